This is an optimization exercise on Yosys and OpenROAD, whose aim is small area, a short achievable clock period and few clock cycles, not a production implementation. RTL that was checked went through simulation tests only; none was proved equivalent to the original. Order is by start time. A run may have started before the one above it ended, and the first run may already hold edits. Not every run is shown, and edits may drop behaviour that the tests do not exercise. No functional check of the RTL was part of run 2. Power is estimated from default activity; no workload was simulated.

<file path="flow/config.mk">
export PLATFORM = sky130hd
export DESIGN_NAME = orc_rle2_dec
export DESIGN_NICKNAME = orc_rle2_dec
export VERILOG_FILES = /design/flow/design.v
export SDC_FILE = /design/flow/constraint.sdc
export NUM_CORES = 4
export LEC_CHECK = 0
export CAP_MARGIN = 20
export CORE_MARGIN = 2
export CORE_UTILIZATION = 35
export SLEW_MARGIN = 20
</file>
<file path="flow/constraint.sdc">
create_clock -name core_clock -period 10.0 [get_ports {clk}]
set_input_delay 2.0000 -clock core_clock [delete_from_list [all_inputs] [get_ports {clk}]]
set_output_delay 2.0000 -clock core_clock [all_outputs]
set_load 0.01 [all_outputs]
</file>
<file path="flow/design.v">
module orc_rle2_dec (
    input  wire        clk,
    input  wire        rst,          
    input  wire        cfg_signed,   
    input  wire        in_valid,
    input  wire [7:0]  in_data,
    output wire        in_ready,
    output wire        out_valid,
    output wire [63:0] out_data,
    output wire        out_last,     
    input  wire        out_ready,
    output wire        err           
);
    localparam [1:0] TAG_SR     = 2'd0;
    localparam [1:0] TAG_DIRECT = 2'd1;
    localparam [1:0] TAG_PB     = 2'd2;
    localparam [1:0] TAG_DELTA  = 2'd3;
    localparam [2:0] S_HDR0   = 3'd0;   
    localparam [2:0] S_HDR1   = 3'd1;   
    localparam [2:0] S_SRVAL  = 3'd2;   
    localparam [2:0] S_VARINT = 3'd3;   
    localparam [2:0] S_PACK   = 3'd4;   
    localparam [2:0] S_EMIT   = 3'd5;   
    localparam [2:0] S_ERR    = 3'd6;   
    function [6:0] width_of;
        input [4:0] code;
        begin
            if (code < 5'd24)
                width_of = {2'b00, code} + 7'd1;
            else if (code < 5'd28)
                width_of = 7'd26 + {4'd0, code[1:0], 1'b0};
            else
                width_of = 7'd40 + {2'd0, code[1:0], 3'b000};
        end
    endfunction
    function [63:0] zigzag_dec;
        input [63:0] z;
        begin
            zigzag_dec = (z >> 1) ^ {64{z[0]}};
        end
    endfunction
    reg [2:0]  state;
    reg [1:0]  tag;
    reg        h0_len8;      
    reg [4:0]  h0_code;      
    reg [9:0]  remain;       
    reg [6:0]  width;        
    reg [3:0]  nbytes;       
    reg [63:0] acc;          
    reg [6:0]  voff;         
    reg        vsel;         
    reg        dstep;        
    reg [63:0] fd;           
    reg [63:0] val;          
    reg [7:0]  curbyte;      
    reg [3:0]  bitsleft;     
    reg [6:0]  need;         
    wire in_fire  = in_valid & in_ready;
    wire out_fire = out_valid & out_ready;
    assign in_ready  = (state == S_HDR0) || (state == S_HDR1) ||
                       (state == S_SRVAL) || (state == S_VARINT) ||
                       (state == S_PACK && bitsleft == 4'd0);
    assign out_valid = (state == S_EMIT);
    assign out_data  = val;
    assign out_last  = (remain == 10'd1);
    assign err       = (state == S_ERR);
    wire [3:0]  avail    = (bitsleft == 4'd0) ? 4'd8 : bitsleft;
    wire [7:0]  src_byte = (bitsleft == 4'd0) ? in_data : curbyte;
    wire [3:0]  take     = (need < {3'd0, avail}) ? need[3:0] : avail;
    wire [7:0]  src_bits = (src_byte >> (avail - take)) & ((8'd1 << take) - 8'd1);
    wire [63:0] acc_next = (acc << take) | {56'd0, src_bits};
    wire [6:0]  need_next = need - {3'd0, take};
    wire [63:0] direct_val = cfg_signed ? zigzag_dec(acc_next) : acc_next;
    wire [63:0] delta_val  = fd[63] ? (val - acc_next) : (val + acc_next);
    wire [63:0] var_next = acc | ({57'd0, in_data[6:0]} << voff);
    always @(posedge clk) begin
        if (rst) begin
            state    <= S_HDR0;
            tag      <= TAG_SR;
            h0_len8  <= 1'b0;
            h0_code  <= 5'd0;
            remain   <= 10'd0;
            width    <= 7'd0;
            nbytes   <= 4'd0;
            acc      <= 64'd0;
            voff     <= 7'd0;
            vsel     <= 1'b0;
            dstep    <= 1'b0;
            fd       <= 64'd0;
            val      <= 64'd0;
            curbyte  <= 8'd0;
            bitsleft <= 4'd0;
            need     <= 7'd0;
        end else begin
            case (state)
            S_HDR0: if (in_fire) begin
                tag      <= in_data[7:6];
                h0_code  <= in_data[5:1];
                h0_len8  <= in_data[0];
                bitsleft <= 4'd0;
                curbyte  <= 8'd0;
                acc      <= 64'd0;
                case (in_data[7:6])
                TAG_SR: begin
                    nbytes <= {1'b0, in_data[5:3]} + 4'd1;
                    remain <= {7'd0, in_data[2:0]} + 10'd3;
                    state  <= S_SRVAL;
                end
                TAG_PB:  state <= S_ERR;
                default: state <= S_HDR1;
                endcase
            end
            S_HDR1: if (in_fire) begin
                remain <= {h0_len8, in_data} + 10'd1;
                if (tag == TAG_DELTA) begin
                    width <= (h0_code == 5'd0) ? 7'd0 : width_of(h0_code);
                    voff  <= 7'd0;
                    vsel  <= 1'b0;
                    dstep <= 1'b0;
                    state <= S_VARINT;
                end else begin
                    width <= width_of(h0_code);
                    need  <= width_of(h0_code);
                    state <= S_PACK;
                end
            end
            S_SRVAL: if (in_fire) begin
                acc    <= {acc[55:0], in_data};
                nbytes <= nbytes - 4'd1;
                if (nbytes == 4'd1) begin
                    val   <= cfg_signed ? zigzag_dec({acc[55:0], in_data})
                                        : {acc[55:0], in_data};
                    state <= S_EMIT;
                end
            end
            S_VARINT: if (in_fire) begin
                if (voff < 7'd64)
                    voff <= voff + 7'd7;
                if (in_data[7]) begin
                    acc <= var_next;
                end else begin
                    acc  <= 64'd0;
                    voff <= 7'd0;
                    if (!vsel) begin
                        val  <= zigzag_dec(var_next);
                        vsel <= 1'b1;
                    end else begin
                        fd    <= zigzag_dec(var_next);
                        state <= S_EMIT;
                    end
                end
            end
            S_PACK: if (bitsleft != 4'd0 || in_fire) begin
                acc      <= acc_next;
                need     <= need_next;
                curbyte  <= src_byte;
                bitsleft <= avail - take;
                if (need_next == 7'd0) begin
                    val   <= (tag == TAG_DELTA) ? delta_val : direct_val;
                    state <= S_EMIT;
                end
            end
            S_EMIT: if (out_fire) begin
                remain <= remain - 10'd1;
                if (remain == 10'd1) begin
                    state <= S_HDR0;
                end else begin
                    case (tag)
                    TAG_DIRECT: begin
                        acc   <= 64'd0;
                        need  <= width;
                        state <= S_PACK;
                    end
                    TAG_DELTA: begin
                        if (!dstep || width == 7'd0) begin
                            val   <= val + fd;
                            dstep <= 1'b1;
                        end else begin
                            acc   <= 64'd0;
                            need  <= width;
                            state <= S_PACK;
                        end
                    end
                    default: ;   
                    endcase
                end
            end
            S_ERR: ;
            default: state <= S_HDR0;
            endcase
        end
    end
endmodule
</file>
<file path="flow/run.sh">
#!/bin/bash
# synth_recipe.tcl (not shown) runs the flow's synth.tcl, then flattens the netlist and writes it again
# the make line also repeats each setting of config.mk as NAME=value (left out here)
make -C /OpenROAD-flow-scripts/flow DESIGN_CONFIG=/design/flow/config.mk WORK_HOME=/design/flow/orfs CLKGATE_MAP_FILE= SYNTH_SCRIPT=/design/flow/synth_recipe.tcl finish
</file>
==> impl_metrics.csv, run 1 <==
group,metric,value,unit
global_routing,gr-total-overflow,0,
clock_network,htree_levels,2,
floorplan,start_util,0.354,
global_routing,grt_pass1_vias,33800,
floorplan,rows,111,
timing,max_slew_margin,0.177,
synth,async_reset_ff_frac,0,
setup_path,crit_type,"flop to flop",
timing,hold_violations,0,
clock_network,root_buffer,"clkbuf_16",
timing,period_share,0.960,
synth,syn_avg_cell_area,6.95,um^2
cells_and_area,drive_gt1_frac,0.0724,
timing,setup_violations,0,
place,io_buffers,80,
timing,drv_slew,0,
hold_path,hold_path_class,"flop to flop",
global_routing,grt_usage,0.300,
synth,yosys_warnings,1,
global_routing,antenna_found_initial,2,
synth,syn_area,32500,um^2
timing,worstMarginPinSlew,1230,ps
floorplan,coreArea,91800,um^2
timing,max_freq,0.104,GHz
setup_path,slowest_delay,790,ps
timing,min_period,9600,ps
synth,synth_flop_cell,"dfxtp_1",
synth,synth_area_leaders,"dfxtp_1 16%, xnor2_1 7.7%, a21oi_1 7.1%, nor2_1 6.0%, mux2i_1 5.9%",
drt,routed_wl,148000,um
synth,ys_ff_latch,252,
synth,ys_seq_area_frac,0.155,
synth,netlist.area_leader.share,0.155,
status,status,"no timing/DRC/antenna violations",
cells_and_area,final_common_cell,"nor2_1",
drt,vias,36900,
synth,synthCells,4677,
global_routing,grt_max_degree,101,
setup_path,cp-start-kind,"flop",
cells_and_area,area_growth,9.35,%
drt,drc,0,
cells_and_area,fin_nets,4659,
clock_network,clockBufferDepth,3,
setup_path,worstSetupEndpointType,"flop",
timing,setup_tns,0,ps
place,finalWeightedCongestion,1.02,
synth,synth.distinct_cells,95,
timing,clock_skew,23.0,ps
clock_network,clkLatencyLatePin,590,ps
cells_and_area,num-fill-cells,9667,
setup_path,cpMaxStageDelayCell,"a2bb2oi_1",
global_routing,grt_pass1_wl,220000,um
clock_network,numCtsBuffers,34,
synth,synth_area_leader_cell,"dfxtp_1",
place,dp_hpwl,107000,um
drt,ant_nets,0,
drt,via_per_inst,6.39,
setup_path,crit_required,10450,ps
clock_network,cts_tree,"built",
floorplan,pin_count,81,
floorplan,dieWidth,309,um
floorplan,dieHeight,309,um
clock_network,clk_pin_slew,70,ps
cells_and_area,register_area,5050,um^2
floorplan,die-area,95300,um^2
timing,rsz0062_at_grt,"no",
clock_network,clock-sinks,252,
cells_and_area,final_cell_mix,"516 x nor2_1, 456 x a21oi_1, 433 x nand2_1, 286 x xnor2_1, 248 x dfxtp_1",
cells_and_area,multi_input_area,25600,um^2
synth,synth_edf_count,0,
drt,dr.pass1.iters,7,
setup_path,cpMostUsedCell,"buf_4",
drt,post_drt_wl_per_cell,25.6,um
drt,drtIter0Drc,4705,
setup_path,cp_max_fo,39,
flow_run,drv_cap,0,
setup_path,critPathArrivalTime,10050,ps
[registers in the layout, indices dropped and copies added, names as in the netlist]
| signal | count |
|---|---|
| nbytes | 4 |
| state | 3 |
| val | 64 |
| curbyte | 8 |
| tag | 2 |
| h0_len8 | 1 |
| dstep | 1 |
| remain | 10 |
| width | 7 |
| fd | 64 |
| acc | 64 |
| voff | 7 |
| need | 7 |
| bitsleft | 4 |
| vsel | 1 |
| h0_code | 5 |
[stage by stage]
| step | utilization | hold WS, ps | area (um^2) | std cells | worst slack [ps] |
|---|---|---|---|---|---|
| after global placement | 0.373 | 471 | 34200 | 5694 | 401 |
| final | 0.387 | 485 | 35500 | 5766 | 400 |
| after detailed placement | 0.373 | 477 | 34300 | 5695 | 213 |
| after CTS | 0.386 | 491 | 35500 | 5756 | 153 |
| after global routing | 0.387 | 513 | 35500 | 5761 | 53.1 |
| after floorplan | - | 436 | 32500 | 4677 | 15.8 |
[final timing paths]
check / from / end / slack (ps) / cells past startpoint
setup / recovery: bitsleft[1]$_SDFFE_PP0P_ / val[63]$_SDFFE_PP0P_ / 400 / 34
hold / removal: curbyte[6]$_SDFFE_PP0P_ / curbyte[6]$_SDFFE_PP0P_ / 480 / 2
setup reg to reg: bitsleft[1]$_SDFFE_PP0P_ / val[63]$_SDFFE_PP0P_ / 400 / 34
hold reg to reg: curbyte[6]$_SDFFE_PP0P_ / curbyte[6]$_SDFFE_PP0P_ / 480 / 2
[kinds of logic (layout without fill, tap and decap cells)]
logic type      after synthesis  in the layout  synth area share
xor+xnor                    387            387             0.104
simple gates               1630           1630             0.236
other cells                   0              5                 0
mux                         231            231            0.0742
compound gates             1503           1503             0.306
flops                       252            252             0.155
fa+ha+maj                   153            153            0.0598
buf+inv                     521            362            0.0643
[repair_timing]
item                                    4_1_cts  5_1_grt
resized for setup                             0        9
setup buffers                                 0        4
hold buffers                                  0        0
endpoints found under the setup margin        0       13
[final cells by class]
| cell class | instances | area share |
|---|---|---|
| diodes | 5 | 0.000352 |
| repair buffers | 225 | 0.0533 |
| inverters | 76 | 0.00803 |
| multi-input cells | 3904 | 0.719 |
| flip-flops and latches | 252 | 0.142 |
| well taps | 1243 | 0.0438 |
| clock buffers | 50 | 0.0283 |
| clock inverters | 11 | 0.00528 |
[routing by layer]
metal / wire [um] / global-route usage / vias up
li1: - / - / 16900
met1: 61900 / 0.400 / 17600
met2: 63100 / 0.457 / 2035
met3: 14000 / 0.0494 / 375
met4: 8680 / 0.169 / 0
met5: 0 / 0 / -
[synth_stat cells (36+ instances only)]
cell      number
a211oi_1     135
mux2i_1      190
a21o_1        76
xnor2_1      286
a31oi_1       54
xor2_1       101
nor2b_1       68
clkbuf_1     338
nand3_1      192
o21ai_0      237
a22oi_1       75
a221oi_1      64
dfxtp_1      252
o221ai_1      61
o211ai_1      57
mux2_2        36
buf_1         56
nor3_1       131
nand2_1      438
a221o_1       47
a21oi_1      459
ha_1         149
inv_1         69
nor2_1       523
[critical path: cells and delay by family, from the launching register on]
kind	cells	cell delay, ps
AOI/OAI and AO/OA	13	3700
and+or+nand+nor	12	3590
buffers and inverters	5	1010
adders and majority gates	2	540
xor gates and xnor gates	2	290
DFF	1	320
Testbench counts, summed over its fixed seeds: cycles 84,323.
Power of run 1 is not shown: default switching activity piles up to over one toggle a cycle in this logic, so the estimate is an artifact.
==> run 2, diff against run 1 <==
==> flow/design.v (replaced) <==
module orc_rle2_dec (
    input  wire        clk,
    input  wire        rst,          
    input  wire        cfg_signed,   
    input  wire        in_valid,
    input  wire [7:0]  in_data,
    output wire        in_ready,
    output wire        out_valid,
    output wire [63:0] out_data,
    output wire        out_last,     
    input  wire        out_ready,
    output wire        err           
);
    localparam [1:0] TAG_SR     = 2'd0;
    localparam [1:0] TAG_DIRECT = 2'd1;
    localparam [1:0] TAG_PB     = 2'd2;
    localparam [1:0] TAG_DELTA  = 2'd3;
    localparam [2:0] A_HDR0 = 3'd0;   
    localparam [2:0] A_HDR1 = 3'd1;   
    localparam [2:0] A_SRV  = 3'd2;   
    localparam [2:0] A_VAR  = 3'd3;   
    localparam [2:0] A_DATA = 3'd4;   
    localparam [2:0] A_ERR  = 3'd5;   
    function [6:0] width_of;
        input [4:0] code;
        begin
            if (code < 5'd24)
                width_of = {2'b00, code} + 7'd1;
            else if (code < 5'd28)
                width_of = 7'd26 + {4'd0, code[1:0], 1'b0};
            else
                width_of = 7'd40 + {2'd0, code[1:0], 3'b000};
        end
    endfunction
    function [63:0] zigzag_dec;
        input [63:0] z;
        begin
            zigzag_dec = (z >> 1) ^ {64{z[0]}};
        end
    endfunction
    reg [2:0]  astate;
    reg [1:0]  tag;
    reg        h0_len8;      
    reg [4:0]  h0_code;      
    reg [9:0]  arem;         
    reg        lone;         
    reg [6:0]  width;        
    reg signed [7:0] d;      
    reg [78:0] bb;           
    reg [3:0]  vi;           
    reg        vsel;         
    reg        ov;
    reg [63:0] od;
    reg        ol;
    reg [9:0]  brep;         
    reg        bmode;        
    reg [63:0] fd;           
    wire in_fire  = in_valid & in_ready;
    wire out_fire = ov & out_ready;
    wire tok_v    = ~d[7] & ((astate == A_SRV) | (astate == A_VAR) | (astate == A_DATA));
    wire is_var   = (astate == A_VAR);
    wire is_data  = (astate == A_DATA);
    wire tok_null = is_var & vsel & lone;            
    wire tok_add  = (is_data & (tag == TAG_DELTA)) | (is_var & vsel);
    wire tok_zz   = is_var | (cfg_signed & (tag != TAG_DELTA));
    wire tok_last = (astate == A_SRV) ? 1'b0 :
                    (is_var & ~vsel) ? lone : (arem == 10'd0);
    wire e_free   = (brep == 10'd0) & (~ov | out_ready);
    wire take     = tok_v & (tok_null | e_free);
    wire rep      = out_fire & (brep != 10'd0);
    wire [3:0]  sh   = d[3:0];
    wire [78:0] bsh  = bb >> sh;
    reg  [63:0] wmask;
    integer k;
    always @(*)
        for (k = 0; k < 64; k = k + 1)
            wmask[k] = (k < width);
    wire [63:0] ext  = bsh[63:0] & wmask;
    wire [63:0] ez   = tok_zz ? zigzag_dec(ext) : ext;
    wire        neg    = is_data & fd[63];
    wire [63:0] addend = (brep != 10'd0) ? fd : (neg ? ~ez : ez);
    wire [63:0] sum    = od + addend + {63'd0, neg & (brep == 10'd0)};
    wire dat_more = (arem != 10'd0) & (d < $signed({1'b0, width})) & (d < 8'sd8);
    assign in_ready = (astate == A_HDR0) | (astate == A_HDR1) |
                      (((astate == A_SRV) | is_var) & d[7]) |
                      (is_data & (d[7] | dat_more));
    assign out_valid = ov;
    assign out_data  = od;
    assign out_last  = ol;
    assign err       = (astate == A_ERR) & ~ov;
    wire [6:0] code_w = width_of(h0_code);
    always @(posedge clk) begin
        if (rst) begin
            astate  <= A_HDR0;
            tag     <= TAG_SR;
            h0_len8 <= 1'b0;
            h0_code <= 5'd0;
            arem    <= 10'd0;
            lone    <= 1'b0;
            width   <= 7'd0;
            d       <= -8'sd1;
            bb      <= 79'd0;
            vi      <= 4'd0;
            vsel    <= 1'b0;
        end else begin
            case (astate)
            A_HDR0: if (in_fire) begin
                tag     <= in_data[7:6];
                h0_code <= in_data[5:1];
                h0_len8 <= in_data[0];
                case (in_data[7:6])
                TAG_SR: begin
                    width  <= {1'b0, in_data[5:3], 3'b000} + 7'd8;
                    d      <= -$signed({1'b0, {1'b0, in_data[5:3], 3'b000} + 7'd8});
                    arem   <= {7'd0, in_data[2:0]} + 10'd2;
                    astate <= A_SRV;
                end
                TAG_DIRECT: begin
                    width  <= width_of(in_data[5:1]);
                    astate <= A_HDR1;
                end
                TAG_DELTA: begin
                    width  <= 7'd64;
                    astate <= A_HDR1;
                end
                default: astate <= A_ERR;
                endcase
            end
            A_HDR1: if (in_fire) begin
                arem <= {h0_len8, in_data};
                lone <= ({h0_len8, in_data} == 9'd0);
                if (tag == TAG_DELTA) begin
                    d      <= -8'sd1;
                    vi     <= 4'd0;
                    vsel   <= 1'b0;
                    astate <= A_VAR;
                end else begin
                    d      <= -$signed({1'b0, width});
                    astate <= A_DATA;
                end
            end
            A_SRV: begin
                if (in_fire) begin
                    bb <= {bb[70:0], in_data};
                    d  <= d + 8'sd8;
                end
                if (take)
                    astate <= A_HDR0;
            end
            A_VAR: begin
                if (in_fire) begin
                    if (vi == 4'd0)
                        bb[63:0] <= {57'd0, in_data[6:0]};
                    else if (vi < 4'd9)
                        bb[7*vi +: 7] <= in_data[6:0];
                    else if (vi == 4'd9)
                        bb[63] <= in_data[0];
                    if (vi != 4'd15)
                        vi <= vi + 4'd1;
                    if (!in_data[7])
                        d <= 8'sd0;
                end
                if (take) begin
                    arem <= arem - 10'd1;
                    if (!vsel) begin
                        vsel <= 1'b1;
                        vi   <= 4'd0;
                        d    <= -8'sd1;
                    end else if (lone || h0_code == 5'd0 || arem == 10'd0) begin
                        astate <= A_HDR0;
                    end else begin
                        width  <= code_w;
                        d      <= -$signed({1'b0, code_w});
                        astate <= A_DATA;
                    end
                end
            end
            A_DATA: begin
                if (in_fire)
                    bb <= {bb[70:0], in_data};
                d <= d + (in_fire ? 8'sd8 : 8'sd0)
                       - (take ? $signed({1'b0, width}) : 8'sd0);
                if (take) begin
                    arem <= arem - 10'd1;
                    if (arem == 10'd0)
                        astate <= A_HDR0;
                end
            end
            A_ERR: ;
            default: astate <= A_HDR0;
            endcase
        end
    end
    always @(posedge clk) begin
        if (rst) begin
            ov    <= 1'b0;
            od    <= 64'd0;
            ol    <= 1'b0;
            brep  <= 10'd0;
            bmode <= 1'b0;
            fd    <= 64'd0;
        end else if (take && !tok_null) begin
            ov <= 1'b1;
            ol <= tok_last;
            od <= tok_add ? sum : ez;
            if (is_var && vsel) begin
                fd    <= ez;
                bmode <= 1'b1;
                brep  <= (h0_code == 5'd0) ? arem : 10'd0;
            end else begin
                bmode <= 1'b0;
                brep  <= (astate == A_SRV) ? arem : 10'd0;
            end
        end else if (rep) begin
            brep <= brep - 10'd1;
            ol   <= (brep == 10'd1);
            if (bmode)
                od <= sum;
        end else if (out_fire) begin
            ov <= 1'b0;
        end
    end
endmodule
==> impl_metrics.csv, run 2 <==
group,metric,value,unit
drt,post_drt_wl_per_cell,20.4,um
place,io_buffers,80,
cells_and_area,top_register,"bb",
floorplan,die-area,71400,um^2
cells_and_area,largest_reg_flops,79,
timing,hold_violations,0,
setup_path,cpMaxStageDelayCell,"a21oi_1",
cells_and_area,final_cell_mix,"440 x nand2_1, 420 x nor2_1, 316 x a21oi_1, 258 x dfxtp_1, 156 x o21ai_0",
timing,clock_skew,31.5,ps
setup_path,critPathBufInv,2,
timing,period_share,0.715,
synth,synth_area_leaders,"dfxtp_1 22%, nand2_1 6.8%, nor2_1 6.5%, a21oi_1 6.5%, mux4_2 6.0%",
setup_path,crit_required,10410,ps
cells_and_area,fin_nets,3271,
clock_network,numCtsBuffers,34,
drt,vias,24000,
global_routing,antenna_found_initial,0,
global_routing,grt_pass1_wl,130000,um
synth,ys_ff_latch,262,
timing,hold_slack,454,ps
clock_network,clk_pin_slew,60,ps
synth,synth_area_leader_cell,"dfxtp_1",
clock_network,root_buffer,"clkbuf_16",
cells_and_area,register_area,5260,um^2
power_and_ir_drop,leakagePower,9.84,nW
drt,routed_wl,83900,um
setup_path,cp_max_fo,11,
synth,netlist.area_leader.share,0.216,
drt,drc,0,
cells_and_area,diodes,0,
synth,synth.distinct_cells,97,
setup_path,worstSetupEndpointType,"flop",
floorplan,rows,96,
clock_network,clock-sinks,262,
synth,synth_flop_cell,"dfxtp_1",
drt,dr.pass1.iters,5,
cells_and_area,final_common_cell,"nand2_1",
timing,min_period,7150,ps
setup_path,slowest_delay,710,ps
synth,syn_avg_cell_area,7.43,um^2
place,finalWeightedCongestion,0.950,
place,dp_hpwl,59600,um
hold_path,hold_path_class,"flop to flop",
timing,setup_tns,0,ps
clock_network,cts_resized,0,
synth,syn_area,24200,um^2
drt,via_per_inst,5.85,
global_routing,grt_usage,0.229,
flow_run,drv_cap,0,
setup_path,path_cells,"clkdlybuf4s50_1, a21oi_1, nor2_1, xnor2_1, xnor2_1, nor2_1, a21oi_1, fa_1, inv_1, fa_1, a21oi_1, o221ai_1, a221oi_2, nor4_1, a2111oi_0, nor2_1, a21o_1, nor3b_1, o221ai_1, o21ai_1",
global_routing,grt_pass1_vias,22100,
timing,setup_violations,0,
setup_path,critPathArrivalTime,7560,ps
power_and_ir_drop,pwr_density_cell,224,nW/um^2
synth,ys_seq_area_frac,0.216,
setup_path,crit_type,"input pin to flop",
floorplan,dieHeight,267,um
timing,rsz0062_at_grt,"no",
global_routing,grt_max_degree,114,
clock_network,cts_tree,"built",
timing,worstMarginPinSlew,1240,ps
synth,synthCells,3263,
clock_network,cts_setup_buffers,0,
synth,yosysMostFrequentCell,"nand2_1",
synth,async_reset_ff_frac,0,
timing,drv_slew,0,
setup_path,path_delay_family,"compound AO/OA/AOI/OAI gates",
clock_network,clkLatencyLatePin,560,ps
drt,drtIter0Drc,2113,
timing,max_slew_margin,0.167,
cells_and_area,num-fill-cells,7224,
cells_and_area,multi_input_area,17600,um^2
cells_and_area,drive_gt1_frac,0.0809,
clock_network,cts.hold.buffers_added,0,
clock_network,htree_levels,2,
status,status,"no timing/DRC/antenna violations",
floorplan,start_util,0.353,
global_routing,gr-total-overflow,0,
setup_path,cp-start-kind,"input pin",
synth,yosys_warnings,1,
cells_and_area,largestRegisters,"bb (79), fd (64), od (64)",
timing,max_freq,0.140,GHz
floorplan,coreArea,68600,um^2
power_and_ir_drop,max-vdd-ir-drop,0.141,mV
clock_network,clockBufferDepth,3,
synth,synth_edf_count,0,
cells_and_area,area_growth,9.49,%
floorplan,dieWidth,267,um
drt,ant_nets,0,
floorplan,pin_count,81,
synth,synth_common_cells,"441 x nand2_1, 422 x nor2_1, 316 x a21oi_1, 262 x dfxtp_1, 169 x clkbuf_1",
## run 2: cell types whose count changed in the layout (fill, tap and decap cells not counted), moves of 79 or more
| cell | before | now |
|---|---|---|
| mux2i_1 | 189 | 78 |
| xnor2_1 | 286 | 78 |
| o21ai_0 | 235 | 156 |
| nand3_1 | 191 | 66 |
| a21oi_1 | 456 | 316 |
| buf_4 | 145 | 40 |
| nor2_1 | 516 | 420 |
## run 2: kinds of logic after synthesis
group / share of synthesized area
xor gates and xnor gates: 0.0748
buffers and inverters: 0.0597
DFF: 0.216
muxes: 0.106
adders and majority gates: 0.0560
and+or+nand+nor: 0.208
AOI/OAI and AO/OA: 0.279
## run 2: through the flow
stage	setup slack [ps]	instances	total power [mW]	area, um^2	util
2_1_floorplan	4240	3263	3.80	24200	-
3_3_place_gp	2350	4047	4.56	25400	0.370
3_5_place_dp	2340	4047	4.57	25400	0.370
4_1_cts	2880	4106	5.92	26500	0.387
5_1_grt	2430	4106	6.32	26500	0.387
6_report	2850	4106	5.93	26500	0.387
## run 2: final cells by class
cell class,count,area share
clock inverter,12,0.00726
clock buffer,47,0.0370
timing repair buffer,121,0.0421
sequential,262,0.198
inverter,51,0.00721
multi-input combinational,2682,0.665
tap,931,0.0439
## run 2: final timing paths
check	start	to	slack, ps	depth (start not counted)
worst min-delay path	fd[59]$_SDFFE_PP0P_	fd[59]$_SDFFE_PP0P_	450	2
worst max register to register	d[1]$_SDFFE_PP1P_	od[56]$_SDFFE_PP0P_	2980	21
worst max-delay path	cfg_signed	od[56]$_SDFFE_PP0P_	2850	20
worst min register to register	fd[59]$_SDFFE_PP0P_	fd[59]$_SDFFE_PP0P_	450	2
## run 2: power breakdown
| part | internal, mW | switching (mW) | total (mW) | leakage [nW] |
|---|---|---|---|---|
| clock | 0.814 | 0.511 | 1.32 | 0.580 |
| sequential | 1.19 | 0.313 | 1.50 | 2.12 |
| combinational | 1.19 | 1.92 | 3.11 | 7.13 |
## run 2: metal layers
metal  global-route usage  wire length (um)  vias up  share of wire
li1                     -                 -    11600              -
met1                0.317             38900    11500           0.46
met2                0.369             38000      754           0.45
met3               0.0301              4590      146          0.055
met4               0.0677              2370        0          0.028
met5                    0                 0        -              0
## run 2: tightest hold or removal path, delay by kind of cell, from the launching register on
family             cells  cell delay [ps]
AOI/OAI and AO/OA      1               50
DFF                    1              300
and+or+nand+nor        1               50
==> run 3, diff against run 2 <==
==> flow/design.v (replaced) <==
module orc_rle2_dec (
    input  wire        clk,
    input  wire        rst,          
    input  wire        cfg_signed,   
    input  wire        in_valid,
    input  wire [7:0]  in_data,
    output wire        in_ready,
    output wire        out_valid,
    output wire [63:0] out_data,
    output wire        out_last,     
    input  wire        out_ready,
    output wire        err           
);
    localparam [1:0] TAG_SR     = 2'd0;
    localparam [1:0] TAG_DIRECT = 2'd1;
    localparam [1:0] TAG_PB     = 2'd2;
    localparam [1:0] TAG_DELTA  = 2'd3;
    localparam [2:0] A_HDR0 = 3'd0;   
    localparam [2:0] A_HDR1 = 3'd1;   
    localparam [2:0] A_SRV  = 3'd2;   
    localparam [2:0] A_VAR  = 3'd3;   
    localparam [2:0] A_DATA = 3'd4;   
    localparam [2:0] A_ERR  = 3'd5;   
    function [6:0] width_of;
        input [4:0] code;
        begin
            if (code < 5'd24)
                width_of = {2'b00, code} + 7'd1;
            else if (code < 5'd28)
                width_of = 7'd26 + {4'd0, code[1:0], 1'b0};
            else
                width_of = 7'd40 + {2'd0, code[1:0], 3'b000};
        end
    endfunction
    function [63:0] zigzag_dec;
        input [63:0] z;
        begin
            zigzag_dec = (z >> 1) ^ {64{z[0]}};
        end
    endfunction
    reg [2:0]  astate;
    reg [1:0]  tag;
    reg        h0_len8;      
    reg [4:0]  h0_code;      
    reg [9:0]  arem;         
    reg        lone;         
    reg        fdneg;        
    reg        sgn;          
    reg [6:0]  width;        
    reg [7:0]  d;            
    reg [78:0] bb;           
    reg [3:0]  vi;           
    reg        vsel;         
    reg        ir;           
    reg        errq;         
    reg        xv;
    reg [63:0] xd;
    reg        x_add;        
    reg        x_cin;
    reg [9:0]  x_cnt;        
    reg        x_last;       
    reg        ov;
    reg [63:0] od;
    reg        ol;
    wire in_fire  = in_valid & in_ready;
    wire out_fire = ov & out_ready;
    wire b_go    = xv & (~ov | out_ready);
    wire x_cnt0  = (x_cnt == 10'd0);
    wire x_free  = ~xv | (b_go & x_cnt0);
    wire is_srv  = (astate == A_SRV);
    wire is_var  = (astate == A_VAR);
    wire is_data = (astate == A_DATA);
    wire tok_v   = ~d[7] & (is_srv | is_var | is_data);
    wire tok_null = is_var & vsel & lone;           
    wire take_now = tok_v & (tok_null | ~xv | (x_cnt0 & ~ov));
    wire take_rdy = tok_v & xv & x_cnt0;
    wire take    = take_now | (take_rdy & out_ready);
    wire load_x  = take & ~tok_null;
    wire [3:0]  sh   = d[3:0];
    wire [78:0] bsh  = bb >> sh;
    reg  [63:0] wmask;
    integer k;
    always @(*)
        for (k = 0; k < 64; k = k + 1)
            wmask[k] = (k < width);
    wire [63:0] ext  = bsh[63:0] & wmask;
    wire        t_zz = is_var | (sgn & (tag != TAG_DELTA));
    wire        t_neg = is_data & (tag == TAG_DELTA) & fdneg;
    wire [63:0] ez   = t_zz ? zigzag_dec(ext) : (t_neg ? ~ext : ext);
    wire t_add  = (is_data & (tag == TAG_DELTA)) | (is_var & vsel);
    wire dw0    = (h0_code == 5'd0);
    wire [9:0] t_cnt = (is_srv) ? arem :
                       (is_var & vsel & dw0) ? arem : 10'd0;
    wire t_last = is_srv | (is_var & ~vsel & lone) |
                  (is_var & vsel & (dw0 | (arem == 10'd0))) |
                  (is_data & (arem == 10'd0));
    assign out_valid = ov;
    assign out_data  = od;
    assign out_last  = ol;
    assign err       = errq;
    assign in_ready  = ir;
    wire [6:0] code_w = width_of(h0_code);
    wire [6:0] hdr_w  = width_of(in_data[5:1]);
    wire [7:0] d_in   = d + 8'd8;
    wire [7:0] d_tk   = d - {1'b0, width};
    wire [7:0] d_both = d_in - {1'b0, width};
    reg [2:0]  astate_n;
    reg [1:0]  tag_n;
    reg        h0_len8_n;
    reg [4:0]  h0_code_n;
    reg [9:0]  arem_n;
    reg        lone_n;
    reg        fdneg_n;
    reg [6:0]  width_n;
    reg [7:0]  d_n;
    reg [3:0]  vi_n;
    reg        vsel_n;
    reg        ir_n;
    always @(*) begin
        astate_n  = astate;
        tag_n     = tag;
        h0_len8_n = h0_len8;
        h0_code_n = h0_code;
        arem_n    = arem;
        lone_n    = lone;
        fdneg_n   = fdneg;
        width_n   = width;
        d_n       = d;
        vi_n      = vi;
        vsel_n    = vsel;
        case (astate)
        A_HDR0: if (in_fire) begin
            tag_n     = in_data[7:6];
            h0_code_n = in_data[5:1];
            h0_len8_n = in_data[0];
            case (in_data[7:6])
            TAG_SR: begin
                width_n  = {1'b0, in_data[5:3], 3'b000} + 7'd8;
                d_n      = {2'b11, ~in_data[5:3], 3'b000};   
                arem_n   = {7'd0, in_data[2:0]} + 10'd2;
                astate_n = A_SRV;
            end
            TAG_DIRECT: begin
                width_n  = hdr_w;
                astate_n = A_HDR1;
            end
            TAG_DELTA: begin
                width_n  = 7'd0;
                astate_n = A_HDR1;
            end
            default: astate_n = A_ERR;
            endcase
        end
        A_HDR1: if (in_fire) begin
            arem_n = {h0_len8, in_data};
            lone_n = ({h0_len8, in_data} == 9'd0);
            if (tag == TAG_DELTA) begin
                d_n      = 8'hff;
                vi_n     = 4'd0;
                vsel_n   = 1'b0;
                astate_n = A_VAR;
            end else begin
                d_n      = 8'd0 - {1'b0, width};
                astate_n = A_DATA;
            end
        end
        A_SRV: begin
            if (in_fire)
                d_n = d_in;
            if (take)
                astate_n = A_HDR0;
        end
        A_VAR: begin
            if (in_fire) begin
                if (vi != 4'd15)
                    vi_n = vi + 4'd1;
                if (vi < 4'd9)
                    width_n = width + 7'd7;
                else
                    width_n = 7'd64;
                if (!in_data[7])
                    d_n = 8'd0;
            end
            if (take) begin
                arem_n = arem - 10'd1;
                if (!vsel) begin
                    vsel_n  = 1'b1;
                    vi_n    = 4'd0;
                    width_n = 7'd0;
                    d_n     = 8'hff;
                end else begin
                    fdneg_n = ez[63];
                    if (lone || dw0 || arem == 10'd0) begin
                        astate_n = A_HDR0;
                    end else begin
                        width_n  = code_w;
                        d_n      = 8'd0 - {1'b0, code_w};
                        astate_n = A_DATA;
                    end
                end
            end
        end
        A_DATA: begin
            case ({in_fire, take})
            2'b10:   d_n = d_in;
            2'b01:   d_n = d_tk;
            2'b11:   d_n = d_both;
            default: ;
            endcase
            if (take) begin
                arem_n = arem - 10'd1;
                if (arem == 10'd0)
                    astate_n = A_HDR0;
            end
        end
        A_ERR: ;
        default: astate_n = A_HDR0;
        endcase
    end
    function lim;
        input [7:0] x;
        begin
            lim = (x[6:0] < width) & (x[6:3] == 4'd0);
        end
    endfunction
    wire arem_nz = (arem != 10'd0);
    wire arem_gt1 = (arem > 10'd1);
    wire c_nn = d[7]      | (arem_nz & lim(d));
    wire c_in = d_in[7]   | (arem_nz & lim(d_in));
    wire c_tk = ~arem_nz  | d_tk[7]   | (arem_gt1 & lim(d_tk));
    wire c_bo = ~arem_nz  | d_both[7] | (arem_gt1 & lim(d_both));
    always @(*) begin
        case (astate)
        A_HDR0: ir_n = ~(in_fire & (in_data[7:6] == TAG_PB));
        A_HDR1: ir_n = 1'b1;
        A_SRV:  ir_n = take | (in_fire ? d_in[7] : d[7]);
        A_VAR:  ir_n = take | (in_fire ? in_data[7] : d[7]);
        A_DATA: case ({in_fire, take})
                2'b00: ir_n = c_nn;
                2'b10: ir_n = c_in;
                2'b01: ir_n = c_tk;
                default: ir_n = c_bo;
                endcase
        default: ir_n = 1'b0;
        endcase
    end
    always @(posedge clk) begin
        sgn <= cfg_signed;
        if (rst) begin
            astate  <= A_HDR0;
            tag     <= TAG_SR;
            h0_len8 <= 1'b0;
            h0_code <= 5'd0;
            arem    <= 10'd0;
            lone    <= 1'b0;
            fdneg   <= 1'b0;
            width   <= 7'd0;
            d       <= 8'hff;
            vi      <= 4'd0;
            vsel    <= 1'b0;
            ir      <= 1'b1;
        end else begin
            astate  <= astate_n;
            tag     <= tag_n;
            h0_len8 <= h0_len8_n;
            h0_code <= h0_code_n;
            arem    <= arem_n;
            lone    <= lone_n;
            fdneg   <= fdneg_n;
            width   <= width_n;
            d       <= d_n;
            vi      <= vi_n;
            vsel    <= vsel_n;
            ir      <= ir_n;
        end
    end
    always @(posedge clk) begin
        if (in_fire) begin
            if (is_var) begin
                if (vi < 4'd9)
                    bb[7*vi +: 7] <= in_data[6:0];
                else if (vi == 4'd9)
                    bb[63] <= in_data[0];
            end else if (is_srv | is_data) begin
                bb <= {bb[70:0], in_data};
            end
        end
    end
    always @(posedge clk) begin
        if (rst) begin
            xv <= 1'b0;
            ov <= 1'b0;
            errq <= 1'b0;
        end else begin
            errq <= (astate_n == A_ERR) & ~b_go & (~ov | out_ready);
            if (load_x)
                xv <= 1'b1;
            else if (b_go && x_cnt0)
                xv <= 1'b0;
            if (b_go)
                ov <= 1'b1;
            else if (out_fire)
                ov <= 1'b0;
        end
    end
    always @(posedge clk) begin
        if (load_x) begin
            xd     <= ez;
            x_add  <= t_add;
            x_cin  <= t_neg;
            x_cnt  <= t_cnt;
            x_last <= t_last;
        end else if (b_go && !x_cnt0) begin
            x_cnt  <= x_cnt - 10'd1;
        end
        if (b_go) begin
            od <= x_add ? od + xd + {63'd0, x_cin} : xd;
            ol <= x_last & x_cnt0;
        end
    end
endmodule
--- a/flow/config.mk
+++ b/flow/config.mk
@@ -8,4 +8,5 @@
 export CAP_MARGIN = 20
 export CORE_MARGIN = 2
 export CORE_UTILIZATION = 35
+export SETUP_SLACK_MARGIN = 5
 export SLEW_MARGIN = 20
==> impl_metrics.csv, run 3 <==
group,metric,value,unit
global_routing,gr-total-overflow,0,
floorplan,dieWidth,261,um
global_routing,grt_pass1_wl,111000,um
clock_network,root_buffer,"clkbuf_16",
floorplan,start_util,0.353,
synth,netlist.area_leader.share,0.286,
global_routing,antenna_found_initial,0,
setup_path,crit_required,10170,ps
cells_and_area,final_cell_mix,"406 x nand2_1, 221 x edfxtp_1, 220 x nor2_1, 213 x o21ai_0, 188 x xnor2_1",
timing,max_freq,0.224,GHz
drt,via_per_inst,5.89,
synth,ys_ff_latch,269,
setup_path,worstSetupEndpointType,"flop",
place,finalWeightedCongestion,0.908,
power_and_ir_drop,swShare,0.380,
cells_and_area,final_common_cell,"nand2_1",
timing,max_slew_margin,0.254,
power_and_ir_drop,leakagePower,9.33,nW
setup_path,reg2reg_from,"d[0]$_SDFFE_PP1P_",
flow_run,drv_cap,0,
place,io_buffers,80,
clock_network,cts.hold.buffers_added,0,
global_routing,gr-usage-met3,0.0256,
setup_path,r2r_end,"ir$_SDFF_PP1_",
cells_and_area,final_cells,3499,
timing,drv_slew,0,
drt,drtIter0Drc,1801,
hold_path,hold_path_class,"flop to flop",
synth,yosys_warnings,1,
power_and_ir_drop,p_switching,1.70,mW
cells_and_area,area_growth,11.0,%
setup_path,cp-startpoint,"out_ready",
clock_network,cts_setup_buffers,0,
cells_and_area,largestRegisters,"bb (79), od (64), xd (64)",
drt,dr.pass1.iters,5,
timing,hold_violations,0,
synth,syn_avg_cell_area,8.78,um^2
timing,worstMarginPinSlew,1110,ps
synth,synth_flop_cell,"edfxtp_1",
setup_path,crit_type,"input pin to flop",
drt,post_drt_wl_per_cell,20.0,um
power_and_ir_drop,max-vdd-ir-drop,0.107,mV
synth,async_reset_ff_frac,0,
drt,ant_nets,0,
cells_and_area,diodes,0,
cells_and_area,num-fill-cells,6596,
synth,synth_edf_count,221,
synth,yosysMostFrequentCell,"nand2_1",
drt,vias,20600,
synth,synth_common_cells,"407 x nand2_1, 222 x nor2_1, 221 x edfxtp_1, 214 x o21ai_0, 188 x xnor2_1",
floorplan,dieHeight,261,um
setup_path,reg2reg_depth,15,
timing,period_share,0.446,
floorplan,coreArea,65600,um^2
timing,setup_violations,0,
clock_network,htree_levels,2,
place,dp_hpwl,51500,um
setup_path,crit_end,"xd[47]$_DFFE_PP_",
place,place_ws,5020,ps
floorplan,die-area,68300,um^2
synth,ys_seq_area_frac,0.328,
power_and_ir_drop,finalPower,4.47,mW
global_routing,grt_max_degree,113,
setup_path,critPathArrivalTime,4620,ps
floorplan,rows,94,
synth,syn_area,23200,um^2
clock_network,clock-sinks,269,
cells_and_area,largest_reg_flops,79,
setup_path,cp-start-kind,"input pin",
synth,synth_area_leader_cell,"edfxtp_1",
power_and_ir_drop,sequentialPowerShare,0.325,
timing,setup_tns,0,ps
cells_and_area,utilization,0.392,
global_routing,grt_usage,0.203,
timing,clock_skew,36.9,ps
cells_and_area,top_register,"bb",
synth,synthCells,2641,
cells_and_area,drive_gt1_frac,0.0964,
cells_and_area,fin_nets,2728,
power_and_ir_drop,power_frac_clock,0.274,
timing,worst_slack,5540,ps
clock_network,cts_resized,0,
clock_network,clkLatencyLatePin,560,ps
global_routing,grtUsageMet1,0.280,
synth,synth_area_leaders,"edfxtp_1 29%, xnor2_1 7.1%, nand2_1 6.6%, mux4_2 5.9%, ha_1 5.6%",
timing,rsz0062_at_grt,"no",
floorplan,pin_count,81,
global_routing,grt_pass1_vias,19600,
global_routing,use_met2,0.332,
synth,synth.distinct_cells,81,
clock_network,clk_pin_slew,60,ps
drt,routed_wl,70100,um
drt,drc,0,
global_routing,busiest_layer,"met2",
power_and_ir_drop,combPwrFrac,0.401,
clock_network,cts_tree,"built",
power_and_ir_drop,power.internal,2.77,mW
status,status,"no timing/DRC/antenna violations",
setup_path,cp_max_fo,66,
power_and_ir_drop,pwr_density_cell,173,nW/um^2
place,placed_cells,3436,
clock_network,numCtsBuffers,35,
timing,min_period,4460,ps
setup_path,r2r_slack,5630,ps
clock_network,clockBufferDepth,3,
==> run 3: cell types whose count changed in the layout (fill, tap and decap cells not counted), sizes merged, moves of 55 or more <==
cell and change:
xor2 -90, a21oi -138, a22oi -55, nor2 -201, xnor2 +110, dfxtp -214, edfxtp +221, a211oi -84
==> run 3: cell families (layout without fill, tap and decap cells) <==
logic type,Yosys count,in the layout,synth area share
AO/OA/AOI/OAI,726,726,0.200
XOR/XNOR,227,227,0.0857
adder cells (fa/ha/maj),106,106,0.0582
buffers and inverters,237,231,0.0405
flip-flops,269,269,0.328
multiplexers,190,190,0.119
AND/OR/NAND/NOR,886,886,0.169
==> run 3: worst min-delay path by stage <==
| stage | slack [ps] | startpoint | cells after the start | endpoint |
|---|---|---|---|---|
| 5_1_grt | 490 | h0_len8$_SDFFE_PP0P_ | 2 | h0_len8$_SDFFE_PP0P_ |
| 6_report | 480 | tag[0]$_SDFFE_PP0P_ | 2 | tag[0]$_SDFFE_PP0P_ |
| 2_1_floorplan | 440 | fdneg$_SDFFE_PP0P_ | 2 | fdneg$_SDFFE_PP0P_ |
| 3_5_place_dp | 470 | fdneg$_SDFFE_PP0P_ | 2 | fdneg$_SDFFE_PP0P_ |
| 3_3_place_gp | 450 | tag[1]$_SDFFE_PP0P_ | 2 | tag[1]$_SDFFE_PP0P_ |
| 4_1_cts | 480 | fdneg$_SDFFE_PP0P_ | 2 | fdneg$_SDFFE_PP0P_ |
==> run 3: critical path, stage by stage <==
cell             delay (ps)
clkdlybuf4s50_1         440
nand2b_1                160
a21boi_2                100
a221o_1                 590
nor2b_4                 500
buf_4                   710
==> run 3: through the flow <==
step | hold slack [ps] | instance area (um^2)
2_1_floorplan | 437 | 23200
3_3_place_gp | 454 | 24700
3_5_place_dp | 467 | 24700
4_1_cts | 477 | 25700
5_1_grt | 492 | 25700
6_report | 477 | 25700
==> run 3: layout make-up <==
class	count	area, um^2	share of cell area
clock buffer	48	966	0.0375
clock inverter	15	118	0.00457
inverter	52	195	0.00758
multi-input combinational	2135	14700	0.571
sequential	269	7610	0.296
tap	864	1080	0.0420
timing repair buffer	116	1070	0.0416
==> run 3: per-layer routing <==
metal / vias up / part of all wire
met5: - / 0
li1: 9706 / -
met1: 9953 / 0.45
met4: 0 / 0.029
met3: 151 / 0.063
met2: 790 / 0.46
==> run 3: power groups by stage <==
stage	Combinational, mW	Clock, mW	Sequential (mW)
6_report	1.79	1.22	1.45
5_1_grt	1.98	1.29	1.46
4_1_cts	1.78	1.25	1.45
3_5_place_dp	1.77	0	1.47
3_3_place_gp	1.74	0	1.47
2_1_floorplan	1.40	0	1.40
Testbench counts for the RTL of run 3, summed over its fixed seeds: cycles 46,386.
==> run 4, diff against run 3 <==
--- a/flow/design.v
+++ b/flow/design.v
@@ -303,6 +303,8 @@
                 ov <= 1'b0;
         end
     end
+    wire [64:0] sum65 = {od, 1'b1} + {xd, x_cin};
+    wire [63:0] sum   = sum65[64:1];
     always @(posedge clk) begin
         if (load_x) begin
             xd     <= ez;
@@ -314,7 +316,7 @@
             x_cnt  <= x_cnt - 10'd1;
         end
         if (b_go) begin
-            od <= x_add ? od + xd + {63'd0, x_cin} : xd;
+            od <= x_add ? sum : xd;
             ol <= x_last & x_cnt0;
         end
     end
--- a/flow/config.mk
+++ b/flow/config.mk
@@ -5,8 +5,9 @@
 export SDC_FILE = /design/flow/constraint.sdc
 export NUM_CORES = 4
 export LEC_CHECK = 0
+export ABC_CLOCK_PERIOD_IN_PS = 3000
 export CAP_MARGIN = 20
 export CORE_MARGIN = 2
-export CORE_UTILIZATION = 35
+export CORE_UTILIZATION = 60
 export SETUP_SLACK_MARGIN = 5
 export SLEW_MARGIN = 20
==> impl_metrics.csv, run 4 <==
group,metric,value,unit
timing,period_share,0.456,
cells_and_area,fin_nets,2765,
setup_path,crit_required,10490,ps
cells_and_area,diodes,0,
global_routing,grt_pass1_vias,19800,
power_and_ir_drop,p_switching,1.87,mW
synth,synthCells,2704,
drt,vias,21300,
cells_and_area,fin_area,25500,um^2
power_and_ir_drop,max-vdd-ir-drop,0.210,mV
synth,yosysMostFrequentCell,"nand2_1",
drt,drtIter0Drc,2308,
timing,rsz0062_at_grt,"no",
timing,max_freq,0.219,GHz
timing,worstMarginPinSlew,1030,ps
clock_network,root_buffer,"clkbuf_16",
drt,routed_wl,69700,um
synth,async_reset_ff_frac,0,
clock_network,clk_pin_slew,70,ps
cells_and_area,num-fill-cells,3219,
global_routing,grt_max_degree,96,
cells_and_area,largestRegisters,"bb (79), od (64), xd (64)",
floorplan,dieWidth,202,um
floorplan,start_util,0.608,
synth,syn_area,23600,um^2
drt,dr.pass1.iters,6,
place,placed_cell_area,24400,um^2
floorplan,rows,72,
power_and_ir_drop,swShare,0.396,
clock_network,clkLatencyLatePin,600,ps
timing,setup_tns,0,ps
drt,drc,0,
cells_and_area,final_cell_mix,"375 x nand2_1, 273 x nor2_1, 221 x edfxtp_1, 196 x o21ai_0, 184 x a21oi_1",
power_and_ir_drop,power_frac_clock,0.260,
synth,synth_edf_count,221,
place,finalWeightedCongestion,0.995,
timing,clock_skew,17.2,ps
synth,netlist.area_leader.share,0.282,
flow_run,drv_cap,0,
clock_network,cts_resized,0,
place,io_buffers,80,
synth,synth.distinct_cells,88,
timing,setup_violations,0,
global_routing,antenna_found_initial,0,
synth,synth_area_leaders,"edfxtp_1 28%, xnor2_1 6.4%, nand2_1 6.0%, mux4_2 5.5%, ha_1 5.5%",
setup_path,cp-start-kind,"input pin",
setup_path,crit_type,"input pin to flop",
synth,syn_avg_cell_area,8.71,um^2
timing,hold_violations,0,
synth,yosys_warnings,1,
synth,synth_common_cells,"375 x nand2_1, 273 x nor2_1, 221 x edfxtp_1, 197 x o21ai_0, 186 x a21oi_1",
status,status,"no timing/DRC/antenna violations",
cells_and_area,drive_gt1_frac,0.0955,
drt,via_per_inst,6.69,
hold_path,hold_path_class,"flop to flop",
floorplan,die-area,40900,um^2
setup_path,cp_max_fo,17,
setup_path,r2r_slack,5500,ps
cells_and_area,final_common_cell,"nand2_1",
timing,drv_slew,0,
place,dp_hpwl,51800,um
setup_path,critPathArrivalTime,5050,ps
floorplan,coreArea,38700,um^2
cells_and_area,largest_reg_flops,79,
synth,synth_flop_cell,"edfxtp_1",
power_and_ir_drop,pwr_density_cell,185,nW/um^2
global_routing,grt_pass1_wl,110000,um
synth,synth_area_leader_cell,"edfxtp_1",
clock_network,clock-sinks,269,
clock_network,cts_setup_buffers,0,
clock_network,numCtsBuffers,31,
clock_network,clockBufferDepth,3,
synth,ys_seq_area_frac,0.323,
clock_network,cts.hold.buffers_added,0,
drt,post_drt_wl_per_cell,21.9,um
cells_and_area,top_register,"bb",
power_and_ir_drop,sequentialPowerShare,0.311,
power_and_ir_drop,combPwrFrac,0.429,
drt,ant_nets,0,
global_routing,gr-total-overflow,0,
clock_network,cts_tree,"built",
timing,max_slew_margin,0.302,
synth,ys_ff_latch,269,
clock_network,htree_levels,1,
floorplan,dieHeight,202,um
timing,min_period,4560,ps
global_routing,grt_usage,0.335,
power_and_ir_drop,leakagePower,9.31,nW
power_and_ir_drop,power.internal,2.85,mW
cells_and_area,area_growth,8.46,%
setup_path,worstSetupEndpointType,"flop",
floorplan,pin_count,81,
## run 4: cell types whose count changed in the layout (fill, tap and decap cells not counted), moves of 8 or more
cell,delta
a31oi_1,+8
and2_1,+10
o21ai_0,-17
clkbuf_1,-10
a21o_1,+8
nand2_1,-31
nor2_1,+53
xnor2_1,-15
a32oi_1,-11
a221oi_1,+14
nand4_1,-8
## run 4: area by class of cell
| class | count | area [um^2] | share of cell area |
|---|---|---|---|
| Clock buffer | 31 | 776 | 0.0304 |
| Clock inverter | 27 | 315 | 0.0123 |
| Inverter | 50 | 188 | 0.00735 |
| Multi-Input combinational cell | 2185 | 15000 | 0.587 |
| Sequential cell | 269 | 7610 | 0.298 |
| Tap cell | 518 | 648 | 0.0254 |
| Timing Repair Buffer | 109 | 1010 | 0.0397 |
## run 4: cells by family (layout without fill, tap and decap cells)
family,count (synthesis),after routing,synth area share
and+or+nand+nor,907,907,0.169
AOI/OAI and AO/OA,766,766,0.213
DFF,269,269,0.323
buffers and inverters,250,217,0.0431
xor gates and xnor gates,218,218,0.0811
muxes,188,188,0.114
adders and majority gates,106,106,0.0569
## run 4: final timing paths
kind / start / endpoint / cells past startpoint
max reg2reg: d[0]$_SDFFE_PP1P_ / ir$_SDFF_PP1_ / 14
min reg2reg: fdneg$_SDFFE_PP0P_ / fdneg$_SDFFE_PP0P_ / 2
min: fdneg$_SDFFE_PP0P_ / fdneg$_SDFFE_PP0P_ / 2
max: in_valid / d[0]$_SDFFE_PP1P_ / 8
## run 4: metrics by stage
| stage | utilization | instances | total power, mW | worst slack (ps) | hold slack [ps] |
|---|---|---|---|---|---|
| after floorplan | - | 2704 | 2.97 | 5300 | 460 |
| after global placement | 0.631 | 3131 | 3.42 | 4890 | 482 |
| after detailed placement | 0.631 | 3131 | 3.46 | 4840 | 493 |
| after CTS | 0.659 | 3189 | 4.68 | 5460 | 512 |
| after global routing | 0.659 | 3189 | 4.96 | 5050 | 578 |
| final | 0.659 | 3189 | 4.73 | 5440 | 516 |
## run 4: power groups by stage
stage                     Combinational, mW  Clock (mW)  Sequential [mW]
after CTS                              1.98        1.23             1.47
after global routing                   2.20        1.27             1.48
final                                  2.03        1.23             1.47
after global placement                 1.94           0             1.48
after detailed placement               1.97           0             1.49
after floorplan                        1.57           0             1.39
## run 4: critical path: stages
cell	delay, ps
clkdlybuf4s50_1	490
and2_1	600
nand2b_1	420
nor2_1	190
nor4_1	90
a311o_1	530
or2_2	410
a211o_1	300
## run 4: layer usage
layer,track usage,vias to the layer above,wire (um)
li1,-,9911,-
met1,0.483,10200,30300
met2,0.530,1106,31400
met3,0.0405,152,5940
met4,0.104,0,2130
met5,0,-,0
Testbench counts for the RTL of run 4, summed over its fixed seeds: cycles 46,386.
==> run 5, diff against run 4 <==
==> flow/flow/run.sh (new file) <==
#!/bin/bash
# The standard ORFS layout (standard.sh, standard synthesis unchanged),
# with a stricter setup-repair target: the resizer keeps repairing until the
# setup slack is at least SETUP_SLACK_MARGIN ns. Constraints and clock period
# are the design's. make's full output goes to make.log here; each ORFS step
# keeps its own log under orfs/logs/.
set -euo pipefail
bash standard.sh SETUP_SLACK_MARGIN=7 finish > make.log 2>&1
==> flow/standard.sh (new file) <==
#!/bin/bash
# synth_recipe.tcl (not shown) runs the flow's synth.tcl, then flattens the netlist and writes it again
# the make line also repeats each setting of config.mk as NAME=value (left out here)
make -C /OpenROAD-flow-scripts/flow DESIGN_CONFIG=/design/flow/config.mk WORK_HOME=/design/flow/orfs CLKGATE_MAP_FILE= SYNTH_SCRIPT=/design/flow/synth_recipe.tcl "${@:-finish}"
--- a/flow/config.mk
+++ b/flow/config.mk
@@ -9,5 +9,4 @@
 export CAP_MARGIN = 20
 export CORE_MARGIN = 2
 export CORE_UTILIZATION = 60
-export SETUP_SLACK_MARGIN = 5
 export SLEW_MARGIN = 20
removed: flow/run.sh
==> impl_metrics.csv, run 5 <==
group,metric,value,unit
status,status,"no timing/DRC/antenna violations",
floorplan,dieHeight,202,um
synth,ys_ff_latch,269,
clock_network,numCtsBuffers,31,
setup_path,cp-start-kind,"flop",
hold_path,hold_depth,2,
cells_and_area,final_common_cell,"nand2_1",
power_and_ir_drop,pwr_density_cell,180,nW/um^2
timing,hold_slack,510,ps
cells_and_area,drive_gt1_frac,0.246,
timing,min_period,3360,ps
setup_path,cpMostUsedCell,"ha_1",
setup_path,cp_max_fo,9,
floorplan,die-area,40900,um^2
synth,syn_area,23600,um^2
flow_run,drv_cap,0,
power_and_ir_drop,leakagePower,10.5,nW
timing,setup_tns,0,ps
setup_path,r2r_slack,6640,ps
synth,synth_flop_cell,"edfxtp_1",
drt,dr.pass1.iters,6,
floorplan,pin_count,81,
synth,yosysMostFrequentCell,"nand2_1",
timing,period_share,0.336,
clock_network,htree_levels,1,
cells_and_area,diodes,0,
cells_and_area,final_cells,3339,
cells_and_area,largest_reg_flops,79,
clock_network,clockBufferDepth,3,
place,io_buffers,80,
power_and_ir_drop,finalPower,5.10,mW
setup_path,reg2reg_from,"width[4]$_SDFFE_PP0P_",
synth,ys_seq_area_frac,0.323,
cells_and_area,area_growth,20.5,%
setup_path,path_delay_family,"compound AO/OA/AOI/OAI gates",
global_routing,grt_pass1_vias,20800,
clock_network,cts.hold.buffers_added,0,
cells_and_area,top_register,"bb",
setup_path,reg2reg_depth,11,
setup_path,crit_required,10460,ps
global_routing,gr-total-overflow,0,
clock_network,clock-sinks,269,
global_routing,grt_pass1_wl,116000,um
cells_and_area,fin_nets,2916,
setup_path,critPathArrivalTime,3820,ps
timing,rsz0062_at_grt,"yes",
place,place_ws,4790,ps
drt,vias,22400,
drt,drc,0,
synth,yosys_warnings,1,
timing,max_freq,0.298,GHz
timing,setup_violations,0,
synth,syn_avg_cell_area,8.71,um^2
synth,netlist.area_leader.share,0.282,
timing,clock_skew,30.8,ps
synth,synth.distinct_cells,88,
setup_path,cpMaxStageDelayCell,"dfxtp_1",
floorplan,start_util,0.608,
timing,max_slew_margin,0.327,
synth,synth_common_cells,"375 x nand2_1, 273 x nor2_1, 221 x edfxtp_1, 197 x o21ai_0, 186 x a21oi_1",
drt,routed_wl,76800,um
synth,async_reset_ff_frac,0,
drt,via_per_inst,6.72,
power_and_ir_drop,max-vdd-ir-drop,0.200,mV
setup_path,slowest_delay,610,ps
timing,drv_slew,0,
floorplan,coreArea,38700,um^2
setup_path,worstSetupEndpointType,"flop",
place,placed_cells,3131,
hold_path,hold_path_class,"flop to flop",
floorplan,dieWidth,202,um
synth,synth_edf_count,221,
drt,drtIter0Drc,2791,
setup_path,path_cells,"clkinvlp_4, ha_1, a21o_1, a21oi_1, xnor2_1, ha_1, a2111oi_2, o211ai_1, o31ai_1, a2111oi_1, o41ai_1",
drt,post_drt_wl_per_cell,23.0,um
cells_and_area,final_cell_mix,"360 x nand2_1, 256 x nor2_1, 221 x edfxtp_1, 171 x xnor2_1, 159 x o21ai_0",
timing,hold_violations,0,
timing,worst_slack,6640,ps
setup_path,r2r_end,"ir$_SDFF_PP1_",
clock_network,root_buffer,"clkbuf_16",
floorplan,rows,72,
hold_path,hold_start,"fdneg$_SDFFE_PP0P_",
synth,synth_area_leaders,"edfxtp_1 28%, xnor2_1 6.4%, nand2_1 6.0%, mux4_2 5.5%, ha_1 5.5%",
global_routing,antenna_found_initial,0,
synth,synthCells,2704,
drt,ant_nets,0,
clock_network,clk_pin_slew,60,ps
setup_path,critPathBufInv,1,
place,dp_hpwl,51500,um
place,finalWeightedCongestion,0.955,
clock_network,clkLatencyLatePin,590,ps
setup_path,cp-startpoint,"width[4]$_SDFFE_PP0P_",
setup_path,crit_type,"flop to flop",
clock_network,cts_tree,"built",
hold_path,min_to,"fdneg$_SDFFE_PP0P_",
synth,synth_area_leader_cell,"edfxtp_1",
global_routing,grt_usage,0.354,
timing,worstMarginPinSlew,995,ps
cells_and_area,largestRegisters,"bb (79), od (64), xd (64)",
global_routing,grt_max_degree,101,
run 5: layout make-up:
class,instances,area (um^2)
multi-input cells,2188,16500
fillers,2768,10400
inverters,50,224
clock inverters,20,308
well taps,518,648
clock buffers,37,808
repair buffers,257,2260
flip-flops and latches,269,7630
run 5: repair_timing:
action / in CTS / in global routing
setup endpoints to repair: 500 / 265
gates cloned: 7 / 4
setup buffers: 102 / 38
resized for setup: 548 / 154
pin swaps: 80 / 72
run 5: metal layers:
metal | global-route usage | vias up | wire (um)
li1 | - | 10200 | -
met1 | 0.496 | 10700 | 31700
met2 | 0.568 | 1305 | 35100
met3 | 0.0497 | 229 | 6790
met4 | 0.117 | 0 | 3230
met5 | 0 | - | 0
run 5: power by group:
part,switching [mW],internal [mW]
sequential,0.136,1.32
combinational,1.38,0.998
clock,0.479,0.781
run 5: worst register-to-register path: stages (launching register included):
cell        delay (ps)
dfxtp_1            610
clkinvlp_4         280
ha_1               380
a21o_1             170
a21oi_1            170
xnor2_1            170
ha_1               300
a2111oi_2          300
o211ai_1           170
o31ai_1            240
a2111oi_1          120
o41ai_1            320
run 5: how the worst max path moves through the flow:
stage / to / slack (ps) / cells past startpoint
after detailed placement: x_cnt[1]$_DFFE_PP_ / 4790 / 7
final: ir$_SDFF_PP1_ / 6640 / 11
after global placement: x_cnt[6]$_DFFE_PP_ / 4870 / 7
after CTS: out_data[5] / 6780 / 1
after global routing: ir$_SDFF_PP1_ / 6390 / 14
after floorplan: bb[0]$_DFFE_PP_ / 5970 / 4
run 5: metrics by stage:
stage	cell area, um^2	util
floorplan	24000	-
global placement	24600	0.636
detailed placement	24600	0.636
CTS	27300	0.704
global route	28400	0.733
finish	28400	0.733
run 5: cell families after synthesis:
group / synth area share
AND/OR/NAND/NOR: 0.169
AO/OA/AOI/OAI: 0.213
flip-flops: 0.323
buffers and inverters: 0.0431
XOR/XNOR: 0.0811
multiplexers: 0.114
adder cells (fa/ha/maj): 0.0569
==> run 6, diff against run 5 <==
--- a/flow/design.v
+++ b/flow/design.v
@@ -47,8 +47,10 @@
     reg        fdneg;        
     reg        sgn;          
     reg [6:0]  width;        
-    reg [7:0]  d;            
-    reg [78:0] bb;           
+    reg [7:0]  d;      
+    reg [70:0] bb;           
+    reg [7:0]  hb;           
+    reg        hbv;
     reg [3:0]  vi;           
     reg        vsel;         
     reg        ir;           
@@ -76,8 +78,8 @@
     wire take_rdy = tok_v & xv & x_cnt0;
     wire take    = take_now | (take_rdy & out_ready);
     wire load_x  = take & ~tok_null;
-    wire [3:0]  sh   = d[3:0];
-    wire [78:0] bsh  = bb >> sh;
+    wire [2:0]  sh   = d[2:0];
+    wire [70:0] bsh  = bb >> sh;
     reg  [63:0] wmask;
     integer k;
     always @(*)
@@ -201,12 +203,10 @@
             end
         end
         A_DATA: begin
-            case ({in_fire, take})
-            2'b10:   d_n = d_in;
-            2'b01:   d_n = d_tk;
-            2'b11:   d_n = d_both;
-            default: ;
-            endcase
+            if (take)
+                d_n = (hbv | in_fire) & d_tk[7] ? d_both : d_tk;
+            else
+                d_n = (hbv | in_fire) & d[7] ? d_in : d;
             if (take) begin
                 arem_n = arem - 10'd1;
                 if (arem == 10'd0)
@@ -220,27 +220,24 @@
     function lim;
         input [7:0] x;
         begin
-            lim = (x[6:0] < width) & (x[6:3] == 4'd0);
+            lim = (width[6:3] != 4'd0) | (x[2:0] < width[2:0]);
         end
     endfunction
     wire arem_nz = (arem != 10'd0);
     wire arem_gt1 = (arem > 10'd1);
-    wire c_nn = d[7]      | (arem_nz & lim(d));
-    wire c_in = d_in[7]   | (arem_nz & lim(d_in));
-    wire c_tk = ~arem_nz  | d_tk[7]   | (arem_gt1 & lim(d_tk));
-    wire c_bo = ~arem_nz  | d_both[7] | (arem_gt1 & lim(d_both));
+    wire c0_s0 = d[7]    | (arem_nz  & lim(d));
+    wire c0_s1 = d[7]    & (d_in[7]   | (arem_nz  & lim(d_in)));
+    wire c1_s0 = d_tk[7] | (arem_gt1 & lim(d_tk));
+    wire c1_s1 = d_tk[7] & (d_both[7] | (arem_gt1 & lim(d_both)));
+    wire src   = hbv | in_fire;
     always @(*) begin
         case (astate)
         A_HDR0: ir_n = ~(in_fire & (in_data[7:6] == TAG_PB));
         A_HDR1: ir_n = 1'b1;
         A_SRV:  ir_n = take | (in_fire ? d_in[7] : d[7]);
         A_VAR:  ir_n = take | (in_fire ? in_data[7] : d[7]);
-        A_DATA: case ({in_fire, take})
-                2'b00: ir_n = c_nn;
-                2'b10: ir_n = c_in;
-                2'b01: ir_n = c_tk;
-                default: ir_n = c_bo;
-                endcase
+        A_DATA: ir_n = take ? (~arem_nz | (src ? c1_s1 : c1_s0))
+                            : (src ? c0_s1 : c0_s0);
         default: ir_n = 1'b0;
         endcase
     end
@@ -281,10 +278,20 @@
                     bb[7*vi +: 7] <= in_data[6:0];
                 else if (vi == 4'd9)
                     bb[63] <= in_data[0];
-            end else if (is_srv | is_data) begin
-                bb <= {bb[70:0], in_data};
+            end else if (is_srv) begin
+                bb <= {bb[62:0], in_data};
             end
         end
+        if (is_data && src && (take ? d_tk[7] : d[7]))
+            bb <= {bb[62:0], hbv ? hb : in_data};
+        if (in_fire)
+            hb <= in_data;
+    end
+    always @(posedge clk) begin
+        if (rst)
+            hbv <= 1'b0;
+        else if (is_data)
+            hbv <= src & ~(take ? d_tk[7] : d[7]);
     end
     always @(posedge clk) begin
         if (rst) begin
==> impl_metrics.csv, run 6 <==
group,metric,value,unit
status,status,"no timing/DRC/antenna violations",
timing,period_share,0.365,
power_and_ir_drop,pwr_density_cell,144,nW/um^2
cells_and_area,largest_reg_flops,71,
setup_path,cpMaxStageDelayCell,"o41a_1",
power_and_ir_drop,power.internal,2.69,mW
timing,hold_slack,474,ps
setup_path,r2r_slack,6500,ps
timing,min_period,3650,ps
power_and_ir_drop,max-vdd-ir-drop,0.156,mV
cells_and_area,final_cells,3263,
clock_network,clk_pin_slew,60,ps
floorplan,coreArea,35700,um^2
global_routing,gr-usage-met3,0.0547,
synth,syn_avg_cell_area,8.52,um^2
place,io_buffers,80,
place,place_ws,4610,ps
synth,netlist.area_leader.share,0.304,
setup_path,cp_max_fo,4,
flow_run,drv_cap,0,
timing,max_slew_margin,0.234,
drt,via_per_inst,6.77,
global_routing,gr-total-overflow,0,
global_routing,use_met2,0.594,
timing,rsz0062_at_grt,"yes",
cells_and_area,fin_nets,2886,
drt,dr.pass1.iters,10,
timing,setup_violations,0,
cells_and_area,area_growth,30.8,%
global_routing,grt_max_degree,113,
setup_path,worstSetupEndpointType,"flop",
setup_path,reg2reg_depth,11,
timing,drv_slew,0,
clock_network,cts_tree,"built",
synth,synth_edf_count,221,
floorplan,pin_count,81,
power_and_ir_drop,p_switching,1.43,mW
global_routing,antenna_found_initial,0,
power_and_ir_drop,swShare,0.346,
synth,yosysMostFrequentCell,"nor2_1",
place,dp_hpwl,45700,um
clock_network,htree_levels,2,
floorplan,rows,69,
synth,synthCells,2559,
cells_and_area,largestRegisters,"bb (71), od (64), xd (64)",
global_routing,busiest_layer,"met2",
synth,syn_area,21800,um^2
setup_path,cp-startpoint,"out_ready",
power_and_ir_drop,combPwrFrac,0.338,
cells_and_area,fin_area,28500,um^2
clock_network,numCtsBuffers,34,
cells_and_area,final_common_cell,"nor2_1",
cells_and_area,diodes,0,
place,finalWeightedCongestion,0.948,
power_and_ir_drop,power_frac_clock,0.326,
synth,async_reset_ff_frac,0,
clock_network,clkLatencyLatePin,560,ps
clock_network,clock-sinks,270,
floorplan,dieWidth,195,um
floorplan,start_util,0.611,
setup_path,slowest_delay,340,ps
place,placed_cell_area,23100,um^2
clock_network,root_buffer,"clkbuf_16",
clock_network,cts.hold.buffers_added,0,
synth,synth_area_leader_cell,"edfxtp_1",
setup_path,cp-start-kind,"input pin",
setup_path,crit_required,10280,ps
synth,ys_seq_area_frac,0.349,
global_routing,grt_pass1_vias,20200,
clock_network,clockBufferDepth,3,
hold_path,hold_path_class,"flop to flop",
synth,yosys_warnings,1,
power_and_ir_drop,leakagePower,10.7,nW
synth,ys_ff_latch,270,
timing,worst_slack,6350,ps
setup_path,cpMostUsedCell,"buf_6",
drt,routed_wl,75700,um
global_routing,grt_pass1_wl,112000,um
timing,setup_tns,0,ps
drt,drtIter0Drc,2601,
cells_and_area,top_register,"bb",
drt,vias,22100,
setup_path,path_cells,"buf_6, nor2b_4, o41a_1, a21o_4, buf_12, nor2_4, nor2_2, nor2_2, a22oi_2, a21oi_4, buf_6, buf_6, clkbuf_16",
global_routing,grtUsageMet1,0.504,
cells_and_area,final_cell_mix,"320 x nor2_1, 245 x nand2_1, 221 x edfxtp_1, 212 x a21oi_1, 157 x xnor2_1",
setup_path,crit_type,"input pin to flop",
synth,synth_area_leaders,"edfxtp_1 30%, xnor2_1 6.5%, nor2_1 6.0%, a21oi_1 5.6%, ha_1 5.5%",
setup_path,reg2reg_from,"od[22]$_DFFE_PP_",
power_and_ir_drop,sequentialPowerShare,0.336,
timing,max_freq,0.274,GHz
global_routing,grt_usage,0.368,
floorplan,dieHeight,195,um
timing,hold_violations,0,
setup_path,crit_end,"bb[57]$_DFFE_PP_",
synth,synth_flop_cell,"edfxtp_1",
place,placed_cells,2961,
synth,synth.distinct_cells,82,
cells_and_area,drive_gt1_frac,0.277,
synth,synth_common_cells,"346 x nor2_1, 264 x nand2_1, 245 x a21oi_1, 221 x edfxtp_1, 178 x o21ai_0",
timing,clock_skew,18.3,ps
timing,worstMarginPinSlew,1150,ps
setup_path,critPathArrivalTime,3930,ps
floorplan,die-area,37900,um^2
setup_path,r2r_end,"od[60]$_DFFE_PP_",
drt,post_drt_wl_per_cell,23.2,um
drt,drc,0,
drt,ant_nets,0,
[run 6: cell count changes in the layout (fill, tap and decap cells not counted), moves of 28 or more]
cell / change
nand2_1: -115
nor2_1: +64
a21oi_1: +60
mux4_2: -53
buf_6: +46
and3_1: -28
[run 6: layer usage]
metal / part of all wire / up-vias
met4: 0.048 / 0
met2: 0.45 / 1481
li1: - / 9875
met3: 0.10 / 315
met5: 0 / -
met1: 0.40 / 10400
[run 6: final cells by class]
cell class              count  area [um^2]
repair buffers            346         3690
inverters                  42          169
fillers                  2205         7140
flip-flops and latches    270         7640
multi-input cells        2082        15200
clock inverters            19          269
well taps                 461          577
clock buffers              43          936
[run 6: kinds of logic (layout without fill, tap and decap cells)]
logic type,count (synthesis),in the layout,share of synthesized area
compound gates,747,749,0.217
xor+xnor,218,218,0.0876
fa+ha+maj,97,97,0.0564
buf+inv,209,450,0.0366
flops,270,270,0.349
mux,155,155,0.0789
simple gates,863,863,0.175
[run 6: stage by stage]
stage          power (mW)   util
3_3_place_gp         2.48  0.647
4_1_cts              3.98  0.760
6_report             4.12  0.800
3_5_place_dp         2.50  0.647
2_1_floorplan        2.24      -
5_1_grt              4.28  0.800
[run 6: worst min path at each step]
| stage | start | end | depth (start not counted) |
|---|---|---|---|
| floorplan | tag[1]$_SDFFE_PP0P_ | tag[1]$_SDFFE_PP0P_ | 2 |
| global placement | tag[0]$_SDFFE_PP0P_ | tag[0]$_SDFFE_PP0P_ | 2 |
| detailed placement | tag[1]$_SDFFE_PP0P_ | tag[1]$_SDFFE_PP0P_ | 2 |
| CTS | tag[1]$_SDFFE_PP0P_ | tag[1]$_SDFFE_PP0P_ | 2 |
| global route | tag[0]$_SDFFE_PP0P_ | tag[0]$_SDFFE_PP0P_ | 2 |
| finish | tag[1]$_SDFFE_PP0P_ | tag[1]$_SDFFE_PP0P_ | 2 |
[run 6: timing repair]
action	in CTS	in global routing
hold endpoints to repair	0	0
cloned	26	7
pin swaps	105	88
setup buffers	153	54
setup endpoints to repair	499	428
resized for setup	608	199
[run 6: critical path: cells and delay by family]
family	cells	cell delay (ps)
AOI/OAI and AO/OA	4	930
buffers and inverters	5	620
and+or+nand+nor	4	370
[run 6: power groups by stage]
stage	logic (mW)	registers, mW	clock network [mW]
floorplan	0.884	1.35	0
global placement	1.09	1.39	0
detailed placement	1.11	1.39	0
CTS	1.27	1.37	1.34
global route	1.50	1.39	1.39
finish	1.39	1.38	1.34
Testbench counts for the RTL of run 6, summed over its fixed seeds: cycles 46,386.
==> run 7, diff against run 6 <==
--- a/flow/config.mk
+++ b/flow/config.mk
@@ -10,3 +10,4 @@
 export CORE_MARGIN = 2
 export CORE_UTILIZATION = 60
 export SLEW_MARGIN = 20
+export TNS_END_PERCENT = 0
==> impl_metrics.csv, run 7 <==
group,metric,value,unit
status,status,"no timing/DRC/antenna violations",
cells_and_area,largest_reg_flops,71,
synth,synth_xor_area_frac,0.0876,
clock_network,cts_tree,"built",
global_routing,grt_pass1_vias,18600,
clock_network,htree_levels,2,
drt,routed_wl,65700,um
timing,min_period,3680,ps
synth,synthCells,2559,
floorplan,dieHeight,195,um
clock_network,root_buffer,"clkbuf_16",
clock_network,numCtsBuffers,35,
setup_path,cp-start-kind,"input pin",
drt,drtIter0Drc,2109,
drt,via_per_inst,6.54,
flow_run,drv_cap,0,
global_routing,antenna_found_initial,0,
cells_and_area,fin_nets,2679,
setup_path,cp-startpoint,"out_ready",
drt,dr.pass1.iters,5,
synth,ys_ff_latch,270,
setup_path,cpMaxStageDelayCell,"o41a_1",
cells_and_area,top_register,"bb",
floorplan,rows,69,
timing,period_share,0.368,
synth,synth_comb_area_leader,"compound AO/OA/AOI/OAI gates",
synth,ys_seq_area_frac,0.349,
global_routing,grt_pass1_wl,103000,um
setup_path,worstSetupEndpointType,"flop",
timing,max_freq,0.272,GHz
place,finalWeightedCongestion,0.956,
synth,muxShareOfSynthArea,0.0789,
power_and_ir_drop,combPwrFrac,0.311,
power_and_ir_drop,power.internal,2.49,mW
clock_network,clkLatencyLatePin,550,ps
timing,setup_tns,0,ps
cells_and_area,final_cells,3056,
power_and_ir_drop,swShare,0.346,
hold_path,hold_path_class,"flop to flop",
hold_path,hold_start,"tag[1]$_SDFFE_PP0P_",
timing,drv_slew,0,
place,dp_hpwl,45900,um
floorplan,die-area,37900,um^2
power_and_ir_drop,leakagePower,8.98,nW
timing,hold_violations,0,
synth,syn_area,21800,um^2
synth,syn_avg_cell_area,8.52,um^2
cells_and_area,final_cell_mix,"341 x nor2_1, 262 x nand2_1, 237 x a21oi_1, 221 x edfxtp_1, 176 x o21ai_0",
floorplan,pin_count,81,
synth,synth_fa_ha_area_frac,0.0564,
setup_path,cp_max_fo,17,
power_and_ir_drop,sequentialPowerShare,0.362,
synth,yosysMostFrequentCell,"nor2_1",
drt,ant_nets,0,
synth,synth.distinct_cells,82,
global_routing,gr-total-overflow,0,
synth,synthSimpleGateAreaFrac,0.175,
setup_path,critPathArrivalTime,3930,ps
synth,synth_common_cells,"346 x nor2_1, 264 x nand2_1, 245 x a21oi_1, 221 x edfxtp_1, 178 x o21ai_0",
timing,setup_violations,0,
timing,max_slew_margin,0.253,
setup_path,slowest_delay,360,ps
synth,synth_flop_cell,"edfxtp_1",
setup_path,crit_required,10250,ps
clock_network,clockBufferDepth,3,
power_and_ir_drop,max-vdd-ir-drop,0.169,mV
drt,vias,20000,
cells_and_area,drive_gt1_frac,0.109,
timing,rsz0062_at_grt,"yes",
timing,clock_skew,17.4,ps
clock_network,clk_pin_slew,60,ps
setup_path,path_cells,"buf_6, nor2b_4, o41a_1, a21o_4, buf_4, nor2_4, nor2_1, nor2_1, a22oi_2, a21oi_4, bufbuf_16",
place,io_buffers,80,
setup_path,reg2reg_from,"xd[18]$_DFFE_PP_",
global_routing,grt_usage,0.341,
place,placed_cell_area,22800,um^2
cells_and_area,final_common_cell,"nor2_1",
synth,synth_edf_count,221,
cells_and_area,fin_area,24700,um^2
power_and_ir_drop,power_frac_clock,0.327,
floorplan,coreArea,35700,um^2
synth,netlist.area_leader.share,0.304,
clock_network,clock-sinks,270,
drt,drc,0,
place,placed_cells,2962,
floorplan,dieWidth,195,um
global_routing,grt_max_degree,101,
power_and_ir_drop,pwr_density_cell,155,nW/um^2
drt,post_drt_wl_per_cell,21.5,um
cells_and_area,area_growth,13.2,%
power_and_ir_drop,finalPower,3.81,mW
clock_network,cts.hold.buffers_added,0,
synth,synth_area_leaders,"edfxtp_1 30%, xnor2_1 6.5%, nor2_1 6.0%, a21oi_1 5.6%, ha_1 5.5%",
synth,synth_area_leader_cell,"edfxtp_1",
setup_path,cpMostUsedCell,"nor2_1",
synth,yosys_warnings,1,
synth,synth_compound_area_frac,0.217,
synth,async_reset_ff_frac,0,
power_and_ir_drop,p_switching,1.32,mW
timing,worstMarginPinSlew,1120,ps
cells_and_area,largestRegisters,"bb (71), od (64), xd (64)",
cells_and_area,diodes,0,
setup_path,crit_type,"input pin to flop",
floorplan,start_util,0.611,
[run 7: path summary, 6_finish.rpt]
check                         to  slack [ps]  depth (start not counted)
min reg2reg  tag[1]$_SDFFE_PP0P_         480                          2
max             bb[68]$_DFFE_PP_        6320                         11
max reg2reg     od[60]$_DFFE_PP_        6480                         11
min          tag[1]$_SDFFE_PP0P_         480                          2
[run 7: power groups by stage]
stage / Combinational [mW] / Sequential (mW) / Clock (mW)
floorplan: 0.868 / 1.35 / 0
global placement: 1.08 / 1.40 / 0
detailed placement: 1.10 / 1.40 / 0
CTS: 1.14 / 1.38 / 1.26
global route: 1.29 / 1.39 / 1.30
finish: 1.19 / 1.38 / 1.25
[run 7: cell type report]
class	count	area (um^2)
Multi-Input combinational cell	2082	13800
Fill cell	2852	11000
Sequential cell	270	7630
Timing Repair Buffer	138	1420
Clock buffer	50	995
Tap cell	461	577
Inverter	42	164
Clock inverter	13	126
[run 7: cell families after synthesis]
group	count (synthesis)
compound gates	747
flops	270
mux	155
simple gates	863
fa+ha+maj	97
xor+xnor	218
buf+inv	209
[run 7: critical path: cells and delay by family]
family          cells  cell delay (ps)
buf+inv             3              580
simple gates        4              380
compound gates      4              950
[run 7: per-stage QoR]
stage	hold WS [ps]	utilization	worst slack, ps
2_1_floorplan	446	-	5240
3_3_place_gp	455	0.640	4770
3_5_place_dp	461	0.640	4640
4_1_cts	469	0.685	6370
5_1_grt	494	0.692	6270
6_report	476	0.692	6320
[run 7: timing repair]
| action | CTS | global route |
|---|---|---|
| pin swaps | 13 | 13 |
| setup buffers | 19 | 6 |
| endpoints found under the setup margin | 505 | 497 |
| cloned | 4 | 2 |
| resized for setup | 58 | 38 |
[run 7: metal layers]
metal / vias to the layer above / wire (um) / share of wire / global-route usage
met4: 0 / 1890 / 0.029 / 0.109
li1: 9448 / - / - / -
met1: 9436 / 28200 / 0.43 / 0.479
met3: 141 / 6140 / 0.093 / 0.0590
met2: 974 / 29500 / 0.45 / 0.536
met5: - / 0 / 0 / 0
==> run 8, diff against run 7 <==
==> flow/design.v: back to that of run 4 <==
==> impl_metrics.csv, run 8 <==
group,metric,value,unit
setup_path,critPathBufInv,2,
timing,drv_slew,0,
cells_and_area,area_growth,11.9,%
setup_path,crit_required,8000,ps
timing,setup_violations,0,
setup_path,crit_type,"flop to output port",
hold_path,min_to,"fdneg$_SDFFE_PP0P_",
floorplan,pin_count,81,
synth,synth_area_leaders,"edfxtp_1 28%, xnor2_1 6.4%, nand2_1 6.0%, mux4_2 5.5%, ha_1 5.5%",
drt,dr.pass1.iters,8,
place,placed_cell_area,24500,um^2
power_and_ir_drop,leakagePower,9.79,nW
setup_path,path_cells,"buf_4, dlygate4sd2_1",
drt,routed_wl,71800,um
timing,min_period,3470,ps
power_and_ir_drop,sequentialPowerShare,0.305,
setup_path,worstSetupEndpointType,"output port",
clock_network,clockBufferDepth,3,
cells_and_area,fin_nets,2816,
drt,via_per_inst,6.65,
setup_path,slowest_delay,440,ps
timing,max_freq,0.288,GHz
synth,synth_flop_cell,"edfxtp_1",
place,finalWeightedCongestion,0.976,
drt,drc,0,
synth,async_reset_ff_frac,0,
timing,hold_violations,0,
floorplan,die-area,40900,um^2
floorplan,rows,72,
global_routing,grt_max_degree,96,
power_and_ir_drop,pwr_density_cell,181,nW/um^2
timing,hold_slack,505,ps
setup_path,path_delay_family,"buffers and inverters",
global_routing,grt_usage,0.340,
synth,ys_seq_area_frac,0.323,
floorplan,coreArea,38700,um^2
hold_path,hold_path_class,"flop to flop",
cells_and_area,final_cell_mix,"370 x nand2_1, 270 x nor2_1, 221 x edfxtp_1, 190 x o21ai_0, 176 x a21oi_1",
cells_and_area,fin_area,26300,um^2
floorplan,start_util,0.608,
clock_network,htree_levels,1,
drt,vias,21500,
synth,synth.distinct_cells,88,
timing,max_slew_margin,0.371,
cells_and_area,diodes,0,
clock_network,cts.hold.buffers_added,0,
timing,setup_tns,0,ps
synth,yosysMostFrequentCell,"nand2_1",
place,dp_hpwl,51400,um
setup_path,reg2reg_depth,11,
clock_network,cts_tree,"built",
power_and_ir_drop,swShare,0.402,
clock_network,root_buffer,"clkbuf_16",
hold_path,hold_depth,2,
timing,period_share,0.347,
global_routing,grt_pass1_wl,112000,um
synth,syn_area,23600,um^2
timing,rsz0062_at_grt,"yes",
timing,worstMarginPinSlew,940,ps
cells_and_area,drive_gt1_frac,0.134,
synth,syn_avg_cell_area,8.71,um^2
setup_path,r2r_slack,6550,ps
clock_network,clk_pin_slew,70,ps
synth,synth_edf_count,221,
power_and_ir_drop,p_switching,1.92,mW
power_and_ir_drop,max-vdd-ir-drop,0.156,mV
flow_run,drv_cap,0,
synth,ys_ff_latch,269,
clock_network,clock-sinks,269,
setup_path,cpMaxStageDelayCell,"edfxtp_1",
cells_and_area,largest_reg_flops,79,
drt,post_drt_wl_per_cell,22.2,um
cells_and_area,top_register,"bb",
drt,drtIter0Drc,2225,
synth,synth_common_cells,"375 x nand2_1, 273 x nor2_1, 221 x edfxtp_1, 197 x o21ai_0, 186 x a21oi_1",
global_routing,grt_pass1_vias,19700,
clock_network,clkLatencyLatePin,580,ps
setup_path,critPathArrivalTime,1470,ps
cells_and_area,largestRegisters,"bb (79), od (64), xd (64)",
synth,synth_area_leader_cell,"edfxtp_1",
hold_path,hold_start,"fdneg$_SDFFE_PP0P_",
cells_and_area,final_common_cell,"nand2_1",
power_and_ir_drop,power.internal,2.85,mW
setup_path,cp_max_fo,3,
floorplan,dieHeight,202,um
synth,yosys_warnings,1,
power_and_ir_drop,power_frac_clock,0.238,
floorplan,dieWidth,202,um
place,io_buffers,80,
global_routing,antenna_found_initial,1,
synth,synthCells,2704,
setup_path,r2r_end,"ir$_SDFF_PP1_",
status,status,"no timing/DRC/antenna violations",
global_routing,gr-total-overflow,0,
timing,clock_skew,15.3,ps
synth,netlist.area_leader.share,0.282,
drt,ant_nets,0,
power_and_ir_drop,combPwrFrac,0.457,
setup_path,cp-start-kind,"flop",
setup_path,reg2reg_from,"width[4]$_SDFFE_PP0P_",
clock_network,numCtsBuffers,31,
==> run 8: cell count changes after synthesis, moves of 21 or more <==
cell	previous run	this run
mux4_2	5	58
and3_1	10	40
a21o_1	39	60
nor2_1	346	273
a21oi_1	245	186
nand2_1	264	375
==> run 8: worst min-delay path, delay by kind of cell (launching register included) <==
kind | cells | cell delay [ps]
flops | 1 | 330
mux | 1 | 70
simple gates | 1 | 70
==> run 8: kinds of logic after synthesis <==
kind of cell	synth area share
buf+inv	0.0431
flops	0.323
fa+ha+maj	0.0569
compound gates	0.213
xor+xnor	0.0811
mux	0.114
simple gates	0.169
==> run 8: per-layer routing <==
metal,track usage,vias to the layer above,share of wire
li1,-,10000,-
met1,0.484,10200,0.42
met2,0.544,1169,0.45
met3,0.0456,148,0.094
met4,0.0993,2,0.034
met5,0,-,0.00018
==> run 8: power by group through the flow <==
stage	logic, mW	registers (mW)	clock network [mW]
CTS	2.09	1.44	1.14
floorplan	1.58	1.39	0
global route	2.36	1.46	1.18
global placement	1.94	1.48	0
detailed placement	1.97	1.48	0
finish	2.18	1.45	1.14
==> run 8: cell type report <==
type,instances,area (um^2)
tap,518,648
clock buffer,33,783
sequential,269,7620
fill,3132,12400
timing repair buffer,159,1570
clock inverter,22,211
multi-input combinational,2186,15300
inverter,50,204
==> run 8: through the flow <==
step           instances   util  worst slack [ps]  total power [mW]
2_1_floorplan       2704      -              5960              2.97
3_3_place_gp        3134  0.632              4960              3.42
3_5_place_dp        3134  0.632              4870              3.46
4_1_cts             3225  0.673              6540              4.68
5_1_grt             3237  0.680              6510              5.00
6_report            3237  0.680              6530              4.77
==> run 8: how the worst max path moves through the flow <==
stage	startpoint	endpoint	slack (ps)	cells past startpoint
finish	od[0]$_DFFE_PP_	out_data[0]	6530	2
global route	od[0]$_DFFE_PP_	od[54]$_DFFE_PP_	6510	11
CTS	d[0]$_SDFFE_PP1P_	fdneg$_SDFFE_PP0P_	6540	10
detailed placement	out_ready	x_cnt[5]$_DFFE_PP_	4870	8
global placement	out_ready	x_cnt[7]$_DFFE_PP_	4960	8
floorplan	in_valid	bb[0]$_DFFE_PP_	5960	4
==> run 8: repair_timing <==
| item | in CTS | in global routing |
|---|---|---|
| setup endpoints to repair | 486 | 500 |
| hold endpoints to repair | 0 | 0 |
| gates resized for setup | 156 | 38 |
| setup buffers | 31 | 9 |
| cloned | 5 | 3 |
| pin swaps | 25 | 4 |
Testbench counts for the RTL of run 8, summed over its fixed seeds: cycles 46,386.
==> run 9, diff against run 8 <==
==> flow/design.v: back to that of run 6 <==
==> flow/flow/run.sh (replaced) <==
#!/bin/bash
# The standard ORFS layout (standard.sh, standard synthesis unchanged)
# with two changes to how the layout is made, none to the constraints:
#  * the resizer's setup repair aims for 7 ns of setup slack (SETUP_SLACK_MARGIN)
#    on the worst path only (TNS_END_PERCENT 0 in config.mk);
#  * the port buffers that every input and output gets are buf_4 cells.
# make's full output goes to make.log here; each ORFS step keeps its own log
# under orfs/logs/.
set -euo pipefail
bash standard.sh SETUP_SLACK_MARGIN=7 "BUFFER_PORTS_ARGS=-buffer_cell sky130_fd_sc_hd__buf_4" finish > make.log 2>&1
==> impl_metrics.csv, run 9 <==
group,metric,value,unit
timing,min_period,3650,ps
synth,yosys_warnings,1,
clock_network,clkLatencyLatePin,550,ps
setup_path,worstSetupEndpointType,"flop",
power_and_ir_drop,leakagePower,8.97,nW
flow_run,drv_cap,0,
floorplan,dieWidth,195,um
cells_and_area,final_cell_mix,"342 x nor2_1, 263 x nand2_1, 237 x a21oi_1, 221 x edfxtp_1, 178 x o21ai_0",
setup_path,reg2reg_from,"xd[17]$_DFFE_PP_",
setup_path,crit_required,10290,ps
synth,synth_common_cells,"346 x nor2_1, 264 x nand2_1, 245 x a21oi_1, 221 x edfxtp_1, 178 x o21ai_0",
cells_and_area,fin_nets,2664,
synth,synth.distinct_cells,82,
drt,vias,19900,
cells_and_area,drive_gt1_frac,0.131,
synth,ys_ff_latch,270,
drt,drc,0,
setup_path,crit_type,"flop to flop",
hold_path,hold_start,"tag[0]$_SDFFE_PP0P_",
synth,yosysMostFrequentCell,"nor2_1",
clock_network,cts_tree,"built",
timing,hold_slack,471,ps
cells_and_area,diodes,0,
timing,drv_slew,0,
synth,async_reset_ff_frac,0,
timing,rsz0062_at_grt,"yes",
drt,dr.pass1.iters,6,
global_routing,grt_pass1_wl,103000,um
timing,clock_skew,26.7,ps
timing,max_freq,0.274,GHz
setup_path,path_cells,"ha_1, nand2_1, or4_1, a2111oi_2, a21boi_4, buf_4, o21ai_1, and3b_1, o21a_1, o21bai_1, xor2_1, mux2_2",
floorplan,die-area,37900,um^2
clock_network,clk_pin_slew,60,ps
synth,synth_area_leaders,"edfxtp_1 30%, xnor2_1 6.5%, nor2_1 6.0%, a21oi_1 5.6%, ha_1 5.5%",
setup_path,cpMaxStageDelayCell,"or4_1",
cells_and_area,largestRegisters,"bb (71), od (64), xd (64)",
synth,synth_area_leader_cell,"edfxtp_1",
synth,ys_seq_area_frac,0.349,
cells_and_area,area_growth,11.5,%
timing,period_share,0.365,
global_routing,grt_max_degree,101,
place,io_buffers,80,
setup_path,cp-startpoint,"xd[17]$_DFFE_PP_",
global_routing,grt_usage,0.338,
floorplan,coreArea,35700,um^2
setup_path,slowest_delay,510,ps
floorplan,dieHeight,195,um
clock_network,numCtsBuffers,35,
clock_network,clockBufferDepth,3,
timing,hold_violations,0,
power_and_ir_drop,pwr_density_cell,157,nW/um^2
drt,post_drt_wl_per_cell,21.3,um
cells_and_area,largest_reg_flops,71,
global_routing,antenna_found_initial,0,
clock_network,root_buffer,"clkbuf_16",
status,status,"no timing/DRC/antenna violations",
hold_path,hold_depth,2,
power_and_ir_drop,max-vdd-ir-drop,0.221,mV
setup_path,cp-start-kind,"flop",
cells_and_area,final_common_cell,"nor2_1",
timing,worstMarginPinSlew,1110,ps
synth,synth_flop_cell,"edfxtp_1",
drt,via_per_inst,6.53,
setup_path,reg2reg_depth,12,
floorplan,rows,69,
synth,synth_edf_count,221,
floorplan,pin_count,81,
synth,syn_avg_cell_area,8.52,um^2
place,placed_cells,2956,
setup_path,critPathArrivalTime,3940,ps
cells_and_area,final_cells,3041,
setup_path,cp_max_fo,6,
drt,routed_wl,64800,um
global_routing,gr-total-overflow,0,
synth,syn_area,21800,um^2
clock_network,htree_levels,2,
timing,setup_tns,0,ps
drt,ant_nets,0,
floorplan,start_util,0.611,
timing,max_slew_margin,0.256,
drt,drtIter0Drc,1997,
cells_and_area,top_register,"bb",
clock_network,cts.hold.buffers_added,0,
global_routing,grt_pass1_vias,18700,
synth,synthCells,2559,
timing,setup_violations,0,
synth,netlist.area_leader.share,0.304,
setup_path,r2r_slack,6350,ps
place,dp_hpwl,45500,um
clock_network,clock-sinks,270,
place,finalWeightedCongestion,0.930,
hold_path,hold_path_class,"flop to flop",
run 9: cell types whose count changed in the layout (fill, tap and decap cells not counted), moves of 15 or more:
cell	previous run	this run
nor2_1	270	342
and3_1	38	10
nand2_1	370	263
dlygate4sd2_1	70	0
mux4_2	58	5
nor3_1	35	50
a21oi_1	176	237
buf_4	54	114
a31oi_1	37	16
a21o_1	59	37
run 9: power by group:
group          total, mW  switching (mW)  internal (mW)
Combinational       1.15           0.715          0.439
Clock               1.28           0.503          0.778
Sequential          1.38          0.0872           1.29
Total               3.81            1.31           2.51
run 9: stage by stage:
stage	power (mW)	util	worst slack [ps]	instance area, um^2
after CTS	3.78	0.675	6360	24100
after floorplan	2.22	-	5240	21800
after global routing	4.00	0.681	6230	24300
after detailed placement	2.48	0.633	4990	22600
final	3.81	0.681	6350	24300
after global placement	2.46	0.633	5150	22600
run 9: cell type report:
cell class                 count  area [um^2]
clock buffer                  47          952
clock inverter                16          203
fill                        2931        11400
inverter                      42          169
multi-input combinational   2080        13700
sequential                   270         7630
tap                          461          577
timing repair buffer         125         1070
run 9: cells by family (layout without fill, tap and decap cells):
| logic type | after synthesis | in the layout | synth area share |
|---|---|---|---|
| fa+ha+maj | 97 | 97 | 0.0564 |
| buf+inv | 209 | 230 | 0.0366 |
| xor+xnor | 218 | 218 | 0.0876 |
| flops | 270 | 270 | 0.349 |
| simple gates | 863 | 863 | 0.175 |
| compound gates | 747 | 747 | 0.217 |
| mux | 155 | 155 | 0.0789 |
run 9: what timing repair did:
item	in CTS	in global routing
setup buffers	10	8
gates resized for setup	34	26
setup endpoints to repair	418	453
pin swaps	8	7
gates cloned	2	2
run 9: path summary, 6_finish.rpt:
check	to
worst max-delay path	od[50]$_DFFE_PP_
worst max register to register	od[50]$_DFFE_PP_
worst min register to register	tag[0]$_SDFFE_PP0P_
worst min-delay path	tag[0]$_SDFFE_PP0P_
run 9: worst max-delay path: cells and delay by family (launching register included):
kind            cells  cell delay, ps
mux                 1             260
buf+inv             1             160
xor+xnor            1             100
flops               1             420
fa+ha+maj           1             420
simple gates        3             850
compound gates      5            1180
run 9: layer usage:
metal / routed length (um) / vias up / track usage / share of wire
met5: 0 / - / 0 / 0
met4: 1810 / 0 / 0.112 / 0.028
met3: 6010 / 131 / 0.0604 / 0.093
met2: 29200 / 973 / 0.535 / 0.45
met1: 27800 / 9325 / 0.470 / 0.43
li1: - / 9427 / - / -
Testbench counts for the RTL of run 9, summed over its fixed seeds: cycles 46,386.
==> run 10, diff against run 9 <==
--- a/flow/design.v
+++ b/flow/design.v
@@ -47,7 +47,8 @@
     reg        fdneg;        
     reg        sgn;          
     reg [6:0]  width;        
-    reg [7:0]  d;      
+    reg [7:0]  d;
+    reg [7:0]  e;            
     reg [70:0] bb;           
     reg [7:0]  hb;           
     reg        hbv;
@@ -64,9 +65,11 @@
     reg        ov;
     reg [63:0] od;
     reg        ol;
-    wire in_fire  = in_valid & in_ready;
+    wire in_fire;
+    orc_rle2_dec_late u_in_fire (.p(1'b0), .q(ir), .s(in_valid), .y(in_fire));
     wire out_fire = ov & out_ready;
-    wire b_go    = xv & (~ov | out_ready);
+    wire b_go;
+    orc_rle2_dec_late u_b_go (.p(xv & ~ov), .q(xv), .s(out_ready), .y(b_go));
     wire x_cnt0  = (x_cnt == 10'd0);
     wire x_free  = ~xv | (b_go & x_cnt0);
     wire is_srv  = (astate == A_SRV);
@@ -76,8 +79,10 @@
     wire tok_null = is_var & vsel & lone;           
     wire take_now = tok_v & (tok_null | ~xv | (x_cnt0 & ~ov));
     wire take_rdy = tok_v & xv & x_cnt0;
-    wire take    = take_now | (take_rdy & out_ready);
-    wire load_x  = take & ~tok_null;
+    wire take, load_x;
+    orc_rle2_dec_late u_take (.p(take_now), .q(take_rdy), .s(out_ready), .y(take));
+    orc_rle2_dec_late u_load_x (.p(take_now & ~tok_null), .q(take_rdy & ~tok_null),
+                                .s(out_ready), .y(load_x));
     wire [2:0]  sh   = d[2:0];
     wire [70:0] bsh  = bb >> sh;
     reg  [63:0] wmask;
@@ -104,8 +109,9 @@
     wire [6:0] code_w = width_of(h0_code);
     wire [6:0] hdr_w  = width_of(in_data[5:1]);
     wire [7:0] d_in   = d + 8'd8;
-    wire [7:0] d_tk   = d - {1'b0, width};
-    wire [7:0] d_both = d_in - {1'b0, width};
+    wire [7:0] e_in   = e + 8'd8;
+    wire [7:0] e_tk   = e - {1'b0, width};
+    wire [7:0] e_both = e_tk + 8'd8;
     reg [2:0]  astate_n;
     reg [1:0]  tag_n;
     reg        h0_len8_n;
@@ -115,6 +121,7 @@
     reg        fdneg_n;
     reg [6:0]  width_n;
     reg [7:0]  d_n;
+    reg [7:0]  e_n;
     reg [3:0]  vi_n;
     reg        vsel_n;
     reg        ir_n;
@@ -128,6 +135,7 @@
         fdneg_n   = fdneg;
         width_n   = width;
         d_n       = d;
+        e_n       = e;
         vi_n      = vi;
         vsel_n    = vsel;
         case (astate)
@@ -163,6 +171,7 @@
                 astate_n = A_VAR;
             end else begin
                 d_n      = 8'd0 - {1'b0, width};
+                e_n      = 8'd0 - {width, 1'b0};
                 astate_n = A_DATA;
             end
         end
@@ -197,16 +206,20 @@
                     end else begin
                         width_n  = code_w;
                         d_n      = 8'd0 - {1'b0, code_w};
+                        e_n      = 8'd0 - {code_w, 1'b0};
                         astate_n = A_DATA;
                     end
                 end
             end
         end
         A_DATA: begin
-            if (take)
-                d_n = (hbv | in_fire) & d_tk[7] ? d_both : d_tk;
-            else
+            if (take) begin
+                d_n = (hbv | in_fire) & e[7] ? e_in : e;
+                e_n = (hbv | in_fire) & e[7] ? e_both : e_tk;
+            end else begin
                 d_n = (hbv | in_fire) & d[7] ? d_in : d;
+                e_n = (hbv | in_fire) & d[7] ? e_in : e;
+            end
             if (take) begin
                 arem_n = arem - 10'd1;
                 if (arem == 10'd0)
@@ -227,9 +240,13 @@
     wire arem_gt1 = (arem > 10'd1);
     wire c0_s0 = d[7]    | (arem_nz  & lim(d));
     wire c0_s1 = d[7]    & (d_in[7]   | (arem_nz  & lim(d_in)));
-    wire c1_s0 = d_tk[7] | (arem_gt1 & lim(d_tk));
-    wire c1_s1 = d_tk[7] & (d_both[7] | (arem_gt1 & lim(d_both)));
-    wire src   = hbv | in_fire;
+    wire c1_s0 = e[7]    | (arem_gt1 & lim(e));
+    wire c1_s1 = e[7]    & (e_in[7]   | (arem_gt1 & lim(e_in)));
+    wire src, room, app;
+    orc_rle2_dec_late u_src (.p(hbv), .q(ir), .s(in_valid), .y(src));
+    orc_rle2_dec_late u_room (.p(d[7] | (e[7] & take_now)), .q(e[7] & take_rdy),
+                              .s(out_ready), .y(room));
+    orc_rle2_dec_late u_app (.p(1'b0), .q(src), .s(room), .y(app));
     always @(*) begin
         case (astate)
         A_HDR0: ir_n = ~(in_fire & (in_data[7:6] == TAG_PB));
@@ -253,6 +270,7 @@
             fdneg   <= 1'b0;
             width   <= 7'd0;
             d       <= 8'hff;
+            e       <= 8'hff;
             vi      <= 4'd0;
             vsel    <= 1'b0;
             ir      <= 1'b1;
@@ -266,6 +284,7 @@
             fdneg   <= fdneg_n;
             width   <= width_n;
             d       <= d_n;
+            e       <= e_n;
             vi      <= vi_n;
             vsel    <= vsel_n;
             ir      <= ir_n;
@@ -282,7 +301,7 @@
                 bb <= {bb[62:0], in_data};
             end
         end
-        if (is_data && src && (take ? d_tk[7] : d[7]))
+        if (is_data && app)
             bb <= {bb[62:0], hbv ? hb : in_data};
         if (in_fire)
             hb <= in_data;
@@ -291,7 +310,7 @@
         if (rst)
             hbv <= 1'b0;
         else if (is_data)
-            hbv <= src & ~(take ? d_tk[7] : d[7]);
+            hbv <= src & ~(take ? e[7] : d[7]);
     end
     always @(posedge clk) begin
         if (rst) begin
@@ -328,3 +347,11 @@
         end
     end
 endmodule
+module orc_rle2_dec_late (
+    input  wire p,
+    input  wire q,
+    input  wire s,
+    output wire y
+);
+    assign y = p | (q & s);
+endmodule
--- a/flow/config.mk
+++ b/flow/config.mk
@@ -10,4 +10,6 @@
 export CORE_MARGIN = 2
 export CORE_UTILIZATION = 60
 export SLEW_MARGIN = 20
+export SYNTH_HIERARCHICAL = 1
+export SYNTH_MINIMUM_KEEP_SIZE = 0
 export TNS_END_PERCENT = 0
==> impl_metrics.csv, run 10 <==
group,metric,value,unit
synth,yosys_warnings,7,
hold_path,hold_path_class,"flop to flop",
global_routing,grt_usage,0.342,
synth,synth_edf_count,221,
global_routing,busiest_layer,"met2",
synth,syn_area,22300,um^2
timing,rsz0062_at_grt,"yes",
clock_network,clkLatencyLatePin,560,ps
global_routing,grt_max_degree,114,
clock_network,htree_levels,2,
timing,clock_skew,36.6,ps
power_and_ir_drop,power.internal,2.99,mW
synth,synth_area_leaders,"edfxtp_1 30%, xnor2_1 6.2%, nor2_1 5.5%, a21oi_1 5.3%, ha_1 5.2%",
place,io_buffers,80,
clock_network,clockBufferDepth,3,
clock_network,numCtsBuffers,35,
timing,drv_slew,0,
timing,worst_slack,6540,ps
clock_network,root_buffer,"clkbuf_16",
synth,synth_area_leader_cell,"edfxtp_1",
setup_path,path_delay_family,"compound AO/OA/AOI/OAI gates",
power_and_ir_drop,power_frac_clock,0.282,
clock_network,clock-sinks,278,
place,placed_cell_area,23100,um^2
place,finalWeightedCongestion,0.945,
power_and_ir_drop,swShare,0.372,
power_and_ir_drop,max-vdd-ir-drop,0.193,mV
global_routing,grt_pass1_vias,19000,
cells_and_area,largestRegisters,"bb (71), od (64), xd (64)",
clock_network,cts.hold.buffers_added,0,
cells_and_area,num-fill-cells,2949,
synth,synth_common_cells,"326 x nor2_1, 298 x nand2_1, 237 x a21oi_1, 221 x edfxtp_1, 172 x o21ai_0",
setup_path,worstSetupEndpointType,"flop",
drt,ant_nets,0,
global_routing,gr-total-overflow,0,
floorplan,rows,70,
status,status,"no timing/DRC/antenna violations",
synth,yosysMostFrequentCell,"nor2_1",
setup_path,critPathArrivalTime,3760,ps
cells_and_area,diodes,0,
cells_and_area,fin_area,25100,um^2
setup_path,slowest_delay,440,ps
timing,worstMarginPinSlew,1080,ps
synth,synth.distinct_cells,84,
drt,post_drt_wl_per_cell,21.5,um
timing,max_slew_margin,0.263,
floorplan,dieHeight,197,um
drt,drc,0,
cells_and_area,final_common_cell,"nor2_1",
synth,async_reset_ff_frac,0,
floorplan,pin_count,81,
global_routing,grt_pass1_wl,105000,um
floorplan,coreArea,36600,um^2
power_and_ir_drop,pwr_density_cell,190,nW/um^2
cells_and_area,drive_gt1_frac,0.148,
synth,ys_ff_latch,278,
global_routing,gr-usage-met3,0.0546,
synth,syn_avg_cell_area,8.57,um^2
cells_and_area,area_growth,12.7,%
drt,via_per_inst,6.57,
timing,max_freq,0.289,GHz
setup_path,path_cells,"ha_4, o21ai_0, o211ai_1, nand3_2, o211ai_1, buf_4, a311oi_4, o21ai_2, a41oi_4, o31ai_4, buf_4, a41oi_2, xnor2_1, mux2_4",
timing,setup_violations,0,
power_and_ir_drop,sequentialPowerShare,0.331,
timing,min_period,3460,ps
power_and_ir_drop,leakagePower,9.51,nW
global_routing,use_met2,0.537,
floorplan,die-area,38700,um^2
place,dp_hpwl,47000,um
cells_and_area,fin_nets,2723,
power_and_ir_drop,p_switching,1.77,mW
synth,ys_seq_area_frac,0.349,
floorplan,dieWidth,197,um
place,place_ws,5580,ps
global_routing,antenna_found_initial,0,
timing,setup_tns,0,ps
drt,vias,20400,
synth,synthCells,2598,
drt,routed_wl,66800,um
setup_path,critPathBufInv,2,
cells_and_area,final_cell_mix,"323 x nor2_1, 292 x nand2_1, 232 x a21oi_1, 221 x edfxtp_1, 168 x o21ai_0",
clock_network,clk_pin_slew,60,ps
synth,synth_flop_cell,"edfxtp_1",
floorplan,start_util,0.608,
timing,hold_violations,0,
synth,netlist.area_leader.share,0.298,
setup_path,cpMaxStageDelayCell,"edfxtp_1",
cells_and_area,top_register,"bb",
timing,period_share,0.346,
setup_path,cp-start-kind,"flop",
drt,dr.pass1.iters,5,
clock_network,cts_tree,"built",
power_and_ir_drop,combPwrFrac,0.388,
cells_and_area,largest_reg_flops,71,
drt,drtIter0Drc,2047,
global_routing,grtUsageMet1,0.478,
flow_run,drv_cap,0,
setup_path,crit_required,10300,ps
setup_path,cp_max_fo,4,
setup_path,crit_type,"flop to flop",
==> run 10: final timing paths <==
kind	start	end	slack [ps]	depth (start not counted)
hold reg to reg	tag[1]$_SDFFE_PP0P_	tag[1]$_SDFFE_PP0P_	470	2
hold / removal	tag[1]$_SDFFE_PP0P_	tag[1]$_SDFFE_PP0P_	470	2
setup reg to reg	xd[1]$_DFFE_PP_	od[54]$_DFFE_PP_	6540	14
setup / recovery	xd[1]$_DFFE_PP_	od[54]$_DFFE_PP_	6540	14
==> run 10: what timing repair did <==
| item | CTS | global route |
|---|---|---|
| endpoints found under the setup margin | 383 | 398 |
| gates resized for setup | 73 | 21 |
| gates cloned | 2 | 0 |
| pin swaps | 28 | 16 |
| setup buffers | 36 | 8 |
==> run 10: logic make-up after synthesis <==
kind of cell    Yosys count  share of synthesized area
compound gates          764                      0.221
xor+xnor                222                     0.0873
fa+ha+maj                94                     0.0535
buf+inv                 224                     0.0395
flops                   278                      0.349
mux                     161                     0.0822
other cells               1                   0.000168
simple gates            854                      0.167
==> run 10: area by class of cell <==
class	instances	area (um^2)	share of cell area
Clock inverter	17	235	0.00937
Sequential cell	278	7790	0.310
Inverter	51	204	0.00813
Tap cell	468	586	0.0233
Timing Repair Buffer	152	1230	0.0489
Clock buffer	45	975	0.0388
Multi-Input combinational cell	2098	14100	0.561
==> run 10: metal layers <==
layer / wire (um) / up-vias
li1: - / 9574
met1: 28600 / 9642
met2: 29800 / 1051
met3: 6080 / 150
met4: 2330 / 0
met5: 0 / -
==> run 10: worst register-to-register path, delay by kind of cell, from the launching register on <==
family	cells	cell delay [ps]
mux	1	250
fa+ha+maj	1	320
flops	1	440
simple gates	1	170
buf+inv	2	320
xor+xnor	1	150
compound gates	8	1540
==> run 10: modules after synthesis (local to each module, per instance) <==
| module | times used | area, um^2 | flip-flops and latches | cells |
|---|---|---|---|---|
| orc_rle2_dec | 1 | 22200 | 278 | 2591 |
| orc_rle2_dec_late | 7 | 7.51 | 0 | 1 |
==> run 10: stage by stage <==
step	utilization	hold WS [ps]	total power, mW	std cells
after floorplan	-	435	2.89	2599
after global placement	0.630	450	3.30	3001
after detailed placement	0.630	458	3.33	3001
after CTS	0.682	469	4.72	3101
after global routing	0.685	495	5.01	3109
final	0.685	472	4.76	3109
==> run 10: power by group through the flow <==
stage	clock network [mW]	registers, mW	logic (mW)
6_report	1.34	1.57	1.85
5_1_grt	1.40	1.59	2.03
4_1_cts	1.36	1.57	1.80
3_5_place_dp	0	1.59	1.74
3_3_place_gp	0	1.58	1.71
2_1_floorplan	0	1.51	1.38
Testbench counts for the RTL of run 10, summed over its fixed seeds: cycles 46,386.
==> run 11, diff against run 10 <==
--- a/flow/design.v
+++ b/flow/design.v
@@ -43,6 +43,8 @@
     reg        h0_len8;      
     reg [4:0]  h0_code;      
     reg [9:0]  arem;         
+    reg        az;           
+    reg        a1;           
     reg        lone;         
     reg        fdneg;        
     reg        sgn;          
@@ -61,6 +63,7 @@
     reg        x_add;        
     reg        x_cin;
     reg [9:0]  x_cnt;        
+    reg        xc0;          
     reg        x_last;       
     reg        ov;
     reg [63:0] od;
@@ -70,7 +73,7 @@
     wire out_fire = ov & out_ready;
     wire b_go;
     orc_rle2_dec_late u_b_go (.p(xv & ~ov), .q(xv), .s(out_ready), .y(b_go));
-    wire x_cnt0  = (x_cnt == 10'd0);
+    wire x_cnt0  = xc0;
     wire x_free  = ~xv | (b_go & x_cnt0);
     wire is_srv  = (astate == A_SRV);
     wire is_var  = (astate == A_VAR);
@@ -99,14 +102,15 @@
     wire [9:0] t_cnt = (is_srv) ? arem :
                        (is_var & vsel & dw0) ? arem : 10'd0;
     wire t_last = is_srv | (is_var & ~vsel & lone) |
-                  (is_var & vsel & (dw0 | (arem == 10'd0))) |
-                  (is_data & (arem == 10'd0));
+                  (is_var & vsel & (dw0 | az)) |
+                  (is_data & az);
     assign out_valid = ov;
     assign out_data  = od;
     assign out_last  = ol;
     assign err       = errq;
     assign in_ready  = ir;
     wire [6:0] code_w = width_of(h0_code);
+    wire       a2     = (arem == 10'd2);
     wire [6:0] hdr_w  = width_of(in_data[5:1]);
     wire [7:0] d_in   = d + 8'd8;
     wire [7:0] e_in   = e + 8'd8;
@@ -117,6 +121,7 @@
     reg        h0_len8_n;
     reg [4:0]  h0_code_n;
     reg [9:0]  arem_n;
+    reg        az_n, a1_n;
     reg        lone_n;
     reg        fdneg_n;
     reg [6:0]  width_n;
@@ -131,6 +136,8 @@
         h0_len8_n = h0_len8;
         h0_code_n = h0_code;
         arem_n    = arem;
+        az_n      = az;
+        a1_n      = a1;
         lone_n    = lone;
         fdneg_n   = fdneg;
         width_n   = width;
@@ -148,6 +155,8 @@
                 width_n  = {1'b0, in_data[5:3], 3'b000} + 7'd8;
                 d_n      = {2'b11, ~in_data[5:3], 3'b000};   
                 arem_n   = {7'd0, in_data[2:0]} + 10'd2;
+                az_n     = 1'b0;
+                a1_n     = 1'b0;
                 astate_n = A_SRV;
             end
             TAG_DIRECT: begin
@@ -163,6 +172,8 @@
         end
         A_HDR1: if (in_fire) begin
             arem_n = {h0_len8, in_data};
+            az_n   = ({h0_len8, in_data} == 9'd0);
+            a1_n   = ({h0_len8, in_data} == 9'd1);
             lone_n = ({h0_len8, in_data} == 9'd0);
             if (tag == TAG_DELTA) begin
                 d_n      = 8'hff;
@@ -194,6 +205,8 @@
             end
             if (take) begin
                 arem_n = arem - 10'd1;
+                az_n   = a1;
+                a1_n   = a2;
                 if (!vsel) begin
                     vsel_n  = 1'b1;
                     vi_n    = 4'd0;
@@ -201,7 +214,7 @@
                     d_n     = 8'hff;
                 end else begin
                     fdneg_n = ez[63];
-                    if (lone || dw0 || arem == 10'd0) begin
+                    if (lone || dw0 || az) begin
                         astate_n = A_HDR0;
                     end else begin
                         width_n  = code_w;
@@ -222,7 +235,9 @@
             end
             if (take) begin
                 arem_n = arem - 10'd1;
-                if (arem == 10'd0)
+                az_n   = a1;
+                a1_n   = a2;
+                if (az)
                     astate_n = A_HDR0;
             end
         end
@@ -236,8 +251,8 @@
             lim = (width[6:3] != 4'd0) | (x[2:0] < width[2:0]);
         end
     endfunction
-    wire arem_nz = (arem != 10'd0);
-    wire arem_gt1 = (arem > 10'd1);
+    wire arem_nz = ~az;
+    wire arem_gt1 = ~az & ~a1;
     wire c0_s0 = d[7]    | (arem_nz  & lim(d));
     wire c0_s1 = d[7]    & (d_in[7]   | (arem_nz  & lim(d_in)));
     wire c1_s0 = e[7]    | (arem_gt1 & lim(e));
@@ -266,6 +281,8 @@
             h0_len8 <= 1'b0;
             h0_code <= 5'd0;
             arem    <= 10'd0;
+            az      <= 1'b1;
+            a1      <= 1'b0;
             lone    <= 1'b0;
             fdneg   <= 1'b0;
             width   <= 7'd0;
@@ -280,6 +297,8 @@
             h0_len8 <= h0_len8_n;
             h0_code <= h0_code_n;
             arem    <= arem_n;
+            az      <= az_n;
+            a1      <= a1_n;
             lone    <= lone_n;
             fdneg   <= fdneg_n;
             width   <= width_n;
@@ -337,9 +356,11 @@
             x_add  <= t_add;
             x_cin  <= t_neg;
             x_cnt  <= t_cnt;
+            xc0    <= ~(is_srv | (is_var & vsel & dw0 & ~az));
             x_last <= t_last;
         end else if (b_go && !x_cnt0) begin
             x_cnt  <= x_cnt - 10'd1;
+            xc0    <= (x_cnt == 10'd1);
         end
         if (b_go) begin
             od <= x_add ? sum : xd;
==> impl_metrics.csv, run 11 <==
group,metric,value,unit
synth,ys_ff_latch,281,
floorplan,start_util,0.605,
drt,dr.pass1.iters,6,
setup_path,cp-start-kind,"input pin",
timing,max_slew_margin,0.300,
floorplan,dieHeight,198,um
clock_network,htree_levels,2,
place,dp_hpwl,50000,um
cells_and_area,largestRegisters,"bb (71), od (64), xd (64)",
clock_network,cts.hold.buffers_added,0,
setup_path,worstSetupEndpointType,"flop",
hold_path,hold_start,"tag[0]$_SDFFE_PP0P_",
timing,worstMarginPinSlew,1020,ps
synth,ys_seq_area_frac,0.347,
clock_network,clkLatencyLatePin,590,ps
setup_path,slowest_delay,300,ps
synth,synth_area_leader_cell,"edfxtp_1",
floorplan,die-area,39300,um^2
cells_and_area,diodes,0,
synth,synth_common_cells,"339 x nor2_1, 332 x nand2_1, 261 x a21oi_1, 222 x edfxtp_1, 189 x o21ai_0",
global_routing,grt_pass1_vias,19500,
setup_path,cpMaxStageDelayCell,"a21o_4",
setup_path,r2r_end,"od[60]$_DFFE_PP_",
cells_and_area,area_growth,9.84,%
timing,worst_slack,6590,ps
cells_and_area,final_cell_mix,"334 x nor2_1, 328 x nand2_1, 255 x a21oi_1, 222 x edfxtp_1, 187 x o21ai_0",
power_and_ir_drop,leakagePower,9.23,nW
synth,synth.distinct_cells,79,
cells_and_area,top_register,"bb",
timing,period_share,0.341,
setup_path,reg2reg_from,"xd[2]$_DFFE_PP_",
global_routing,gr-total-overflow,0,
drt,vias,21100,
global_routing,antenna_found_initial,0,
timing,rsz0062_at_grt,"yes",
synth,syn_area,22600,um^2
timing,hold_slack,475,ps
clock_network,clk_pin_slew,60,ps
cells_and_area,largest_reg_flops,71,
timing,drv_slew,0,
clock_network,numCtsBuffers,36,
setup_path,r2r_slack,6620,ps
synth,synth_flop_cell,"edfxtp_1",
drt,drc,0,
place,io_buffers,80,
floorplan,rows,71,
global_routing,grt_max_degree,128,
place,placed_cell_area,23400,um^2
hold_path,hold_path_class,"flop to flop",
setup_path,crit_type,"input pin to flop",
setup_path,path_cells,"buf_4, a21o_4, nor2_2, nor2_4, nand2_1, xor2_1, mux2_2, a21oi_1, a221oi_1, a21oi_1, a211o_1",
synth,synthCells,2713,
setup_path,reg2reg_depth,11,
synth,yosys_warnings,7,
drt,routed_wl,69700,um
clock_network,clockBufferDepth,3,
timing,setup_violations,0,
status,status,"no timing/DRC/antenna violations",
floorplan,pin_count,81,
clock_network,cts_tree,"built",
setup_path,cp_max_fo,10,
place,place_ws,5870,ps
timing,max_freq,0.293,GHz
power_and_ir_drop,max-vdd-ir-drop,0.144,mV
floorplan,coreArea,37400,um^2
flow_run,drv_cap,0,
cells_and_area,num-fill-cells,3115,
clock_network,root_buffer,"clkbuf_16",
timing,min_period,3410,ps
cells_and_area,final_common_cell,"nor2_1",
setup_path,cpMostUsedCell,"a21oi_1",
clock_network,clock-sinks,281,
power_and_ir_drop,pwr_density_cell,172,nW/um^2
timing,clock_skew,33.8,ps
place,finalWeightedCongestion,0.957,
drt,post_drt_wl_per_cell,21.7,um
hold_path,min_to,"tag[0]$_SDFFE_PP0P_",
drt,via_per_inst,6.57,
hold_path,hold_depth,2,
synth,synth_area_leaders,"edfxtp_1 29%, xnor2_1 6.0%, a21oi_1 5.8%, nor2_1 5.6%, nand2_1 5.5%",
cells_and_area,fin_nets,2787,
setup_path,critPathArrivalTime,3870,ps
synth,syn_avg_cell_area,8.35,um^2
setup_path,crit_required,10450,ps
cells_and_area,drive_gt1_frac,0.118,
power_and_ir_drop,finalPower,4.27,mW
timing,hold_violations,0,
global_routing,grt_pass1_wl,109000,um
cells_and_area,fin_area,24900,um^2
drt,drtIter0Drc,2367,
timing,setup_tns,0,ps
synth,yosysMostFrequentCell,"nor2_1",
global_routing,grt_usage,0.353,
synth,netlist.area_leader.share,0.294,
synth,async_reset_ff_frac,0,
drt,ant_nets,0,
synth,synth_edf_count,222,
floorplan,dieWidth,198,um
[run 11: cell count changes after synthesis, sizes merged, moves of 8 or more]
cell and delta:
nand2 +34, a21oi +25, o22ai +16, nand4 +13
o21ai +13, nor2 +12, nor3 +12, clkbuf +11
nor2b -9, a2111oi -8, a22oi -8
[run 11: cell families after synthesis]
family                     share of synthesized area
and+or+nand+nor                                0.177
AOI/OAI and AO/OA                              0.225
DFF                                            0.347
buffers and inverters                         0.0411
xor gates and xnor gates                      0.0832
muxes                                         0.0723
adders and majority gates                     0.0548
other                                       0.000166
[run 11: modules after synthesis, one instance, submodules excluded]
module	flops+latches	copies in the design	area, um^2	cells inside
orc_rle2_dec	281	1	22600	2706
orc_rle2_dec_late	0	7	7.51	1
[run 11: report_power, final]
group	total [mW]	switching (mW)	internal, mW
sequential	1.57	0.152	1.42
combinational	1.46	0.897	0.564
clock	1.24	0.545	0.697
[run 11: worst max-delay path: cells and delay by family]
| family | cells | cell delay (ps) |
|---|---|---|
| multiplexers | 1 | 200 |
| AND/OR/NAND/NOR | 3 | 340 |
| AO/OA/AOI/OAI | 5 | 940 |
| buffers and inverters | 1 | 160 |
| XOR/XNOR | 1 | 230 |
[run 11: final cells by class]
class | count | area, um^2 | share of cell area
Timing Repair Buffer | 110 | 837 | 0.0337
Multi-Input combinational cell | 2191 | 14200 | 0.571
Sequential cell | 281 | 7860 | 0.316
Tap cell | 511 | 639 | 0.0257
Clock inverter | 25 | 203 | 0.00815
Clock buffer | 41 | 920 | 0.0370
Inverter | 56 | 215 | 0.00865
[run 11: worst max path at each step]
stage,slack (ps),start,endpoint
finish,6590,in_valid,d[5]$_SDFFE_PP1P_
global route,6460,od[0]$_DFFE_PP_,od[58]$_DFFE_PP_
CTS,6630,od[0]$_DFFE_PP_,od[58]$_DFFE_PP_
detailed placement,5870,astate[1]$_SDFF_PP0_,e[7]$_SDFFE_PP1P_
global placement,5940,in_valid,d[3]$_SDFFE_PP1P_
floorplan,6460,in_valid,bb[0]$_DFFE_PP_
[run 11: stage by stage]
step | cells | utilization
2_1_floorplan | 2714 | -
3_3_place_gp | 3138 | 0.626
3_5_place_dp | 3138 | 0.626
4_1_cts | 3213 | 0.663
5_1_grt | 3215 | 0.665
6_report | 3215 | 0.665
[run 11: routing by layer]
| layer | global-route usage | up-vias | routed length [um] |
|---|---|---|---|
| met2 | 0.550 | 1079 | 31400 |
| met3 | 0.0668 | 176 | 6450 |
| li1 | - | 9855 | - |
| met1 | 0.490 | 10000 | 29500 |
| met5 | 0 | - | 0 |
| met4 | 0.123 | 0 | 2360 |
[run 11: what timing repair did]
item,in CTS,in global routing
pin swaps,8,2
hold endpoints to repair,0,0
setup endpoints to repair,429,440
cloned,2,0
setup buffers,7,1
resized for setup,44,14
Testbench counts for the RTL of run 11, summed over its fixed seeds: cycles 46,386.
==> run 12, diff against run 11 <==
--- a/flow/design.v
+++ b/flow/design.v
@@ -348,7 +348,8 @@
                 ov <= 1'b0;
         end
     end
-    wire [64:0] sum65 = {od, 1'b1} + {xd, x_cin};
+    wire [63:0] od_a  = od & {64{x_add}};
+    wire [64:0] sum65 = {od_a, 1'b1} + {xd, x_cin};
     wire [63:0] sum   = sum65[64:1];
     always @(posedge clk) begin
         if (load_x) begin
@@ -363,7 +364,7 @@
             xc0    <= (x_cnt == 10'd1);
         end
         if (b_go) begin
-            od <= x_add ? sum : xd;
+            od <= sum;
             ol <= x_last & x_cnt0;
         end
     end
==> impl_metrics.csv, run 12 <==
group,metric,value,unit
hold_path,hold_start,"tag[0]$_SDFFE_PP0P_",
timing,period_share,0.363,
timing,worst_slack,6370,ps
setup_path,cpMaxStageDelayCell,"a2111oi_4",
synth,yosys_warnings,7,
timing,hold_violations,0,
drt,ant_nets,0,
synth,synthCells,2725,
cells_and_area,top_register,"bb",
global_routing,grt_pass1_vias,19700,
timing,clock_skew,41.8,ps
cells_and_area,final_common_cell,"nand2_1",
setup_path,crit_required,10380,ps
place,finalWeightedCongestion,0.990,
synth,async_reset_ff_frac,0,
timing,worstMarginPinSlew,1140,ps
synth,synth_flop_cell,"edfxtp_1",
synth,synth_area_leaders,"edfxtp_1 30%, xnor2_1 6.3%, nand2_1 5.9%, a21oi_1 5.8%, nor2_1 5.6%",
setup_path,cp_max_fo,32,
synth,synth_edf_count,222,
drt,drtIter0Drc,2649,
cells_and_area,final_cells,3192,
synth,ys_seq_area_frac,0.349,
power_and_ir_drop,max-vdd-ir-drop,0.168,mV
timing,max_slew_margin,0.224,
status,status,"no timing/DRC/antenna violations",
clock_network,htree_levels,2,
global_routing,grtUsageMet1,0.485,
place,dp_hpwl,48800,um
clock_network,root_buffer,"clkbuf_16",
synth,netlist.area_leader.share,0.297,
floorplan,rows,70,
setup_path,r2r_slack,6370,ps
place,io_buffers,80,
timing,drv_slew,0,
drt,vias,20900,
floorplan,coreArea,36700,um^2
cells_and_area,largest_reg_flops,71,
floorplan,start_util,0.612,
floorplan,dieHeight,197,um
setup_path,reg2reg_depth,11,
synth,ys_ff_latch,281,
global_routing,grt_pass1_wl,109000,um
synth,synth_common_cells,"355 x nand2_1, 336 x nor2_1, 260 x a21oi_1, 222 x edfxtp_1, 188 x o21ai_0",
synth,yosysMostFrequentCell,"nand2_1",
place,placed_cells,3119,
power_and_ir_drop,leakagePower,9.21,nW
global_routing,grt_max_degree,118,
setup_path,critPathArrivalTime,4010,ps
floorplan,pin_count,81,
global_routing,gr-total-overflow,0,
hold_path,hold_depth,2,
setup_path,cp-start-kind,"flop",
clock_network,clock-sinks,281,
clock_network,cts_tree,"built",
place,placed_cell_area,23200,um^2
drt,via_per_inst,6.56,
hold_path,hold_path_class,"flop to flop",
clock_network,cts.hold.buffers_added,0,
setup_path,reg2reg_from,"x_add$_DFFE_PP_",
cells_and_area,fin_area,25000,um^2
clock_network,clkLatencyLatePin,570,ps
cells_and_area,final_cell_mix,"353 x nand2_1, 330 x nor2_1, 253 x a21oi_1, 222 x edfxtp_1, 185 x o21ai_0",
global_routing,gr-usage-met3,0.0540,
clock_network,numCtsBuffers,34,
timing,hold_slack,468,ps
place,place_ws,5080,ps
global_routing,antenna_found_initial,0,
global_routing,use_met2,0.564,
drt,post_drt_wl_per_cell,21.9,um
hold_path,min_to,"tag[0]$_SDFFE_PP0P_",
flow_run,drv_cap,0,
synth,syn_avg_cell_area,8.24,um^2
timing,min_period,3630,ps
cells_and_area,fin_nets,2811,
synth,syn_area,22500,um^2
setup_path,path_cells,"buf_4, bufbuf_16, and2_1, ha_1, nand2_2, a2111oi_4, o2111ai_2, a21oi_2, o21ai_2, a2111o_1, a221oi_2",
cells_and_area,largestRegisters,"bb (71), od (64), xd (64)",
timing,max_freq,0.276,GHz
timing,setup_tns,0,ps
timing,rsz0062_at_grt,"yes",
setup_path,critPathBufInv,2,
cells_and_area,drive_gt1_frac,0.109,
global_routing,busiest_layer,"met2",
clock_network,clk_pin_slew,60,ps
power_and_ir_drop,pwr_density_cell,203,nW/um^2
global_routing,grt_usage,0.352,
setup_path,r2r_end,"od[60]$_DFFE_PP_",
synth,synth.distinct_cells,82,
drt,drc,0,
floorplan,die-area,39000,um^2
cells_and_area,area_growth,11.5,%
drt,routed_wl,69800,um
cells_and_area,diodes,0,
timing,setup_violations,0,
setup_path,crit_type,"flop to flop",
drt,dr.pass1.iters,6,
setup_path,slowest_delay,480,ps
clock_network,clockBufferDepth,3,
floorplan,dieWidth,197,um
synth,synth_area_leader_cell,"edfxtp_1",
setup_path,worstSetupEndpointType,"flop",
setup_path,path_delay_family,"compound AO/OA/AOI/OAI gates",
-- run 12: cell types whose count changed in the layout (fill, tap and decap cells not counted), sizes merged, moves of 12 or more --
cell / previous run / this run
and2: 20 / 86
mux2: 75 / 21
nand2: 332 / 356
a21o: 65 / 42
o22ai: 26 / 11
o211ai: 23 / 9
clkinv: 23 / 11
nand4: 30 / 18
-- run 12: modules after synthesis (local to each module, per instance) --
module,cells inside,area [um^2],copies in the design,flops+latches
orc_rle2_dec,2718,22400,1,281
orc_rle2_dec_late,1,7.51,7,0
-- run 12: report_power, final --
group	total (mW)	internal [mW]	switching, mW
registers	1.68	1.48	0.203
clock network	1.27	0.764	0.510
logic	2.12	0.826	1.30
-- run 12: repair_timing --
action | CTS | global route
setup buffers | 1 | 9
pin swaps | 6 | 12
gates cloned | 2 | 1
endpoints found under the setup margin | 432 | 468
gates resized for setup | 68 | 40
-- run 12: routing by layer --
layer | vias up | share of wire
li1 | 9852 | -
met1 | 9810 | 0.41
met2 | 1099 | 0.46
met3 | 178 | 0.089
met4 | 0 | 0.040
met5 | - | 0
-- run 12: stage by stage --
step	util	total power, mW
after floorplan	-	3.17
after global placement	0.633	3.65
after detailed placement	0.633	3.69
after CTS	0.674	5.00
after global routing	0.683	5.34
final	0.683	5.08
-- run 12: cells by family (layout without fill, tap and decap cells) --
kind of cell	count (synthesis)	count (layout)	share of synthesized area
compound gates	795	797	0.224
mux	92	92	0.0455
buf+inv	236	232	0.0406
other cells	1	2	0.000167
xor+xnor	220	220	0.0858
flops	281	281	0.349
simple gates	1003	1003	0.200
fa+ha+maj	97	97	0.0547
-- run 12: worst max-delay path by stage --
stage	slack, ps	depth (start not counted)	startpoint	to
after global routing	6280	12	astate[0]$_SDFF_PP0_	d[0]$_SDFFE_PP1P_
after floorplan	5800	6	in_valid	bb[0]$_DFFE_PP_
final	6370	11	x_add$_DFFE_PP_	od[60]$_DFFE_PP_
after global placement	5130	9	out_ready	d[0]$_SDFFE_PP1P_
after detailed placement	5080	9	out_ready	d[0]$_SDFFE_PP1P_
after CTS	6390	11	x_add$_DFFE_PP_	od[62]$_DFFE_PP_
-- run 12: layout make-up --
class | instances | area [um^2]
Multi-Input combinational cell | 2211 | 14300
Fill cell | 3016 | 11600
Sequential cell | 281 | 7860
Timing Repair Buffer | 120 | 962
Clock buffer | 41 | 887
Tap cell | 468 | 586
Clock inverter | 18 | 233
Inverter | 53 | 211
-- run 12: worst register-to-register path, delay by kind of cell, from the launching register on --
family          cells  cell delay, ps
compound gates      6            1800
fa+ha+maj           1             390
simple gates        2             350
flops               1             430
buf+inv             2             480
Testbench counts for the RTL of run 12, summed over its fixed seeds: cycles 46,386.
==> run 13, diff against run 12 <==
--- a/flow/design.v
+++ b/flow/design.v
@@ -348,8 +348,7 @@
                 ov <= 1'b0;
         end
     end
-    wire [63:0] od_a  = od & {64{x_add}};
-    wire [64:0] sum65 = {od_a, 1'b1} + {xd, x_cin};
+    wire [64:0] sum65 = {od, 1'b1} + {xd, x_cin};
     wire [63:0] sum   = sum65[64:1];
     always @(posedge clk) begin
         if (load_x) begin
@@ -364,7 +363,7 @@
             xc0    <= (x_cnt == 10'd1);
         end
         if (b_go) begin
-            od <= sum;
+            od <= x_add ? sum : xd;
             ol <= x_last & x_cnt0;
         end
     end
--- a/flow/config.mk
+++ b/flow/config.mk
@@ -8,7 +8,7 @@
 export ABC_CLOCK_PERIOD_IN_PS = 3000
 export CAP_MARGIN = 20
 export CORE_MARGIN = 2
-export CORE_UTILIZATION = 60
+export CORE_UTILIZATION = 70
 export SLEW_MARGIN = 20
 export SYNTH_HIERARCHICAL = 1
 export SYNTH_MINIMUM_KEEP_SIZE = 0
==> impl_metrics.csv, run 13 <==
group,metric,value,unit
status,status,"no timing/DRC/antenna violations",
timing,worstMarginPinSlew,1130,ps
synth,yosys_warnings,7,
cells_and_area,utilization,0.781,
timing,max_slew_margin,0.245,
timing,setup_violations,0,
power_and_ir_drop,combPwrFrac,0.345,
drt,dr.pass1.iters,9,
drt,drtIter0Drc,3102,
setup_path,critPathArrivalTime,3890,ps
place,dp_hpwl,48800,um
timing,max_freq,0.290,GHz
synth,syn_avg_cell_area,8.35,um^2
setup_path,crit_required,10440,ps
drt,post_drt_wl_per_cell,23.0,um
synth,ys_ff_latch,281,
timing,hold_slack,478,ps
clock_network,cts_tree,"built",
timing,hold_violations,0,
timing,period_share,0.345,
cells_and_area,largest_reg_flops,71,
cells_and_area,area_growth,9.34,%
global_routing,grt_pass1_wl,111000,um
hold_path,hold_start,"tag[1]$_SDFFE_PP0P_",
floorplan,coreArea,31700,um^2
setup_path,reg2reg_from,"xd[12]$_DFFE_PP_",
clock_network,cts.hold.buffers_added,0,
synth,syn_area,22600,um^2
power_and_ir_drop,pwr_density_cell,174,nW/um^2
power_and_ir_drop,swShare,0.368,
power_and_ir_drop,power_frac_clock,0.293,
synth,synth_flop_cell,"edfxtp_1",
power_and_ir_drop,p_switching,1.59,mW
floorplan,rows,65,
power_and_ir_drop,power.internal,2.73,mW
cells_and_area,final_cell_mix,"335 x nor2_1, 328 x nand2_1, 254 x a21oi_1, 222 x edfxtp_1, 185 x o21ai_0",
place,io_buffers,80,
clock_network,clock-sinks,281,
synth,synthCells,2713,
setup_path,worstSetupEndpointType,"flop",
cells_and_area,diodes,0,
cells_and_area,final_common_cell,"nor2_1",
synth,async_reset_ff_frac,0,
global_routing,grt_usage,0.413,
place,placed_cell_area,23300,um^2
synth,yosysMostFrequentCell,"nor2_1",
drt,drc,0,
clock_network,htree_levels,1,
cells_and_area,largestRegisters,"bb (71), od (64), xd (64)",
floorplan,dieWidth,184,um
place,finalWeightedCongestion,0.980,
synth,ys_seq_area_frac,0.347,
setup_path,slowest_delay,420,ps
setup_path,r2r_slack,6550,ps
synth,synth_area_leader_cell,"edfxtp_1",
clock_network,clk_pin_slew,60,ps
setup_path,cpMostUsedCell,"o31a_1",
power_and_ir_drop,leakagePower,9.26,nW
setup_path,cp-startpoint,"xd[12]$_DFFE_PP_",
timing,clock_skew,14.9,ps
drt,via_per_inst,7.10,
setup_path,path_delay_family,"compound AO/OA/AOI/OAI gates",
global_routing,antenna_found_initial,0,
synth,synth_area_leaders,"edfxtp_1 29%, xnor2_1 6.0%, a21oi_1 5.8%, nor2_1 5.6%, nand2_1 5.5%",
setup_path,cpMaxStageDelayCell,"edfxtp_1",
floorplan,start_util,0.714,
power_and_ir_drop,max-vdd-ir-drop,0.172,mV
drt,vias,22000,
timing,rsz0062_at_grt,"yes",
floorplan,die-area,33800,um^2
synth,synth.distinct_cells,79,
timing,drv_slew,0,
global_routing,gr-total-overflow,0,
global_routing,grt_max_degree,128,
clock_network,numCtsBuffers,31,
synth,netlist.area_leader.share,0.294,
floorplan,pin_count,81,
clock_network,root_buffer,"clkbuf_16",
setup_path,crit_type,"flop to flop",
setup_path,critPathBufInv,0,
clock_network,clockBufferDepth,3,
drt,routed_wl,71200,um
cells_and_area,fin_nets,2786,
cells_and_area,drive_gt1_frac,0.119,
cells_and_area,top_register,"bb",
floorplan,dieHeight,184,um
global_routing,grt_pass1_vias,20300,
flow_run,drv_cap,0,
synth,synth_common_cells,"339 x nor2_1, 332 x nand2_1, 261 x a21oi_1, 222 x edfxtp_1, 189 x o21ai_0",
hold_path,hold_path_class,"flop to flop",
setup_path,cp_max_fo,6,
timing,min_period,3450,ps
setup_path,path_cells,"ha_2, nand2_1, o21bai_1, a211o_1, a21oi_2, o211ai_1, a41o_1, o31a_1, o31a_1, or4_1, nand4_1",
clock_network,clkLatencyLatePin,590,ps
cells_and_area,num-fill-cells,2159,
power_and_ir_drop,sequentialPowerShare,0.362,
cells_and_area,fin_area,24800,um^2
setup_path,cp-start-kind,"flop",
timing,setup_tns,0,ps
drt,ant_nets,0,
synth,synth_edf_count,222,
## run 13: cell count changes after synthesis, moves of 12 or more
cell / change
and2_1: -65
mux2_2: +54
a21o_1: +23
nand2_1: -23
o211ai_1: +15
o22ai_1: +15
buf_1: +13
nand4_1: +12
## run 13: modules after synthesis, one instance, submodules excluded
| module | area, um^2 | copies in the design |
|---|---|---|
| orc_rle2_dec | 22600 | 1 |
| orc_rle2_dec_late | 7.51 | 7 |
## run 13: worst reg2reg max path, delay by kind of cell (launching register included)
family	cells	cell delay, ps
DFF	1	420
AOI/OAI and AO/OA	7	1810
adders and majority gates	1	420
and+or+nand+nor	3	670
## run 13: final timing paths
| kind | to | cells after the start |
|---|---|---|
| worst max-delay path | od[58]$_DFFE_PP_ | 11 |
| worst min-delay path | tag[1]$_SDFFE_PP0P_ | 2 |
| worst max register to register | od[58]$_DFFE_PP_ | 11 |
| worst min register to register | tag[1]$_SDFFE_PP0P_ | 2 |
## run 13: cell type report
class	count	area [um^2]	share of cell area
Inverter	56	218	0.00879
Sequential cell	281	7860	0.318
Tap cell	402	503	0.0203
Clock inverter	23	292	0.0118
Clock buffer	35	821	0.0332
Multi-Input combinational cell	2193	14200	0.574
Timing Repair Buffer	112	852	0.0344
## run 13: kinds of logic (layout without fill, tap and decap cells)
family | count (synthesis) | count (layout) | share of synthesized area
AOI/OAI and AO/OA | 807 | 811 | 0.225
and+or+nand+nor | 919 | 919 | 0.177
adders and majority gates | 98 | 98 | 0.0548
xor gates and xnor gates | 215 | 215 | 0.0832
buffers and inverters | 244 | 226 | 0.0411
other | 1 | 2 | 0.000166
muxes | 148 | 148 | 0.0723
DFF | 281 | 281 | 0.347
## run 13: per-stage QoR
stage	power (mW)	cells	setup slack, ps
finish	4.32	3102	6550
global route	4.49	3102	6480
CTS	4.24	3094	6640
detailed placement	2.98	3028	5630
global placement	2.94	3028	5950
floorplan	2.61	2714	6460
## run 13: power by group through the flow
stage	logic [mW]	registers [mW]	clock network, mW
6_report	1.49	1.56	1.26
2_1_floorplan	1.11	1.50	0
3_3_place_gp	1.37	1.56	0
5_1_grt	1.62	1.57	1.30
3_5_place_dp	1.41	1.57	0
4_1_cts	1.44	1.55	1.26
## run 13: per-layer routing
metal,vias up,track usage,share of wire
li1,9853,-,-
met1,10200,0.547,0.38
met2,1618,0.659,0.45
met3,305,0.0828,0.12
met4,0,0.181,0.050
met5,-,0,0
## run 13: repair_timing
item / 4_1_cts / 5_1_grt
gates resized for setup: 43 / 15
endpoints found under the setup margin: 435 / 450
pin swaps: 6 / 4
setup buffers: 6 / 6
cloned: 2 / 2
Testbench counts for the RTL of run 13, summed over its fixed seeds: cycles 46,386.
==> run 14, diff against run 13 <==
--- a/flow/config.mk
+++ b/flow/config.mk
@@ -8,8 +8,8 @@
 export ABC_CLOCK_PERIOD_IN_PS = 3000
 export CAP_MARGIN = 20
 export CORE_MARGIN = 2
-export CORE_UTILIZATION = 70
+export CORE_UTILIZATION = 60
 export SLEW_MARGIN = 20
 export SYNTH_HIERARCHICAL = 1
 export SYNTH_MINIMUM_KEEP_SIZE = 0
-export TNS_END_PERCENT = 0
+export TNS_END_PERCENT = 5
==> impl_metrics.csv, run 14 <==
group,metric,value,unit
status,status,"no timing/DRC/antenna violations",
floorplan,dieWidth,198,um
synth,ys_ff_latch,281,
timing,rsz0062_at_grt,"yes",
synth,synthCells,2713,
synth,syn_area,22600,um^2
timing,hold_slack,479,ps
cells_and_area,final_cell_mix,"330 x nor2_1, 324 x nand2_1, 245 x a21oi_1, 222 x edfxtp_1, 180 x o21ai_0",
global_routing,grt_pass1_vias,19600,
cells_and_area,final_common_cell,"nor2_1",
flow_run,drv_cap,0,
timing,drv_slew,0,
floorplan,dieHeight,198,um
setup_path,reg2reg_from,"xd[1]$_DFFE_PP_",
cells_and_area,area_growth,13.3,%
synth,syn_avg_cell_area,8.35,um^2
synth,netlist.area_leader.share,0.294,
clock_network,clockBufferDepth,3,
timing,min_period,3380,ps
timing,setup_violations,0,
setup_path,critPathArrivalTime,3800,ps
clock_network,cts_tree,"built",
cells_and_area,utilization,0.686,
power_and_ir_drop,pwr_density_cell,169,nW/um^2
drt,drtIter0Drc,2452,
floorplan,die-area,39300,um^2
synth,ys_seq_area_frac,0.347,
synth,synth_area_leaders,"edfxtp_1 29%, xnor2_1 6.0%, a21oi_1 5.8%, nor2_1 5.6%, nand2_1 5.5%",
floorplan,coreArea,37400,um^2
timing,worstMarginPinSlew,1070,ps
cells_and_area,final_cells,3249,
floorplan,pin_count,81,
timing,max_slew_margin,0.268,
synth,synth_flop_cell,"edfxtp_1",
drt,post_drt_wl_per_cell,21.8,um
setup_path,worstSetupEndpointType,"flop",
clock_network,numCtsBuffers,36,
cells_and_area,drive_gt1_frac,0.148,
power_and_ir_drop,max-vdd-ir-drop,0.144,mV
cells_and_area,diodes,0,
drt,ant_nets,0,
clock_network,clkLatencyLatePin,580,ps
timing,period_share,0.338,
synth,synth_fa_ha_area_frac,0.0548,
synth,synthSimpleGateAreaFrac,0.177,
global_routing,grt_usage,0.355,
drt,drc,0,
synth,synth_area_leader_cell,"edfxtp_1",
synth,synth_edf_count,222,
hold_path,hold_start,"tag[0]$_SDFFE_PP0P_",
setup_path,crit_required,10420,ps
timing,setup_tns,0,ps
setup_path,cp_max_fo,4,
timing,clock_skew,31.7,ps
drt,dr.pass1.iters,7,
cells_and_area,register_area,7870,um^2
synth,synth_xor_area_frac,0.0832,
hold_path,hold_path_class,"flop to flop",
clock_network,clk_pin_slew,60,ps
global_routing,grt_pass1_wl,110000,um
synth,synth_compound_area_frac,0.225,
synth,yosysMostFrequentCell,"nor2_1",
floorplan,start_util,0.605,
place,placed_cells,3138,
setup_path,cp-startpoint,"xd[1]$_DFFE_PP_",
clock_network,clock-sinks,281,
drt,vias,21300,
synth,muxShareOfSynthArea,0.0723,
setup_path,cp-start-kind,"flop",
cells_and_area,fin_nets,2821,
clock_network,htree_levels,2,
cells_and_area,largestRegisters,"bb (71), od (64), xd (64)",
synth,async_reset_ff_frac,0,
floorplan,rows,71,
global_routing,grt_max_degree,128,
cells_and_area,num-fill-cells,3004,
global_routing,gr-total-overflow,0,
synth,synth_common_cells,"339 x nor2_1, 332 x nand2_1, 261 x a21oi_1, 222 x edfxtp_1, 189 x o21ai_0",
synth,synth.distinct_cells,79,
clock_network,root_buffer,"clkbuf_16",
cells_and_area,multi_input_area,14600,um^2
place,io_buffers,80,
setup_path,crit_type,"flop to flop",
synth,synth_comb_area_leader,"compound AO/OA/AOI/OAI gates",
global_routing,antenna_found_initial,0,
timing,hold_violations,0,
power_and_ir_drop,leakagePower,9.46,nW
synth,yosys_warnings,7,
drt,routed_wl,71000,um
cells_and_area,largest_reg_flops,71,
place,dp_hpwl,50000,um
cells_and_area,top_register,"bb",
drt,via_per_inst,6.57,
timing,max_freq,0.296,GHz
place,finalWeightedCongestion,0.957,
-- run 14: cell types whose count changed in the layout (fill, tap and decap cells not counted), moves of 9 or more --
cell	before	now
buf_4	109	131
a21oi_1	254	245
ha_1	88	77
ha_4	4	15
-- run 14: worst paths after layout --
check / endpoint / slack (ps) / cells past startpoint
hold / removal: tag[0]$_SDFFE_PP0P_ / 480 / 2
setup / recovery: od[58]$_DFFE_PP_ / 6620 / 11
hold reg to reg: tag[0]$_SDFFE_PP0P_ / 480 / 2
setup reg to reg: od[58]$_DFFE_PP_ / 6620 / 11
-- run 14: Yosys stat by module (local to each module, per instance) --
module             flip-flops and latches  cell area, um^2
orc_rle2_dec_late                       0             7.51
orc_rle2_dec                          281            22600
-- run 14: kinds of logic (layout without fill, tap and decap cells) --
| family | after synthesis | count (layout) |
|---|---|---|
| muxes | 148 | 148 |
| buffers and inverters | 244 | 265 |
| and+or+nand+nor | 919 | 920 |
| other | 1 | 2 |
| xor gates and xnor gates | 215 | 215 |
| AOI/OAI and AO/OA | 807 | 809 |
| DFF | 281 | 281 |
| adders and majority gates | 98 | 98 |
-- run 14: power by group --
| part | internal (mW) | leakage [nW] | switching, mW |
|---|---|---|---|
| sequential | 1.42 | 2.52 | 0.154 |
| combinational | 0.599 | 6.41 | 0.924 |
| clock | 0.697 | 0.530 | 0.548 |
| total | 2.71 | 9.46 | 1.63 |
-- run 14: critical path, stage by stage, from the launching register on --
cell	delay, ps
edfxtp_1	410
ha_2	420
nand4_1	190
a32o_2	360
a21oi_4	150
o211ai_1	110
buf_4	170
a41o_1	210
o31a_1	350
o31a_1	310
or4_1	410
nand4_1	110
-- run 14: routing by layer --
layer  track usage  wire length, um  up-vias
li1              -                -     9926
met3        0.0659             6730      205
met4         0.128             2730        0
met1         0.493            29700    10100
met2         0.554            31800     1104
met5             0                0        -
-- run 14: final cells by class --
class | count | share of cell area
Clock buffer | 41 | 0.0358
Clock inverter | 25 | 0.00790
Inverter | 56 | 0.00868
Multi-Input combinational cell | 2192 | 0.570
Sequential cell | 281 | 0.307
Tap cell | 511 | 0.0249
Timing Repair Buffer | 143 | 0.0455
-- run 14: metrics by stage --
stage | area (um^2) | setup WS [ps] | power [mW]
3_5_place_dp | 23400 | 5870 | 2.98
4_1_cts | 25100 | 6630 | 4.27
3_3_place_gp | 23400 | 5940 | 2.96
6_report | 25700 | 6620 | 4.34
2_1_floorplan | 22700 | 6460 | 2.61
5_1_grt | 25700 | 6520 | 4.54
-- run 14: timing repair --
item / 4_1_cts / 5_1_grt
gates resized for setup: 87 / 86
pin swaps: 15 / 31
hold buffers: 0 / 0
gates cloned: 4 / 0
setup buffers: 18 / 22
setup endpoints to repair: 429 / 435
==> run 15, diff against run 14 <==
==> flow/flow/run.sh (replaced) <==
#!/bin/bash
# The standard ORFS layout (standard.sh, standard synthesis unchanged)
# with two changes to how the layout is made, none to the constraints:
#  * the resizer's setup repair aims for 6.8 ns of setup slack (SETUP_SLACK_MARGIN)
#    on the worst path only (TNS_END_PERCENT 0 in config.mk);
#  * the port buffers that every input and output gets are buf_4 cells.
# make's full output goes to make.log here; each ORFS step keeps its own log
# under orfs/logs/.
set -euo pipefail
bash standard.sh SETUP_SLACK_MARGIN=6.8 "BUFFER_PORTS_ARGS=-buffer_cell sky130_fd_sc_hd__buf_4" finish > make.log 2>&1
--- a/flow/config.mk
+++ b/flow/config.mk
@@ -12,4 +12,4 @@
 export SLEW_MARGIN = 20
 export SYNTH_HIERARCHICAL = 1
 export SYNTH_MINIMUM_KEEP_SIZE = 0
-export TNS_END_PERCENT = 5
+export TNS_END_PERCENT = 0
==> impl_metrics.csv, run 15 <==
group,metric,value,unit
timing,worstMarginPinSlew,1070,ps
synth,synth_area_leader_cell,"edfxtp_1",
timing,period_share,0.352,
floorplan,pin_count,81,
drt,post_drt_wl_per_cell,21.7,um
synth,netlist.area_leader.share,0.294,
global_routing,grt_pass1_vias,19400,
synth,ys_ff_latch,281,
synth,syn_avg_cell_area,8.35,um^2
clock_network,clock-sinks,281,
floorplan,dieWidth,198,um
synth,synth_area_leaders,"edfxtp_1 29%, xnor2_1 6.0%, a21oi_1 5.8%, nor2_1 5.6%, nand2_1 5.5%",
drt,drc,0,
status,status,"no timing/DRC/antenna violations",
setup_path,cp-start-kind,"flop",
global_routing,gr-total-overflow,0,
clock_network,numCtsBuffers,36,
timing,setup_tns,0,ps
timing,worst_slack,6480,ps
timing,hold_violations,0,
drt,routed_wl,69600,um
synth,async_reset_ff_frac,0,
power_and_ir_drop,max-vdd-ir-drop,0.144,mV
place,dp_hpwl,50000,um
cells_and_area,final_common_cell,"nor2_1",
drt,dr.pass1.iters,6,
place,finalWeightedCongestion,0.957,
floorplan,rows,71,
synth,yosys_warnings,7,
setup_path,path_cells,"ha_2, nand2_1, o21bai_1, a211o_1, a21oi_4, o211ai_1, a41o_1, o31a_1, o31a_1, or4_1, nand4_1",
cells_and_area,drive_gt1_frac,0.111,
timing,setup_violations,0,
cells_and_area,final_cell_mix,"334 x nor2_1, 328 x nand2_1, 256 x a21oi_1, 222 x edfxtp_1, 187 x o21ai_0",
timing,max_freq,0.284,GHz
clock_network,root_buffer,"clkbuf_16",
power_and_ir_drop,leakagePower,9.20,nW
synth,synth_edf_count,222,
synth,synthCells,2713,
cells_and_area,largest_reg_flops,71,
setup_path,critPathBufInv,0,
flow_run,drv_cap,0,
floorplan,dieHeight,198,um
timing,max_slew_margin,0.269,
clock_network,cts.hold.buffers_added,0,
cells_and_area,top_register,"bb",
setup_path,path_delay_family,"compound AO/OA/AOI/OAI gates",
setup_path,cpMaxStageDelayCell,"edfxtp_1",
setup_path,cpMostUsedCell,"o31a_1",
synth,syn_area,22600,um^2
timing,min_period,3520,ps
timing,rsz0062_at_grt,"yes",
global_routing,grt_usage,0.351,
cells_and_area,fin_nets,2783,
cells_and_area,largestRegisters,"bb (71), od (64), xd (64)",
floorplan,die-area,39300,um^2
place,place_ws,5870,ps
cells_and_area,area_growth,9.42,%
global_routing,grt_max_degree,128,
setup_path,crit_type,"flop to flop",
global_routing,grt_pass1_wl,109000,um
timing,clock_skew,29.8,ps
setup_path,crit_required,10420,ps
floorplan,start_util,0.605,
place,io_buffers,80,
cells_and_area,register_area,7860,um^2
drt,vias,21100,
cells_and_area,num-fill-cells,3113,
setup_path,critPathArrivalTime,3940,ps
setup_path,cp_max_fo,6,
clock_network,clkLatencyLatePin,580,ps
global_routing,antenna_found_initial,1,
timing,drv_slew,0,
clock_network,clockBufferDepth,3,
setup_path,slowest_delay,440,ps
setup_path,worstSetupEndpointType,"flop",
floorplan,coreArea,37400,um^2
synth,yosysMostFrequentCell,"nor2_1",
drt,ant_nets,0,
power_and_ir_drop,pwr_density_cell,172,nW/um^2
drt,drtIter0Drc,2302,
synth,ys_seq_area_frac,0.347,
cells_and_area,diodes,0,
clock_network,htree_levels,2,
clock_network,clk_pin_slew,60,ps
drt,via_per_inst,6.56,
hold_path,hold_path_class,"flop to flop",
synth,synth_common_cells,"339 x nor2_1, 332 x nand2_1, 261 x a21oi_1, 222 x edfxtp_1, 189 x o21ai_0",
synth,synth_flop_cell,"edfxtp_1",
clock_network,cts_tree,"built",
synth,synth.distinct_cells,79,
cells_and_area,multi_input_area,14100,um^2
run 15: cell counts after synthesis:
Identical to the previous run, type by type.
run 15: path summary, 6_finish.rpt:
| kind | from | end | slack [ps] | cells after the start |
|---|---|---|---|---|
| max | xd[13]$_DFFE_PP_ | od[58]$_DFFE_PP_ | 6480 | 11 |
| min | tag[0]$_SDFFE_PP0P_ | tag[0]$_SDFFE_PP0P_ | 480 | 2 |
| max reg2reg | xd[13]$_DFFE_PP_ | od[58]$_DFFE_PP_ | 6480 | 11 |
| min reg2reg | tag[0]$_SDFFE_PP0P_ | tag[0]$_SDFFE_PP0P_ | 480 | 2 |
run 15: power breakdown:
| group | internal (mW) | total, mW | switching, mW |
|---|---|---|---|
| Clock | 0.697 | 1.24 | 0.547 |
| Combinational | 0.560 | 1.45 | 0.894 |
| Sequential | 1.42 | 1.57 | 0.151 |
run 15: layout make-up:
type,instances,area share
clock buffer,41,0.0371
clock inverter,25,0.00818
inverter,56,0.00848
sequential,281,0.317
multi-input combinational,2190,0.570
timing repair buffer,107,0.0327
tap,511,0.0258
run 15: per-stage QoR:
stage | cell area, um^2 | instances | hold WS, ps | total power [mW] | utilization
after floorplan | 22700 | 2714 | 445 | 2.61 | -
after global placement | 23400 | 3138 | 452 | 2.96 | 0.626
after detailed placement | 23400 | 3138 | 462 | 2.98 | 0.626
after CTS | 24700 | 3205 | 469 | 4.23 | 0.660
after global routing | 24800 | 3211 | 531 | 4.47 | 0.662
final | 24800 | 3211 | 476 | 4.27 | 0.662
run 15: worst register-to-register path, delay by kind of cell, from the launching register on:
kind,cells,cell delay [ps]
AND/OR/NAND/NOR,3,630
flip-flops,1,440
adder cells (fa/ha/maj),1,420
AO/OA/AOI/OAI,7,1910
run 15: logic make-up after synthesis:
kind of cell / synth area share
AO/OA/AOI/OAI: 0.225
XOR/XNOR: 0.0832
adder cells (fa/ha/maj): 0.0548
buffers and inverters: 0.0411
flip-flops: 0.347
multiplexers: 0.0723
other: 0.000166
AND/OR/NAND/NOR: 0.177
run 15: repair_timing:
action / 4_1_cts / 5_1_grt
gates resized for setup: 24 / 17
endpoints found under the setup margin: 339 / 344
pin swaps: 2 / 7
hold endpoints to repair: 0 / 0
gates cloned: 1 / 0
setup buffers: 0 / 5
run 15: Yosys stat by module, one instance, submodules excluded:
module	area, um^2	times used	cells	flops+latches
orc_rle2_dec	22600	1	2706	281
orc_rle2_dec_late	7.51	7	1	0
run 15: routing by layer:
metal / share of wire / vias to the layer above / track usage / routed length [um]
met4: 0.034 / 2 / 0.118 / 2360
met2: 0.45 / 1044 / 0.547 / 31000
li1: - / 9841 / - / -
met3: 0.093 / 174 / 0.0690 / 6470
met5: 0.00020 / - / 0 / 14
met1: 0.43 / 9993 / 0.488 / 29700
==> run 16, diff against run 15 <==
==> flow/flow/run.sh (replaced) <==
#!/bin/bash
# The standard ORFS layout (standard.sh, standard synthesis unchanged)
# with two changes to how the layout is made, none to the constraints:
#  * the resizer's setup repair aims for 7.2 ns of setup slack (SETUP_SLACK_MARGIN)
#    on the worst path only (TNS_END_PERCENT 0 in config.mk);
#  * the port buffers that every input and output gets are buf_4 cells.
# make's full output goes to make.log here; each ORFS step keeps its own log
# under orfs/logs/.
set -euo pipefail
bash standard.sh SETUP_SLACK_MARGIN=7.2 "BUFFER_PORTS_ARGS=-buffer_cell sky130_fd_sc_hd__buf_4" finish > make.log 2>&1
==> impl_metrics.csv, run 16 <==
group,metric,value,unit
drt,dr.pass1.iters,6,
power_and_ir_drop,combPwrFrac,0.342,
setup_path,cpMaxStageDelayCell,"a21o_4",
clock_network,root_buffer,"clkbuf_16",
synth,synth_area_leader_cell,"edfxtp_1",
timing,setup_violations,0,
clock_network,numCtsBuffers,36,
power_and_ir_drop,swShare,0.373,
power_and_ir_drop,leakagePower,9.23,nW
power_and_ir_drop,finalPower,4.27,mW
cells_and_area,area_growth,9.84,%
floorplan,start_util,0.605,
setup_path,worstSetupEndpointType,"flop",
timing,period_share,0.341,
setup_path,cp-start-kind,"input pin",
setup_path,critPathBufInv,1,
timing,max_slew_margin,0.300,
power_and_ir_drop,power.internal,2.68,mW
setup_path,crit_required,10450,ps
global_routing,use_met2,0.550,
flow_run,drv_cap,0,
place,finalWeightedCongestion,0.957,
timing,rsz0062_at_grt,"yes",
floorplan,die-area,39300,um^2
clock_network,htree_levels,2,
hold_path,hold_path_class,"flop to flop",
synth,ys_seq_area_frac,0.347,
setup_path,slowest_delay,300,ps
cells_and_area,largest_reg_flops,71,
power_and_ir_drop,max-vdd-ir-drop,0.144,mV
setup_path,crit_type,"input pin to flop",
synth,yosysMostFrequentCell,"nor2_1",
place,dp_hpwl,50000,um
synth,synth_flop_cell,"edfxtp_1",
clock_network,clockBufferDepth,3,
timing,drv_slew,0,
floorplan,dieWidth,198,um
global_routing,gr-usage-met3,0.0668,
setup_path,path_delay_family,"compound AO/OA/AOI/OAI gates",
clock_network,clk_pin_slew,60,ps
synth,async_reset_ff_frac,0,
power_and_ir_drop,power_frac_clock,0.291,
cells_and_area,final_common_cell,"nor2_1",
global_routing,grtUsageMet1,0.490,
timing,setup_tns,0,ps
global_routing,grt_pass1_wl,109000,um
timing,clock_skew,33.8,ps
power_and_ir_drop,sequentialPowerShare,0.367,
setup_path,cp_max_fo,10,
clock_network,cts_tree,"built",
drt,vias,21100,
global_routing,grt_max_degree,128,
global_routing,grt_usage,0.353,
synth,netlist.area_leader.share,0.294,
floorplan,rows,71,
synth,synthCells,2713,
timing,max_freq,0.293,GHz
floorplan,coreArea,37400,um^2
floorplan,pin_count,81,
global_routing,busiest_layer,"met2",
cells_and_area,drive_gt1_frac,0.118,
synth,syn_area,22600,um^2
setup_path,cpMostUsedCell,"a21oi_1",
synth,synth_area_leaders,"edfxtp_1 29%, xnor2_1 6.0%, a21oi_1 5.8%, nor2_1 5.6%, nand2_1 5.5%",
drt,via_per_inst,6.57,
timing,min_period,3410,ps
drt,routed_wl,69700,um
global_routing,grt_pass1_vias,19500,
power_and_ir_drop,pwr_density_cell,172,nW/um^2
drt,drc,0,
clock_network,cts.hold.buffers_added,0,
synth,syn_avg_cell_area,8.35,um^2
drt,ant_nets,0,
synth,synth.distinct_cells,79,
synth,yosys_warnings,7,
cells_and_area,final_cell_mix,"334 x nor2_1, 328 x nand2_1, 255 x a21oi_1, 222 x edfxtp_1, 187 x o21ai_0",
clock_network,clkLatencyLatePin,590,ps
power_and_ir_drop,p_switching,1.59,mW
setup_path,critPathArrivalTime,3870,ps
global_routing,gr-total-overflow,0,
synth,synth_edf_count,222,
timing,worstMarginPinSlew,1020,ps
synth,synth_common_cells,"339 x nor2_1, 332 x nand2_1, 261 x a21oi_1, 222 x edfxtp_1, 189 x o21ai_0",
status,status,"no timing/DRC/antenna violations",
cells_and_area,diodes,0,
floorplan,dieHeight,198,um
drt,drtIter0Drc,2367,
global_routing,antenna_found_initial,0,
place,io_buffers,80,
setup_path,path_cells,"buf_4, a21o_4, nor2_2, nor2_4, nand2_1, xor2_1, mux2_2, a21oi_1, a221oi_1, a21oi_1, a211o_1",
synth,ys_ff_latch,281,
cells_and_area,fin_nets,2787,
drt,post_drt_wl_per_cell,21.7,um
clock_network,clock-sinks,281,
cells_and_area,top_register,"bb",
timing,hold_violations,0,
cells_and_area,largestRegisters,"bb (71), od (64), xd (64)",
## run 16: cell counts after synthesis
No cell type changed its count.
## run 16: area by class of cell
class                      count  area (um^2)
fill                        3115        12500
clock buffer                  41          920
timing repair buffer         110          837
sequential                   281         7860
inverter                      56          215
tap                          511          639
clock inverter                25          203
multi-input combinational   2191        14200
## run 16: timing repair
action	4_1_cts	5_1_grt
endpoints found under the setup margin	464	475
gates cloned	2	0
gates resized for setup	44	14
setup buffers	7	1
pin swaps	8	2
## run 16: per-stage QoR
step / setup slack, ps / hold WS [ps] / std cells / utilization / area [um^2]
after CTS: 6630 / 469 / 3213 / 0.663 / 24800
after global placement: 5940 / 452 / 3138 / 0.626 / 23400
after floorplan: 6460 / 445 / 2714 / - / 22700
after detailed placement: 5870 / 462 / 3138 / 0.626 / 23400
final: 6590 / 475 / 3215 / 0.665 / 24900
after global routing: 6460 / 532 / 3215 / 0.665 / 24900
## run 16: routing by layer
metal	share of wire	wire [um]	up-vias
met5	0	0	-
met4	0.034	2360	0
met3	0.092	6450	176
met2	0.45	31400	1079
met1	0.42	29500	10000
li1	-	-	9855
## run 16: worst paths after layout
path                       start             endpoint  depth (start not counted)  slack [ps]
max                     in_valid    d[5]$_SDFFE_PP1P_                         11        6590
max reg2reg      xd[2]$_DFFE_PP_     od[60]$_DFFE_PP_                         11        6620
min reg2reg  tag[0]$_SDFFE_PP0P_  tag[0]$_SDFFE_PP0P_                          2         470
min          tag[0]$_SDFFE_PP0P_  tag[0]$_SDFFE_PP0P_                          2         470
## run 16: worst min-delay path, stage by stage (launching register included)
cell and delay [ps]:
dfxtp_1 310, nand2_1 60, a21oi_1 60
## run 16: modules after synthesis, one instance, submodules excluded
module             copies in the design  cell area, um^2  cells inside  flip-flops and latches
orc_rle2_dec                          1            22600          2706                     281
orc_rle2_dec_late                     7             7.51             1                       0
## run 16: power by group through the flow
stage          registers, mW  logic [mW]  clock network, mW
2_1_floorplan           1.50        1.11                  0
3_3_place_gp            1.58        1.38                  0
3_5_place_dp            1.58        1.40                  0
4_1_cts                 1.56        1.43               1.25
5_1_grt                 1.58        1.60               1.30
6_report                1.57        1.46               1.24
## run 16: logic make-up (layout without fill, tap and decap cells)
group | Yosys count | count (layout) | synth area share
other cells | 1 | 2 | 0.000166
simple gates | 919 | 919 | 0.177
fa+ha+maj | 98 | 98 | 0.0548
compound gates | 807 | 809 | 0.225
mux | 148 | 148 | 0.0723
xor+xnor | 215 | 215 | 0.0832
flops | 281 | 281 | 0.347
buf+inv | 244 | 232 | 0.0411
==> run 17, diff against run 16 <==
--- a/flow/design.v
+++ b/flow/design.v
@@ -49,7 +49,7 @@
     reg        fdneg;        
     reg        sgn;          
     reg [6:0]  width;        
-    reg [7:0]  d;
+    reg [7:0]  d;            
     reg [7:0]  e;            
     reg [70:0] bb;           
     reg [7:0]  hb;           
@@ -74,7 +74,6 @@
     wire b_go;
     orc_rle2_dec_late u_b_go (.p(xv & ~ov), .q(xv), .s(out_ready), .y(b_go));
     wire x_cnt0  = xc0;
-    wire x_free  = ~xv | (b_go & x_cnt0);
     wire is_srv  = (astate == A_SRV);
     wire is_var  = (astate == A_VAR);
     wire is_data = (astate == A_DATA);
@@ -111,7 +110,6 @@
     assign in_ready  = ir;
     wire [6:0] code_w = width_of(h0_code);
     wire       a2     = (arem == 10'd2);
-    wire [6:0] hdr_w  = width_of(in_data[5:1]);
     wire [7:0] d_in   = d + 8'd8;
     wire [7:0] e_in   = e + 8'd8;
     wire [7:0] e_tk   = e - {1'b0, width};
@@ -160,7 +158,6 @@
                 astate_n = A_SRV;
             end
             TAG_DIRECT: begin
-                width_n  = hdr_w;
                 astate_n = A_HDR1;
             end
             TAG_DELTA: begin
@@ -181,8 +178,9 @@
                 vsel_n   = 1'b0;
                 astate_n = A_VAR;
             end else begin
-                d_n      = 8'd0 - {1'b0, width};
-                e_n      = 8'd0 - {width, 1'b0};
+                width_n  = code_w;
+                d_n      = 8'd0 - {1'b0, code_w};
+                e_n      = 8'd0 - {code_w, 1'b0};
                 astate_n = A_DATA;
             end
         end
==> flow/flow/run.sh (replaced) <==
#!/bin/bash
# The standard ORFS layout (standard.sh, standard synthesis unchanged)
# with two changes to how the layout is made, none to the constraints:
#  * the resizer's setup repair aims for 7 ns of setup slack (SETUP_SLACK_MARGIN)
#    on the worst path only (TNS_END_PERCENT 0 in config.mk);
#  * the port buffers that every input and output gets are buf_4 cells.
# make's full output goes to make.log here; each ORFS step keeps its own log
# under orfs/logs/.
set -euo pipefail
bash standard.sh SETUP_SLACK_MARGIN=7 "BUFFER_PORTS_ARGS=-buffer_cell sky130_fd_sc_hd__buf_4" finish > make.log 2>&1
==> impl_metrics.csv, run 17 <==
group,metric,value,unit
status,status,"no timing/DRC/antenna violations",
floorplan,die-area,39400,um^2
power_and_ir_drop,finalPower,5.06,mW
global_routing,gr-total-overflow,0,
synth,synth.distinct_cells,92,
cells_and_area,final_cells,3192,
clock_network,root_buffer,"clkbuf_16",
cells_and_area,utilization,0.671,
drt,via_per_inst,6.47,
setup_path,cpMaxStageDelayCell,"a32oi_1",
synth,ys_seq_area_frac,0.346,
setup_path,critPathBufInv,2,
clock_network,numCtsBuffers,35,
drt,routed_wl,68400,um
place,placed_cell_area,23300,um^2
synth,synth_xor_area_frac,0.0814,
clock_network,htree_levels,2,
place,finalWeightedCongestion,0.981,
synth,synth_fa_ha_area_frac,0.0519,
timing,setup_tns,0,ps
floorplan,start_util,0.606,
timing,rsz0062_at_grt,"yes",
synth,ys_ff_latch,281,
drt,vias,20700,
synth,synth_edf_count,222,
place,placed_cells,3109,
setup_path,critPathArrivalTime,3670,ps
cells_and_area,fin_nets,2766,
clock_network,clock-sinks,281,
global_routing,grt_usage,0.345,
synth,yosys_warnings,7,
timing,hold_violations,0,
timing,max_freq,0.309,GHz
setup_path,cp-start-kind,"input pin",
setup_path,r2r_slack,6820,ps
global_routing,grt_pass1_wl,107000,um
timing,setup_violations,0,
power_and_ir_drop,pwr_density_cell,201,nW/um^2
timing,worstMarginPinSlew,945,ps
power_and_ir_drop,max-vdd-ir-drop,0.191,mV
synth,syn_area,22700,um^2
setup_path,reg2reg_depth,10,
synth,synth_flop_cell,"edfxtp_1",
floorplan,dieWidth,199,um
drt,dr.pass1.iters,6,
synth,synth_compound_area_frac,0.226,
synth,syn_avg_cell_area,8.48,um^2
setup_path,slowest_delay,270,ps
cells_and_area,area_growth,10.8,%
setup_path,worstSetupEndpointType,"flop",
setup_path,cp.depth,9,
synth,synthSimpleGateAreaFrac,0.173,
floorplan,pin_count,81,
clock_network,clkLatencyLatePin,560,ps
timing,hold_slack,474,ps
setup_path,path_cells,"buf_4, a21o_4, buf_12, and3_1, a32oi_1, o211ai_1, a21oi_1, nor2_1, a211o_1",
setup_path,r2r_end,"od[54]$_DFFE_PP_",
drt,ant_nets,0,
clock_network,clk_pin_slew,60,ps
cells_and_area,final_common_cell,"nor2_1",
synth,async_reset_ff_frac,0,
hold_path,hold_path_class,"flop to flop",
drt,post_drt_wl_per_cell,21.4,um
synth,yosysMostFrequentCell,"nor2_1",
timing,worst_slack,6770,ps
timing,period_share,0.323,
floorplan,dieHeight,199,um
place,place_ws,5380,ps
floorplan,rows,71,
global_routing,antenna_found_initial,0,
setup_path,path_delay_family,"compound AO/OA/AOI/OAI gates",
setup_path,reg2reg_from,"od[28]$_DFFE_PP_",
synth,synth_area_leaders,"edfxtp_1 29%, xnor2_1 5.8%, nor2_1 5.8%, a21oi_1 5.4%, nand2_1 5.2%",
cells_and_area,top_register,"bb",
synth,synth_area_leader_cell,"edfxtp_1",
global_routing,grt_pass1_vias,19300,
floorplan,coreArea,37500,um^2
place,io_buffers,80,
clock_network,cts_tree,"built",
synth,synth_common_cells,"351 x nor2_1, 315 x nand2_1, 246 x a21oi_1, 222 x edfxtp_1, 196 x o21ai_0",
drt,drc,0,
synth,synthCells,2677,
cells_and_area,drive_gt1_frac,0.145,
timing,max_slew_margin,0.366,
clock_network,clockBufferDepth,3,
power_and_ir_drop,leakagePower,9.25,nW
cells_and_area,final_cell_mix,"342 x nor2_1, 309 x nand2_1, 233 x a21oi_1, 222 x edfxtp_1, 191 x o21ai_0",
setup_path,crit_required,10440,ps
flow_run,drv_cap,0,
timing,drv_slew,0,
timing,clock_skew,30.0,ps
setup_path,cp-startpoint,"out_ready",
place,dp_hpwl,49100,um
cells_and_area,diodes,0,
drt,drtIter0Drc,2352,
cells_and_area,largestRegisters,"bb (71), od (64), xd (64)",
cells_and_area,fin_area,25100,um^2
setup_path,cp_max_fo,18,
synth,netlist.area_leader.share,0.294,
setup_path,crit_end,"d[7]$_SDFFE_PP1P_",
cells_and_area,largest_reg_flops,71,
setup_path,crit_type,"input pin to flop",
synth,synth_comb_area_leader,"compound AO/OA/AOI/OAI gates",
global_routing,grt_max_degree,104,
synth,muxShareOfSynthArea,0.0753,
timing,min_period,3230,ps
## run 17: cell count changes in the layout (fill, tap and decap cells not counted), moves of 12 or more
cell / previous run / this run
a21oi_1: 255 / 233
a2111oi_2: 0 / 12
nand2_1: 328 / 309
a21o_1: 60 / 39
## run 17: worst min path at each step
stage | start | end | slack, ps | depth (start not counted)
global route | tag[0]$_SDFFE_PP0P_ | tag[0]$_SDFFE_PP0P_ | 500 | 2
floorplan | tag[1]$_SDFFE_PP0P_ | tag[1]$_SDFFE_PP0P_ | 440 | 2
finish | tag[0]$_SDFFE_PP0P_ | tag[0]$_SDFFE_PP0P_ | 470 | 2
CTS | tag[1]$_SDFFE_PP0P_ | tag[1]$_SDFFE_PP0P_ | 470 | 2
global placement | tag[0]$_SDFFE_PP0P_ | tag[0]$_SDFFE_PP0P_ | 450 | 2
detailed placement | tag[1]$_SDFFE_PP0P_ | tag[1]$_SDFFE_PP0P_ | 460 | 2
## run 17: layout make-up
| type | count | area [um^2] |
|---|---|---|
| multi-input cells | 2158 | 14300 |
| repair buffers | 119 | 998 |
| clock buffers | 43 | 958 |
| well taps | 511 | 639 |
| clock inverters | 15 | 114 |
| flip-flops and latches | 281 | 7870 |
| inverters | 65 | 263 |
| fillers | 3138 | 12300 |
## run 17: repair_timing
item	in CTS	in global routing
endpoints found under the setup margin	381	425
setup buffers	10	9
cloned	4	2
hold buffers	0	0
pin swaps	8	19
resized for setup	66	61
## run 17: layer usage
metal,share of wire,vias up,wire length (um),track usage
met1,0.43,9758,29400,0.472
li1,-,9763,-,-
met5,0,-,0,0
met3,0.080,169,5490,0.0580
met2,0.45,977,30800,0.542
met4,0.039,0,2700,0.144
## run 17: worst register-to-register path, cell delays in order (launching register included)
cell	delay, ps
edfxtp_1	440
ha_1	530
nand4_1	160
nor4_2	340
nor4b_4	400
o211ai_1	120
buf_4	160
a21oi_2	240
a21boi_1	150
xnor2_1	140
mux2_2	260
## run 17: power by group
part	internal (mW)	total [mW]	switching, mW
registers	1.47	1.64	0.175
clock network	0.706	1.22	0.513
logic	0.863	2.20	1.33
## run 17: cells by family (layout without fill, tap and decap cells)
logic type	after synthesis	count (layout)
simple gates	895	896
compound gates	802	805
flops	281	281
buf+inv	243	242
xor+xnor	211	211
mux	151	151
fa+ha+maj	93	93
other cells	1	2
## run 17: modules after synthesis, one instance, submodules excluded
| module | flip-flops and latches | cell area (um^2) |
|---|---|---|
| orc_rle2_dec | 281 | 22600 |
| orc_rle2_dec_late | 0 | 7.51 |
Testbench counts for the RTL of run 17, summed over its fixed seeds: cycles 46,386.
==> run 18, diff against run 17 <==
--- a/flow/config.mk
+++ b/flow/config.mk
@@ -8,7 +8,7 @@
 export ABC_CLOCK_PERIOD_IN_PS = 3000
 export CAP_MARGIN = 20
 export CORE_MARGIN = 2
-export CORE_UTILIZATION = 60
+export CORE_UTILIZATION = 70
 export SLEW_MARGIN = 20
 export SYNTH_HIERARCHICAL = 1
 export SYNTH_MINIMUM_KEEP_SIZE = 0
==> impl_metrics.csv, run 18 <==
group,metric,value,unit
place,dp_hpwl,48400,um
power_and_ir_drop,power_frac_clock,0.237,
clock_network,clk_pin_slew,70,ps
cells_and_area,largest_reg_flops,71,
timing,rsz0062_at_grt,"yes",
clock_network,numCtsBuffers,31,
drt,ant_nets,0,
clock_network,root_buffer,"clkbuf_16",
power_and_ir_drop,max-vdd-ir-drop,0.167,mV
synth,synth_xor_area_frac,0.0814,
timing,max_slew_margin,0.230,
power_and_ir_drop,sequentialPowerShare,0.323,
power_and_ir_drop,finalPower,5.09,mW
timing,min_period,3240,ps
global_routing,grt_pass1_vias,19800,
global_routing,grt_pass1_wl,107000,um
clock_network,clock-sinks,281,
synth,synth_common_cells,"351 x nor2_1, 315 x nand2_1, 246 x a21oi_1, 222 x edfxtp_1, 196 x o21ai_0",
hold_path,hold_depth,2,
synth,syn_avg_cell_area,8.48,um^2
floorplan,coreArea,31700,um^2
cells_and_area,fin_area,24900,um^2
drt,post_drt_wl_per_cell,22.6,um
hold_path,hold_path_class,"flop to flop",
cells_and_area,multi_input_area,14300,um^2
cells_and_area,final_cell_mix,"345 x nor2_1, 310 x nand2_1, 236 x a21oi_1, 222 x edfxtp_1, 190 x o21ai_0",
place,finalWeightedCongestion,0.989,
setup_path,reg2reg_depth,10,
synth,synthSimpleGateAreaFrac,0.173,
clock_network,cts.hold.buffers_added,0,
synth,yosys_warnings,7,
cells_and_area,largestRegisters,"bb (71), od (64), xd (64)",
floorplan,start_util,0.716,
global_routing,grt_max_degree,103,
setup_path,cp_max_fo,2,
setup_path,critPathArrivalTime,1240,ps
cells_and_area,fin_nets,2763,
cells_and_area,utilization,0.787,
floorplan,dieHeight,184,um
synth,synth_area_leader_cell,"edfxtp_1",
cells_and_area,num-fill-cells,2131,
clock_network,clockBufferDepth,3,
cells_and_area,final_common_cell,"nor2_1",
clock_network,clkLatencyLatePin,600,ps
power_and_ir_drop,power.internal,3.05,mW
place,placed_cell_area,23200,um^2
synth,synth_edf_count,222,
power_and_ir_drop,pwr_density_cell,204,nW/um^2
setup_path,path_delay_family,"flip-flops",
setup_path,crit_required,8000,ps
drt,via_per_inst,7.02,
synth,synth_flop_cell,"edfxtp_1",
synth,synth_area_leaders,"edfxtp_1 29%, xnor2_1 5.8%, nor2_1 5.8%, a21oi_1 5.4%, nand2_1 5.2%",
timing,period_share,0.324,
timing,clock_skew,34.8,ps
cells_and_area,register_area,7880,um^2
setup_path,crit_type,"flop to output port",
timing,worstMarginPinSlew,1150,ps
synth,ys_seq_area_frac,0.346,
power_and_ir_drop,leakagePower,9.24,nW
clock_network,cts_tree,"built",
place,io_buffers,80,
setup_path,worstSetupEndpointType,"output port",
global_routing,antenna_found_initial,0,
cells_and_area,drive_gt1_frac,0.144,
synth,synth_compound_area_frac,0.226,
setup_path,r2r_end,"od[56]$_DFFE_PP_",
floorplan,die-area,33900,um^2
timing,hold_violations,0,
synth,netlist.area_leader.share,0.294,
power_and_ir_drop,swShare,0.401,
hold_path,hold_start,"h0_len8$_SDFFE_PP0P_",
synth,muxShareOfSynthArea,0.0753,
synth,yosysMostFrequentCell,"nor2_1",
clock_network,htree_levels,1,
synth,synthCells,2677,
synth,synth_fa_ha_area_frac,0.0519,
cells_and_area,top_register,"bb",
setup_path,critPathBufInv,1,
synth,synth.distinct_cells,92,
setup_path,reg2reg_from,"xd[3]$_DFFE_PP_",
flow_run,drv_cap,0,
power_and_ir_drop,combPwrFrac,0.440,
setup_path,path_cells,"buf_4",
floorplan,rows,65,
drt,dr.pass1.iters,9,
timing,max_freq,0.309,GHz
synth,syn_area,22700,um^2
drt,routed_wl,69700,um
hold_path,min_to,"h0_len8$_SDFFE_PP0P_",
power_and_ir_drop,p_switching,2.04,mW
cells_and_area,area_growth,9.90,%
cells_and_area,diodes,0,
global_routing,gr-total-overflow,0,
timing,drv_slew,0,
setup_path,r2r_slack,6790,ps
timing,setup_violations,0,
timing,setup_tns,0,ps
status,status,"no timing/DRC/antenna violations",
global_routing,grt_usage,0.398,
synth,ys_ff_latch,281,
drt,drtIter0Drc,3076,
floorplan,pin_count,81,
floorplan,dieWidth,184,um
synth,synth_comb_area_leader,"compound AO/OA/AOI/OAI gates",
drt,vias,21600,
setup_path,cp-start-kind,"flop",
synth,async_reset_ff_frac,0,
setup_path,cpMaxStageDelayCell,"edfxtp_1",
setup_path,slowest_delay,460,ps
drt,drc,0,
==> run 18: cell counts after synthesis <==
Identical to the previous run, type by type.
==> run 18: worst max path at each step <==
stage                          from                    end  slack [ps]  depth (start not counted)
global route               in_valid      d[5]$_SDFFE_PP1P_        6690                         10
CTS                        in_valid      d[6]$_SDFFE_PP1P_        6740                         10
detailed placement         in_valid  width[4]$_SDFFE_PP0P_        5230                          9
global placement           in_valid  width[5]$_SDFFE_PP0P_        5320                          9
finish              od[2]$_DFFE_PP_            out_data[2]        6760                          1
floorplan                  in_valid        bb[0]$_DFFE_PP_        5840                          5
==> run 18: area by class of cell <==
class,instances,area share
clock buffer,40,0.0332
clock inverter,18,0.00893
inverter,65,0.0105
multi-input combinational,2157,0.573
sequential,281,0.316
tap,402,0.0202
timing repair buffer,121,0.0389
==> run 18: Yosys stat by module (local to each module, per instance) <==
module	flops+latches	cells inside	cell area (um^2)	copies in the design
orc_rle2_dec	281	2670	22600	1
orc_rle2_dec_late	0	1	7.51	7
==> run 18: what timing repair did <==
action	CTS	global route
pin swaps	4	13
resized for setup	54	77
setup buffers	6	17
gates cloned	2	1
endpoints found under the setup margin	401	406
==> run 18: metrics by stage <==
step                setup WS, ps  cells  hold WS, ps
finish                      6760   3084          485
global route                6690   3084          500
CTS                         6740   3066          475
detailed placement          5230   3000          467
global placement            5320   3000          454
floorplan                   5840   2678          445
==> run 18: worst min-delay path, stage by stage (launching register included) <==
cell and delay [ps]:
dfxtp_1 320, nand2_1 60, a21oi_1 60
==> run 18: cells by family (layout without fill, tap and decap cells) <==
family | Yosys count | after routing
xor+xnor | 211 | 211
compound gates | 802 | 804
simple gates | 895 | 896
mux | 151 | 151
buf+inv | 243 | 244
fa+ha+maj | 93 | 93
other cells | 1 | 2
flops | 281 | 281
==> run 18: routing by layer <==
metal  wire [um]  part of all wire  GRT usage
met4        3400             0.049      0.164
met3        7650              0.11     0.0606
met5           0                 0          0
met2       31400              0.45      0.632
met1       27200              0.39      0.547
==> run 18: power by group through the flow <==
stage | sequential [mW] | combinational [mW] | clock, mW
4_1_cts | 1.63 | 2.11 | 1.20
3_3_place_gp | 1.64 | 2.00 | 0
5_1_grt | 1.65 | 2.42 | 1.24
2_1_floorplan | 1.57 | 1.65 | 0
6_report | 1.64 | 2.24 | 1.20
3_5_place_dp | 1.65 | 2.06 | 0

-- static timing again, ports no longer ideal --
The results above use ideal ports. As a check the final layouts listed here were re-extracted and re-timed, cells and wires unchanged. Step 1 sets driving cells, clkbuf_16 on the clock port and buf_2 on the other inputs (assumed; they add their load-dependent delay and slew). Step 2 times the ports against the registers' clock, not the clock port: input delays grow and output delays shrink by t, the midpoint of the rising clock arrivals with the driver on. Three values: ideal, step 1, step 2; two values: the first two.
| run | shift t [ns] | setup WS [ns] | latest minus earliest clock arrival (ns) | worst slew at a driven data input, ns | pins driven straight from the clock port |
|---|---|---|---|---|---|
| run 1 | 0.643 | 0.400 / 0.400 / 0.400 | 0.024 / 0.025 | 0.04 | 1 |
| run 2 | 0.610 | 2.845 / 2.853 / 2.243 | 0.032 / 0.032 | 0.07 | 1 |
| run 3 | 0.605 | 5.543 / 5.560 / 4.955 | 0.037 / 0.037 | 0.04 | 1 |
| run 4 | 0.653 | 5.440 / 5.472 / 4.819 | 0.017 / 0.017 | 0.03 | 1 |
| run 5 | 0.631 | 6.642 / 6.642 / 6.179 | 0.031 / 0.031 | 0.06 | 1 |
| run 6 | 0.611 | 6.351 / 6.369 / 5.758 | 0.018 / 0.018 | 0.04 | 1 |
| run 7 | 0.597 | 6.325 / 6.327 / 5.733 | 0.017 / 0.018 | 0.05 | 1 |
| run 8 | 0.637 | 6.529 / 6.467 / 6.023 | 0.016 / 0.015 | 0.04 | 1 |
| run 9 | 0.595 | 6.351 / 6.351 / 5.809 | 0.027 / 0.027 | 0.03 | 1 |
| run 10 | 0.596 | 6.537 / 6.537 / 6.033 | 0.038 / 0.038 | 0.03 | 1 |
| run 11 | 0.623 | 6.589 / 6.619 / 5.997 | 0.034 / 0.035 | 0.03 | 1 |
| run 12 | 0.604 | 6.374 / 6.374 / 5.901 | 0.043 / 0.042 | 0.03 | 1 |
| run 13 | 0.639 | 6.549 / 6.528 / 5.998 | 0.014 / 0.015 | 0.04 | 1 |
| run 14 | 0.623 | 6.622 / 6.622 / 6.125 | 0.032 / 0.033 | 0.06 | 1 |
| run 15 | 0.621 | 6.479 / 6.479 / 5.928 | 0.032 / 0.033 | 0.03 | 1 |
| run 16 | 0.623 | 6.589 / 6.619 / 5.997 | 0.034 / 0.035 | 0.03 | 1 |
| run 17 | 0.599 | 6.767 / 6.764 / 6.203 | 0.030 / 0.031 | 0.05 | 1 |
| run 18 | 0.635 | 6.764 / 6.707 / 6.174 | 0.035 / 0.035 | 0.04 | 1 |
After both steps every run listed still meets setup and hold. For run 4, which loses most, drivers alone change the setup slack by +0.032 ns; drivers and shift together by -0.621 ns.
